What follows belongs to an exercise in optimizing a design on an open flow for small area, a short achievable clock period and few clock cycles per item; a production flow would make more cautious choices.
Only simulation tests tie the RTL to the original design; equivalence was not proved.
Runs are listed by start time; runs that overlapped did not see each other's results, and the first one shown may already differ from the original design.
Some runs may be left out. An edit can pass the tests and still lose a function that they never use.
Power and IR drop assume default switching activity.

==> flow/config.mk <==
export PLATFORM = sky130hd
export DESIGN_NAME = emsd_decoder
export DESIGN_NICKNAME = emsd_decoder
export VERILOG_FILES = /design/flow/design.v
export SDC_FILE = /design/flow/constraint.sdc
export NUM_CORES = 4
export LEC_CHECK = 0
export CAP_MARGIN = 20
export CORE_MARGIN = 2
export CORE_UTILIZATION = 40
export SLEW_MARGIN = 20
==> flow/constraint.sdc <==
create_clock -name core_clock -period 12.0 [get_ports {clk}]
set_input_delay 2.4000 -clock core_clock [delete_from_list [all_inputs] [get_ports {clk}]]
set_output_delay 2.4000 -clock core_clock [all_outputs]
set_load 0.01 [all_outputs]
==> flow/design.v <==
module emsd_decoder (
    input  wire        clk,
    input  wire        rst,         
    input  wire        wr_en,
    input  wire [3:0]  wr_addr,
    input  wire [31:0] wr_data,
    input  wire [9:0]  width,
    input  wire [7:0]  offset,
    input  wire        start,
    output wire        busy,
    output reg  [2:0]  rcode,
    output reg  [2:0]  pos,
    output reg  [31:0] digits,
    output reg  [15:0] cursor,
    output reg  [9:0]  modw,
    output reg  [76:0] codes,       
    output reg         nobar,
    output reg         oob,
    output reg         cfgerr
);
    localparam SCAN_MAX = 512;
    localparam S_IDLE  = 3'd0,
               S_SKIP  = 3'd1,
               S_RUN   = 3'd2,
               S_CLS_A = 3'd3,
               S_CLS_B = 3'd4,
               S_VOTE  = 3'd5,
               S_XLATE = 3'd6,
               S_FIN   = 3'd7;
    reg [2:0]   state;
    reg [511:0] sl;
    reg [9:0]   w;        
    reg [7:0]   off;
    reg [15:0]  c;        
    reg [9:0]   n;        
    reg [3:0]   seg;      
    reg [2:0]   m;        
    reg [6:0]   acc;
    reg         a;        
    reg [9:0]   k;        
    reg [9:0]   dark, light;
    assign busy = (state != S_IDLE);
    function automatic in_range(input signed [18:0] idx, input [9:0] len);
        in_range = (idx >= 0) && (idx < $signed({9'd0, len}));
    endfunction
    function automatic sl_read(input signed [18:0] idx, input [9:0] len, input [511:0] buf_);
        sl_read = in_range(idx, len) ? buf_[idx[8:0]] : 1'b1;
    endfunction
    function automatic [2:0] seg_len(input [3:0] s);
        case (s)
            4'd0, 4'd10: seg_len = 3'd3;
            4'd5:        seg_len = 3'd5;
            default:     seg_len = 3'd7;
        endcase
    endfunction
    function automatic [4:0] lookup_left(input [6:0] v);
        case (v)
            7'd114: lookup_left = {1'b1, 4'd0};
            7'd102: lookup_left = {1'b1, 4'd1};
            7'd108: lookup_left = {1'b1, 4'd2};
            7'd66:  lookup_left = {1'b1, 4'd3};
            7'd92:  lookup_left = {1'b1, 4'd4};
            7'd78:  lookup_left = {1'b1, 4'd5};
            7'd80:  lookup_left = {1'b1, 4'd6};
            7'd68:  lookup_left = {1'b1, 4'd7};
            7'd72:  lookup_left = {1'b1, 4'd8};
            7'd116: lookup_left = {1'b1, 4'd9};
            default: lookup_left = 5'd0;
        endcase
    endfunction
    function automatic [4:0] lookup_right(input [6:0] v);
        case (v)
            7'd13: lookup_right = {1'b1, 4'd0};
            7'd25: lookup_right = {1'b1, 4'd1};
            7'd19: lookup_right = {1'b1, 4'd2};
            7'd61: lookup_right = {1'b1, 4'd3};
            7'd35: lookup_right = {1'b1, 4'd4};
            7'd49: lookup_right = {1'b1, 4'd5};
            7'd47: lookup_right = {1'b1, 4'd6};
            7'd59: lookup_right = {1'b1, 4'd7};
            7'd55: lookup_right = {1'b1, 4'd8};
            7'd11: lookup_right = {1'b1, 4'd9};
            default: lookup_right = 5'd0;
        endcase
    endfunction
    wire signed [18:0] idx_a    = $signed({3'd0, c});
    wire signed [18:0] idx_far  = $signed({3'd0, c}) + $signed({9'd0, n})
                                  - $signed({11'd0, off}) - 19'sd1;
    wire signed [18:0] idx_vote = $signed({3'd0, c}) - $signed({11'd0, off})
                                  + $signed({9'd0, k});
    wire signed [18:0] idx_meas = $signed({3'd0, c}) + $signed({9'd0, n});
    wire        v_a     = sl_read(idx_a, w, sl);
    wire        v_far   = sl_read(idx_far, w, sl);
    wire        v_vote  = sl_read(idx_vote, w, sl);
    wire        v_meas  = sl[idx_meas[8:0]];
    wire [9:0]  dark_nx  = dark  + {9'd0, ~v_vote};
    wire [9:0]  light_nx = light + {9'd0, v_vote};
    wire [9:0]  half     = {1'b0, n[9:1]};
    reg [2:0]  t_rcode;
    reg [2:0]  t_pos;
    reg [31:0] t_digits;
    reg        t_fail;
    reg [4:0]  t_lk;
    integer    i;
    always @(*) begin
        t_rcode  = 3'd1;
        t_pos    = 3'd0;
        t_digits = 32'd0;
        t_fail   = 1'b0;
        if (codes[6:0] != 7'd2) begin
            t_fail = 1'b1; t_rcode = 3'd2;
        end
        for (i = 0; i < 4; i = i + 1) begin
            t_lk = lookup_left(codes[7*(1+i) +: 7]);
            if (!t_fail && !t_lk[4]) begin
                t_fail = 1'b1; t_rcode = 3'd3; t_pos = i[2:0];
            end
            t_digits[28 - 4*i +: 4] = t_lk[3:0];
        end
        if (!t_fail && codes[41:35] != 7'd21) begin
            t_fail = 1'b1; t_rcode = 3'd4;
        end
        for (i = 0; i < 4; i = i + 1) begin
            t_lk = lookup_right(codes[7*(6+i) +: 7]);
            if (!t_fail && !t_lk[4]) begin
                t_fail = 1'b1; t_rcode = 3'd3; t_pos = 3'd4 + i[2:0];
            end
            t_digits[12 - 4*i +: 4] = t_lk[3:0];
        end
        if (!t_fail && codes[76:70] != 7'd2) begin
            t_fail = 1'b1; t_rcode = 3'd5;
        end
        if (t_fail) t_digits = 32'hFFFF_FFFF;
    end
    task automatic take_bit(input bit_v);
        reg [6:0] acc_nx;
        begin
            acc_nx = {acc[5:0], bit_v};
            c <= c + {6'd0, n};
            if (m == seg_len(seg) - 3'd1) begin
                codes[7*seg +: 7] <= acc_nx;
                acc <= 7'd0;
                m   <= 3'd0;
                seg <= seg + 4'd1;
                state <= (seg == 4'd10) ? S_XLATE : S_CLS_A;
            end else begin
                acc <= acc_nx;
                m   <= m + 3'd1;
                state <= S_CLS_A;
            end
        end
    endtask
    always @(posedge clk) begin
        if (wr_en && state == S_IDLE)
            sl[32*wr_addr +: 32] <= {wr_data[0],  wr_data[1],  wr_data[2],  wr_data[3],
                                     wr_data[4],  wr_data[5],  wr_data[6],  wr_data[7],
                                     wr_data[8],  wr_data[9],  wr_data[10], wr_data[11],
                                     wr_data[12], wr_data[13], wr_data[14], wr_data[15],
                                     wr_data[16], wr_data[17], wr_data[18], wr_data[19],
                                     wr_data[20], wr_data[21], wr_data[22], wr_data[23],
                                     wr_data[24], wr_data[25], wr_data[26], wr_data[27],
                                     wr_data[28], wr_data[29], wr_data[30], wr_data[31]};
    end
    always @(posedge clk) begin
        if (rst) begin
            state  <= S_IDLE;
            rcode  <= 3'd0;
            pos    <= 3'd0;
            digits <= 32'hFFFF_FFFF;
            cursor <= 16'd0;
            modw   <= 10'd0;
            codes  <= 77'd0;
            nobar  <= 1'b0;
            oob    <= 1'b0;
            cfgerr <= 1'b0;
            w      <= 10'd0;
            off    <= 8'd0;
            c      <= 16'd0;
            n      <= 10'd0;
            seg    <= 4'd0;
            m      <= 3'd0;
            acc    <= 7'd0;
            a      <= 1'b0;
            k      <= 10'd0;
            dark   <= 10'd0;
            light  <= 10'd0;
        end else begin
            case (state)
                S_IDLE: if (start) begin
                    cfgerr <= 1'b0;
                    oob    <= 1'b0;
                    w      <= width;
                    off    <= offset;
                    c      <= 16'd0;
                    n      <= 10'd0;
                    if (width == 10'd0 || width > SCAN_MAX) begin
                        cfgerr <= 1'b1;
                        state  <= S_FIN;
                    end else begin
                        state  <= S_SKIP;
                    end
                end
                S_SKIP: begin
                    if (c[9:0] < w && sl[c[8:0]])
                        c <= c + 16'd1;
                    else
                        state <= S_RUN;
                end
                S_RUN: begin
                    if ({1'b0, c} + {7'd0, n} < {7'd0, w} && !v_meas) begin
                        n <= n + 10'd1;
                    end else begin
                        cursor <= c;
                        modw   <= n;
                        nobar  <= (n == 10'd0);
                        seg    <= 4'd0;
                        m      <= 3'd0;
                        acc    <= 7'd0;
                        state  <= S_CLS_A;
                    end
                end
                S_CLS_A: begin
                    a <= v_a;
                    if (!in_range(idx_a, w)) oob <= 1'b1;
                    state <= S_CLS_B;
                end
                S_CLS_B: begin
                    if (!in_range(idx_far, w)) oob <= 1'b1;
                    if (a == v_far) begin
                        take_bit(a);
                    end else begin
                        k     <= 10'd0;
                        dark  <= 10'd0;
                        light <= 10'd0;
                        state <= S_VOTE;
                    end
                end
                S_VOTE: begin
                    if (k == n) begin
                        take_bit(1'b0);               
                    end else begin
                        if (!in_range(idx_vote, w)) oob <= 1'b1;
                        dark  <= dark_nx;
                        light <= light_nx;
                        k     <= k + 10'd1;
                        if (dark_nx > half)
                            take_bit(1'b0);
                        else if (light_nx > half)
                            take_bit(1'b1);
                    end
                end
                S_XLATE: begin
                    cursor <= c;
                    rcode  <= t_rcode;
                    pos    <= t_pos;
                    digits <= t_digits;
                    state  <= S_IDLE;
                end
                S_FIN: state <= S_IDLE;
                default: state <= S_IDLE;
            endcase
        end
    end
endmodule
==> flow/run.sh <==
#!/bin/bash
# synth_recipe.tcl (not shown) runs the flow's synth.tcl, then flattens the netlist and writes it again
# the make line also repeats each setting of config.mk as NAME=value (left out here)
make -C /OpenROAD-flow-scripts/flow DESIGN_CONFIG=/design/flow/config.mk WORK_HOME=/design/flow/orfs CLKGATE_MAP_FILE= SYNTH_SCRIPT=/design/flow/synth_recipe.tcl finish
==> results.ini, run 1 <==
[cts]
cts.repair.resized=0
clock_sinks=747
clock_latency_ns=0.75
postCtsHoldBufs=0
tritoncts=done
clk_path_buf_depth=3
htree_num_levels=3
clockRootBuffer=clkbuf_16
cts_setup_buffers=0
cts_made_buffers=90
clk_pin_slew_ns=0.07

[global_route]
first_global_vias=40900
antenna_found_initial=14
grt_start_max_net_pins=147
grt_pass1_wl_um=295000
gr-total-overflow=0
grt.total_usage_pct=28.6

[sta]
hold_viol_final=0
finalClockSkew_ns=0.0651
layout_min_cycle_time_ns=9.78
slew_viol_final=0
worstMarginPinSlew_ns=1.32
fmax_mhz=102
fin_crit_sh_pct=81.5
setup_ws_ns=2.22
fin_setup_tns_ns=0
max_slew_margin_pct=11.9
rsz0062_at_grt=false
report.final.setup_viol=0

[yosys]
synth_top_area_share_pct=28.3
yosysMostFrequentCell=mux4_2
syn-instance-count=4469
ys.warnings.count=1
synth_area_leader_cell=edfxtp_1
synth.distinct_cells=104
yosys-top-cells-area=edfxtp_1, mux4_2, mux2_2
synth.avg_cell_area_sq_um=12.2
synth_flop_cell=edfxtp_1
synth_common_cells=mux4_2, edfxtp_1, mux2_2, nand2_1, dfxtp_1
synth_edf_count=512
synth-seq-cells=747
seq_area_frac_synth_pct=36.9
ys_async_sr_fraction_pct=0
synth_area_sq_um=54400

[detailed_routing]
via_per_inst=6.90
drt_iter0_drc=5981
wl_met1_um=76100
dr_wl_met2_um=89600
dr.max_layer_used=met5
drt_wl_total_um=203000
dr.pass1.iters=6
wl_met3_um=24900
vias=43700
drc_errors=0
post_drt_wl_per_cell_um=32.0
ant_nets=0

[setup_path]
crit_type=reg2reg
critical_path_arrival_ns=10.36
path_common_cell=o21ai_0
crit_path_top_delay_cell=xnor2_1
required_ns=12.58
path_max_fanout=18
critPathLaunchType=flip-flop
end_kind=flip-flop
cpPeakStageDelay_ns=0.90
worstRegToRegCells=34

[place]
dp_slack_ns=2.41
gp_congestion=0.953
dpl.hpwl_um=129000
port_buffers=202
post_dp_cell_area_sq_um=57700

[floorplan]
num_io_pins=203
row_count=135
initial_core_util_pct=40.2
chipHeight_um=373
dieWidth_um=373
coreArea_sq_um=135000
dieArea_sq_um=139000

[final_layout]
area_growth_pct=11.8
final_nets=4645
fillers=12400
multiInputGateArea_sq_um=32300
seq_area_sq_um=20100
final_area_sq_um=60800
drive_above_1_share_pct=29.9

[power]
p_leak_nw=20.4
ir_drop_mv=0.371
power_density_nw_per_um2=275

[status]
status=complete, no violations

[flow_run]
cap_viol_max_count=0

[worst_hold_path]
whs_path_depth=2
min_path_type=reg2reg

[sequential cells by signal (all words and copies together) (netlist names), named ones only]
register  flops
rcode         3
dark         10
a             1
pos           3
acc           6
state         3
w            10
sl          512
n            10
cfgerr        1
k            10
nobar         1
codes        66
c            16
modw         10
digits       32
cursor       16
seg           4
oob           1
off           8
light        10
m             3
[worst paths after layout]
| path | startpoint | endpoint | slack (ns) |
|---|---|---|---|
| worst min register to register | w[1]$_SDFFE_PP0P_ | w[1]$_SDFFE_PP0P_ | 0.46 |
| worst max-delay path | c[1]$_SDFFE_PP0P_ | codes[43]$_SDFFE_PP0P_ | 2.22 |
| worst min-delay path | w[1]$_SDFFE_PP0P_ | w[1]$_SDFFE_PP0P_ | 0.46 |
| worst max register to register | c[1]$_SDFFE_PP0P_ | codes[43]$_SDFFE_PP0P_ | 2.22 |
[cells by family after synthesis]
group / count (synthesis) / share of synthesized area [%]
fa+ha+maj: 121 / 2.85
flops: 747 / 36.9
xor+xnor: 95 / 1.56
mux: 1190 / 35.3
simple gates: 987 / 8.57
buf+inv: 510 / 4.05
compound gates: 819 / 10.7
[stage by stage]
step                cells  util (%)  total power (W)  hold WS, ns
floorplan            4469         -           0.0109        0.436
global placement     6155      42.7           0.0135        0.443
detailed placement   6155      42.7           0.0136        0.450
CTS                  6323      45.0           0.0165        0.457
global route         6324      45.0           0.0173        0.474
finish               6330      45.0           0.0167        0.455
[layer usage]
layer  up-vias  global-route usage [%]
met5         -                   0.349
met4         6                    14.9
met3       614                    7.98
met2      3140                    42.9
met1     22000                    37.5
li1      17900                       -
[report_power, final]
group | switching, W | internal (W)
sequential | 0.000826 | 0.00378
clock | 0.00124 | 0.00164
combinational | 0.00496 | 0.00426
total | 0.00702 | 0.00968
[placed cells by master, fill, tap and decap left out, types with 26 or more instances in the layout]
master,n
mux4_2,536
edfxtp_1,512
mux2_2,484
nand2_1,388
dfxtp_1,233
nor2_1,193
a21oi_1,179
clkdlybuf4s50_1,175
mux2i_1,170
inv_1,118
o21ai_0,117
ha_1,113
clkbuf_16,92
nand3_1,91
buf_4,83
a22o_1,68
o211ai_1,61
nor3_1,56
nand4_1,46
xor2_1,45
xnor2_1,44
nor2b_1,40
o32ai_1,40
a31oi_1,38
nand2b_1,31
a22oi_1,31
buf_2,26
[final cells by class]
cell class | instances | area share (%)
timing repair buffer | 291 | 4.35
inverter | 124 | 0.770
clock buffer | 117 | 4.09
clock inverter | 51 | 0.924
tap | 1781 | 3.66
multi-input combinational | 3212 | 53.1
antenna | 7 | 0.0288
sequential | 747 | 33.0
[critical path, delay by kind of cell, from the launching register on]
family	cells	cell delay (ns)
compound gates	15	3.66
fa+ha+maj	5	1.67
flops	1	0.44
xor+xnor	2	1.01
simple gates	11	2.61
buf+inv	1	0.23
Testbench counts, summed over its fixed seeds: cycles 35,636, items 192.
==> run 2, diff against run 1 <==
==> flow/design.v (replaced) <==
module emsd_decoder (
    input  wire        clk,
    input  wire        rst,         
    input  wire        wr_en,
    input  wire [3:0]  wr_addr,
    input  wire [31:0] wr_data,
    input  wire [9:0]  width,
    input  wire [7:0]  offset,
    input  wire        start,
    output wire        busy,
    output reg  [2:0]  rcode,
    output reg  [2:0]  pos,
    output reg  [31:0] digits,
    output reg  [15:0] cursor,
    output reg  [9:0]  modw,
    output wire [76:0] codes,       
    output reg         nobar,
    output reg         oob,
    output reg         cfgerr
);
    localparam S_IDLE  = 4'd0,
               S_SKIP  = 4'd1,
               S_SKIPW = 4'd2,
               S_MEAS  = 4'd3,
               S_MEASW = 4'd4,
               S_SETUP = 4'd5,
               S_FAST  = 4'd6,
               S_DRAIN = 4'd7,
               S_SL1   = 4'd8,
               S_SL2   = 4'd9,
               S_SL3   = 4'd10,
               S_VOTE  = 4'd11,
               S_XLATE = 4'd12;
    reg [3:0]   state;
    reg [511:0] sl;
    reg [9:0]   w;         
    reg [7:0]   off;
    reg [9:0]   p;         
    reg [9:0]   n;         
    reg [66:0]  mods;      
    reg [4:0]   g;         
    reg         vb;        
    reg [15:0]  c;
    reg [6:0]   mcnt;
    reg         areg;
    reg [9:0]   k;
    reg [9:0]   dark, light;
    assign busy = (state != S_IDLE);
    assign codes = {4'd0, mods[2:0],                   
                    mods[9:3],   mods[16:10], mods[23:17], mods[30:24],
                    2'd0, mods[35:31],                 
                    mods[42:36], mods[49:43], mods[56:50], mods[63:57],
                    4'd0, mods[66:64]};                
    always @(posedge clk) begin
        if (wr_en && state == S_IDLE)
            sl[32*wr_addr +: 32] <= {wr_data[0],  wr_data[1],  wr_data[2],  wr_data[3],
                                     wr_data[4],  wr_data[5],  wr_data[6],  wr_data[7],
                                     wr_data[8],  wr_data[9],  wr_data[10], wr_data[11],
                                     wr_data[12], wr_data[13], wr_data[14], wr_data[15],
                                     wr_data[16], wr_data[17], wr_data[18], wr_data[19],
                                     wr_data[20], wr_data[21], wr_data[22], wr_data[23],
                                     wr_data[24], wr_data[25], wr_data[26], wr_data[27],
                                     wr_data[28], wr_data[29], wr_data[30], wr_data[31]};
    end
    reg  signed [17:0] xa;           
    reg  signed [17:0] xb;           
    reg  [63:0]        pr;           
    wire [3:0]  wa0 = xa[8:5];
    wire [3:0]  wa1 = xa[8:5] + 4'd1;
    wire [31:0] wd0 = sl[32*wa0 +: 32];
    wire [31:0] wd1 = sl[32*wa1 +: 32];
    always @(posedge clk) begin
        pr <= {wd1, wd0};
        xb <= xa;
    end
    wire [31:0] raw = pr[xb[4:0] +: 32];
    wire signed [18:0] lim = $signed({9'd0, w}) - $signed({xb[17], xb});    
    wire [5:0]  hi32 = lim[18] ? 6'd0 : (lim >= 19'sd32 ? 6'd32 : lim[5:0]);
    wire [6:0]  hi64 = lim[18] ? 7'd0 : (lim >= 19'sd64 ? 7'd64 : lim[6:0]);
    reg  [31:0] vm32;
    reg  [63:0] vm64;
    integer i, j, q, u;
    always @(*) begin
        for (u = 0; u < 32; u = u + 1) vm32[u] = (u < hi32);
        for (u = 0; u < 64; u = u + 1) vm64[u] = (u < hi64);
    end
    wire [31:0] s    = raw | ~vm32;           
    wire        inr0 = !xb[17] && (lim > 19'sd0);
    wire        s0   = raw[0] | ~inr0;
    wire [63:0] pm   = pr | ~vm64;            
    wire [63:0] dk   = ~pm;
    wire [63:0] le_p = dk ^ (dk - 64'd1);     
    wire [63:0] lt   = pm & ~le_p;            
    reg  [5:0]  ctz_dk, ctz_lt, ctz_pm;
    always @(*) begin
        ctz_dk = 6'd0; ctz_lt = 6'd0; ctz_pm = 6'd0;
        for (j = 63; j >= 0; j = j - 1) begin
            if (dk[j]) ctz_dk = j[5:0];
            if (lt[j]) ctz_lt = j[5:0];
            if (pm[j]) ctz_pm = j[5:0];
        end
    end
    reg [31:0] ln1;
    reg [15:0] ln2;
    reg [9:0]  ln3;
    reg [7:0]  ln4;
    reg [5:0]  ln5;
    reg [4:0]  ln6;
    reg [3:0]  ln7;
    reg [3:0]  ln8;
    function automatic cls(input [7:0] win, input [3:0] nn, input [2:0] o);
        reg [3:0] cnt;
        reg aa, ff;
        integer t;
        begin
            cnt = 4'd0;
            for (t = 0; t < 8; t = t + 1)
                if (t < nn) cnt = cnt + {3'd0, win[t]};
            aa = win[o];
            ff = win[nn - 4'd1];
            cls = (aa == ff) ? aa : (cnt > {1'b0, nn[3:1]});
        end
    endfunction
    always @(*) begin
        for (i = 0; i < 32; i = i + 1) ln1[31 - i] = s[i];
        for (i = 0; i < 16; i = i + 1) ln2[15 - i] = cls({6'd0, s[2*i +: 2]}, 4'd2, off[2:0]);
        for (i = 0; i < 10; i = i + 1) ln3[9 - i]  = cls({5'd0, s[3*i +: 3]}, 4'd3, off[2:0]);
        for (i = 0; i < 8;  i = i + 1) ln4[7 - i]  = cls({4'd0, s[4*i +: 4]}, 4'd4, off[2:0]);
        for (i = 0; i < 6;  i = i + 1) ln5[5 - i]  = cls({3'd0, s[5*i +: 5]}, 4'd5, off[2:0]);
        for (i = 0; i < 5;  i = i + 1) ln6[4 - i]  = cls({2'd0, s[6*i +: 6]}, 4'd6, off[2:0]);
        for (i = 0; i < 4;  i = i + 1) ln7[3 - i]  = cls({1'd0, s[7*i +: 7]}, 4'd7, off[2:0]);
        for (i = 0; i < 4;  i = i + 1) ln8[3 - i]  = cls(s[8*i +: 8], 4'd8, off[2:0]);
    end
    reg [66:0] mods_fast;
    always @(*) begin
        case (n[3:0])
            4'd1:    mods_fast = {mods[34:0], ln1};
            4'd2:    mods_fast = {mods[50:0], ln2};
            4'd3:    mods_fast = {mods[56:0], ln3};
            4'd4:    mods_fast = {mods[58:0], ln4};
            4'd5:    mods_fast = {mods[60:0], ln5};
            4'd6:    mods_fast = {mods[61:0], ln6};
            default: mods_fast = {mods[62:0], (n[3:0] == 4'd7) ? ln7 : ln8};
        endcase
    end
    reg [5:0] kn;
    reg [4:0] gm1;
    reg [4:0] ph;    
    always @(*) begin
        case (n[3:0])
            4'd1:    begin kn = 6'd32; gm1 = 5'd2;  ph = 5'd29; end
            4'd2:    begin kn = 6'd32; gm1 = 5'd4;  ph = 5'd26; end
            4'd3:    begin kn = 6'd30; gm1 = 5'd6;  ph = 5'd9;  end
            4'd4:    begin kn = 6'd32; gm1 = 5'd8;  ph = 5'd20; end
            4'd5:    begin kn = 6'd30; gm1 = 5'd11; ph = 5'd25; end
            4'd6:    begin kn = 6'd30; gm1 = 5'd13; ph = 5'd18; end
            4'd7:    begin kn = 6'd28; gm1 = 5'd16; ph = 5'd7;  end
            default: begin kn = 6'd32; gm1 = 5'd16; ph = 5'd8;  end
        endcase
    end
    wire [15:0] cur_end = {6'd0, p} + {n, 6'd0} + {5'd0, n, 1'b0} + {6'd0, n};    
    wire        fast_ok = (n != 10'd0) && (n <= 10'd8) && ({2'd0, off} < n);
    wire [9:0]  half    = {1'b0, n[9:1]};
    wire [9:0]  dark_nx  = dark  + {9'd0, ~s0};
    wire [9:0]  light_nx = light + {9'd0, s0};
    function automatic [4:0] lookup_left(input [6:0] v);
        case (v)
            7'd114: lookup_left = {1'b1, 4'd0};
            7'd102: lookup_left = {1'b1, 4'd1};
            7'd108: lookup_left = {1'b1, 4'd2};
            7'd66:  lookup_left = {1'b1, 4'd3};
            7'd92:  lookup_left = {1'b1, 4'd4};
            7'd78:  lookup_left = {1'b1, 4'd5};
            7'd80:  lookup_left = {1'b1, 4'd6};
            7'd68:  lookup_left = {1'b1, 4'd7};
            7'd72:  lookup_left = {1'b1, 4'd8};
            7'd116: lookup_left = {1'b1, 4'd9};
            default: lookup_left = 5'd0;
        endcase
    endfunction
    function automatic [4:0] lookup_right(input [6:0] v);
        case (v)
            7'd13: lookup_right = {1'b1, 4'd0};
            7'd25: lookup_right = {1'b1, 4'd1};
            7'd19: lookup_right = {1'b1, 4'd2};
            7'd61: lookup_right = {1'b1, 4'd3};
            7'd35: lookup_right = {1'b1, 4'd4};
            7'd49: lookup_right = {1'b1, 4'd5};
            7'd47: lookup_right = {1'b1, 4'd6};
            7'd59: lookup_right = {1'b1, 4'd7};
            7'd55: lookup_right = {1'b1, 4'd8};
            7'd11: lookup_right = {1'b1, 4'd9};
            default: lookup_right = 5'd0;
        endcase
    endfunction
    reg [2:0]  t_rcode;
    reg [2:0]  t_pos;
    reg [31:0] t_digits;
    reg        t_fail;
    reg [4:0]  t_lk;
    always @(*) begin
        t_rcode  = 3'd1;
        t_pos    = 3'd0;
        t_digits = 32'd0;
        t_fail   = 1'b0;
        if (codes[6:0] != 7'd2) begin
            t_fail = 1'b1; t_rcode = 3'd2;
        end
        for (q = 0; q < 4; q = q + 1) begin
            t_lk = lookup_left(codes[7*(1+q) +: 7]);
            if (!t_fail && !t_lk[4]) begin
                t_fail = 1'b1; t_rcode = 3'd3; t_pos = q[2:0];
            end
            t_digits[28 - 4*q +: 4] = t_lk[3:0];
        end
        if (!t_fail && codes[41:35] != 7'd21) begin
            t_fail = 1'b1; t_rcode = 3'd4;
        end
        for (q = 0; q < 4; q = q + 1) begin
            t_lk = lookup_right(codes[7*(6+q) +: 7]);
            if (!t_fail && !t_lk[4]) begin
                t_fail = 1'b1; t_rcode = 3'd3; t_pos = 3'd4 + q[2:0];
            end
            t_digits[12 - 4*q +: 4] = t_lk[3:0];
        end
        if (!t_fail && codes[76:70] != 7'd2) begin
            t_fail = 1'b1; t_rcode = 3'd5;
        end
        if (t_fail) t_digits = 32'hFFFF_FFFF;
    end
    task automatic take_bit(input bit_v);
        begin
            mods <= {mods[65:0], bit_v};
            c    <= c + {6'd0, n};
            xa   <= $signed({2'd0, c}) + $signed({8'd0, n});
            mcnt <= mcnt + 7'd1;
            state <= (mcnt == 7'd66) ? S_XLATE : S_SL1;
        end
    endtask
    always @(posedge clk) begin
        if (rst) begin
            state  <= S_IDLE;
            rcode  <= 3'd0;
            pos    <= 3'd0;
            digits <= 32'hFFFF_FFFF;
            cursor <= 16'd0;
            modw   <= 10'd0;
            mods   <= 67'd0;
            nobar  <= 1'b0;
            oob    <= 1'b0;
            cfgerr <= 1'b0;
            xa     <= 18'sd0;
            vb     <= 1'b0;
        end else begin
            vb <= 1'b0;
            if (vb) mods <= mods_fast;
            case (state)
                S_IDLE: if (start) begin
                    oob <= 1'b0;
                    w   <= width;
                    off <= offset;
                    if (width == 10'd0 || width > 10'd512) begin
                        cfgerr <= 1'b1;
                    end else begin
                        cfgerr <= 1'b0;
                        state  <= S_SKIP;
                    end
                end
                S_SKIP: begin
                    if (dk == 64'd0) begin
                        if (lim <= 19'sd64) begin
                            p     <= w;
                            n     <= 10'd0;
                            state <= S_SETUP;
                        end else begin
                            xa    <= xb + 18'sd64;
                            state <= S_SKIPW;
                        end
                    end else begin
                        p <= xb[9:0] + {4'd0, ctz_dk};
                        if (lt != 64'd0) begin
                            n     <= {4'd0, ctz_lt} - {4'd0, ctz_dk};
                            state <= S_SETUP;
                        end else begin
                            n     <= 10'd64 - {4'd0, ctz_dk};
                            xa    <= xb + 18'sd64;
                            state <= S_MEASW;
                        end
                    end
                end
                S_SKIPW: state <= S_SKIP;
                S_MEAS: begin
                    if (pm != 64'd0) begin
                        n     <= n + {4'd0, ctz_pm};
                        state <= S_SETUP;
                    end else begin
                        n     <= n + 10'd64;
                        xa    <= xb + 18'sd64;
                        state <= S_MEASW;
                    end
                end
                S_MEASW: state <= S_MEAS;
                S_SETUP: begin
                    modw   <= n;
                    nobar  <= (n == 10'd0);
                    cursor <= cur_end;
                    if (n == 10'd0) begin
                        mods  <= {67{1'b1}};
                        oob   <= 1'b1;
                        state <= S_XLATE;
                    end else if (fast_ok) begin
                        oob   <= (cur_end > {6'd0, w} + {8'd0, off});
                        xa    <= $signed({8'd0, p}) - $signed({13'd0, ph}) - $signed({10'd0, off});
                        g     <= gm1;
                        state <= S_FAST;
                    end else begin
                        c     <= {6'd0, p};
                        mcnt  <= 7'd0;
                        xa    <= $signed({8'd0, p});
                        state <= S_SL1;
                    end
                end
                S_FAST: begin
                    vb <= 1'b1;
                    xa <= xa + $signed({12'd0, kn});
                    g  <= g - 5'd1;
                    if (g == 5'd0) state <= S_DRAIN;
                end
                S_DRAIN: state <= S_XLATE;
                S_SL1: begin
                    xa    <= $signed({2'd0, c}) + $signed({8'd0, n}) - $signed({10'd0, off}) - 18'sd1;
                    state <= S_SL2;
                end
                S_SL2: begin
                    areg  <= s0;
                    if (!inr0) oob <= 1'b1;
                    xa    <= $signed({2'd0, c}) - $signed({10'd0, off});
                    state <= S_SL3;
                end
                S_SL3: begin
                    if (!inr0) oob <= 1'b1;
                    if (areg == s0) begin
                        take_bit(areg);
                    end else begin
                        dark  <= 10'd0;
                        light <= 10'd0;
                        k     <= 10'd0;
                        xa    <= xa + 18'sd1;
                        state <= S_VOTE;
                    end
                end
                S_VOTE: begin
                    if (!inr0) oob <= 1'b1;
                    if (dark_nx > half)
                        take_bit(1'b0);
                    else if (light_nx > half)
                        take_bit(1'b1);
                    else if (k == n - 10'd1)
                        take_bit(1'b0);
                    else begin
                        dark  <= dark_nx;
                        light <= light_nx;
                        k     <= k + 10'd1;
                        xa    <= xa + 18'sd1;
                    end
                end
                S_XLATE: begin
                    rcode  <= t_rcode;
                    pos    <= t_pos;
                    digits <= t_digits;
                    xa     <= 18'sd0;
                    state  <= S_IDLE;
                end
                default: state <= S_IDLE;
            endcase
        end
    end
endmodule
==> results.ini, run 2 <==
[setup_path]
r2r-start=xb[4]$_DFF_P_
path_max_fanout=63
cpPeakStageDelay_ns=0.78
crit_type=reg2reg
crit_path_top_delay_cell=mux2i_1
r2r-end=n[5]$_DFFE_PP_
end_kind=flip-flop
worstRegToRegCells=28
required_ns=12.47
critical_path_arrival_ns=10.01
critPathLaunchType=flip-flop
r2r_setup_slack_ns=2.46

[global_route]
grt.total_usage_pct=26.8
first_global_vias=53300
gr-total-overflow=0
antenna_found_initial=6
grt_start_max_net_pins=180
grt_pass1_wl_um=347000

[sta]
fin_setup_tns_ns=0
slew_viol_final=0
finalClockSkew_ns=0.0576
fmax_mhz=105
rsz0062_at_grt=false
report.final.setup_viol=0
worstMarginPinSlew_ns=1.20
layout_min_cycle_time_ns=9.54
fin_crit_sh_pct=79.5
hold_viol_final=0
setup_ws_ns=2.46
max_slew_margin_pct=19.9

[cts]
clock_sinks=848
clk_pin_slew_ns=0.07
htree_num_levels=3
cts_setup_buffers=0
tritoncts=done
clock_latency_ns=0.76
cts.repair.resized=0
clk_path_buf_depth=3
postCtsHoldBufs=0
cts_made_buffers=100
clockRootBuffer=clkbuf_16

[final_layout]
final_common_cell=nand2_1
area_growth_pct=10.9
final_nets=6682
num_antenna_cells=0
layout_common_cells=nand2_1, edfxtp_1, mux2_2, nor2_1, a21oi_1
top_regs=sl (512), mods (67), pr (64)
largest_register_ffs=512
drive_above_1_share_pct=20.0
top_register=sl
final_area_sq_um=73200

[worst_hold_path]
hold_start=xa[17]$_SDFFE_PP0P_
worst_hold_path.endpoint=xb[17]$_DFF_P_
whs_path_depth=0
min_path_type=reg2reg

[detailed_routing]
drc_errors=0
dr.pass1.iters=13
drt_wl_total_um=232000
post_drt_wl_per_cell_um=26.9
via_per_inst=6.44
dr_wl_met2_um=109000
wl_met3_um=17200
dr.max_layer_used=met5
drt_iter0_drc=6897
ant_nets=0
wl_met1_um=95700
vias=55400

[floorplan]
dieArea_sq_um=168000
dieWidth_um=410
initial_core_util_pct=40.2
row_count=149
chipHeight_um=410
num_io_pins=203
coreArea_sq_um=164000

[power]
p_leak_nw=25.1
ir_drop_mv=0.156
power_density_nw_per_um2=169

[yosys]
synth_edf_count=609
yosys-top-cells-area=edfxtp_1, mux4_2, mux2_2
seq_area_frac_synth_pct=34.9
synth-seq-cells=848
synth_area_leader_cell=edfxtp_1
synth.avg_cell_area_sq_um=10.2
synth_area_sq_um=66000
yosysMostFrequentCell=nand2_1
synth_common_cells=nand2_1, edfxtp_1, mux2_2, nor2_1, clkbuf_1
ys.warnings.count=1
synth.distinct_cells=112
synth_top_area_share_pct=27.7
synth_flop_cell=edfxtp_1
syn-instance-count=6452
ys_async_sr_fraction_pct=0

[place]
dpl.hpwl_um=159000
gp_congestion=0.993
post_dp_cell_area_sq_um=69800
dp_slack_ns=2.79
port_buffers=192

[status]
status=complete, no violations

[flow_run]
cap_viol_max_count=0

-- run 2: cell types whose count changed in the layout (fill, tap and decap cells not counted), sizes merged, moves of 91 or more --
cell and delta:
nor2 +243, nand2 +261, mux4 -171, o21ai +208, ha +108, mux2i -91, edfxtp +97, a21oi +211
-- run 2: kinds of logic (layout without fill, tap and decap cells) --
kind of cell / Yosys count / in the layout / share of synthesized area (%)
AOI/OAI and AO/OA: 1597 / 1597 / 16.2
buffers and inverters: 745 / 708 / 4.37
adders and majority gates: 305 / 305 / 6.43
muxes: 973 / 973 / 22.7
other: 1 / 10 / 0.00568
and+or+nand+nor: 1750 / 1750 / 12.2
DFF: 848 / 848 / 34.9
xor gates and xnor gates: 233 / 233 / 3.10
-- run 2: cell type report --
cell class	count	area, sq um
flip-flops and latches	848	23100
well taps	2189	2740
fillers	15600	91200
inverters	191	717
repair buffers	328	2990
multi-input cells	4868	40300
clock inverters	45	553
clock buffers	144	2850
-- run 2: stage by stage --
step	instances	util, %	hold WS, ns	total power (W)
3_3_place_gp	8424	42.5	0.405	0.00907
3_5_place_dp	8424	42.5	0.404	0.00916
4_1_cts	8613	44.5	0.415	0.0124
5_1_grt	8613	44.5	0.430	0.0131
6_report	8613	44.5	0.415	0.0124
2_1_floorplan	6461	-	0.329	0.00763
-- run 2: worst max-delay path, delay by kind of cell, from the launching register on --
| kind | cells | cell delay (ns) |
|---|---|---|
| buf+inv | 4 | 1.36 |
| fa+ha+maj | 2 | 0.79 |
| compound gates | 16 | 4.17 |
| xor+xnor | 1 | 0.08 |
| mux | 1 | 0.78 |
| simple gates | 4 | 1.73 |
| flops | 1 | 0.31 |
-- run 2: worst max-delay path by stage --
stage | start | to | slack (ns)
2_1_floorplan | xb[1]$_DFF_P_ | dark[0]$_SDFFCE_PN0P_ | 2.13
3_5_place_dp | xb[4]$_DFF_P_ | mods[12]$_SDFF_PP0_ | 2.79
4_1_cts | xb[4]$_DFF_P_ | n[5]$_DFFE_PP_ | 2.75
3_3_place_gp | xb[4]$_DFF_P_ | mods[12]$_SDFF_PP0_ | 2.89
6_report | xb[4]$_DFF_P_ | n[5]$_DFFE_PP_ | 2.46
5_1_grt | xb[4]$_DFF_P_ | mods[9]$_SDFF_PP0_ | 1.76
-- run 2: power breakdown --
group,total [W],internal (W),switching [W]
logic,0.00519,0.00216,0.00303
clock network,0.00318,0.00184,0.00134
registers,0.00401,0.00359,0.000420
total,0.0124,0.00759,0.00479
-- run 2: metal layers --
metal / vias up / GRT usage, %
met4: 8 / 9.91
met1: 27800 / 35.9
met5: - / 0
met2: 2539 / 43.7
met3: 512 / 3.95
li1: 24600 / -
Testbench counts for the RTL of run 2, summed over its fixed seeds: cycles 6,090, items 192.
==> run 3, diff against run 2 <==
==> flow/design.v (replaced) <==
module emsd_decoder (
    input  wire        clk,
    input  wire        rst,         
    input  wire        wr_en,
    input  wire [3:0]  wr_addr,
    input  wire [31:0] wr_data,
    input  wire [9:0]  width,
    input  wire [7:0]  offset,
    input  wire        start,
    output wire        busy,
    output wire [2:0]  rcode,
    output wire [2:0]  pos,
    output wire [31:0] digits,
    output reg  [15:0] cursor,
    output reg  [9:0]  modw,
    output wire [76:0] codes,       
    output reg         nobar,
    output reg         oob,
    output reg         cfgerr
);
    localparam S_IDLE  = 4'd0,
               S_SKIP  = 4'd1,
               S_SKIPW = 4'd2,
               S_MEAS  = 4'd3,
               S_MEASW = 4'd4,
               S_SETUP = 4'd5,
               S_FAST  = 4'd6,
               S_DRAIN = 4'd7,
               S_SL1   = 4'd8,
               S_SL2   = 4'd9,
               S_SL3   = 4'd10,
               S_VOTE  = 4'd11;
    reg [3:0]   state;
    reg [511:0] sl;
    reg [9:0]   w;         
    reg [7:0]   off;
    reg [9:0]   p;         
    reg [9:0]   n;         
    reg [66:0]  mods;      
    reg         valid;     
    reg [4:0]   g;         
    reg         vb;        
    reg [15:0]  c;         
    reg         fresh;     
    reg         areg;
    reg [9:0]   k;
    reg [9:0]   dark, light;
    assign busy = (state != S_IDLE);
    integer i, j, q, u;
    always @(posedge clk) begin
        if (wr_en && state == S_IDLE)
            sl[32*wr_addr +: 32] <= {wr_data[0],  wr_data[1],  wr_data[2],  wr_data[3],
                                     wr_data[4],  wr_data[5],  wr_data[6],  wr_data[7],
                                     wr_data[8],  wr_data[9],  wr_data[10], wr_data[11],
                                     wr_data[12], wr_data[13], wr_data[14], wr_data[15],
                                     wr_data[16], wr_data[17], wr_data[18], wr_data[19],
                                     wr_data[20], wr_data[21], wr_data[22], wr_data[23],
                                     wr_data[24], wr_data[25], wr_data[26], wr_data[27],
                                     wr_data[28], wr_data[29], wr_data[30], wr_data[31]};
    end
    reg  signed [12:0] xa;           
    reg  [5:0]         xr;           
    reg                xneg;         
    reg  [6:0]         hl;           
    reg  [31:0]        ev, od;       
    wire [2:0]  ie = xa[8:6] + {2'd0, xa[5]};    
    wire [2:0]  io = xa[8:6];                    
    wire signed [13:0] lim = $signed({4'd0, w}) - $signed({xa[12], xa});
    always @(posedge clk) begin
        ev   <= sl[64*ie +: 32];
        od   <= sl[64*io + 32 +: 32];
        xr   <= xa[5:0];
        xneg <= xa[12];
        hl   <= (state == S_IDLE || lim >= 14'sd64) ? 7'd64 : (lim[13] ? 7'd0 : lim[6:0]);
    end
    wire [63:0] eo   = {od, ev};
    wire [127:0] eo2 = {eo, eo};
    wire [31:0] raw  = eo2[xr +: 32];
    reg  [63:0] vm;
    always @(*) for (u = 0; u < 64; u = u + 1) vm[u] = (u < hl);
    wire [31:0] s    = raw | ~vm[31:0];       
    wire        inr0 = !xneg && vm[0];
    wire        s0   = raw[0] | ~inr0;
    wire [63:0] pm   = eo | ~vm;              
    function automatic [13:0] runfind(input [63:0] px);    
        reg [63:0] pf;
        reg fd, fl;
        reg [5:0] pd, pl;
        integer t;
        begin
            pf[0] = ~px[0];
            for (t = 1; t < 64; t = t + 1) pf[t] = pf[t-1] | ~px[t];
            fd = 1'b0; fl = 1'b0; pd = 6'd0; pl = 6'd0;
            for (t = 63; t >= 0; t = t - 1) begin
                if (~px[t]) begin fd = 1'b1; pd = t[5:0]; end
                if (t > 0 && px[t] && pf[t-1]) begin fl = 1'b1; pl = t[5:0]; end
            end
            runfind = {fd, fl, pd, pl};
        end
    endfunction
    wire [13:0] rf_b = runfind(pm);
    wire        s_fd = rf_b[13], s_fl = rf_b[12];
    wire [5:0]  s_pd = rf_b[11:6], s_pl = rf_b[5:0];
    wire [5:0]  s_n  = s_pl - s_pd;
    wire        m_fl   = pm[0] | s_fl;
    wire [5:0]  ctz_pm = pm[0] ? 6'd0 : s_pl;
    reg [31:0] ln1;
    reg [15:0] ln2;
    reg [9:0]  ln3;
    reg [7:0]  ln4;
    reg [5:0]  ln5;
    reg [4:0]  ln6;
    reg [3:0]  ln7;
    reg [3:0]  ln8;
    function automatic cls(input [7:0] win, input [3:0] nn, input [2:0] o);
        reg [3:0] cnt;
        reg aa, ff;
        integer t;
        begin
            cnt = 4'd0;
            for (t = 0; t < 8; t = t + 1)
                if (t < nn) cnt = cnt + {3'd0, win[t]};
            aa = win[o];
            ff = win[nn - 4'd1];
            cls = (aa == ff) ? aa : (cnt > {1'b0, nn[3:1]});
        end
    endfunction
    always @(*) begin
        for (i = 0; i < 32; i = i + 1) ln1[31 - i] = s[i];
        for (i = 0; i < 16; i = i + 1) ln2[15 - i] = cls({6'd0, s[2*i +: 2]}, 4'd2, off[2:0]);
        for (i = 0; i < 10; i = i + 1) ln3[9 - i]  = cls({5'd0, s[3*i +: 3]}, 4'd3, off[2:0]);
        for (i = 0; i < 8;  i = i + 1) ln4[7 - i]  = cls({4'd0, s[4*i +: 4]}, 4'd4, off[2:0]);
        for (i = 0; i < 6;  i = i + 1) ln5[5 - i]  = cls({3'd0, s[5*i +: 5]}, 4'd5, off[2:0]);
        for (i = 0; i < 5;  i = i + 1) ln6[4 - i]  = cls({2'd0, s[6*i +: 6]}, 4'd6, off[2:0]);
        for (i = 0; i < 4;  i = i + 1) ln7[3 - i]  = cls({1'd0, s[7*i +: 7]}, 4'd7, off[2:0]);
        for (i = 0; i < 4;  i = i + 1) ln8[3 - i]  = cls(s[8*i +: 8], 4'd8, off[2:0]);
    end
    reg [66:0] mods_fast;
    always @(*) begin
        case (n[3:0])
            4'd1:    mods_fast = {mods[34:0], ln1};
            4'd2:    mods_fast = {mods[50:0], ln2};
            4'd3:    mods_fast = {mods[56:0], ln3};
            4'd4:    mods_fast = {mods[58:0], ln4};
            4'd5:    mods_fast = {mods[60:0], ln5};
            4'd6:    mods_fast = {mods[61:0], ln6};
            default: mods_fast = {mods[62:0], (n[3:0] == 4'd7) ? ln7 : ln8};
        endcase
    end
    function automatic [15:0] geom(input [3:0] nn);    
        case (nn)
            4'd1:    geom = {6'd32, 5'd2,  5'd29};
            4'd2:    geom = {6'd32, 5'd4,  5'd26};
            4'd3:    geom = {6'd30, 5'd6,  5'd9 };
            4'd4:    geom = {6'd32, 5'd8,  5'd20};
            4'd5:    geom = {6'd30, 5'd11, 5'd25};
            4'd6:    geom = {6'd30, 5'd13, 5'd18};
            4'd7:    geom = {6'd28, 5'd16, 5'd7 };
            default: geom = {6'd32, 5'd16, 5'd8 };
        endcase
    endfunction
    wire [15:0] geo_n = geom(n[3:0]);
    wire [15:0] geo_s = geom(s_n[3:0]);
    wire [5:0]  kn    = geo_n[15:10];
    wire [9:0]  half     = {1'b0, n[9:1]};
    wire [9:0]  dark_nx  = dark  + {9'd0, ~s0};
    wire [9:0]  light_nx = light + {9'd0, s0};
    wire [15:0] c_nx     = c + {6'd0, n};
    wire [10:0] cc       = (c[15:11] != 5'd0) ? 11'd2047 : c[10:0];
    wire [10:0] cc_nx    = (c_nx[15:11] != 5'd0) ? 11'd2047 : c_nx[10:0];
    wire        s_cfg  = (width == 10'd0) || (width > 10'd512);
    wire        s_fast = !fresh && s_fd && s_fl && ({4'd0, s_pl} <= width) &&
                         (s_n <= 6'd8) && ({2'd0, offset} < {2'd0, s_n});
    assign codes = {4'd0, mods[2:0],                   
                    mods[9:3],   mods[16:10], mods[23:17], mods[30:24],
                    2'd0, mods[35:31],                 
                    mods[42:36], mods[49:43], mods[56:50], mods[63:57],
                    4'd0, mods[66:64]};                
    function automatic [4:0] lookup_left(input [6:0] v);
        case (v)
            7'd114: lookup_left = {1'b1, 4'd0};
            7'd102: lookup_left = {1'b1, 4'd1};
            7'd108: lookup_left = {1'b1, 4'd2};
            7'd66:  lookup_left = {1'b1, 4'd3};
            7'd92:  lookup_left = {1'b1, 4'd4};
            7'd78:  lookup_left = {1'b1, 4'd5};
            7'd80:  lookup_left = {1'b1, 4'd6};
            7'd68:  lookup_left = {1'b1, 4'd7};
            7'd72:  lookup_left = {1'b1, 4'd8};
            7'd116: lookup_left = {1'b1, 4'd9};
            default: lookup_left = 5'd0;
        endcase
    endfunction
    reg [2:0]  t_rcode;
    reg [2:0]  t_pos;
    reg [31:0] t_digits;
    reg        t_fail;
    reg [4:0]  t_lk;
    always @(*) begin
        t_rcode  = 3'd1;
        t_pos    = 3'd0;
        t_digits = 32'd0;
        t_fail   = 1'b0;
        if (codes[6:0] != 7'd2) begin
            t_fail = 1'b1; t_rcode = 3'd2;
        end
        for (q = 0; q < 4; q = q + 1) begin
            t_lk = lookup_left(codes[7*(1+q) +: 7]);
            if (!t_fail && !t_lk[4]) begin
                t_fail = 1'b1; t_rcode = 3'd3; t_pos = q[2:0];
            end
            t_digits[28 - 4*q +: 4] = t_lk[3:0];
        end
        if (!t_fail && codes[41:35] != 7'd21) begin
            t_fail = 1'b1; t_rcode = 3'd4;
        end
        for (q = 0; q < 4; q = q + 1) begin
            t_lk = lookup_left(~codes[7*(6+q) +: 7]);    
            if (!t_fail && !t_lk[4]) begin
                t_fail = 1'b1; t_rcode = 3'd3; t_pos = 3'd4 + q[2:0];
            end
            t_digits[12 - 4*q +: 4] = t_lk[3:0];
        end
        if (!t_fail && codes[76:70] != 7'd2) begin
            t_fail = 1'b1; t_rcode = 3'd5;
        end
        if (t_fail) t_digits = 32'hFFFF_FFFF;
    end
    assign rcode  = valid ? t_rcode  : 3'd0;
    assign pos    = valid ? t_pos    : 3'd0;
    assign digits = valid ? t_digits : 32'hFFFF_FFFF;
    task automatic take_bit(input bit_v);
        begin
            mods <= {mods[65:0], bit_v};
            c    <= c_nx;
            xa   <= $signed({2'd0, cc_nx});
            if (mods[66]) begin           
                valid  <= 1'b1;
                cursor <= c_nx;
                xa    <= 13'sd0;
                state <= S_IDLE;
            end else
                state <= S_SL1;
        end
    endtask
    always @(posedge clk) begin
        if (rst) begin
            state  <= S_IDLE;
            cursor <= 16'd0;
            modw   <= 10'd0;
            mods   <= 67'd0;
            valid  <= 1'b0;
            nobar  <= 1'b0;
            oob    <= 1'b0;
            cfgerr <= 1'b0;
            xa     <= 13'sd0;
            vb     <= 1'b0;
            fresh  <= 1'b1;
        end else begin
            vb <= 1'b0;
            if (vb) mods <= mods_fast;
            fresh <= (state != S_IDLE) || (wr_en && wr_addr[3:1] == 3'd0);
            case (state)
                S_IDLE: if (start) begin
                    oob <= 1'b0;
                    w   <= width;
                    off <= offset;
                    if (s_cfg) begin
                        cfgerr <= 1'b1;
                    end else begin
                        cfgerr <= 1'b0;
                        if (s_fast) begin
                            p     <= {4'd0, s_pd};
                            n     <= {4'd0, s_n};
                            modw  <= {4'd0, s_n};
                            nobar <= 1'b0;
                            xa    <= $signed({7'd0, s_pd}) - $signed({8'd0, geo_s[4:0]})
                                     - $signed({5'd0, offset});
                            g     <= geo_s[9:5];
                            state <= S_FAST;
                        end else begin
                            state <= S_SKIPW;     
                        end
                    end
                end
                S_SKIP: begin
                    if (!rf_b[13]) begin
                        if (hl != 7'd64 || xa == 13'sd448) begin
                            p     <= w;
                            n     <= 10'd0;
                            state <= S_SETUP;
                        end else begin
                            xa    <= xa + 13'sd64;
                            state <= S_SKIPW;
                        end
                    end else begin
                        p <= {xa[9:6], s_pd};
                        if (rf_b[12]) begin
                            n     <= {4'd0, rf_b[5:0]} - {4'd0, rf_b[11:6]};
                            state <= S_SETUP;
                        end else begin
                            n     <= 10'd64 - {4'd0, rf_b[11:6]};
                            xa    <= xa + 13'sd64;
                            state <= S_MEASW;
                        end
                    end
                end
                S_SKIPW: state <= S_SKIP;
                S_MEAS: begin
                    if (m_fl) begin
                        n     <= n + {4'd0, ctz_pm};
                        state <= S_SETUP;
                    end else begin
                        n     <= n + 10'd64;
                        xa    <= xa + 13'sd64;
                        state <= S_MEASW;
                    end
                end
                S_MEASW: state <= S_MEAS;
                S_SETUP: begin
                    modw   <= n;
                    nobar  <= (n == 10'd0);
                    if (n == 10'd0) begin
                        mods   <= {67{1'b1}};
                        oob    <= 1'b1;
                        cursor <= {6'd0, p};
                        valid  <= 1'b1;
                        xa     <= 13'sd0;
                        state  <= S_IDLE;
                    end else if ((n <= 10'd8) && ({2'd0, off} < n)) begin
                        xa    <= $signed({3'd0, p}) - $signed({8'd0, geo_n[4:0]})
                                 - $signed({5'd0, off});
                        g     <= geo_n[9:5];
                        state <= S_FAST;
                    end else begin
                        c      <= {6'd0, p};
                        mods   <= 67'd1;         
                        xa     <= $signed({3'd0, p});
                        state  <= S_SL1;
                    end
                end
                S_FAST: begin
                    vb     <= 1'b1;
                    xa     <= xa + $signed({7'd0, kn});
                    g      <= g - 5'd1;
                    if (g == 5'd0) state <= S_DRAIN;
                end
                S_DRAIN: begin
                    oob    <= (xa > $signed({3'd0, w}));
                    cursor <= {3'd0, xa} + {8'd0, off};
                    valid <= 1'b1;
                    xa    <= 13'sd0;
                    state <= S_IDLE;
                end
                S_SL1: begin
                    xa    <= $signed({2'd0, cc}) + $signed({3'd0, n}) - $signed({5'd0, off}) - 13'sd1;
                    state <= S_SL2;
                end
                S_SL2: begin
                    areg  <= s0;
                    if (!inr0) oob <= 1'b1;
                    xa    <= $signed({2'd0, cc}) - $signed({5'd0, off});
                    state <= S_SL3;
                end
                S_SL3: begin
                    if (!inr0) oob <= 1'b1;
                    if (areg == s0) begin
                        take_bit(areg);
                    end else begin
                        dark  <= 10'd0;
                        light <= 10'd0;
                        k     <= 10'd0;
                        xa    <= xa + 13'sd1;
                        state <= S_VOTE;
                    end
                end
                S_VOTE: begin
                    if (!inr0) oob <= 1'b1;
                    if (dark_nx > half)
                        take_bit(1'b0);
                    else if (light_nx > half)
                        take_bit(1'b1);
                    else if (k == n - 10'd1)
                        take_bit(1'b0);
                    else begin
                        dark  <= dark_nx;
                        light <= light_nx;
                        k     <= k + 10'd1;
                        xa    <= xa + 13'sd1;
                    end
                end
                default: state <= S_IDLE;
            endcase
        end
    end
endmodule
==> results.ini, run 3 <==
[sta]
fmax_mhz=98.9
rsz0062_at_grt=false
report.final.setup_viol=0
fin_setup_tns_ns=0
slew_viol_final=0
finalClockSkew_ns=0.0687
layout_min_cycle_time_ns=10.11
hold_ws_ns=0.473
max_slew_margin_pct=22.3
fin_crit_sh_pct=84.2
hold_viol_final=0
worstMarginPinSlew_ns=1.16

[yosys]
synth_comb_area_leader=compound AO/OA/AOI/OAI gates
muxShareOfSynthArea_pct=11.7
yosys-top-cells-area=edfxtp_1, mux4_2, dfxtp_1
synthXorXnorAreaFrac_pct=2.44
yosysMostFrequentCell=nand2_1
synth_compound_area_share_pct=21.7
synth_common_cells=nand2_1, o21ai_0, edfxtp_1, clkbuf_1, nor2_1
synth.avg_cell_area_sq_um=9.22
synth.distinct_cells=102
synth_simple_gate_area_share_pct=15.3
syn-instance-count=6503
synth_flop_cell=edfxtp_1
ys_async_sr_fraction_pct=0
seq_area_frac_synth_pct=36.6
synth_edf_count=602
synth-seq-cells=796
synth_top_area_share_pct=30.2
ys.warnings.count=2
synth-adder-area-share_pct=6.99
synth_area_sq_um=59900
synth_area_leader_cell=edfxtp_1

[cts]
clk_path_buf_depth=3
cts_made_buffers=94
clock_sinks=796
cts.repair.resized=0
clock_latency_ns=0.76
postCtsHoldBufs=0
tritoncts=done
clk_pin_slew_ns=0.07
htree_num_levels=3
clockRootBuffer=clkbuf_16
cts_setup_buffers=0

[final_layout]
top_regs=sl (512), mods (67)
area_growth_pct=11.0
largest_register_ffs=512
layout_common_cells=nand2_1, o21ai_0, edfxtp_1, nor2_1, a21oi_1
fillers=14400
final_nets=6735
drive_above_1_share_pct=11.0
final_common_cell=nand2_1
top_register=sl
layoutNonFillerInstCount=8417

[floorplan]
dieArea_sq_um=153000
dieWidth_um=391
coreArea_sq_um=149000
initial_core_util_pct=40.2
num_io_pins=203
row_count=142
chipHeight_um=391

[place]
port_buffers=192
placed_cells=8236
dpl.hpwl_um=162000
gp_congestion=0.995

[global_route]
first_global_vias=52500
gr-total-overflow=0
grt_pass1_wl_um=348000
antenna_found_initial=6
grt_start_max_net_pins=179
grt.total_usage_pct=30.0

[detailed_routing]
via_per_inst=6.53
drt_iter0_drc=6623
post_drt_wl_per_cell_um=27.9
dr.pass1.iters=9
drt_wl_total_um=235000
ant_nets=0
vias=55000
drc_errors=0

[setup_path]
cp-startpoint=hl[4]$_SDFF_PP0_
path_max_fanout=23
cpPeakStageDelay_ns=0.90
critical_path_arrival_ns=10.44
required_ns=12.34
cp_top_family=simple AND/OR/NAND/NOR gates
crit_type=reg2reg
cp.depth=26
r2r-start=hl[4]$_SDFF_PP0_
path_common_cell=o21ai_0
critPathLaunchType=flip-flop
crit_path_top_delay_cell=dfxtp_1
worstRegToRegCells=26
end_kind=flip-flop
cp-endpoint=p[4]$_DFFE_PP_
r2r-end=p[4]$_DFFE_PP_
critPathBufInv=1
r2r_setup_slack_ns=1.89

[flow_run]
cap_viol_max_count=0

[status]
status=complete, no violations

[worst_hold_path]
hold_start=modw[1]$_SDFFE_PP0P_
min_path_type=reg2reg

==> run 3: cell families after synthesis <==
kind of cell / after synthesis
compound gates: 2017
xor+xnor: 167
fa+ha+maj: 303
buf+inv: 797
flops: 796
mux: 393
other cells: 1
simple gates: 2029
==> run 3: stage by stage <==
step / util (%) / worst slack, ns / cell area (sq um)
after global routing: 44.6 / 1.28 / 66500
after global placement: 42.4 / 2.40 / 63300
final: 44.6 / 1.89 / 66500
after detailed placement: 42.4 / 2.10 / 63300
after floorplan: - / 2.99 / 60000
after CTS: 44.6 / 2.07 / 66500
==> run 3: tightest hold or removal path: stages (launching register included) <==
cell and delay [ns]:
dfxtp_1 0.33, nand2_2 0.06, a21oi_2 0.04
==> run 3: final cells by class <==
type / instances / area [sq um] / share of cell area [%]
clock buffers: 133 / 2630 / 3.95
clock inverters: 45 / 548 / 0.824
flip-flops and latches: 796 / 22000 / 33.0
diodes: 3 / 7.51 / 0.0113
inverters: 256 / 961 / 1.44
multi-input cells: 4919 / 35100 / 52.7
well taps: 1944 / 2430 / 3.66
repair buffers: 321 / 2900 / 4.36
==> run 3: per-layer routing <==
metal,global-route usage (%),wire length [um],share of wire (%)
met3,5.38,21800,9.3
met1,40.2,95100,40
met5,0,48,0.020
met4,13.9,11800,5.0
met2,47.0,106000,45
==> run 3: worst min path at each step <==
stage                      endpoint  slack, ns  depth (start not counted)
3_5_place_dp   modw[2]$_SDFFE_PP0P_       0.46                          2
5_1_grt        modw[2]$_SDFFE_PP0P_       0.48                          2
2_1_floorplan          xneg$_DFF_P_       0.33                          0
3_3_place_gp   modw[1]$_SDFFE_PP0P_       0.45                          2
4_1_cts        modw[1]$_SDFFE_PP0P_       0.48                          2
6_report       modw[1]$_SDFFE_PP0P_       0.47                          2
Testbench counts for the RTL of run 3, summed over its fixed seeds: cycles 5,517, items 192.
Power of run 3 is not shown: the default activity estimate is doubtful for this run.
==> run 4, diff against run 3 <==
==> flow/design.v (replaced) <==
module emsd_decoder (
    input  wire        clk,
    input  wire        rst,         
    input  wire        wr_en,
    input  wire [3:0]  wr_addr,
    input  wire [31:0] wr_data,
    input  wire [9:0]  width,
    input  wire [7:0]  offset,
    input  wire        start,
    output wire        busy,
    output wire [2:0]  rcode,
    output wire [2:0]  pos,
    output wire [31:0] digits,
    output reg  [15:0] cursor,
    output reg  [9:0]  modw,
    output wire [76:0] codes,       
    output reg         nobar,
    output reg         oob,
    output reg         cfgerr
);
    localparam S_IDLE  = 4'd0,
               S_GWAIT = 4'd1,
               S_GSKIP = 4'd2,
               S_GMEAS = 4'd3,
               S_SETUP = 4'd4,
               S_FAST  = 4'd5,
               S_DRAIN = 4'd6,
               S_SL1   = 4'd7,
               S_SL2   = 4'd8,
               S_SL3   = 4'd9,
               S_VOTE  = 4'd10,
               S_SLN   = 4'd11,
               S_GWAIT1 = 4'd12,
               S_SETUP2 = 4'd13,
               S_SL1B  = 4'd14;
    reg [3:0]   state;
    reg [511:0] sl;
    reg [9:0]   w;         
    reg [7:0]   off;
    reg [9:0]   p;         
    reg [9:0]   n;         
    reg [66:0]  mods;      
    reg         valid;     
    reg [4:0]   g;         
    reg         vb;        
    reg [15:0]  c;         
    reg         areg;
    reg [9:0]   k;
    reg [9:0]   dark, light;
    assign busy = (state != S_IDLE);
    integer i, q, u;
    always @(posedge clk) begin
        if (wr_en && state == S_IDLE)
            sl[32*wr_addr +: 32] <= {wr_data[0],  wr_data[1],  wr_data[2],  wr_data[3],
                                     wr_data[4],  wr_data[5],  wr_data[6],  wr_data[7],
                                     wr_data[8],  wr_data[9],  wr_data[10], wr_data[11],
                                     wr_data[12], wr_data[13], wr_data[14], wr_data[15],
                                     wr_data[16], wr_data[17], wr_data[18], wr_data[19],
                                     wr_data[20], wr_data[21], wr_data[22], wr_data[23],
                                     wr_data[24], wr_data[25], wr_data[26], wr_data[27],
                                     wr_data[28], wr_data[29], wr_data[30], wr_data[31]};
    end
    reg  signed [12:0] xa;           
    reg  [31:0]        sr;           
    reg  [5:0]         shi, slo;     
    wire [2:0]   ie  = xa[8:6] + {2'd0, xa[5]};    
    wire [2:0]   io  = xa[8:6];                    
    wire [63:0]  eo  = {sl[64*io + 32 +: 32], sl[64*ie +: 32]};
    wire [127:0] eo2 = {eo, eo};
    wire [31:0]  raw = eo2[xa[5:0] +: 32];
    wire signed [13:0] lim = $signed({4'd0, w}) - $signed({xa[12], xa});
    wire [12:0]  nxa = -xa;
    wire [5:0]   hi  = (lim >= 14'sd32) ? 6'd32 : (lim[13] ? 6'd0 : lim[5:0]);
    wire [5:0]   lo  = !xa[12] ? 6'd0 : (xa <= -13'sd32 ? 6'd32 : nxa[5:0]);
    always @(posedge clk) begin
        sr  <= raw;
        shi <= hi;
        slo <= lo;
    end
    reg  [31:0]  vm;
    always @(*) for (u = 0; u < 32; u = u + 1) vm[u] = (u < shi) && (u >= slo);
    wire [31:0] s    = sr | ~vm;         
    wire        sinr = vm[0];
    wire        s0   = s[0];
    function automatic [13:0] runfind(input [63:0] px);    
        reg [63:0] pf;
        reg fd, fl;
        reg [5:0] pd, pl;
        integer t;
        begin
            pf[0] = ~px[0];
            for (t = 1; t < 64; t = t + 1) pf[t] = pf[t-1] | ~px[t];
            fd = 1'b0; fl = 1'b0; pd = 6'd0; pl = 6'd0;
            for (t = 63; t >= 0; t = t - 1) begin
                if (~px[t]) begin fd = 1'b1; pd = t[5:0]; end
                if (t > 0 && px[t] && pf[t-1]) begin fl = 1'b1; pl = t[5:0]; end
            end
            runfind = {fd, fl, pd, pl};
        end
    endfunction
    function automatic [15:0] geom(input [2:0] nn);    
        case (nn)
            3'd1:    geom = {6'd32, 5'd2,  5'd29};
            3'd2:    geom = {6'd32, 5'd4,  5'd26};
            3'd3:    geom = {6'd30, 5'd6,  5'd9 };
            3'd4:    geom = {6'd32, 5'd8,  5'd20};
            3'd5:    geom = {6'd30, 5'd11, 5'd25};
            3'd6:    geom = {6'd30, 5'd13, 5'd18};
            default: geom = {6'd28, 5'd16, 5'd7 };
        endcase
    endfunction
    reg  [13:0] rf1;                        
    reg         i_ok;                       
    reg  [5:0]  i_pd, i_pl;
    reg  [2:0]  i_n;
    reg  signed [7:0] i_x;                  
    reg  [1:0]  fresh;                      
    wire [5:0]  rf_n  = rf1[5:0] - rf1[11:6];
    wire [15:0] rf_g  = geom(rf_n[2:0]);
    always @(posedge clk) begin
        rf1  <= runfind(sl[63:0]);
        i_ok <= rf1[13] && rf1[12] && (rf_n <= 6'd7);
        i_pd <= rf1[11:6];
        i_pl <= rf1[5:0];
        i_n  <= rf_n[2:0];
        i_x  <= $signed({2'd0, rf1[11:6]}) - $signed({3'd0, rf_g[4:0]});
        fresh <= {fresh[0], wr_en && (wr_addr[3:1] == 3'd0)};
    end
    reg [31:0] ln1;
    reg [15:0] ln2;
    reg [9:0]  ln3;
    reg [7:0]  ln4;
    reg [5:0]  ln5;
    reg [4:0]  ln6;
    reg [3:0]  ln7;
    function automatic cls(input [6:0] win, input [2:0] nn, input [1:0] o);
        reg [2:0] cnt;
        reg aa, ff;
        integer t;
        begin
            cnt = 3'd0;
            for (t = 0; t < 7; t = t + 1)
                if (t < nn) cnt = cnt + {2'd0, win[t]};
            aa = win[o];
            ff = win[nn - 3'd1];
            cls = (aa == ff) ? aa : (cnt > {1'b0, nn[2:1]});
        end
    endfunction
    always @(*) begin
        for (i = 0; i < 32; i = i + 1) ln1[31 - i] = s[i];
        for (i = 0; i < 16; i = i + 1) ln2[15 - i] = cls({5'd0, s[2*i +: 2]}, 3'd2, off[1:0]);
        for (i = 0; i < 10; i = i + 1) ln3[9 - i]  = cls({4'd0, s[3*i +: 3]}, 3'd3, off[1:0]);
        for (i = 0; i < 8;  i = i + 1) ln4[7 - i]  = cls({3'd0, s[4*i +: 4]}, 3'd4, off[1:0]);
        for (i = 0; i < 6;  i = i + 1) ln5[5 - i]  = cls({2'd0, s[5*i +: 5]}, 3'd5, off[1:0]);
        for (i = 0; i < 5;  i = i + 1) ln6[4 - i]  = cls({1'd0, s[6*i +: 6]}, 3'd6, off[1:0]);
        for (i = 0; i < 4;  i = i + 1) ln7[3 - i]  = cls(s[7*i +: 7], 3'd7, off[1:0]);
    end
    reg [66:0] mods_fast;
    always @(*) begin
        case (n[2:0])
            3'd1:    mods_fast = {mods[34:0], ln1};
            3'd2:    mods_fast = {mods[50:0], ln2};
            3'd3:    mods_fast = {mods[56:0], ln3};
            3'd4:    mods_fast = {mods[58:0], ln4};
            3'd5:    mods_fast = {mods[60:0], ln5};
            3'd6:    mods_fast = {mods[61:0], ln6};
            default: mods_fast = {mods[62:0], ln7};
        endcase
    end
    wire [15:0] geo_n  = geom(n[2:0]);
    wire [5:0]  kn     = geo_n[15:10];
    wire [15:0] geo_i  = geom(i_n);
    wire        n_fast = (n != 10'd0) && (n <= 10'd7) &&
                         (n == 10'd1 || ({2'd0, off} < n && off <= 8'd3));
    wire [15:0] cur_f  = {{3{xa[12]}}, xa} + {8'd0, off};    
    wire [9:0]  half     = {1'b0, n[9:1]};
    wire        d_ge     = (dark  >= half);
    wire        l_ge     = (light >= half);
    wire        v_last   = (k == n - 10'd1);
    wire [15:0] c_nx     = c + {6'd0, n};
    wire [10:0] cc       = (c[15:11] != 5'd0) ? 11'd2047 : c[10:0];
    wire        s_cfg  = (width == 10'd0) || (width > 10'd512);
    wire        s_fast = (fresh == 2'b00) && i_ok && ({4'd0, i_pl} <= width) &&
                         (i_n == 3'd1 || ({2'd0, offset} < {7'd0, i_n} && offset <= 8'd3));
    assign codes = {4'd0, mods[2:0],                   
                    mods[9:3],   mods[16:10], mods[23:17], mods[30:24],
                    2'd0, mods[35:31],                 
                    mods[42:36], mods[49:43], mods[56:50], mods[63:57],
                    4'd0, mods[66:64]};                
    function automatic [4:0] lookup_left(input [6:0] v);
        case (v)
            7'd114: lookup_left = {1'b1, 4'd0};
            7'd102: lookup_left = {1'b1, 4'd1};
            7'd108: lookup_left = {1'b1, 4'd2};
            7'd66:  lookup_left = {1'b1, 4'd3};
            7'd92:  lookup_left = {1'b1, 4'd4};
            7'd78:  lookup_left = {1'b1, 4'd5};
            7'd80:  lookup_left = {1'b1, 4'd6};
            7'd68:  lookup_left = {1'b1, 4'd7};
            7'd72:  lookup_left = {1'b1, 4'd8};
            7'd116: lookup_left = {1'b1, 4'd9};
            default: lookup_left = 5'd0;
        endcase
    endfunction
    reg [2:0]  t_rcode;
    reg [2:0]  t_pos;
    reg [31:0] t_digits;
    reg        t_fail;
    reg [4:0]  t_lk;
    always @(*) begin
        t_rcode  = 3'd1;
        t_pos    = 3'd0;
        t_digits = 32'd0;
        t_fail   = 1'b0;
        if (codes[6:0] != 7'd2) begin
            t_fail = 1'b1; t_rcode = 3'd2;
        end
        for (q = 0; q < 4; q = q + 1) begin
            t_lk = lookup_left(codes[7*(1+q) +: 7]);
            if (!t_fail && !t_lk[4]) begin
                t_fail = 1'b1; t_rcode = 3'd3; t_pos = q[2:0];
            end
            t_digits[28 - 4*q +: 4] = t_lk[3:0];
        end
        if (!t_fail && codes[41:35] != 7'd21) begin
            t_fail = 1'b1; t_rcode = 3'd4;
        end
        for (q = 0; q < 4; q = q + 1) begin
            t_lk = lookup_left(~codes[7*(6+q) +: 7]);
            if (!t_fail && !t_lk[4]) begin
                t_fail = 1'b1; t_rcode = 3'd3; t_pos = 3'd4 + q[2:0];
            end
            t_digits[12 - 4*q +: 4] = t_lk[3:0];
        end
        if (!t_fail && codes[76:70] != 7'd2) begin
            t_fail = 1'b1; t_rcode = 3'd5;
        end
        if (t_fail) t_digits = 32'hFFFF_FFFF;
    end
    assign rcode  = valid ? t_rcode  : 3'd0;
    assign pos    = valid ? t_pos    : 3'd0;
    assign digits = valid ? t_digits : 32'hFFFF_FFFF;
    task automatic take_bit(input bit_v);
        begin
            mods <= {mods[65:0], bit_v};
            c    <= c_nx;
            if (mods[66]) begin           
                valid  <= 1'b1;
                cursor <= c_nx;
                xa     <= 13'sd0;
                state  <= S_IDLE;
            end else
                state  <= S_SLN;
        end
    endtask
    always @(posedge clk) begin
        if (rst) begin
            state  <= S_IDLE;
            cursor <= 16'd0;
            modw   <= 10'd0;
            mods   <= 67'd0;
            valid  <= 1'b0;
            nobar  <= 1'b0;
            oob    <= 1'b0;
            cfgerr <= 1'b0;
            xa     <= 13'sd0;
            vb     <= 1'b0;
        end else begin
            vb <= 1'b0;
            if (vb) mods <= mods_fast;
            case (state)
                S_IDLE: if (start) begin
                    oob <= 1'b0;
                    w   <= width;
                    off <= offset;
                    p     <= {4'd0, i_pd};
                    n     <= {7'd0, i_n};
                    xa    <= $signed({{5{i_x[7]}}, i_x}) - $signed({5'd0, offset});
                    g     <= geo_i[9:5];
                    if (s_cfg) begin
                        cfgerr <= 1'b1;
                    end else begin
                        cfgerr <= 1'b0;
                        state  <= s_fast ? S_FAST : S_GWAIT;
                    end
                end
                S_GWAIT: begin
                    xa    <= 13'sd0;
                    state <= S_GWAIT1;
                end
                S_GWAIT1: begin                    
                    p     <= 10'd0;
                    xa    <= 13'sd1;
                    state <= S_GSKIP;
                end
                S_GSKIP: begin                     
                    if (!sinr) begin
                        n     <= 10'd0;            
                        state <= S_SETUP;
                    end else if (!s0) begin
                        n     <= 10'd1;
                        xa    <= xa + 13'sd1;
                        state <= S_GMEAS;
                    end else begin
                        p     <= p + 10'd1;
                        xa    <= xa + 13'sd1;
                    end
                end
                S_GMEAS: begin                     
                    if (sinr && !s0) begin
                        n     <= n + 10'd1;
                        xa    <= xa + 13'sd1;
                    end else
                        state <= S_SETUP;
                end
                S_SETUP: begin
                    modw   <= n;
                    nobar  <= (n == 10'd0);
                    if (n == 10'd0) begin
                        mods   <= {67{1'b1}};
                        oob    <= 1'b1;
                        cursor <= {6'd0, p};
                        valid  <= 1'b1;
                        xa     <= 13'sd0;
                        state  <= S_IDLE;
                    end else if (n_fast) begin
                        xa    <= $signed({3'd0, p}) - $signed({5'd0, off});
                        g     <= geo_n[9:5];
                        state <= S_SETUP2;
                    end else begin
                        c      <= {6'd0, p};
                        mods   <= 67'd1;         
                        xa     <= $signed({3'd0, p});
                        state  <= S_SL1;
                    end
                end
                S_SETUP2: begin
                    xa    <= xa - $signed({8'd0, geo_n[4:0]});
                    state <= S_FAST;
                end
                S_FAST: begin
                    vb     <= 1'b1;
                    xa     <= xa + $signed({7'd0, kn});
                    g      <= g - 5'd1;
                    if (g == 5'd0) state <= S_DRAIN;
                end
                S_DRAIN: begin
                    oob    <= (n[2:0] == 3'd1) ? ((cur_f > {6'd0, w}) || ({2'd0, off} > p))
                                               : (xa > $signed({3'd0, w}));
                    cursor <= cur_f;
                    modw   <= n;
                    nobar  <= 1'b0;
                    valid  <= 1'b1;
                    xa     <= 13'sd0;
                    state  <= S_IDLE;
                end
                S_SLN: begin                       
                    xa    <= $signed({2'd0, cc});
                    state <= S_SL1;
                end
                S_SL1: begin                       
                    xa    <= $signed({2'd0, cc}) + $signed({3'd0, n});
                    state <= S_SL1B;
                end
                S_SL1B: begin                      
                    areg  <= s0;
                    if (!sinr) oob <= 1'b1;
                    xa    <= xa + $signed({5'h1f, ~off});
                    state <= S_SL2;
                end
                S_SL2: begin                       
                    xa    <= $signed({2'd0, cc}) - $signed({5'd0, off});
                    state <= S_SL3;
                end
                S_SL3: begin                       
                    if (!sinr) oob <= 1'b1;
                    if (areg == s0) begin
                        take_bit(areg);
                    end else begin
                        dark  <= 10'd0;
                        light <= 10'd0;
                        k     <= 10'd0;
                        xa    <= xa + 13'sd1;
                        state <= S_VOTE;
                    end
                end
                S_VOTE: begin                      
                    if (!sinr) oob <= 1'b1;
                    if (!s0 && d_ge)
                        take_bit(1'b0);
                    else if (s0 && l_ge)
                        take_bit(1'b1);
                    else if (v_last)
                        take_bit(1'b0);
                    else begin
                        dark  <= dark  + {9'd0, ~s0};
                        light <= light + {9'd0, s0};
                        k     <= k + 10'd1;
                        xa    <= xa + 13'sd1;
                    end
                end
                default: state <= S_IDLE;
            endcase
        end
    end
endmodule
==> results.ini, run 4 <==
[setup_path]
critical_path_arrival_ns=4.44
r2r-end=xa[10]$_SDFFE_PP0P_
r2r-start=n[1]$_DFFE_PP_
cp-endpoint=digits[25]
crit_type=reg2out
path_max_fanout=32
r2r_setup_slack_ns=5.84
cp-startpoint=mods[52]$_SDFF_PP0_
critPathLaunchType=flip-flop
end_kind=output port
worstRegToRegCells=22
required_ns=9.60

[power]
ir_drop_mv=0.147
power_density_nw_per_um2=259
p_leak_nw=23.5

[yosys]
synth_comb_area_leader=compound AO/OA/AOI/OAI gates
synth_simple_gate_area_share_pct=16.6
synth_compound_area_share_pct=20.6
synth_area_leader_cell=edfxtp_1
yosys-top-cells-area=edfxtp_1, o21ai_0, nand2_1
ys_async_sr_fraction_pct=0
synth_common_cells=nand2_1, o21ai_0, edfxtp_1, clkbuf_1, nor2_1
synth_area_sq_um=57500
synth.avg_cell_area_sq_um=8.86
ys.warnings.count=2
seq_area_frac_synth_pct=38.3
synth.distinct_cells=107
synth-seq-cells=800
synth-adder-area-share_pct=6.16
syn-instance-count=6491
yosysMostFrequentCell=nand2_1
synth_top_area_share_pct=31.4
muxShareOfSynthArea_pct=10.0
synth_edf_count=602
synth_flop_cell=edfxtp_1
synthXorXnorAreaFrac_pct=2.54

[floorplan]
num_io_pins=203
dieWidth_um=383
initial_core_util_pct=40.2
row_count=139
dieArea_sq_um=147000
chipHeight_um=383
coreArea_sq_um=143000

[place]
dp_slack_ns=5.88
placed_cells=8141
port_buffers=192
dpl.hpwl_um=145000
gp_congestion=0.968

[cts]
cts_made_buffers=92
tritoncts=done
clk_path_buf_depth=3
htree_num_levels=3
postCtsHoldBufs=0
clockRootBuffer=clkbuf_16
clock_sinks=800
clk_pin_slew_ns=0.06
cts_setup_buffers=0
cts.repair.resized=0
clock_latency_ns=0.75

[detailed_routing]
drc_errors=0
dr.pass1.iters=10
ant_nets=0
vias=51900
post_drt_wl_per_cell_um=25.3
drt_wl_total_um=210000
drt_iter0_drc=6673
via_per_inst=6.24

[sta]
worstMarginPinSlew_ns=1.20
hold_ws_ns=0.352
hold_viol_final=0
rsz0062_at_grt=false
fin_crit_sh_pct=57.0
max_slew_margin_pct=20.1
report.final.setup_viol=0
layout_min_cycle_time_ns=6.84
fin_setup_tns_ns=0
setup_ws_ns=5.16
finalClockSkew_ns=0.0629
fmax_mhz=146
slew_viol_final=0

[final_layout]
seq_area_sq_um=22100
final_nets=6636
multiInputGateArea_sq_um=32400
largest_register_ffs=512
top_regs=sl (512), mods (67), sr (32)
top_register=sl
final_common_cell=nand2_1
drive_above_1_share_pct=9.27
area_growth_pct=10.7
layout_common_cells=nand2_1, o21ai_0, edfxtp_1, nor2_1, a21oi_1
layoutNonFillerInstCount=8311
fillers=13900

[worst_hold_path]
min_path_type=reg2reg

[global_route]
antenna_found_initial=5
first_global_vias=48200
gr-total-overflow=0
grt.total_usage_pct=27.8
grt_pass1_wl_um=314000
grt_start_max_net_pins=167

[flow_run]
cap_viol_max_count=0

[status]
status=complete, no violations

[run 4: through the flow]
stage | total power [W] | cell area [sq um] | utilization, %
finish | 0.0165 | 63700 | 44.5
global route | 0.0175 | 63700 | 44.5
global placement | 0.0133 | 60600 | 42.3
CTS | 0.0164 | 63700 | 44.5
detailed placement | 0.0135 | 60600 | 42.4
floorplan | 0.0108 | 57500 | -
[run 4: layout make-up]
cell class | instances | area share (%)
Timing Repair Buffer | 307 | 4.41
Inverter | 268 | 1.58
Multi-Input combinational cell | 4863 | 50.9
Sequential cell | 800 | 34.6
Clock buffer | 116 | 3.90
Clock inverter | 52 | 0.839
Tap cell | 1903 | 3.74
Antenna cell | 2 | 0.00786
[run 4: kinds of logic (layout without fill, tap and decap cells)]
kind of cell	Yosys count	in the layout
other	1	12
buffers and inverters	837	743
adders and majority gates	262	262
DFF	800	800
AOI/OAI and AO/OA	1925	1925
xor gates and xnor gates	166	166
muxes	356	356
and+or+nand+nor	2144	2144
[run 4: how the worst min path moves through the flow]
stage,from,to,cells after the start
after floorplan,rf1[0]$_SDFF_PP1_,i_pl[0]$_DFF_P_,0
after global placement,fresh[0]$_DFF_P_,fresh[1]$_DFF_P_,0
after detailed placement,fresh[0]$_DFF_P_,fresh[1]$_DFF_P_,0
after CTS,fresh[0]$_DFF_P_,fresh[1]$_DFF_P_,0
after global routing,fresh[0]$_DFF_P_,fresh[1]$_DFF_P_,0
final,fresh[0]$_DFF_P_,fresh[1]$_DFF_P_,0
[run 4: critical path: stages (launching register included)]
cell	delay, ns
dfxtp_1	0.71
xnor2_1	0.13
or3_1	0.34
mux2i_1	0.13
nand2b_1	0.10
o211ai_1	0.19
nor2b_1	0.36
and2_1	0.28
nand2_1	0.13
nor4_2	0.29
buf_4	0.35
o311ai_0	0.19
clkdlybuf4s50_1	0.51
[run 4: layer usage]
layer  GRT usage, %  vias to the layer above  routed length (um)
met5              0                        -                  13
li1               -                    23600                   -
met4           12.6                        2               10300
met2           42.9                     2588               94000
met3           4.25                      438               18600
met1           38.4                    25300               87000
[run 4: power breakdown]
group	switching, W	internal, W
Clock	0.00122	0.00162
Combinational	0.00542	0.00333
Sequential	0.000774	0.00411
Testbench counts for the RTL of run 4, summed over its fixed seeds: cycles 5,305, items 192.
==> run 5, diff against run 4 <==
--- a/flow/design.v
+++ b/flow/design.v
@@ -8,9 +8,9 @@
     input  wire [7:0]  offset,
     input  wire        start,
     output wire        busy,
-    output wire [2:0]  rcode,
-    output wire [2:0]  pos,
-    output wire [31:0] digits,
+    output reg  [2:0]  rcode,
+    output reg  [2:0]  pos,
+    output reg  [31:0] digits,
     output reg  [15:0] cursor,
     output reg  [9:0]  modw,
     output wire [76:0] codes,       
@@ -32,23 +32,24 @@
                S_SLN   = 4'd11,
                S_GWAIT1 = 4'd12,
                S_SETUP2 = 4'd13,
-               S_SL1B  = 4'd14;
+               S_SL1B  = 4'd14,
+               S_XLATE = 4'd15;
     reg [3:0]   state;
     reg [511:0] sl;
     reg [9:0]   w;         
     reg [7:0]   off;
-    reg [9:0]   p;         
-    reg [9:0]   n;         
     reg [66:0]  mods;      
-    reg         valid;     
+    wire [9:0]  n = modw;
+    wire [9:0]  p = cursor[9:0];
+    reg  [7:1]  nsel;      
+    reg  [5:0]  kn_r;      
     reg [4:0]   g;         
     reg         vb;        
-    reg [15:0]  c;         
     reg         areg;
     reg [9:0]   k;
     reg [9:0]   dark, light;
     assign busy = (state != S_IDLE);
-    integer i, q, u;
+    integer i, q, u, v;
     always @(posedge clk) begin
         if (wr_en && state == S_IDLE)
             sl[32*wr_addr +: 32] <= {wr_data[0],  wr_data[1],  wr_data[2],  wr_data[3],
@@ -82,22 +83,6 @@
     wire [31:0] s    = sr | ~vm;         
     wire        sinr = vm[0];
     wire        s0   = s[0];
-    function automatic [13:0] runfind(input [63:0] px);    
-        reg [63:0] pf;
-        reg fd, fl;
-        reg [5:0] pd, pl;
-        integer t;
-        begin
-            pf[0] = ~px[0];
-            for (t = 1; t < 64; t = t + 1) pf[t] = pf[t-1] | ~px[t];
-            fd = 1'b0; fl = 1'b0; pd = 6'd0; pl = 6'd0;
-            for (t = 63; t >= 0; t = t - 1) begin
-                if (~px[t]) begin fd = 1'b1; pd = t[5:0]; end
-                if (t > 0 && px[t] && pf[t-1]) begin fl = 1'b1; pl = t[5:0]; end
-            end
-            runfind = {fd, fl, pd, pl};
-        end
-    endfunction
     function automatic [15:0] geom(input [2:0] nn);    
         case (nn)
             3'd1:    geom = {6'd32, 5'd2,  5'd29};
@@ -109,22 +94,59 @@
             default: geom = {6'd28, 5'd16, 5'd7 };
         endcase
     endfunction
-    reg  [13:0] rf1;                        
-    reg         i_ok;                       
+    localparam Q_SCAN = 2'd0, Q_FIN = 2'd1, Q_DONE = 2'd2, Q_FAIL = 2'd3;
+    reg  [1:0]  qst;
+    reg  [2:0]  qb;                         
+    reg         qph;                        
     reg  [5:0]  i_pd, i_pl;
     reg  [2:0]  i_n;
     reg  signed [7:0] i_x;                  
-    reg  [1:0]  fresh;                      
-    wire [5:0]  rf_n  = rf1[5:0] - rf1[11:6];
-    wire [15:0] rf_g  = geom(rf_n[2:0]);
+    wire [7:0]  qbyte = sl[8*qb +: 8];
+    reg  [2:0]  q_d, q_l, q_l2;             
+    reg         q_hl2;
+    always @(*) begin
+        q_d = 3'd0; q_l = 3'd0; q_l2 = 3'd0; q_hl2 = 1'b0;
+        for (v = 7; v >= 0; v = v - 1) begin
+            if (!qbyte[v]) q_d = v[2:0];
+            if (qbyte[v])  q_l = v[2:0];
+        end
+        for (v = 7; v >= 1; v = v - 1)
+            if (qbyte[v] && (v > q_d)) begin q_l2 = v[2:0]; q_hl2 = 1'b1; end
+    end
+    wire [5:0]  q_n  = i_pl - i_pd;
+    wire [15:0] q_g  = geom(q_n[2:0]);
     always @(posedge clk) begin
-        rf1  <= runfind(sl[63:0]);
-        i_ok <= rf1[13] && rf1[12] && (rf_n <= 6'd7);
-        i_pd <= rf1[11:6];
-        i_pl <= rf1[5:0];
-        i_n  <= rf_n[2:0];
-        i_x  <= $signed({2'd0, rf1[11:6]}) - $signed({3'd0, rf_g[4:0]});
-        fresh <= {fresh[0], wr_en && (wr_addr[3:1] == 3'd0)};
+        if (rst || (wr_en && wr_addr[3:1] == 3'd0)) begin
+            qst <= Q_SCAN;
+            qb  <= 3'd0;
+            qph <= 1'b0;
+        end else case (qst)
+            Q_SCAN: begin
+                if (!qph && qbyte != 8'hFF) begin
+                    i_pd <= {qb, q_d};
+                    if (q_hl2) begin
+                        i_pl <= {qb, q_l2};
+                        qst  <= Q_FIN;
+                    end else begin
+                        qph  <= 1'b1;
+                        qb   <= qb + 3'd1;
+                        if (qb == 3'd7) qst <= Q_FAIL;
+                    end
+                end else if (qph && qbyte != 8'h00) begin
+                    i_pl <= {qb, q_l};
+                    qst  <= Q_FIN;
+                end else begin
+                    qb   <= qb + 3'd1;
+                    if (qb == 3'd7) qst <= Q_FAIL;
+                end
+            end
+            Q_FIN: begin
+                i_n <= q_n[2:0];
+                i_x <= $signed({2'd0, i_pd}) - $signed({3'd0, q_g[4:0]});
+                qst <= (q_n <= 6'd7) ? Q_DONE : Q_FAIL;
+            end
+            default: ;
+        endcase
     end
     reg [31:0] ln1;
     reg [15:0] ln2;
@@ -157,18 +179,19 @@
     end
     reg [66:0] mods_fast;
     always @(*) begin
-        case (n[2:0])
-            3'd1:    mods_fast = {mods[34:0], ln1};
-            3'd2:    mods_fast = {mods[50:0], ln2};
-            3'd3:    mods_fast = {mods[56:0], ln3};
-            3'd4:    mods_fast = {mods[58:0], ln4};
-            3'd5:    mods_fast = {mods[60:0], ln5};
-            3'd6:    mods_fast = {mods[61:0], ln6};
-            default: mods_fast = {mods[62:0], ln7};
-        endcase
+        mods_fast = ({67{nsel[1]}} & {mods[34:0], ln1})
+                  | ({67{nsel[2]}} & {mods[50:0], ln2})
+                  | ({67{nsel[3]}} & {mods[56:0], ln3})
+                  | ({67{nsel[4]}} & {mods[58:0], ln4})
+                  | ({67{nsel[5]}} & {mods[60:0], ln5})
+                  | ({67{nsel[6]}} & {mods[61:0], ln6})
+                  | ({67{nsel[7]}} & {mods[62:0], ln7});
     end
     wire [15:0] geo_n  = geom(n[2:0]);
-    wire [5:0]  kn     = geo_n[15:10];
+    function automatic [7:1] onehot(input [2:0] nn);
+        integer t;
+        for (t = 1; t < 8; t = t + 1) onehot[t] = (nn == t);
+    endfunction
     wire [15:0] geo_i  = geom(i_n);
     wire        n_fast = (n != 10'd0) && (n <= 10'd7) &&
                          (n == 10'd1 || ({2'd0, off} < n && off <= 8'd3));
@@ -177,10 +200,11 @@
     wire        d_ge     = (dark  >= half);
     wire        l_ge     = (light >= half);
     wire        v_last   = (k == n - 10'd1);
+    wire [15:0] c        = cursor;
     wire [15:0] c_nx     = c + {6'd0, n};
     wire [10:0] cc       = (c[15:11] != 5'd0) ? 11'd2047 : c[10:0];
     wire        s_cfg  = (width == 10'd0) || (width > 10'd512);
-    wire        s_fast = (fresh == 2'b00) && i_ok && ({4'd0, i_pl} <= width) &&
+    wire        s_fast = (qst == Q_DONE) && ({4'd0, i_pl} <= width) &&
                          (i_n == 3'd1 || ({2'd0, offset} < {7'd0, i_n} && offset <= 8'd3));
     assign codes = {4'd0, mods[2:0],                   
                     mods[9:3],   mods[16:10], mods[23:17], mods[30:24],
@@ -237,19 +261,13 @@
         end
         if (t_fail) t_digits = 32'hFFFF_FFFF;
     end
-    assign rcode  = valid ? t_rcode  : 3'd0;
-    assign pos    = valid ? t_pos    : 3'd0;
-    assign digits = valid ? t_digits : 32'hFFFF_FFFF;
     task automatic take_bit(input bit_v);
         begin
             mods <= {mods[65:0], bit_v};
-            c    <= c_nx;
-            if (mods[66]) begin           
-                valid  <= 1'b1;
-                cursor <= c_nx;
-                xa     <= 13'sd0;
-                state  <= S_IDLE;
-            end else
+            cursor <= c_nx;
+            if (mods[66])                 
+                state  <= S_XLATE;
+            else
                 state  <= S_SLN;
         end
     endtask
@@ -259,7 +277,9 @@
             cursor <= 16'd0;
             modw   <= 10'd0;
             mods   <= 67'd0;
-            valid  <= 1'b0;
+            rcode  <= 3'd0;
+            pos    <= 3'd0;
+            digits <= 32'hFFFF_FFFF;
             nobar  <= 1'b0;
             oob    <= 1'b0;
             cfgerr <= 1'b0;
@@ -273,10 +293,14 @@
                     oob <= 1'b0;
                     w   <= width;
                     off <= offset;
-                    p     <= {4'd0, i_pd};
-                    n     <= {7'd0, i_n};
+                    if (!s_cfg) begin
+                        cursor <= {10'd0, i_pd};
+                        modw   <= {7'd0, i_n};
+                    end
                     xa    <= $signed({{5{i_x[7]}}, i_x}) - $signed({5'd0, offset});
                     g     <= geo_i[9:5];
+                    kn_r  <= geo_i[15:10];
+                    nsel  <= onehot(i_n);
                     if (s_cfg) begin
                         cfgerr <= 1'b1;
                     end else begin
@@ -289,46 +313,43 @@
                     state <= S_GWAIT1;
                 end
                 S_GWAIT1: begin                    
-                    p     <= 10'd0;
+                    cursor <= 16'd0;
                     xa    <= 13'sd1;
                     state <= S_GSKIP;
                 end
                 S_GSKIP: begin                     
                     if (!sinr) begin
-                        n     <= 10'd0;            
+                        modw     <= 10'd0;            
                         state <= S_SETUP;
                     end else if (!s0) begin
-                        n     <= 10'd1;
+                        modw     <= 10'd1;
                         xa    <= xa + 13'sd1;
                         state <= S_GMEAS;
                     end else begin
-                        p     <= p + 10'd1;
+                        cursor <= cursor + 16'd1;
                         xa    <= xa + 13'sd1;
                     end
                 end
                 S_GMEAS: begin                     
                     if (sinr && !s0) begin
-                        n     <= n + 10'd1;
+                        modw     <= n + 10'd1;
                         xa    <= xa + 13'sd1;
                     end else
                         state <= S_SETUP;
                 end
                 S_SETUP: begin
-                    modw   <= n;
                     nobar  <= (n == 10'd0);
                     if (n == 10'd0) begin
                         mods   <= {67{1'b1}};
                         oob    <= 1'b1;
-                        cursor <= {6'd0, p};
-                        valid  <= 1'b1;
-                        xa     <= 13'sd0;
-                        state  <= S_IDLE;
+                        state  <= S_XLATE;
                     end else if (n_fast) begin
                         xa    <= $signed({3'd0, p}) - $signed({5'd0, off});
                         g     <= geo_n[9:5];
+                        kn_r  <= geo_n[15:10];
+                        nsel  <= onehot(n[2:0]);
                         state <= S_SETUP2;
                     end else begin
-                        c      <= {6'd0, p};
                         mods   <= 67'd1;         
                         xa     <= $signed({3'd0, p});
                         state  <= S_SL1;
@@ -340,18 +361,21 @@
                 end
                 S_FAST: begin
                     vb     <= 1'b1;
-                    xa     <= xa + $signed({7'd0, kn});
+                    xa     <= xa + $signed({7'd0, kn_r});
                     g      <= g - 5'd1;
                     if (g == 5'd0) state <= S_DRAIN;
                 end
                 S_DRAIN: begin
-                    oob    <= (n[2:0] == 3'd1) ? ((cur_f > {6'd0, w}) || ({2'd0, off} > p))
+                    oob    <= nsel[1] ? ((cur_f > {6'd0, w}) || ({2'd0, off} > p))
                                                : (xa > $signed({3'd0, w}));
                     cursor <= cur_f;
-                    modw   <= n;
                     nobar  <= 1'b0;
-                    valid  <= 1'b1;
-                    xa     <= 13'sd0;
+                    state  <= S_XLATE;
+                end
+                S_XLATE: begin
+                    rcode  <= t_rcode;
+                    pos    <= t_pos;
+                    digits <= t_digits;
                     state  <= S_IDLE;
                 end
                 S_SLN: begin                       
==> results.ini, run 5 <==
[floorplan]
dieArea_sq_um=144000
chipHeight_um=380
row_count=137
num_io_pins=203
coreArea_sq_um=140000
initial_core_util_pct=40.4
dieWidth_um=380

[final_layout]
post-route-util_pct=45.0
layoutNonFillerInstCount=7851
final_common_cell=nand2_1
top_register=sl
area_growth_pct=11.3
top_regs=sl (512), mods (67)
fillers=13500
final_nets=6210
layout_common_cells=nand2_1, o21ai_0, edfxtp_1, nor2_1, a21oi_1
drive_above_1_share_pct=10.1
largest_register_ffs=512
num_antenna_cells=0

[yosys]
synth_compound_area_share_pct=22.1
yosys-top-cells-area=edfxtp_1, dfxtp_1, mux4_2
synth_simple_gate_area_share_pct=14.0
ys.warnings.count=1
synthXorXnorAreaFrac_pct=2.36
yosysMostFrequentCell=nand2_1
syn-instance-count=6033
synth.avg_cell_area_sq_um=9.37
ys_async_sr_fraction_pct=0
synth-seq-cells=800
synth-adder-area-share_pct=6.14
synth_top_area_share_pct=31.8
synth_area_leader_cell=edfxtp_1
synth_common_cells=nand2_1, o21ai_0, edfxtp_1, clkbuf_1, nor2_1
synth_comb_area_leader=compound AO/OA/AOI/OAI gates
synth.distinct_cells=106
synth_edf_count=598
muxShareOfSynthArea_pct=11.1
synth_flop_cell=edfxtp_1
synth_area_sq_um=56500
seq_area_frac_synth_pct=38.9

[power]
p_seq_share_pct=28.8
power_density_nw_per_um2=287
p_int_w=0.00982
p_leak_nw=23.0
p_sw_share_pct=45.7
switching_power_w=0.00825
p_total_w=0.0181
ir_drop_mv=0.213
combPwrFrac_pct=54.6
clockPowerShare_pct=16.6

[sta]
fin_crit_sh_pct=49.1
fmax_mhz=170
layout_min_cycle_time_ns=5.89
slew_viol_final=0
fin_setup_tns_ns=0
hold_viol_final=0
rsz0062_at_grt=false
max_slew_margin_pct=13.6
worstMarginPinSlew_ns=1.26
finalClockSkew_ns=0.0520
setup_ws_ns=6.11
report.final.setup_viol=0

[place]
gp_congestion=0.967
dp_slack_ns=5.64
dpl.hpwl_um=140000
port_buffers=192
placed_cells=7685

[cts]
cts.repair.resized=0
cts_made_buffers=93
cts_setup_buffers=0
clock_latency_ns=0.75
tritoncts=done
postCtsHoldBufs=0
clockRootBuffer=clkbuf_16
clock_sinks=800
clk_path_buf_depth=3
htree_num_levels=3
clk_pin_slew_ns=0.06

[setup_path]
path_max_fanout=18
end_kind=flip-flop
crit_type=reg2reg
critical_path_arrival_ns=6.46
required_ns=12.57
critPathLaunchType=flip-flop

[detailed_routing]
via_per_inst=6.43
drt_wl_total_um=205000
drt_iter0_drc=6839
ant_nets=0
vias=50500
dr.pass1.iters=11
drc_errors=0
post_drt_wl_per_cell_um=26.1

[global_route]
gr-total-overflow=0
first_global_vias=47400
grt.total_usage_pct=27.5
grt_start_max_net_pins=160
grt_pass1_wl_um=309000
antenna_found_initial=4

[flow_run]
cap_viol_max_count=0

[status]
status=complete, no violations

[worst_hold_path]
min_path_type=reg2reg

## run 5: cell types whose count changed after synthesis, sizes merged, moves of 41 or more
cell    previous run  this run
nand2           1064       870
nor2             440       349
a221o             13        54
a21oi            379       259
a22oi             40       130
clkbuf           467       410
o22ai             29        73
o21ai            843       666
## run 5: power by group through the flow
stage	Clock, W	Sequential [W]	Combinational (W)
floorplan	0	0.00487	0.00697
global placement	0	0.00518	0.00947
detailed placement	0	0.00521	0.00962
CTS	0.00304	0.00516	0.00967
global route	0.00313	0.00528	0.0107
finish	0.00300	0.00520	0.00987
## run 5: metrics by stage
step / area (sq um) / hold WS [ns]
after floorplan: 56600 / 0.446
after global placement: 59700 / 0.444
after detailed placement: 59700 / 0.462
after CTS: 62800 / 0.470
after global routing: 62900 / 0.486
final: 62900 / 0.466
## run 5: critical path, stage by stage (launching register included)
cell,delay (ns)
dfxtp_1,0.53
or4_1,0.66
o211ai_1,0.81
inv_1,0.14
fa_1,0.54
inv_1,0.05
ha_1,0.18
fa_1,0.46
ha_1,0.33
ha_1,0.21
xor2_1,0.22
inv_1,0.09
o21ai_0,0.08
o21ai_0,0.15
a2111oi_0,1.13
o31ai_1,0.14
## run 5: metal layers
| metal | routed length [um] | up-vias | GRT usage [%] |
|---|---|---|---|
| met5 | 0 | - | 0 |
| met4 | 8980 | 0 | 11.1 |
| met3 | 18300 | 431 | 4.01 |
| met2 | 93100 | 2694 | 43.0 |
| met1 | 84600 | 24800 | 38.1 |
| li1 | - | 22500 | - |
## run 5: layout make-up
cell class              instances  area, sq um  area share, %
clock buffers                 115         2500           3.98
clock inverters                49          676           1.07
inverters                     238          893           1.42
multi-input cells            4467        31600           50.3
flip-flops and latches        800        22000           35.0
well taps                    1876         2350           3.73
repair buffers                306         2830           4.50
## run 5: kinds of logic (layout without fill, tap and decap cells)
| family | count (synthesis) | after routing |
|---|---|---|
| multiplexers | 403 | 403 |
| AND/OR/NAND/NOR | 1758 | 1758 |
| other | 1 | 10 |
| buffers and inverters | 775 | 708 |
| flip-flops | 800 | 800 |
| AO/OA/AOI/OAI | 1889 | 1889 |
| adder cells (fa/ha/maj) | 255 | 255 |
| XOR/XNOR | 152 | 152 |
## run 5: worst paths after layout
check / slack [ns] / depth (start not counted) / endpoint / start
worst min-delay path: 0.47 / 2 / pos[1]$_SDFFE_PP0P_ / pos[1]$_SDFFE_PP0P_
worst max register to register: 6.11 / 15 / mods[3]$_SDFF_PP0_ / shi[5]$_SDFF_PP1_
worst min register to register: 0.47 / 2 / pos[1]$_SDFFE_PP0P_ / pos[1]$_SDFFE_PP0P_
worst max-delay path: 6.11 / 15 / mods[3]$_SDFF_PP0_ / shi[5]$_SDFF_PP1_
Testbench counts for the RTL of run 5, summed over its fixed seeds: cycles 5,497, items 192.
==> run 6, diff against run 5 <==
--- a/flow/design.v
+++ b/flow/design.v
@@ -63,8 +63,10 @@
     end
     reg  signed [12:0] xa;           
     reg  [31:0]        sr;           
-    reg  [5:0]         shi, slo;     
-    wire [2:0]   ie  = xa[8:6] + {2'd0, xa[5]};    
+    reg  [31:0]        vmr;          
+    reg  [2:0]         xie;          
+    reg  signed [12:0] xn;           
+    wire [2:0]   ie  = xie;                        
     wire [2:0]   io  = xa[8:6];                    
     wire [63:0]  eo  = {sl[64*io + 32 +: 32], sl[64*ie +: 32]};
     wire [127:0] eo2 = {eo, eo};
@@ -73,15 +75,14 @@
     wire [12:0]  nxa = -xa;
     wire [5:0]   hi  = (lim >= 14'sd32) ? 6'd32 : (lim[13] ? 6'd0 : lim[5:0]);
     wire [5:0]   lo  = !xa[12] ? 6'd0 : (xa <= -13'sd32 ? 6'd32 : nxa[5:0]);
+    reg  [31:0]  vm;
+    always @(*) for (u = 0; u < 32; u = u + 1) vm[u] = (u < hi) && (u >= lo);
     always @(posedge clk) begin
         sr  <= raw;
-        shi <= hi;
-        slo <= lo;
+        vmr <= vm;
     end
-    reg  [31:0]  vm;
-    always @(*) for (u = 0; u < 32; u = u + 1) vm[u] = (u < shi) && (u >= slo);
-    wire [31:0] s    = sr | ~vm;         
-    wire        sinr = vm[0];
+    wire [31:0] s    = sr | ~vmr;        
+    wire        sinr = vmr[0];
     wire        s0   = s[0];
     function automatic [15:0] geom(input [2:0] nn);    
         case (nn)
@@ -284,8 +285,10 @@
             oob    <= 1'b0;
             cfgerr <= 1'b0;
             xa     <= 13'sd0;
+            xie    <= 3'd0;
             vb     <= 1'b0;
         end else begin
+            xn = xa;
             vb <= 1'b0;
             if (vb) mods <= mods_fast;
             case (state)
@@ -297,7 +300,7 @@
                         cursor <= {10'd0, i_pd};
                         modw   <= {7'd0, i_n};
                     end
-                    xa    <= $signed({{5{i_x[7]}}, i_x}) - $signed({5'd0, offset});
+                    xn    = $signed({{5{i_x[7]}}, i_x}) - $signed({5'd0, offset});
                     g     <= geo_i[9:5];
                     kn_r  <= geo_i[15:10];
                     nsel  <= onehot(i_n);
@@ -309,12 +312,12 @@
                     end
                 end
                 S_GWAIT: begin
-                    xa    <= 13'sd0;
+                    xn    = 13'sd0;
                     state <= S_GWAIT1;
                 end
                 S_GWAIT1: begin                    
                     cursor <= 16'd0;
-                    xa    <= 13'sd1;
+                    xn    = 13'sd1;
                     state <= S_GSKIP;
                 end
                 S_GSKIP: begin                     
@@ -323,17 +326,17 @@
                         state <= S_SETUP;
                     end else if (!s0) begin
                         modw     <= 10'd1;
-                        xa    <= xa + 13'sd1;
+                        xn    = xa + 13'sd1;
                         state <= S_GMEAS;
                     end else begin
                         cursor <= cursor + 16'd1;
-                        xa    <= xa + 13'sd1;
+                        xn    = xa + 13'sd1;
                     end
                 end
                 S_GMEAS: begin                     
                     if (sinr && !s0) begin
                         modw     <= n + 10'd1;
-                        xa    <= xa + 13'sd1;
+                        xn    = xa + 13'sd1;
                     end else
                         state <= S_SETUP;
                 end
@@ -344,24 +347,24 @@
                         oob    <= 1'b1;
                         state  <= S_XLATE;
                     end else if (n_fast) begin
-                        xa    <= $signed({3'd0, p}) - $signed({5'd0, off});
+                        xn    = $signed({3'd0, p}) - $signed({5'd0, off});
                         g     <= geo_n[9:5];
                         kn_r  <= geo_n[15:10];
                         nsel  <= onehot(n[2:0]);
                         state <= S_SETUP2;
                     end else begin
                         mods   <= 67'd1;         
-                        xa     <= $signed({3'd0, p});
+                        xn     = $signed({3'd0, p});
                         state  <= S_SL1;
                     end
                 end
                 S_SETUP2: begin
-                    xa    <= xa - $signed({8'd0, geo_n[4:0]});
+                    xn    = xa - $signed({8'd0, geo_n[4:0]});
                     state <= S_FAST;
                 end
                 S_FAST: begin
                     vb     <= 1'b1;
-                    xa     <= xa + $signed({7'd0, kn_r});
+                    xn     = xa + $signed({7'd0, kn_r});
                     g      <= g - 5'd1;
                     if (g == 5'd0) state <= S_DRAIN;
                 end
@@ -379,21 +382,21 @@
                     state  <= S_IDLE;
                 end
                 S_SLN: begin                       
-                    xa    <= $signed({2'd0, cc});
+                    xn    = $signed({2'd0, cc});
                     state <= S_SL1;
                 end
                 S_SL1: begin                       
-                    xa    <= $signed({2'd0, cc}) + $signed({3'd0, n});
+                    xn    = $signed({2'd0, cc}) + $signed({3'd0, n});
                     state <= S_SL1B;
                 end
                 S_SL1B: begin                      
                     areg  <= s0;
                     if (!sinr) oob <= 1'b1;
-                    xa    <= xa + $signed({5'h1f, ~off});
+                    xn    = xa + $signed({5'h1f, ~off});
                     state <= S_SL2;
                 end
                 S_SL2: begin                       
-                    xa    <= $signed({2'd0, cc}) - $signed({5'd0, off});
+                    xn    = $signed({2'd0, cc}) - $signed({5'd0, off});
                     state <= S_SL3;
                 end
                 S_SL3: begin                       
@@ -404,7 +407,7 @@
                         dark  <= 10'd0;
                         light <= 10'd0;
                         k     <= 10'd0;
-                        xa    <= xa + 13'sd1;
+                        xn    = xa + 13'sd1;
                         state <= S_VOTE;
                     end
                 end
@@ -420,11 +423,13 @@
                         dark  <= dark  + {9'd0, ~s0};
                         light <= light + {9'd0, s0};
                         k     <= k + 10'd1;
-                        xa    <= xa + 13'sd1;
+                        xn    = xa + 13'sd1;
                     end
                 end
                 default: state <= S_IDLE;
             endcase
+            xa  <= xn;
+            xie <= xn[8:6] + {2'd0, xn[5]};
         end
     end
 endmodule
==> flow/flow/run.sh (new file) <==
#!/bin/bash
# The standard ORFS layout (standard.sh, unchanged synthesis), with
# repair_timing asked to keep a larger setup margin so that the resizer also
# works on paths that already meet the 12 ns clock.  The clock, the SDC and
# every other setting are the standard flow's.  make's full output goes to standard.log.
set -euo pipefail
bash standard.sh SETUP_SLACK_MARGIN=7.5 finish > standard.log 2>&1
==> flow/standard.sh (new file) <==
#!/bin/bash
# synth_recipe.tcl (not shown) runs the flow's synth.tcl, then flattens the netlist and writes it again
# the make line also repeats each setting of config.mk as NAME=value (left out here)
make -C /OpenROAD-flow-scripts/flow DESIGN_CONFIG=/design/flow/config.mk WORK_HOME=/design/flow/orfs CLKGATE_MAP_FILE= SYNTH_SCRIPT=/design/flow/synth_recipe.tcl "${@:-finish}"
removed: flow/run.sh
==> results.ini, run 6 <==
[cts]
tritoncts=done
clock_sinks=823
cts_made_buffers=96
clock_latency_ns=0.76
clockRootBuffer=clkbuf_16
clk_pin_slew_ns=0.06
clk_path_buf_depth=3
postCtsHoldBufs=0
htree_num_levels=3

[final_layout]
final_common_cell=edfxtp_1
layoutNonFillerInstCount=7458
layout_common_cells=edfxtp_1, nand2_1, a22o_1, nor2_1, a21oi_1
area_growth_pct=13.7
drive_above_1_share_pct=16.2
top_register=sl
top_regs=sl (512), mods (67)
final_nets=5808
largest_register_ffs=512

[detailed_routing]
drt_iter0_drc=6232
drt_wl_total_um=207000
via_per_inst=6.56
vias=48900
ant_nets=0
drc_errors=0
post_drt_wl_per_cell_um=27.8
dr.pass1.iters=12

[setup_path]
crit_type=reg2reg
required_ns=12.56
critical_path_arrival_ns=5.10
end_kind=flip-flop
path_max_fanout=6
critPathLaunchType=flip-flop
r2r_setup_slack_ns=7.46

[place]
dpl.hpwl_um=140000
gp_congestion=1.00
port_buffers=192
placed_cells=7210

[sta]
layout_min_cycle_time_ns=4.54
fmax_mhz=220
slew_viol_final=0
fin_setup_tns_ns=0
rsz0062_at_grt=true
report.final.setup_viol=0
hold_ws_ns=0.447
max_slew_margin_pct=24.0
hold_viol_final=0
finalClockSkew_ns=0.0667
fin_crit_sh_pct=37.8
worstMarginPinSlew_ns=1.14

[global_route]
antenna_found_initial=8
grt.total_usage_pct=27.7
first_global_vias=45200
grt_start_max_net_pins=143
gr-total-overflow=0
grt_pass1_wl_um=304000

[floorplan]
chipHeight_um=379
dieWidth_um=379
coreArea_sq_um=140000
initial_core_util_pct=40.3
num_io_pins=203
row_count=137
dieArea_sq_um=144000

[yosys]
synth_flop_cell=edfxtp_1
ys_async_sr_fraction_pct=0
seq_area_frac_synth_pct=39.9
ys.warnings.count=1
synth_area_sq_um=56400
synth.avg_cell_area_sq_um=10.2
synth-seq-cells=823
syn-instance-count=5531
synth_top_area_share_pct=31.9
synth_area_leader_cell=edfxtp_1
synth.distinct_cells=88
synth_edf_count=598
synth_common_cells=edfxtp_1, nand2_1, nor2_1, a22o_1, clkbuf_1
yosysMostFrequentCell=edfxtp_1
yosys-top-cells-area=edfxtp_1, dfxtp_1, mux4_2

[status]
status=complete, no violations

[power]
p_leak_nw=22.9
power_density_nw_per_um2=314
ir_drop_mv=0.191

[flow_run]
cap_viol_max_count=0

[worst_hold_path]
min_path_type=reg2reg

[run 6: changes by cell type after synthesis, sizes merged, moves of 46 or more]
cell and delta:
nand2 -435, o21ai -425, a22o +384, mux2 +116, nor2 +55, a22oi -50, inv -47, a221o -46
[run 6: report_power, final]
part           switching [W]  internal (W)  leakage (nW)
clock                0.00132       0.00166          1.52
combinational        0.00667       0.00459          13.8
sequential           0.00116       0.00475          7.58
total                0.00915        0.0110          22.9
[run 6: repair_timing]
action	CTS	global route
cloned	3	4
setup buffers	24	34
setup endpoints to repair	861	499
gates resized for setup	129	80
pin swaps	24	31
[run 6: worst max-delay path, cell delays in order, from the launching register on]
cell and delay, ns:
dfxtp_4 0.36, clkinvlp_4 0.14, ha_4 0.24, nor2_4 0.06, and2_4 0.16, nor3_4 0.20, ha_2 0.20, and3_4 0.18
ha_4 0.20, nand3_2 0.05, o211ai_1 0.09, ha_1 0.37, buf_4 0.15, buf_4 0.13, a311oi_1 0.31, nor2_2 0.13
a211oi_2 0.22, and3_1 0.18, o211a_1 0.20, and2_4 0.17, o32ai_2 0.09, ha_4 0.18, ha_4 0.15, xor2_1 0.14
nor2_1 0.05
[run 6: path summary, 6_finish.rpt]
path                                      startpoint                end  cells after the start
worst min-delay path              qb[1]$_SDFFE_PP0P_  i_pd[4]$_DFFE_PP_                      0
worst max register to register  modw[1]$_SDFFE_PP0P_  xie[2]$_SDFF_PP0_                     24
worst min register to register    qb[1]$_SDFFE_PP0P_  i_pd[4]$_DFFE_PP_                      0
worst max-delay path            modw[1]$_SDFFE_PP0P_  xie[2]$_SDFF_PP0_                     24
[run 6: final cells by class]
type | count | area, sq um
timing repair buffer | 358 | 3390
clock inverter | 50 | 492
clock buffer | 127 | 2630
inverter | 200 | 769
sequential | 823 | 22600
antenna | 5 | 12.5
multi-input combinational | 4019 | 31900
tap | 1876 | 2350
fill | 13000 | 75600
[run 6: routing by layer]
metal | GRT usage [%] | vias to the layer above | part of all wire (%)
li1 | - | 21400 | -
met1 | 37.6 | 24300 | 41
met2 | 44.4 | 2784 | 46
met3 | 4.22 | 512 | 8.6
met4 | 11.0 | 4 | 4.5
met5 | 0 | - | 0.014
[run 6: kinds of logic (layout without fill, tap and decap cells)]
| family | count (synthesis) | after routing | share of synthesized area (%) |
|---|---|---|---|
| AND/OR/NAND/NOR | 1364 | 1370 | 11.3 |
| flip-flops | 823 | 823 | 39.9 |
| buffers and inverters | 704 | 735 | 4.91 |
| multiplexers | 495 | 495 | 12.8 |
| AO/OA/AOI/OAI | 1723 | 1723 | 22.4 |
| other | 1 | 15 | 0.00665 |
| adder cells (fa/ha/maj) | 264 | 264 | 6.34 |
| XOR/XNOR | 157 | 157 | 2.44 |
[run 6: stage by stage]
| stage | setup WS (ns) | util [%] | cell area (sq um) | total power (W) |
|---|---|---|---|---|
| 3_5_place_dp | 5.75 | 42.7 | 59600 | 0.0165 |
| 4_1_cts | 7.24 | 45.4 | 63400 | 0.0197 |
| 3_3_place_gp | 5.79 | 42.7 | 59600 | 0.0163 |
| 5_1_grt | 7.27 | 45.9 | 64100 | 0.0213 |
| 6_report | 7.46 | 45.9 | 64100 | 0.0201 |
| 2_1_floorplan | 5.53 | - | 56500 | 0.0131 |
Testbench counts for the RTL of run 6, summed over its fixed seeds: cycles 5,497, items 192.
==> run 7, diff against run 6 <==
==> flow/flow/run.sh (replaced) <==
#!/bin/bash
# The standard ORFS layout (standard.sh, unchanged synthesis), with
#  - repair_timing asked to keep a larger setup margin, so that the resizer
#    also works on paths that already meet the 12 ns clock;
#  - the port buffers that buffer_ports inserts made plain buf_2 cells
#    (every input and output still gets its buffer).
# The clock, the SDC and every other setting are the standard flow's.  make's full output
# goes to standard.log (ORFS keeps each step's log under orfs/logs).
set -euo pipefail
bash standard.sh SETUP_SLACK_MARGIN=7.5 "BUFFER_PORTS_ARGS=-buffer_cell sky130_fd_sc_hd__buf_2" finish > standard.log 2>&1
==> results.ini, run 7 <==
[yosys]
synth_comb_area_leader=compound AO/OA/AOI/OAI gates
synth-adder-area-share_pct=6.34
synth-seq-cells=823
synth_top_area_share_pct=31.9
synth_area_leader_cell=edfxtp_1
ys_async_sr_fraction_pct=0
synth_compound_area_share_pct=22.4
synthXorXnorAreaFrac_pct=2.44
synth_simple_gate_area_share_pct=11.3
yosysMostFrequentCell=edfxtp_1
muxShareOfSynthArea_pct=12.8
synth_flop_cell=edfxtp_1
synth_area_sq_um=56400
synth.avg_cell_area_sq_um=10.2
synth.distinct_cells=88
synth_common_cells=edfxtp_1, nand2_1, nor2_1, a22o_1, clkbuf_1
synth_edf_count=598
seq_area_frac_synth_pct=39.9
syn-instance-count=5531
ys.warnings.count=1
yosys-top-cells-area=edfxtp_1, dfxtp_1, mux4_2

[final_layout]
final_area_sq_um=62400
drive_above_1_share_pct=17.8
largest_register_ffs=512
seq_area_sq_um=22500
fillers=13200
area_growth_pct=10.8
top_register=sl
final_nets=5766
layout_common_cells=edfxtp_1, nand2_1, a22o_1, nor2_1, a21oi_1
layoutNonFillerInstCount=7418
final_common_cell=edfxtp_1
top_regs=sl (512), mods (67)
multiInputGateArea_sq_um=31600

[global_route]
gr-total-overflow=0
grt_start_max_net_pins=185
grt.total_usage_pct=27.5
antenna_found_initial=7
grt_pass1_wl_um=302000
first_global_vias=45100

[power]
p_seq_share_pct=30.0
switching_power_w=0.00903
p_sw_share_pct=45.5
power_density_nw_per_um2=318
combPwrFrac_pct=54.7
p_int_w=0.0108
clockPowerShare_pct=15.4
p_leak_nw=22.8
ir_drop_mv=0.167

[setup_path]
crit_type=in2reg
critPathLaunchType=input pin
r2r_setup_slack_ns=7.51
cp-endpoint=sl[355]$_DFFE_PP_
path_max_fanout=19
crit_chain=buf_2, inv_1, ha_1, xnor2_1, nor2b_1, nand2_1, buf_4, a22o_1
worstRegToRegCells=22
critPathBufInv=3
cp-startpoint=wr_addr[1]
r2r-end=xie[2]$_SDFF_PP0_
end_kind=flip-flop
cp_top_family=simple AND/OR/NAND/NOR gates
required_ns=12.48
cpPeakStageDelay_ns=0.66
critical_path_arrival_ns=5.10
cp.depth=8
crit_path_top_delay_cell=nand2_1
r2r-start=modw[1]$_SDFFE_PP0P_

[sta]
finalClockSkew_ns=0.0641
report.final.setup_viol=0
rsz0062_at_grt=true
fmax_mhz=216
slew_viol_final=0
fin_crit_sh_pct=38.5
fin_setup_tns_ns=0
layout_min_cycle_time_ns=4.62
worstMarginPinSlew_ns=1.12
max_slew_margin_pct=25.0
hold_viol_final=0

[detailed_routing]
ant_nets=0
drc_errors=0
drt_wl_total_um=205000
post_drt_wl_per_cell_um=27.6
dr.pass1.iters=13
via_per_inst=6.55
drt_iter0_drc=6380
vias=48600

[floorplan]
initial_core_util_pct=40.3
row_count=137
chipHeight_um=379
dieWidth_um=379
coreArea_sq_um=140000
num_io_pins=203
dieArea_sq_um=144000

[cts]
clk_pin_slew_ns=0.06
clk_path_buf_depth=3
cts_made_buffers=96
clockRootBuffer=clkbuf_16
clock_sinks=823
clock_latency_ns=0.77
postCtsHoldBufs=0
htree_num_levels=3
tritoncts=done

[place]
placed_cells=7206
post_dp_cell_area_sq_um=58600
gp_congestion=1.03
port_buffers=192
dpl.hpwl_um=139000

[status]
status=complete, no violations

[worst_hold_path]
min_path_type=reg2reg

[flow_run]
cap_viol_max_count=0

run 7: cell type report:
class | instances | area share, %
diodes | 6 | 0.0240
inverters | 200 | 1.23
well taps | 1876 | 3.76
clock buffers | 121 | 4.14
multi-input cells | 4016 | 50.6
flip-flops and latches | 823 | 36.0
repair buffers | 319 | 3.17
clock inverters | 57 | 1.02
run 7: power by group through the flow:
stage	clock, W	sequential [W]	combinational, W
after floorplan	0	0.00533	0.00775
after global placement	0	0.00591	0.0102
after detailed placement	0	0.00593	0.0104
after CTS	0.00308	0.00588	0.0105
after global routing	0.00318	0.00605	0.0117
final	0.00305	0.00594	0.0108
run 7: metrics by stage:
stage | utilization (%) | hold WS, ns | total power (W) | setup slack, ns
global route | 44.7 | 0.447 | 0.0210 | 7.32
detailed placement | 42.0 | 0.419 | 0.0163 | 6.37
finish | 44.7 | 0.438 | 0.0198 | 7.38
floorplan | - | 0.446 | 0.0131 | 5.53
global placement | 42.0 | 0.417 | 0.0161 | 6.44
CTS | 44.5 | 0.433 | 0.0195 | 7.24
run 7: layer usage:
| layer | track usage (%) | wire length [um] |
|---|---|---|
| met5 | 0 | 0 |
| met3 | 5.29 | 18600 |
| met2 | 43.4 | 93400 |
| met1 | 36.6 | 83100 |
| met4 | 12.1 | 9590 |
run 7: cell families after synthesis:
kind of cell / count (synthesis)
DFF: 823
muxes: 495
and+or+nand+nor: 1364
adders and majority gates: 264
xor gates and xnor gates: 157
AOI/OAI and AO/OA: 1723
buffers and inverters: 704
other: 1
run 7: worst reg2reg max path, stage by stage (launching register included):
cell and delay, ns:
dfxtp_4 0.41, clkinvlp_4 0.20, ha_4 0.21, mux2i_2 0.18, and2_4 0.21, nor3_4 0.05, ha_2 0.20, and3_4 0.16
ha_4 0.21, nand3_2 0.05, o211ai_1 0.11, ha_2 0.41, nand3_2 0.09, o211ai_1 0.24, nor2_1 0.08, xnor2_1 0.15
a221oi_2 0.29, nand4_1 0.12, or4_4 0.45, ha_4 0.19, ha_4 0.15, xor2_1 0.15, nor2_1 0.06
run 7: how the worst min path moves through the flow:
stage | start | to | slack [ns] | cells after the start
3_5_place_dp | qb[2]$_SDFFE_PP0P_ | i_pd[5]$_DFFE_PP_ | 0.42 | 0
6_report | qb[2]$_SDFFE_PP0P_ | i_pd[5]$_DFFE_PP_ | 0.44 | 0
2_1_floorplan | qb[1]$_SDFFE_PP0P_ | i_pd[4]$_DFFE_PP_ | 0.45 | 0
5_1_grt | qb[2]$_SDFFE_PP0P_ | i_pd[5]$_DFFE_PP_ | 0.45 | 0
3_3_place_gp | qb[2]$_SDFFE_PP0P_ | i_pd[5]$_DFFE_PP_ | 0.42 | 0
4_1_cts | qb[2]$_SDFFE_PP0P_ | i_pd[5]$_DFFE_PP_ | 0.43 | 0
run 7: what timing repair did:
item,CTS,global route
endpoints found under the setup margin,207,286
pin swaps,3,10
cloned,0,3
setup buffers,15,9
resized for setup,42,42
==> run 8, diff against run 7 <==
--- a/flow/design.v
+++ b/flow/design.v
@@ -46,21 +46,18 @@
     reg [4:0]   g;         
     reg         vb;        
     reg         areg;
-    reg [9:0]   k;
-    reg [9:0]   dark, light;
-    assign busy = (state != S_IDLE);
+    reg [9:0]   dl, ll;    
+    reg         busy_r;    
+    reg  [3:0]  sn;        
+    assign busy = busy_r;
     integer i, q, u, v;
-    always @(posedge clk) begin
-        if (wr_en && state == S_IDLE)
-            sl[32*wr_addr +: 32] <= {wr_data[0],  wr_data[1],  wr_data[2],  wr_data[3],
-                                     wr_data[4],  wr_data[5],  wr_data[6],  wr_data[7],
-                                     wr_data[8],  wr_data[9],  wr_data[10], wr_data[11],
-                                     wr_data[12], wr_data[13], wr_data[14], wr_data[15],
-                                     wr_data[16], wr_data[17], wr_data[18], wr_data[19],
-                                     wr_data[20], wr_data[21], wr_data[22], wr_data[23],
-                                     wr_data[24], wr_data[25], wr_data[26], wr_data[27],
-                                     wr_data[28], wr_data[29], wr_data[30], wr_data[31]};
-    end
+    reg  [31:0] wr_rev;
+    integer wi, wj;
+    always @(*) for (wj = 0; wj < 32; wj = wj + 1) wr_rev[wj] = wr_data[31 - wj];
+    always @(posedge clk)
+        for (wi = 0; wi < 16; wi = wi + 1)
+            if (wr_en && state == S_IDLE && wr_addr == wi)
+                sl[32*wi +: 32] <= wr_rev;
     reg  signed [12:0] xa;           
     reg  [31:0]        sr;           
     reg  [31:0]        vmr;          
@@ -198,9 +195,26 @@
                          (n == 10'd1 || ({2'd0, off} < n && off <= 8'd3));
     wire [15:0] cur_f  = {{3{xa[12]}}, xa} + {8'd0, off};    
     wire [9:0]  half     = {1'b0, n[9:1]};
-    wire        d_ge     = (dark  >= half);
-    wire        l_ge     = (light >= half);
-    wire        v_last   = (k == n - 10'd1);
+    wire        d_ge     = (dl == 10'd1);
+    wire        l_ge     = (ll == 10'd1);
+    wire        v_last   = !n[0] && (s0 ? (ll == 10'd2 && dl == 10'd1)
+                                        : (dl == 10'd2 && ll == 10'd1));
+    reg                sh_a;         
+    reg  signed [12:0] sh_b;
+    always @(*) begin
+        sh_a = 1'b0;
+        sh_b = 13'sd1;
+        case (state)
+            S_SETUP:  begin sh_a = 1'b1; sh_b = n_fast ? -$signed({5'd0, off}) : 13'sd0; end
+            S_SETUP2: sh_b = -$signed({8'd0, geo_n[4:0]});
+            S_SLN:    begin sh_a = 1'b1; sh_b = 13'sd0; end
+            S_SL1:    begin sh_a = 1'b1; sh_b = $signed({3'd0, n}); end
+            S_SL1B:   sh_b = $signed({5'h1f, ~off});
+            S_SL2:    begin sh_a = 1'b1; sh_b = -$signed({5'd0, off}); end
+            default:  ;
+        endcase
+    end
+    wire signed [12:0] sh_s = (sh_a ? $signed({2'd0, cc}) : xa) + sh_b;
     wire [15:0] c        = cursor;
     wire [15:0] c_nx     = c + {6'd0, n};
     wire [10:0] cc       = (c[15:11] != 5'd0) ? 11'd2047 : c[10:0];
@@ -267,14 +281,15 @@
             mods <= {mods[65:0], bit_v};
             cursor <= c_nx;
             if (mods[66])                 
-                state  <= S_XLATE;
+                sn  = S_XLATE;
             else
-                state  <= S_SLN;
+                sn  = S_SLN;
         end
     endtask
     always @(posedge clk) begin
         if (rst) begin
             state  <= S_IDLE;
+            busy_r <= 1'b0;
             cursor <= 16'd0;
             modw   <= 10'd0;
             mods   <= 67'd0;
@@ -289,6 +304,7 @@
             vb     <= 1'b0;
         end else begin
             xn = xa;
+            sn = state;
             vb <= 1'b0;
             if (vb) mods <= mods_fast;
             case (state)
@@ -308,110 +324,109 @@
                         cfgerr <= 1'b1;
                     end else begin
                         cfgerr <= 1'b0;
-                        state  <= s_fast ? S_FAST : S_GWAIT;
+                        sn  = s_fast ? S_FAST : S_GWAIT;
                     end
                 end
                 S_GWAIT: begin
                     xn    = 13'sd0;
-                    state <= S_GWAIT1;
+                    sn = S_GWAIT1;
                 end
                 S_GWAIT1: begin                    
                     cursor <= 16'd0;
                     xn    = 13'sd1;
-                    state <= S_GSKIP;
+                    sn = S_GSKIP;
                 end
                 S_GSKIP: begin                     
+                    xn    = sh_s;
                     if (!sinr) begin
                         modw     <= 10'd0;            
-                        state <= S_SETUP;
+                        sn = S_SETUP;
                     end else if (!s0) begin
                         modw     <= 10'd1;
-                        xn    = xa + 13'sd1;
-                        state <= S_GMEAS;
+                        sn = S_GMEAS;
                     end else begin
                         cursor <= cursor + 16'd1;
-                        xn    = xa + 13'sd1;
                     end
                 end
                 S_GMEAS: begin                     
+                    xn    = sh_s;
                     if (sinr && !s0) begin
                         modw     <= n + 10'd1;
-                        xn    = xa + 13'sd1;
                     end else
-                        state <= S_SETUP;
+                        sn = S_SETUP;
                 end
                 S_SETUP: begin
                     nobar  <= (n == 10'd0);
                     if (n == 10'd0) begin
                         mods   <= {67{1'b1}};
                         oob    <= 1'b1;
-                        state  <= S_XLATE;
+                        sn  = S_XLATE;
                     end else if (n_fast) begin
-                        xn    = $signed({3'd0, p}) - $signed({5'd0, off});
+                        xn    = sh_s;
                         g     <= geo_n[9:5];
                         kn_r  <= geo_n[15:10];
                         nsel  <= onehot(n[2:0]);
-                        state <= S_SETUP2;
+                        sn = S_SETUP2;
                     end else begin
                         mods   <= 67'd1;         
-                        xn     = $signed({3'd0, p});
-                        state  <= S_SL1;
+                        xn     = sh_s;
+                        sn  = S_SL1;
                     end
                 end
                 S_SETUP2: begin
-                    xn    = xa - $signed({8'd0, geo_n[4:0]});
-                    state <= S_FAST;
+                    xn    = sh_s;
+                    sn = S_FAST;
                 end
                 S_FAST: begin
                     vb     <= 1'b1;
                     xn     = xa + $signed({7'd0, kn_r});
                     g      <= g - 5'd1;
-                    if (g == 5'd0) state <= S_DRAIN;
+                    if (g == 5'd0) sn = S_DRAIN;
                 end
                 S_DRAIN: begin
                     oob    <= nsel[1] ? ((cur_f > {6'd0, w}) || ({2'd0, off} > p))
                                                : (xa > $signed({3'd0, w}));
                     cursor <= cur_f;
                     nobar  <= 1'b0;
-                    state  <= S_XLATE;
+                    sn  = S_XLATE;
                 end
                 S_XLATE: begin
                     rcode  <= t_rcode;
                     pos    <= t_pos;
                     digits <= t_digits;
-                    state  <= S_IDLE;
+                    sn  = S_IDLE;
                 end
                 S_SLN: begin                       
-                    xn    = $signed({2'd0, cc});
-                    state <= S_SL1;
+                    xn    = sh_s;
+                    sn = S_SL1;
                 end
                 S_SL1: begin                       
-                    xn    = $signed({2'd0, cc}) + $signed({3'd0, n});
-                    state <= S_SL1B;
+                    xn    = sh_s;
+                    sn = S_SL1B;
                 end
                 S_SL1B: begin                      
                     areg  <= s0;
                     if (!sinr) oob <= 1'b1;
-                    xn    = xa + $signed({5'h1f, ~off});
-                    state <= S_SL2;
+                    xn    = sh_s;
+                    sn = S_SL2;
                 end
                 S_SL2: begin                       
-                    xn    = $signed({2'd0, cc}) - $signed({5'd0, off});
-                    state <= S_SL3;
+                    xn    = sh_s;
+                    sn = S_SL3;
                 end
                 S_SL3: begin                       
+                    xn    = sh_s;
                     if (!sinr) oob <= 1'b1;
                     if (areg == s0) begin
                         take_bit(areg);
                     end else begin
-                        dark  <= 10'd0;
-                        light <= 10'd0;
-                        k     <= 10'd0;
-                        xn    = xa + 13'sd1;
-                        state <= S_VOTE;
+                        dl    <= half + 10'd1;
+                        ll    <= half + 10'd1;
+                        sn = S_VOTE;
                     end
                 end
                 S_VOTE: begin                      
+                    xn    = sh_s;
                     if (!sinr) oob <= 1'b1;
                     if (!s0 && d_ge)
                         take_bit(1'b0);
@@ -420,15 +435,15 @@
                     else if (v_last)
                         take_bit(1'b0);
                     else begin
-                        dark  <= dark  + {9'd0, ~s0};
-                        light <= light + {9'd0, s0};
-                        k     <= k + 10'd1;
-                        xn    = xa + 13'sd1;
+                        if (s0) ll <= ll - 10'd1;
+                        else    dl <= dl - 10'd1;
                     end
                 end
-                default: state <= S_IDLE;
+                default: sn = S_IDLE;
             endcase
             xa  <= xn;
+            state  <= sn;
+            busy_r <= (sn != S_IDLE);
             xie <= xn[8:6] + {2'd0, xn[5]};
         end
     end
==> flow/flow/run.sh (replaced) <==
#!/bin/bash
# The standard ORFS layout (standard.sh, unchanged synthesis), with
#  - repair_timing asked to keep a larger setup margin, so that the resizer
#    also works on paths that already meet the 12 ns clock;
#  - the port buffers that buffer_ports inserts made plain buf_2 cells
#    (every input and output still gets its buffer);
#  - larger clock-tree sink clusters (fewer leaf buffers).
# The clock, the SDC and every other setting are the standard flow's.  make's full output
# goes to standard.log (ORFS keeps each step's log under orfs/logs).
set -euo pipefail
bash standard.sh SETUP_SLACK_MARGIN=7.5 "BUFFER_PORTS_ARGS=-buffer_cell sky130_fd_sc_hd__buf_2" \
    CTS_CLUSTER_SIZE=30 CTS_CLUSTER_DIAMETER=80 finish > standard.log 2>&1
==> results.ini, run 8 <==
[yosys]
yosys-top-cells-area=edfxtp_1, dfxtp_1, mux4_2
muxShareOfSynthArea_pct=11.9
synth_compound_area_share_pct=18.3
synth_area_sq_um=48900
ys_async_sr_fraction_pct=0
synth_edf_count=588
synth_area_leader_cell=edfxtp_1
synth_common_cells=edfxtp_1, a21oi_1, nand2_1, nor2_1, clkbuf_1
synth_simple_gate_area_share_pct=11.1
syn-instance-count=4576
yosysMostFrequentCell=edfxtp_1
ys.warnings.count=1
synthXorXnorAreaFrac_pct=2.46
synth_comb_area_leader=compound AO/OA/AOI/OAI gates
synth_top_area_share_pct=36.1
synth-adder-area-share_pct=6.35
seq_area_frac_synth_pct=45.4
synth.distinct_cells=90
synth_flop_cell=edfxtp_1
synth.avg_cell_area_sq_um=10.7
synth-seq-cells=814

[worst_hold_path]
hold_start=pos[2]$_SDFFE_PP0P_
whs_path_depth=2
worst_hold_path.endpoint=pos[2]$_SDFFE_PP0P_
min_path_type=reg2reg

[sta]
finalClockSkew_ns=0.0454
rsz0062_at_grt=true
max_slew_margin_pct=23.3
fin_setup_tns_ns=0
hold_viol_final=0
report.final.setup_viol=0
fmax_mhz=223
hold_ws_ns=0.469
layout_min_cycle_time_ns=4.48
slew_viol_final=0
fin_crit_sh_pct=37.4
worstMarginPinSlew_ns=1.14

[cts]
postCtsHoldBufs=0
cts_made_buffers=47
clk_pin_slew_ns=0.10
clock_sinks=814
clock_latency_ns=0.72
clk_path_buf_depth=3
htree_num_levels=2
tritoncts=done
clockRootBuffer=clkbuf_16

[floorplan]
dieWidth_um=354
initial_core_util_pct=40.2
num_io_pins=203
chipHeight_um=354
dieArea_sq_um=125000
coreArea_sq_um=122000
row_count=128

[final_layout]
final_nets=4839
top_register=sl
area_growth_pct=9.60
layoutNonFillerInstCount=6223
final_common_cell=edfxtp_1
fillers=11300
drive_above_1_share_pct=16.5
layout_common_cells=edfxtp_1, a21oi_1, nand2_1, nor2_1, dfxtp_1
top_regs=sl (512), mods (67)
largest_register_ffs=512

[detailed_routing]
drc_errors=0
dr.pass1.iters=12
via_per_inst=6.27
ant_nets=0
post_drt_wl_per_cell_um=25.8
drt_iter0_drc=5110
vias=39000
drt_wl_total_um=161000

[setup_path]
r2r_setup_slack_ns=7.52
r2r-start=off[5]$_DFFE_PP_
critical_path_arrival_ns=5.06
required_ns=12.58
path_max_fanout=4
crit_type=reg2reg
end_kind=flip-flop
critPathLaunchType=flip-flop
worstRegToRegCells=21
r2r-end=xie[2]$_SDFF_PP0_

[global_route]
grt.total_usage_pct=25.0
first_global_vias=36800
grt_start_max_net_pins=84
grt_pass1_wl_um=241000
gr-total-overflow=0
antenna_found_initial=9

[power]
p_leak_nw=18.9
ir_drop_mv=0.162
power_density_nw_per_um2=238

[flow_run]
cap_viol_max_count=0

[place]
gp_congestion=0.963
dpl.hpwl_um=111000
port_buffers=192
placed_cells=6116

[status]
status=complete, no violations

[run 8: cell types whose count changed after synthesis, sizes merged, moves of 46 or more]
cell	change
a31oi	-46
mux2	-130
nand3	-54
nand2	-90
clkbuf	-103
a21oi	+118
nor2	-98
a22o	-389
[run 8: how the worst max path moves through the flow]
stage,endpoint,depth (start not counted),startpoint
final,xie[2]$_SDFF_PP0_,21,off[5]$_DFFE_PP_
after global placement,modw[6]$_SDFFE_PP0P_,10,width[3]
after CTS,xie[2]$_SDFF_PP0_,20,off[3]$_DFFE_PP_
after floorplan,sl[64]$_DFFE_PP_,3,wr_addr[2]
after detailed placement,xie[2]$_SDFF_PP0_,20,modw[2]$_SDFFE_PP0P_
after global routing,xie[2]$_SDFF_PP0_,20,off[5]$_DFFE_PP_
[run 8: metal layers]
layer | vias up | track usage [%] | part of all wire [%] | wire, um
li1 | 17500 | - | - | -
met1 | 19200 | 33.2 | 40 | 65100
met2 | 1945 | 41.0 | 47 | 75600
met3 | 346 | 3.47 | 7.9 | 12600
met4 | 12 | 10.1 | 4.6 | 7350
met5 | - | 0 | 0.052 | 84
[run 8: worst max-delay path, stage by stage, from the launching register on]
cell and delay, ns:
edfxtp_1 0.43, or4_4 0.55, or3_4 0.34, o31a_1 0.27
a211oi_4 0.25, a21o_1 0.19, nand2_4 0.09, buf_6 0.17
o21a_1 0.17, o21ai_1 0.13, ha_1 0.27, inv_2 0.08
o21bai_2 0.09, a21o_1 0.17, a21oi_2 0.12, xnor2_1 0.13
a22oi_1 0.12, a31oi_2 0.30, ha_4 0.18, ha_4 0.12
xor2_1 0.15, nor2_1 0.05
[run 8: where the power goes]
| group | internal [W] | switching, W | total, W |
|---|---|---|---|
| sequential | 0.00340 | 0.000548 | 0.00395 |
| clock | 0.000834 | 0.00113 | 0.00196 |
| combinational | 0.00264 | 0.00421 | 0.00685 |
| total | 0.00688 | 0.00589 | 0.0128 |
[run 8: area by class of cell]
class                   instances  area [sq um]  area share [%]
clock buffers                  49          1210            2.27
well taps                    1625          2030            3.80
diodes                          2          5.00         0.00934
inverters                     178           677            1.26
repair buffers                318          1950            3.64
flip-flops and latches        814         22200            41.5
multi-input cells            3208         24900            46.5
clock inverters                29           548            1.02
[run 8: timing repair]
item,CTS,global route
endpoints found under the setup margin,20,53
pin swaps,16,20
setup buffers,13,13
resized for setup,22,49
[run 8: kinds of logic (layout without fill, tap and decap cells)]
logic type	Yosys count	count (layout)
and+or+nand+nor	1134	1134
adders and majority gates	228	228
AOI/OAI and AO/OA	1321	1321
buffers and inverters	563	574
muxes	378	378
DFF	814	814
xor gates and xnor gates	137	137
other	1	12
[run 8: metrics by stage]
step	cell area [sq um]	total power (W)	setup slack, ns	utilization, %
2_1_floorplan	48900	0.00859	7.46	-
3_3_place_gp	51300	0.0105	6.93	42.2
3_5_place_dp	51300	0.0106	6.88	42.2
4_1_cts	53200	0.0126	7.47	43.8
5_1_grt	53600	0.0136	7.31	44.1
6_report	53600	0.0128	7.52	44.1
Testbench counts for the RTL of run 8, summed over its fixed seeds: cycles 5,497, items 192.
==> run 9, diff against run 8 <==
--- a/flow/design.v
+++ b/flow/design.v
@@ -205,7 +205,7 @@
         sh_a = 1'b0;
         sh_b = 13'sd1;
         case (state)
-            S_SETUP:  begin sh_a = 1'b1; sh_b = n_fast ? -$signed({5'd0, off}) : 13'sd0; end
+            S_SETUP:  begin sh_a = 1'b1; sh_b = -$signed({5'd0, off}); end
             S_SETUP2: sh_b = -$signed({8'd0, geo_n[4:0]});
             S_SLN:    begin sh_a = 1'b1; sh_b = 13'sd0; end
             S_SL1:    begin sh_a = 1'b1; sh_b = $signed({3'd0, n}); end
@@ -369,7 +369,7 @@
                         sn = S_SETUP2;
                     end else begin
                         mods   <= 67'd1;         
-                        xn     = sh_s;
+                        xn     = $signed({3'd0, p});
                         sn  = S_SL1;
                     end
                 end
==> results.ini, run 9 <==
[status]
status=complete, no violations

[power]
power_density_nw_per_um2=237
ir_drop_mv=0.169
p_leak_nw=19.5

[yosys]
yosys-top-cells-area=edfxtp_1, dfxtp_1, mux4_2
syn-instance-count=4770
yosysMostFrequentCell=edfxtp_1
synth_flop_cell=edfxtp_1
synth_common_cells=edfxtp_1, nand2_1, nor2_1, clkbuf_1, a21oi_1
ys.warnings.count=1
seq_area_frac_synth_pct=44.5
synth.distinct_cells=91
synth_area_leader_cell=edfxtp_1
synth-seq-cells=814
synth_area_sq_um=49800
synth.avg_cell_area_sq_um=10.4
ys_async_sr_fraction_pct=0
synth_top_area_share_pct=35.4
synth_edf_count=588

[detailed_routing]
drt_iter0_drc=5329
dr.pass1.iters=10
drt_wl_total_um=168000
drc_errors=0
ant_nets=0
post_drt_wl_per_cell_um=26.3
via_per_inst=6.26
vias=40000

[final_layout]
layout_common_cells=edfxtp_1, nand2_1, nor2_1, a21oi_1, o21ai_0
largest_register_ffs=512
top_regs=sl (512), mods (67)
top_register=sl
drive_above_1_share_pct=15.1
final_nets=4999
final_common_cell=edfxtp_1
area_growth_pct=9.16

[sta]
hold_viol_final=0
hold_ws_ns=0.469
fmax_mhz=223
fin_setup_tns_ns=0
setup_ws_ns=7.52
fin_crit_sh_pct=37.4
layout_min_cycle_time_ns=4.48
max_slew_margin_pct=22.1
finalClockSkew_ns=0.0440
slew_viol_final=0
report.final.setup_viol=0
rsz0062_at_grt=true
worstMarginPinSlew_ns=1.16

[cts]
tritoncts=done
htree_num_levels=2
clock_latency_ns=0.72
clk_pin_slew_ns=0.08
clk_path_buf_depth=3
cts_made_buffers=51
clock_sinks=814
clockRootBuffer=clkbuf_16

[floorplan]
num_io_pins=203
coreArea_sq_um=124000
dieWidth_um=357
chipHeight_um=357
initial_core_util_pct=40.3
dieArea_sq_um=127000
row_count=129

[setup_path]
critical_path_arrival_ns=5.08
path_max_fanout=6
critPathLaunchType=flip-flop
end_kind=flip-flop
required_ns=12.60
crit_type=reg2reg

[flow_run]
cap_viol_max_count=0

[place]
dp_slack_ns=6.72
gp_congestion=0.936
port_buffers=192
dpl.hpwl_um=113000

[global_route]
grt_pass1_wl_um=249000
antenna_found_initial=9
gr-total-overflow=0
grt_start_max_net_pins=112
first_global_vias=37900
grt.total_usage_pct=25.7

[worst_hold_path]
min_path_type=reg2reg

run 9: per-layer routing:
metal / part of all wire (%) / GRT usage, % / vias to the layer above / routed length, um
met4: 4.1 / 9.78 / 12 / 6880
li1: - / - / 18000 / -
met5: 0.044 / 0 / - / 74
met1: 41 / 34.6 / 19800 / 69700
met3: 7.2 / 3.06 / 335 / 12100
met2: 47 / 42.3 / 1829 / 79300
run 9: report_power, final:
part	switching, W	total (W)	leakage, nW	internal, W
Clock	0.00117	0.00206	0.894	0.000892
Sequential	0.000370	0.00371	7.18	0.00334
Combinational	0.00445	0.00710	11.4	0.00266
run 9: stage by stage:
stage                     utilization [%]  instance area, sq um  total power [W]  std cells
after global placement               42.2                 52200           0.0105       6292
after detailed placement             42.2                 52200           0.0106       6292
after global routing                 44.0                 54400           0.0136       6398
after floorplan                         -                 49900          0.00853       4779
final                                44.0                 54400           0.0129       6398
after CTS                            43.8                 54100           0.0127       6383
run 9: cell type report:
cell class,count,area (sq um)
antenna,1,2.50
clock buffer,51,1280
clock inverter,36,594
fill,11700,69300
inverter,233,896
multi-input combinational,3319,25500
sequential,814,22200
tap,1637,2050
timing repair buffer,306,1860
timing repair inverter,1,5.00
run 9: logic make-up (layout without fill, tap and decap cells):
family,count (synthesis),in the layout,synth area share [%]
muxes,385,385,12.1
and+or+nand+nor,1237,1237,11.6
DFF,814,814,44.5
adders and majority gates,225,225,6.17
other,1,11,0.00753
xor gates and xnor gates,133,133,2.34
buffers and inverters,646,627,5.11
AOI/OAI and AO/OA,1329,1329,18.2
run 9: repair_timing:
item                                    4_1_cts  5_1_grt
endpoints found under the setup margin       16       40
pin swaps                                     0        4
hold buffers                                  0        0
gates resized for setup                      17       33
endpoints found under the hold margin         0        0
gates cloned                                  1        0
setup buffers                                 3       14
run 9: final timing paths:
path	start	slack, ns	end	depth (start not counted)
max reg2reg	modw[0]$_SDFFE_PP0P_	7.52	xie[2]$_SDFF_PP0_	20
max	modw[0]$_SDFFE_PP0P_	7.52	xie[2]$_SDFF_PP0_	20
min reg2reg	pos[1]$_SDFFE_PP0P_	0.47	pos[1]$_SDFFE_PP0P_	2
min	pos[1]$_SDFFE_PP0P_	0.47	pos[1]$_SDFFE_PP0P_	2
run 9: critical path, cell delays in order, from the launching register on:
cell        delay, ns
dfxtp_4          0.41
clkinvlp_4       0.13
ha_2             0.23
a211o_4          0.37
nor2_4           0.11
nor3_2           0.07
ha_1             0.28
nand2_1          0.05
o21ai_0          0.09
a221o_1          0.32
ha_1             0.31
a21o_1           0.18
a21oi_1          0.23
o21a_1           0.17
o21ai_0          0.15
a21oi_1          0.23
xnor2_1          0.09
a221o_1          0.40
ha_4             0.17
nor2b_1          0.12
mux2_4           0.26
Testbench counts for the RTL of run 9, summed over its fixed seeds: cycles 5,497, items 192.
==> run 10, diff against run 9 <==
--- a/flow/design.v
+++ b/flow/design.v
@@ -41,7 +41,7 @@
     reg [66:0]  mods;      
     wire [9:0]  n = modw;
     wire [9:0]  p = cursor[9:0];
-    reg  [7:1]  nsel;      
+    reg  [7:0]  nsel;      
     reg  [5:0]  kn_r;      
     reg [4:0]   g;         
     reg         vb;        
@@ -177,7 +177,8 @@
     end
     reg [66:0] mods_fast;
     always @(*) begin
-        mods_fast = ({67{nsel[1]}} & {mods[34:0], ln1})
+        mods_fast = ({67{nsel[0]}} & mods)
+                  | ({67{nsel[1]}} & {mods[34:0], ln1})
                   | ({67{nsel[2]}} & {mods[50:0], ln2})
                   | ({67{nsel[3]}} & {mods[56:0], ln3})
                   | ({67{nsel[4]}} & {mods[58:0], ln4})
@@ -221,6 +222,11 @@
     wire        s_cfg  = (width == 10'd0) || (width > 10'd512);
     wire        s_fast = (qst == Q_DONE) && ({4'd0, i_pl} <= width) &&
                          (i_n == 3'd1 || ({2'd0, offset} < {7'd0, i_n} && offset <= 8'd3));
+    wire [76:0] codes_t = {4'd0, mods_fast[2:0],
+                           mods_fast[9:3],   mods_fast[16:10], mods_fast[23:17], mods_fast[30:24],
+                           2'd0, mods_fast[35:31],
+                           mods_fast[42:36], mods_fast[49:43], mods_fast[56:50], mods_fast[63:57],
+                           4'd0, mods_fast[66:64]};
     assign codes = {4'd0, mods[2:0],                   
                     mods[9:3],   mods[16:10], mods[23:17], mods[30:24],
                     2'd0, mods[35:31],                 
@@ -251,27 +257,27 @@
         t_pos    = 3'd0;
         t_digits = 32'd0;
         t_fail   = 1'b0;
-        if (codes[6:0] != 7'd2) begin
+        if (codes_t[6:0] != 7'd2) begin
             t_fail = 1'b1; t_rcode = 3'd2;
         end
         for (q = 0; q < 4; q = q + 1) begin
-            t_lk = lookup_left(codes[7*(1+q) +: 7]);
+            t_lk = lookup_left(codes_t[7*(1+q) +: 7]);
             if (!t_fail && !t_lk[4]) begin
                 t_fail = 1'b1; t_rcode = 3'd3; t_pos = q[2:0];
             end
             t_digits[28 - 4*q +: 4] = t_lk[3:0];
         end
-        if (!t_fail && codes[41:35] != 7'd21) begin
+        if (!t_fail && codes_t[41:35] != 7'd21) begin
             t_fail = 1'b1; t_rcode = 3'd4;
         end
         for (q = 0; q < 4; q = q + 1) begin
-            t_lk = lookup_left(~codes[7*(6+q) +: 7]);
+            t_lk = lookup_left(~codes_t[7*(6+q) +: 7]);
             if (!t_fail && !t_lk[4]) begin
                 t_fail = 1'b1; t_rcode = 3'd3; t_pos = 3'd4 + q[2:0];
             end
             t_digits[12 - 4*q +: 4] = t_lk[3:0];
         end
-        if (!t_fail && codes[76:70] != 7'd2) begin
+        if (!t_fail && codes_t[76:70] != 7'd2) begin
             t_fail = 1'b1; t_rcode = 3'd5;
         end
         if (t_fail) t_digits = 32'hFFFF_FFFF;
@@ -319,7 +325,7 @@
                     xn    = $signed({{5{i_x[7]}}, i_x}) - $signed({5'd0, offset});
                     g     <= geo_i[9:5];
                     kn_r  <= geo_i[15:10];
-                    nsel  <= onehot(i_n);
+                    nsel  <= {onehot(i_n), 1'b0};
                     if (s_cfg) begin
                         cfgerr <= 1'b1;
                     end else begin
@@ -358,6 +364,7 @@
                 S_SETUP: begin
                     nobar  <= (n == 10'd0);
                     if (n == 10'd0) begin
+                        nsel   <= 8'd1;
                         mods   <= {67{1'b1}};
                         oob    <= 1'b1;
                         sn  = S_XLATE;
@@ -365,9 +372,10 @@
                         xn    = sh_s;
                         g     <= geo_n[9:5];
                         kn_r  <= geo_n[15:10];
-                        nsel  <= onehot(n[2:0]);
+                        nsel  <= {onehot(n[2:0]), 1'b0};
                         sn = S_SETUP2;
                     end else begin
+                        nsel   <= 8'd1;
                         mods   <= 67'd1;         
                         xn     = $signed({3'd0, p});
                         sn  = S_SL1;
@@ -388,7 +396,10 @@
                                                : (xa > $signed({3'd0, w}));
                     cursor <= cur_f;
                     nobar  <= 1'b0;
-                    sn  = S_XLATE;
+                    rcode  <= t_rcode;
+                    pos    <= t_pos;
+                    digits <= t_digits;
+                    sn  = S_IDLE;
                 end
                 S_XLATE: begin
                     rcode  <= t_rcode;
==> results.ini, run 10 <==
[final_layout]
top_register=sl
final_nets=5107
multiInputGateArea_sq_um=26700
top_regs=sl (512), mods (67)
drive_above_1_share_pct=17.9
post-route-util_pct=44.2
final_common_cell=edfxtp_1
area_growth_pct=9.65
layout_common_cells=edfxtp_1, nor2_1, nand2_1, o21ai_0, a21oi_1
fillers=11700
seq_area_sq_um=22300
largest_register_ffs=512

[detailed_routing]
dr_wl_met2_um=80400
wl_met1_um=69800
drt_iter0_drc=5626
drc_errors=0
drt_wl_total_um=174000
wl_met3_um=14600
post_drt_wl_per_cell_um=26.7
dr.pass1.iters=10
dr.max_layer_used=met5
ant_nets=0
via_per_inst=6.37
vias=41600

[yosys]
yosys-top-cells-area=edfxtp_1, dfxtp_1, mux4_2
synth_common_cells=edfxtp_1, nor2_1, nand2_1, a21oi_1, o21ai_0
synth_flop_cell=edfxtp_1
synth.avg_cell_area_sq_um=10.4
ys_async_sr_fraction_pct=0
synth_area_leader_cell=edfxtp_1
yosysMostFrequentCell=edfxtp_1
synth-seq-cells=815
ys.warnings.count=1
synth.distinct_cells=104
syn-instance-count=4866
synth_top_area_share_pct=34.9
synth_edf_count=589
seq_area_frac_synth_pct=43.8
synth_area_sq_um=50700

[floorplan]
num_io_pins=203
row_count=130
coreArea_sq_um=126000
initial_core_util_pct=40.3
dieWidth_um=360
dieArea_sq_um=130000
chipHeight_um=360

[global_route]
grt_start_max_net_pins=84
antenna_found_initial=9
grt_pass1_wl_um=259000
first_global_vias=39000
grt.total_usage_pct=25.9
gr-total-overflow=0

[worst_hold_path]
worst_hold_path.endpoint=i_pd[3]$_DFFE_PP_
whs_path_depth=0
hold_start=qb[0]$_SDFFE_PP0P_
min_path_type=reg2reg

[power]
p_seq_share_pct=26.5
ir_drop_mv=0.170
clockPowerShare_pct=13.7
switching_power_w=0.00694
power_density_nw_per_um2=260
p_leak_nw=19.6
p_int_w=0.00755
p_sw_share_pct=47.9
combPwrFrac_pct=59.8

[flow_run]
cap_viol_max_count=0

[sta]
finalClockSkew_ns=0.0654
max_slew_margin_pct=25.5
hold_viol_final=0
fmax_mhz=218
layout_min_cycle_time_ns=4.59
fin_setup_tns_ns=0
slew_viol_final=0
fin_crit_sh_pct=38.3
rsz0062_at_grt=true
report.final.setup_viol=0
worstMarginPinSlew_ns=1.12

[setup_path]
worstRegToRegCells=25
end_kind=flip-flop
critPathLaunchType=flip-flop
r2r-end=xie[2]$_SDFF_PP0_
crit_type=reg2reg
path_max_fanout=6
r2r_setup_slack_ns=7.41
r2r-start=modw[0]$_SDFFE_PP0P_
required_ns=12.61
critical_path_arrival_ns=5.20
crit_path_top_delay_cell=dfxtp_4
cpPeakStageDelay_ns=0.38

[cts]
htree_num_levels=2
clk_path_buf_depth=3
clock_latency_ns=0.72
clk_pin_slew_ns=0.10
clock_sinks=815
tritoncts=done
postCtsHoldBufs=0
clockRootBuffer=clkbuf_16
cts_made_buffers=48

[place]
gp_congestion=0.943
port_buffers=192
dpl.hpwl_um=116000

[status]
status=complete, no violations

==> run 10: cell types whose count changed after synthesis, sizes merged, moves of 24 or more <==
cell    before  now
a221oi      20   87
nand2      395  359
o21ai      272  330
a311oi      47   11
mux2        55   82
inv        226  195
o211ai      84   55
a21oi      282  355
a222oi      72   32
mux2i      161  110
a22oi      173  199
mux4       169  193
nor2       338  436
and4         3   32
==> run 10: what timing repair did <==
action,4_1_cts,5_1_grt
setup buffers,26,14
endpoints found under the setup margin,69,81
resized for setup,51,82
pin swaps,15,22
gates cloned,3,0
==> run 10: layout make-up <==
| type | count | share of cell area, % |
|---|---|---|
| Multi-Input combinational cell | 3449 | 47.9 |
| Sequential cell | 815 | 40.0 |
| Timing Repair Buffer | 324 | 3.76 |
| Tap cell | 1650 | 3.71 |
| Clock buffer | 57 | 2.22 |
| Inverter | 197 | 1.37 |
| Clock inverter | 29 | 0.994 |
| Antenna cell | 5 | 0.0225 |
==> run 10: worst max-delay path by stage <==
stage | start | to | slack [ns] | cells past startpoint
floorplan | offset[0] | xie[2]$_SDFF_PP0_ | 7.40 | 16
global placement | width[5] | cursor[5]$_SDFFE_PP0P_ | 6.55 | 11
detailed placement | modw[0]$_SDFFE_PP0P_ | xie[2]$_SDFF_PP0_ | 6.55 | 24
CTS | modw[0]$_SDFFE_PP0P_ | xie[2]$_SDFF_PP0_ | 7.36 | 24
global route | modw[0]$_SDFFE_PP0P_ | xie[2]$_SDFF_PP0_ | 7.20 | 24
finish | modw[0]$_SDFFE_PP0P_ | xie[2]$_SDFF_PP0_ | 7.41 | 25
==> run 10: power by group through the flow <==
stage                     sequential (W)  clock (W)  combinational, W
final                            0.00383    0.00199           0.00866
after global routing             0.00385    0.00211           0.00943
after CTS                        0.00381    0.00202           0.00827
after detailed placement         0.00388          0           0.00805
after global placement           0.00388          0           0.00793
after floorplan                  0.00356          0           0.00605
==> run 10: worst max-delay path, delay by kind of cell, from the launching register on <==
family | cells | cell delay [ns]
DFF | 1 | 0.38
xor gates and xnor gates | 1 | 0.11
buffers and inverters | 2 | 0.29
AOI/OAI and AO/OA | 8 | 1.23
adders and majority gates | 5 | 1.05
and+or+nand+nor | 9 | 1.45
==> run 10: metal layers <==
layer | global-route usage [%] | vias up
met3 | 3.84 | 449
met4 | 11.9 | 2
li1 | - | 18400
met2 | 41.8 | 2310
met1 | 34.5 | 20400
met5 | 0 | -
==> run 10: kinds of logic after synthesis <==
| family | count (synthesis) | share of synthesized area [%] |
|---|---|---|
| adders and majority gates | 221 | 5.98 |
| DFF | 815 | 43.8 |
| muxes | 385 | 12.6 |
| other | 1 | 0.00739 |
| AOI/OAI and AO/OA | 1396 | 18.2 |
| xor gates and xnor gates | 121 | 2.09 |
| and+or+nand+nor | 1316 | 12.3 |
| buffers and inverters | 611 | 5.03 |
==> run 10: stage by stage <==
step	std cells	area (sq um)	total power (W)	setup slack, ns	hold slack [ns]
2_1_floorplan	4875	50900	0.00961	7.40	0.449
3_3_place_gp	6392	52900	0.0118	6.55	0.441
3_5_place_dp	6392	52900	0.0119	6.55	0.442
4_1_cts	6507	55200	0.0141	7.36	0.465
5_1_grt	6524	55600	0.0154	7.20	0.483
6_report	6526	55600	0.0145	7.41	0.465
Testbench counts for the RTL of run 10, summed over its fixed seeds: cycles 5,305, items 192.
==> run 11, diff against run 10 <==
--- a/flow/design.v
+++ b/flow/design.v
@@ -41,7 +41,7 @@
     reg [66:0]  mods;      
     wire [9:0]  n = modw;
     wire [9:0]  p = cursor[9:0];
-    reg  [7:0]  nsel;      
+    reg  [7:1]  nsel;      
     reg  [5:0]  kn_r;      
     reg [4:0]   g;         
     reg         vb;        
@@ -69,11 +69,12 @@
     wire [127:0] eo2 = {eo, eo};
     wire [31:0]  raw = eo2[xa[5:0] +: 32];
     wire signed [13:0] lim = $signed({4'd0, w}) - $signed({xa[12], xa});
-    wire [12:0]  nxa = -xa;
     wire [5:0]   hi  = (lim >= 14'sd32) ? 6'd32 : (lim[13] ? 6'd0 : lim[5:0]);
-    wire [5:0]   lo  = !xa[12] ? 6'd0 : (xa <= -13'sd32 ? 6'd32 : nxa[5:0]);
     reg  [31:0]  vm;
-    always @(*) for (u = 0; u < 32; u = u + 1) vm[u] = (u < hi) && (u >= lo);
+    always @(*) begin
+        for (u = 0; u < 32; u = u + 1) vm[u] = (u < hi);
+        vm[0] = (hi != 6'd0) && !xa[12];
+    end
     always @(posedge clk) begin
         sr  <= raw;
         vmr <= vm;
@@ -177,8 +178,7 @@
     end
     reg [66:0] mods_fast;
     always @(*) begin
-        mods_fast = ({67{nsel[0]}} & mods)
-                  | ({67{nsel[1]}} & {mods[34:0], ln1})
+        mods_fast = ({67{nsel[1]}} & {mods[34:0], ln1})
                   | ({67{nsel[2]}} & {mods[50:0], ln2})
                   | ({67{nsel[3]}} & {mods[56:0], ln3})
                   | ({67{nsel[4]}} & {mods[58:0], ln4})
@@ -193,7 +193,7 @@
     endfunction
     wire [15:0] geo_i  = geom(i_n);
     wire        n_fast = (n != 10'd0) && (n <= 10'd7) &&
-                         (n == 10'd1 || ({2'd0, off} < n && off <= 8'd3));
+                         (n == 10'd1 ? ({2'd0, off} <= p) : ({2'd0, off} < n && off <= 8'd3));
     wire [15:0] cur_f  = {{3{xa[12]}}, xa} + {8'd0, off};    
     wire [9:0]  half     = {1'b0, n[9:1]};
     wire        d_ge     = (dl == 10'd1);
@@ -221,12 +221,7 @@
     wire [10:0] cc       = (c[15:11] != 5'd0) ? 11'd2047 : c[10:0];
     wire        s_cfg  = (width == 10'd0) || (width > 10'd512);
     wire        s_fast = (qst == Q_DONE) && ({4'd0, i_pl} <= width) &&
-                         (i_n == 3'd1 || ({2'd0, offset} < {7'd0, i_n} && offset <= 8'd3));
-    wire [76:0] codes_t = {4'd0, mods_fast[2:0],
-                           mods_fast[9:3],   mods_fast[16:10], mods_fast[23:17], mods_fast[30:24],
-                           2'd0, mods_fast[35:31],
-                           mods_fast[42:36], mods_fast[49:43], mods_fast[56:50], mods_fast[63:57],
-                           4'd0, mods_fast[66:64]};
+                         (i_n == 3'd1 ? ({2'd0, offset} <= {4'd0, i_pd}) : ({2'd0, offset} < {7'd0, i_n} && offset <= 8'd3));
     assign codes = {4'd0, mods[2:0],                   
                     mods[9:3],   mods[16:10], mods[23:17], mods[30:24],
                     2'd0, mods[35:31],                 
@@ -257,27 +252,27 @@
         t_pos    = 3'd0;
         t_digits = 32'd0;
         t_fail   = 1'b0;
-        if (codes_t[6:0] != 7'd2) begin
+        if (codes[6:0] != 7'd2) begin
             t_fail = 1'b1; t_rcode = 3'd2;
         end
         for (q = 0; q < 4; q = q + 1) begin
-            t_lk = lookup_left(codes_t[7*(1+q) +: 7]);
+            t_lk = lookup_left(codes[7*(1+q) +: 7]);
             if (!t_fail && !t_lk[4]) begin
                 t_fail = 1'b1; t_rcode = 3'd3; t_pos = q[2:0];
             end
             t_digits[28 - 4*q +: 4] = t_lk[3:0];
         end
-        if (!t_fail && codes_t[41:35] != 7'd21) begin
+        if (!t_fail && codes[41:35] != 7'd21) begin
             t_fail = 1'b1; t_rcode = 3'd4;
         end
         for (q = 0; q < 4; q = q + 1) begin
-            t_lk = lookup_left(~codes_t[7*(6+q) +: 7]);
+            t_lk = lookup_left(~codes[7*(6+q) +: 7]);
             if (!t_fail && !t_lk[4]) begin
                 t_fail = 1'b1; t_rcode = 3'd3; t_pos = 3'd4 + q[2:0];
             end
             t_digits[12 - 4*q +: 4] = t_lk[3:0];
         end
-        if (!t_fail && codes_t[76:70] != 7'd2) begin
+        if (!t_fail && codes[76:70] != 7'd2) begin
             t_fail = 1'b1; t_rcode = 3'd5;
         end
         if (t_fail) t_digits = 32'hFFFF_FFFF;
@@ -325,7 +320,7 @@
                     xn    = $signed({{5{i_x[7]}}, i_x}) - $signed({5'd0, offset});
                     g     <= geo_i[9:5];
                     kn_r  <= geo_i[15:10];
-                    nsel  <= {onehot(i_n), 1'b0};
+                    nsel  <= onehot(i_n);
                     if (s_cfg) begin
                         cfgerr <= 1'b1;
                     end else begin
@@ -364,7 +359,6 @@
                 S_SETUP: begin
                     nobar  <= (n == 10'd0);
                     if (n == 10'd0) begin
-                        nsel   <= 8'd1;
                         mods   <= {67{1'b1}};
                         oob    <= 1'b1;
                         sn  = S_XLATE;
@@ -372,10 +366,9 @@
                         xn    = sh_s;
                         g     <= geo_n[9:5];
                         kn_r  <= geo_n[15:10];
-                        nsel  <= {onehot(n[2:0]), 1'b0};
+                        nsel  <= onehot(n[2:0]);
                         sn = S_SETUP2;
                     end else begin
-                        nsel   <= 8'd1;
                         mods   <= 67'd1;         
                         xn     = $signed({3'd0, p});
                         sn  = S_SL1;
@@ -392,14 +385,11 @@
                     if (g == 5'd0) sn = S_DRAIN;
                 end
                 S_DRAIN: begin
-                    oob    <= nsel[1] ? ((cur_f > {6'd0, w}) || ({2'd0, off} > p))
+                    oob    <= nsel[1] ? (cur_f > {6'd0, w})
                                                : (xa > $signed({3'd0, w}));
                     cursor <= cur_f;
                     nobar  <= 1'b0;
-                    rcode  <= t_rcode;
-                    pos    <= t_pos;
-                    digits <= t_digits;
-                    sn  = S_IDLE;
+                    sn  = S_XLATE;
                 end
                 S_XLATE: begin
                     rcode  <= t_rcode;
==> results.ini, run 11 <==
[worst_hold_path]
whs_path_depth=2
min_path_type=reg2reg
hold_start=rcode[2]$_SDFFE_PP0N_
worst_hold_path.endpoint=rcode[2]$_SDFFE_PP0N_

[flow_run]
cap_viol_max_count=0

[setup_path]
critical_path_arrival_ns=5.08
crit_type=reg2reg
path_max_fanout=8
r2r-end=xie[2]$_SDFF_PP0_
critPathLaunchType=flip-flop
r2r-start=modw[0]$_SDFFE_PP0P_
end_kind=flip-flop
r2r_setup_slack_ns=7.49
required_ns=12.57
worstRegToRegCells=21

[cts]
postCtsHoldBufs=0
clock_sinks=814
cts_made_buffers=48
htree_num_levels=2
clk_pin_slew_ns=0.08
tritoncts=done
clockRootBuffer=clkbuf_16
clk_path_buf_depth=3
clock_latency_ns=0.68

[place]
gp_congestion=0.961
dp_slack_ns=6.74
dpl.hpwl_um=114000
port_buffers=192

[sta]
worstMarginPinSlew_ns=1.25
rsz0062_at_grt=true
max_slew_margin_pct=16.3
fin_setup_tns_ns=0
setup_ws_ns=7.49
finalClockSkew_ns=0.0486
fmax_mhz=222
fin_crit_sh_pct=37.6
layout_min_cycle_time_ns=4.51
hold_viol_final=0
report.final.setup_viol=0
slew_viol_final=0

[yosys]
synth_area_leader_cell=edfxtp_1
synth.distinct_cells=96
synth_area_sq_um=50500
yosysMostFrequentCell=edfxtp_1
synth_flop_cell=edfxtp_1
synth_common_cells=edfxtp_1, nor2_1, a21oi_1, clkbuf_1, nand2_1
yosys-top-cells-area=edfxtp_1, dfxtp_1, mux4_2
synth.avg_cell_area_sq_um=10.7
seq_area_frac_synth_pct=43.9
ys.warnings.count=1
synth-seq-cells=814
synth_top_area_share_pct=35.0
synth_edf_count=588
ys_async_sr_fraction_pct=0
syn-instance-count=4721

[detailed_routing]
drt_wl_total_um=169000
via_per_inst=6.41
drc_errors=0
vias=40800
dr.pass1.iters=12
ant_nets=0
post_drt_wl_per_cell_um=26.5
drt_iter0_drc=5737

[final_layout]
final_nets=4954
post-route-util_pct=43.8
fillers=11700
layout_common_cells=edfxtp_1, nor2_1, a21oi_1, nand2_1, o21ai_0
drive_above_1_share_pct=16.0
largest_register_ffs=512
final_common_cell=edfxtp_1
top_regs=sl (512), mods (67)
seq_area_sq_um=22200
multiInputGateArea_sq_um=26400
top_register=sl
area_growth_pct=8.82

[floorplan]
chipHeight_um=359
dieArea_sq_um=129000
num_io_pins=203
initial_core_util_pct=40.3
row_count=130
dieWidth_um=359
coreArea_sq_um=125000

[global_route]
antenna_found_initial=13
gr-total-overflow=0
grt.total_usage_pct=25.2
top_usage_layer=met2
grt_start_max_net_pins=103
first_global_vias=38400
grt_pass1_wl_um=252000
grtUsageMet1_pct=34.0
use_met3_pct=4.02
grt_use_met2_pct=41.0

[status]
status=complete, no violations

[power]
ir_drop_mv=0.157
p_leak_nw=19.4
power_density_nw_per_um2=216

-- run 11: cell types whose count changed after synthesis, sizes merged, moves of 35 or more --
cell | previous run | this run
nand2 | 359 | 293
mux2 | 82 | 47
nor2 | 436 | 365
a222oi | 32 | 77
o21ai | 330 | 239
a221oi | 87 | 31
a41oi | 7 | 42
a21oi | 355 | 316
mux2i | 110 | 176
-- run 11: worst max path at each step --
| stage | start | slack (ns) | endpoint |
|---|---|---|---|
| after floorplan | wr_en | 7.46 | sl[288]$_DFFE_PP_ |
| after global placement | modw[2]$_SDFFE_PP0P_ | 6.86 | xie[2]$_SDFF_PP0_ |
| after detailed placement | modw[2]$_SDFFE_PP0P_ | 6.74 | xie[2]$_SDFF_PP0_ |
| after CTS | off[0]$_DFFE_PP_ | 7.35 | xie[2]$_SDFF_PP0_ |
| after global routing | modw[0]$_SDFFE_PP0P_ | 7.32 | xie[2]$_SDFF_PP0_ |
| final | modw[0]$_SDFFE_PP0P_ | 7.49 | xie[2]$_SDFF_PP0_ |
-- run 11: layout make-up --
| type | instances | area share (%) |
|---|---|---|
| Antenna cell | 1 | 0.00455 |
| Clock buffer | 52 | 2.25 |
| Clock inverter | 28 | 0.726 |
| Inverter | 181 | 1.30 |
| Multi-Input combinational cell | 3321 | 48.1 |
| Sequential cell | 814 | 40.4 |
| Tap cell | 1650 | 3.76 |
| Timing Repair Buffer | 311 | 3.44 |
| Timing Repair inverter | 1 | 0.00911 |
-- run 11: repair_timing --
action,4_1_cts,5_1_grt
gates cloned,0,1
gates resized for setup,20,40
pin swaps,1,4
endpoints found under the setup margin,43,62
setup buffers,2,19
hold endpoints to repair,0,0
-- run 11: logic make-up after synthesis --
group	synth area share (%)
DFF	43.9
other	0.00743
buffers and inverters	4.66
xor gates and xnor gates	2.12
adders and majority gates	6.11
muxes	13.3
and+or+nand+nor	10.7
AOI/OAI and AO/OA	19.2
-- run 11: critical path, stage by stage, from the launching register on --
cell        delay [ns]
dfxtp_4           0.40
clkinvlp_4        0.16
ha_4              0.20
and2_2            0.23
o21a_1            0.20
ha_1              0.20
and3_1            0.17
ha_1              0.27
a222oi_1          0.22
o21ai_1           0.14
ha_1              0.38
buf_4             0.16
buf_4             0.13
o21a_1            0.09
nor2_1            0.11
xor2_1            0.17
o31ai_1           0.10
a211o_1           0.31
ha_2              0.20
ha_2              0.18
nor2b_1           0.12
mux2_4            0.26
-- run 11: where the power goes --
group	internal, W	switching, W	total [W]	leakage, nW
combinational	0.00241	0.00386	0.00627	11.4
sequential	0.00332	0.000383	0.00370	7.18
clock	0.000828	0.00107	0.00190	0.791
-- run 11: metal layers --
metal / vias up / share of wire, % / routed length (um)
met1: 20300 / 41 / 69800
met2: 1994 / 47 / 78500
met3: 345 / 8.0 / 13500
met5: - / 0.083 / 140
li1: 18100 / - / -
met4: 18 / 4.0 / 6720
-- run 11: per-stage QoR --
step           area [sq um]  std cells  power (W)  hold slack [ns]
2_1_floorplan         50600       4730    0.00798            0.449
3_3_place_gp          52900       6255    0.00970            0.459
3_5_place_dp          52900       6255    0.00979            0.458
4_1_cts               54600       6337     0.0117            0.471
5_1_grt               54900       6358     0.0126            0.494
6_report              55000       6359     0.0119            0.471
Testbench counts for the RTL of run 11, summed over its fixed seeds: cycles 5,497, items 192.
==> run 12, diff against run 11 <==
--- a/flow/design.v
+++ b/flow/design.v
@@ -69,12 +69,11 @@
     wire [127:0] eo2 = {eo, eo};
     wire [31:0]  raw = eo2[xa[5:0] +: 32];
     wire signed [13:0] lim = $signed({4'd0, w}) - $signed({xa[12], xa});
+    wire [12:0]  nxa = -xa;
     wire [5:0]   hi  = (lim >= 14'sd32) ? 6'd32 : (lim[13] ? 6'd0 : lim[5:0]);
+    wire [5:0]   lo  = !xa[12] ? 6'd0 : (xa <= -13'sd32 ? 6'd32 : nxa[5:0]);
     reg  [31:0]  vm;
-    always @(*) begin
-        for (u = 0; u < 32; u = u + 1) vm[u] = (u < hi);
-        vm[0] = (hi != 6'd0) && !xa[12];
-    end
+    always @(*) for (u = 0; u < 32; u = u + 1) vm[u] = (u < hi) && (u >= lo);
     always @(posedge clk) begin
         sr  <= raw;
         vmr <= vm;
@@ -193,7 +192,7 @@
     endfunction
     wire [15:0] geo_i  = geom(i_n);
     wire        n_fast = (n != 10'd0) && (n <= 10'd7) &&
-                         (n == 10'd1 ? ({2'd0, off} <= p) : ({2'd0, off} < n && off <= 8'd3));
+                         (n == 10'd1 || ({2'd0, off} < n && off <= 8'd3));
     wire [15:0] cur_f  = {{3{xa[12]}}, xa} + {8'd0, off};    
     wire [9:0]  half     = {1'b0, n[9:1]};
     wire        d_ge     = (dl == 10'd1);
@@ -221,7 +220,7 @@
     wire [10:0] cc       = (c[15:11] != 5'd0) ? 11'd2047 : c[10:0];
     wire        s_cfg  = (width == 10'd0) || (width > 10'd512);
     wire        s_fast = (qst == Q_DONE) && ({4'd0, i_pl} <= width) &&
-                         (i_n == 3'd1 ? ({2'd0, offset} <= {4'd0, i_pd}) : ({2'd0, offset} < {7'd0, i_n} && offset <= 8'd3));
+                         (i_n == 3'd1 || ({2'd0, offset} < {7'd0, i_n} && offset <= 8'd3));
     assign codes = {4'd0, mods[2:0],                   
                     mods[9:3],   mods[16:10], mods[23:17], mods[30:24],
                     2'd0, mods[35:31],                 
@@ -385,7 +384,7 @@
                     if (g == 5'd0) sn = S_DRAIN;
                 end
                 S_DRAIN: begin
-                    oob    <= nsel[1] ? (cur_f > {6'd0, w})
+                    oob    <= nsel[1] ? ((cur_f > {6'd0, w}) || ({2'd0, off} > p))
                                                : (xa > $signed({3'd0, w}));
                     cursor <= cur_f;
                     nobar  <= 1'b0;
--- a/flow/flow/run.sh
+++ b/flow/flow/run.sh
@@ -8,5 +8,5 @@
 # The clock, the SDC and every other setting are the standard flow's.  make's full output
 # goes to standard.log (ORFS keeps each step's log under orfs/logs).
 set -euo pipefail
-bash standard.sh SETUP_SLACK_MARGIN=7.5 "BUFFER_PORTS_ARGS=-buffer_cell sky130_fd_sc_hd__buf_2" \
+bash standard.sh SETUP_SLACK_MARGIN=8.0 "BUFFER_PORTS_ARGS=-buffer_cell sky130_fd_sc_hd__buf_2" \
     CTS_CLUSTER_SIZE=30 CTS_CLUSTER_DIAMETER=80 finish > standard.log 2>&1
==> results.ini, run 12 <==
[setup_path]
required_ns=12.60
r2r-start=off[3]$_DFFE_PP_
worstRegToRegCells=13
crit_path_top_delay_cell=fa_2
critPathBufInv=2
critPathLaunchType=input pin
path_common_cell=ha_4
cpPeakStageDelay_ns=0.35
critical_path_arrival_ns=4.81
r2r_setup_slack_ns=7.85
end_kind=flip-flop
crit_type=in2reg
r2r-end=xie[2]$_SDFF_PP0_
cp_top_family=adder cells
path_max_fanout=2
crit_chain=buf_8, ha_4, inv_2, fa_2, a21o_1, a21oi_2, nor2b_1, o21ai_1, nor2b_2, xnor2_1, mux2i_1, a22oi_2, ha_4, ha_4, nor2b_1, mux2_4

[power]
power_density_nw_per_um2=236
p_leak_nw=19.8
ir_drop_mv=0.155

[worst_hold_path]
hold_start=digits[28]$_SDFFE_PP1P_
worst_hold_path.endpoint=digits[28]$_SDFFE_PP1P_
min_path_type=reg2reg
whs_path_depth=1

[cts]
tritoncts=done
htree_num_levels=2
clk_pin_slew_ns=0.09
clk_path_buf_depth=3
clock_sinks=814
cts_made_buffers=48
clock_latency_ns=0.71
clockRootBuffer=clkbuf_16

[final_layout]
final_common_cell=edfxtp_1
layout_common_cells=edfxtp_1, nand2_1, nor2_1, a21oi_1, o21ai_0
largest_register_ffs=512
final_area_sq_um=55300
top_regs=sl (512), mods (67)
fillers=11600
top_register=sl
final_nets=5030
seq_area_sq_um=22300
area_growth_pct=11.0
multiInputGateArea_sq_um=25900
drive_above_1_share_pct=18.1

[sta]
finalClockSkew_ns=0.0634
rsz0062_at_grt=true
fin_setup_tns_ns=0
layout_min_cycle_time_ns=4.21
worstMarginPinSlew_ns=1.17
fmax_mhz=238
max_slew_margin_pct=21.2
setup_ws_ns=7.79
report.final.setup_viol=0
slew_viol_final=0
fin_crit_sh_pct=35.1
hold_viol_final=0

[floorplan]
dieWidth_um=357
num_io_pins=203
dieArea_sq_um=127000
initial_core_util_pct=40.3
row_count=129
chipHeight_um=357
coreArea_sq_um=124000

[global_route]
first_global_vias=37900
grt.total_usage_pct=25.5
gr-total-overflow=0
grt_start_max_net_pins=109
antenna_found_initial=7
grt_pass1_wl_um=249000

[place]
port_buffers=192
post_dp_cell_area_sq_um=52200
dpl.hpwl_um=115000
dp_slack_ns=6.47
gp_congestion=0.960

[yosys]
synth_area_sq_um=49800
ys_async_sr_fraction_pct=0
synth_edf_count=588
synth.distinct_cells=91
synth_common_cells=edfxtp_1, nand2_1, nor2_1, clkbuf_1, a21oi_1
synth-seq-cells=814
synth_flop_cell=edfxtp_1
yosys-top-cells-area=edfxtp_1, dfxtp_1, mux4_2
ys.warnings.count=1
synth_area_leader_cell=edfxtp_1
syn-instance-count=4770
seq_area_frac_synth_pct=44.5
yosysMostFrequentCell=edfxtp_1
synth_top_area_share_pct=35.4
synth.avg_cell_area_sq_um=10.4

[detailed_routing]
drt_iter0_drc=5521
ant_nets=0
dr.pass1.iters=11
post_drt_wl_per_cell_um=26.2
drc_errors=0
vias=40400
drt_wl_total_um=168000
via_per_inst=6.28

[status]
status=complete, no violations

[flow_run]
cap_viol_max_count=0

[run 12: cell types whose count changed after synthesis, sizes merged, moves of 20 or more]
| cell | delta |
|---|---|
| nand2 | +102 |
| a211o | -35 |
| a21oi | -34 |
| o21ai | +33 |
| nor2b | -20 |
| a311oi | +41 |
| nand4 | +33 |
| o21a | -22 |
| mux4 | -27 |
| inv | +51 |
| a41oi | -41 |
| nor2 | -27 |
[run 12: final cells by class]
| cell class | instances | share of cell area (%) |
|---|---|---|
| Multi-Input combinational cell | 3319 | 46.9 |
| Sequential cell | 814 | 40.3 |
| Timing Repair Buffer | 340 | 4.13 |
| Tap cell | 1637 | 3.71 |
| Clock buffer | 50 | 2.19 |
| Inverter | 233 | 1.68 |
| Clock inverter | 34 | 1.01 |
| Timing Repair inverter | 1 | 0.00905 |
| Antenna cell | 2 | 0.00905 |
[run 12: through the flow]
stage | instances | power, W | utilization, % | hold slack (ns)
final | 6430 | 0.0130 | 44.7 | 0.466
after global routing | 6428 | 0.0138 | 44.7 | 0.476
after CTS | 6396 | 0.0127 | 44.1 | 0.466
after detailed placement | 6285 | 0.0106 | 42.2 | 0.442
after global placement | 6284 | 0.0105 | 42.2 | 0.443
after floorplan | 4779 | 0.00856 | - | 0.446
[run 12: worst register-to-register path: cells and delay by family, from the launching register on]
kind                     cells  cell delay [ns]
AND/OR/NAND/NOR              4             1.48
AO/OA/AOI/OAI                5             1.12
flip-flops                   1             0.63
adder cells (fa/ha/maj)      2             0.35
multiplexers                 1             0.27
buffers and inverters        1             0.21
[run 12: worst max-delay path by stage]
stage                               startpoint                end  slack [ns]  cells past startpoint
after floorplan                      offset[0]  xie[2]$_SDFF_PP0_        7.29                     15
after global placement     state[2]$_SDFF_PP0_  xie[2]$_SDFF_PP0_        6.67                     19
after detailed placement   state[2]$_SDFF_PP0_  xie[2]$_SDFF_PP0_        6.47                     19
after CTS                 modw[0]$_SDFFE_PP0P_  xie[2]$_SDFF_PP0_        7.72                     20
after global routing                 offset[0]  xie[2]$_SDFF_PP0_        7.64                     16
final                                offset[0]  xie[2]$_SDFF_PP0_        7.79                     16
[run 12: logic make-up (layout without fill, tap and decap cells)]
family                     after synthesis  count (layout)  share of synthesized area [%]
other                                    1              12                        0.00753
adders and majority gates              225             225                           6.17
AOI/OAI and AO/OA                     1329            1329                           18.2
muxes                                  385             385                           12.1
xor gates and xnor gates               133             133                           2.34
and+or+nand+nor                       1237            1237                           11.6
DFF                                    814             814                           44.5
buffers and inverters                  646             658                           5.11
[run 12: layer usage]
| metal | wire length [um] | share of wire [%] | global-route usage, % | up-vias |
|---|---|---|---|---|
| met1 | 69700 | 41 | 34.8 | 20000 |
| li1 | - | - | - | 18100 |
| met5 | 62 | 0.037 | 0 | - |
| met4 | 7020 | 4.2 | 9.41 | 10 |
| met3 | 13200 | 7.8 | 3.44 | 341 |
| met2 | 78300 | 47 | 41.6 | 2009 |
[run 12: where the power goes]
| group | switching (W) | internal (W) |
|---|---|---|
| Sequential | 0.000321 | 0.00335 |
| Combinational | 0.00458 | 0.00280 |
| Clock | 0.00112 | 0.000861 |
| Total | 0.00603 | 0.00701 |
[run 12: timing repair]
| action | 4_1_cts | 5_1_grt |
|---|---|---|
| hold buffers | 0 | 0 |
| gates cloned | 2 | 1 |
| setup buffers | 25 | 31 |
| pin swaps | 17 | 49 |
| gates resized for setup | 120 | 98 |
| endpoints found under the setup margin | 185 | 124 |
Testbench counts for the RTL of run 12, summed over its fixed seeds: cycles 5,497, items 192.
==> run 13, diff against run 12 <==
--- a/flow/design.v
+++ b/flow/design.v
@@ -69,11 +69,12 @@
     wire [127:0] eo2 = {eo, eo};
     wire [31:0]  raw = eo2[xa[5:0] +: 32];
     wire signed [13:0] lim = $signed({4'd0, w}) - $signed({xa[12], xa});
-    wire [12:0]  nxa = -xa;
     wire [5:0]   hi  = (lim >= 14'sd32) ? 6'd32 : (lim[13] ? 6'd0 : lim[5:0]);
-    wire [5:0]   lo  = !xa[12] ? 6'd0 : (xa <= -13'sd32 ? 6'd32 : nxa[5:0]);
     reg  [31:0]  vm;
-    always @(*) for (u = 0; u < 32; u = u + 1) vm[u] = (u < hi) && (u >= lo);
+    always @(*) begin
+        for (u = 0; u < 32; u = u + 1) vm[u] = (u < hi);
+        vm[0] = (hi != 6'd0) && !xa[12];
+    end
     always @(posedge clk) begin
         sr  <= raw;
         vmr <= vm;
@@ -192,7 +193,7 @@
     endfunction
     wire [15:0] geo_i  = geom(i_n);
     wire        n_fast = (n != 10'd0) && (n <= 10'd7) &&
-                         (n == 10'd1 || ({2'd0, off} < n && off <= 8'd3));
+                         (n == 10'd1 ? ({2'd0, off} <= p) : ({2'd0, off} < n && off <= 8'd3));
     wire [15:0] cur_f  = {{3{xa[12]}}, xa} + {8'd0, off};    
     wire [9:0]  half     = {1'b0, n[9:1]};
     wire        d_ge     = (dl == 10'd1);
@@ -220,7 +221,7 @@
     wire [10:0] cc       = (c[15:11] != 5'd0) ? 11'd2047 : c[10:0];
     wire        s_cfg  = (width == 10'd0) || (width > 10'd512);
     wire        s_fast = (qst == Q_DONE) && ({4'd0, i_pl} <= width) &&
-                         (i_n == 3'd1 || ({2'd0, offset} < {7'd0, i_n} && offset <= 8'd3));
+                         (i_n == 3'd1 ? ({2'd0, offset} <= {4'd0, i_pd}) : ({2'd0, offset} < {7'd0, i_n} && offset <= 8'd3));
     assign codes = {4'd0, mods[2:0],                   
                     mods[9:3],   mods[16:10], mods[23:17], mods[30:24],
                     2'd0, mods[35:31],                 
@@ -384,7 +385,7 @@
                     if (g == 5'd0) sn = S_DRAIN;
                 end
                 S_DRAIN: begin
-                    oob    <= nsel[1] ? ((cur_f > {6'd0, w}) || ({2'd0, off} > p))
+                    oob    <= nsel[1] ? (cur_f > {6'd0, w})
                                                : (xa > $signed({3'd0, w}));
                     cursor <= cur_f;
                     nobar  <= 1'b0;
==> results.ini, run 13 <==
[detailed_routing]
via_per_inst=6.39
dr.pass1.iters=11
ant_nets=0
vias=40800
drt_iter0_drc=5445
drc_errors=0
post_drt_wl_per_cell_um=26.3
drt_wl_total_um=168000

[floorplan]
num_io_pins=203
coreArea_sq_um=125000
row_count=130
initial_core_util_pct=40.3
dieArea_sq_um=129000
dieWidth_um=359
chipHeight_um=359

[setup_path]
end_kind=flip-flop
crit_path_top_delay_cell=a221o_1
path_max_fanout=5
cpPeakStageDelay_ns=0.44
crit_type=reg2reg
critPathBufInv=2
crit_chain=clkinvlp_4, buf_6, ha_4, nor2_4, o21a_1, ha_2, a221o_1, ha_4, a211oi_2, nor2_1, o41a_1, a21oi_2, xnor2_2, a221o_1, a221o_1, ha_4, nor2b_1, mux2_4
critical_path_arrival_ns=4.87
cp_top_family=compound AO/OA/AOI/OAI gates
critPathLaunchType=flip-flop
required_ns=12.57

[power]
p_sw_share_pct=44.8
combPwrFrac_pct=53.5
ir_drop_mv=0.181
clockPowerShare_pct=16.2
p_seq_share_pct=30.4
power_density_nw_per_um2=218
p_leak_nw=19.7
p_int_w=0.00673
p_total_w=0.0122
switching_power_w=0.00546

[cts]
clock_sinks=814
cts_made_buffers=49
postCtsHoldBufs=0
clock_latency_ns=0.73
htree_num_levels=2
clk_pin_slew_ns=0.09
clockRootBuffer=clkbuf_16
clk_path_buf_depth=3
tritoncts=done

[place]
dpl.hpwl_um=114000
dp_slack_ns=6.79
port_buffers=192
gp_congestion=0.967

[global_route]
grt_use_met2_pct=40.8
top_usage_layer=met2
grtUsageMet1_pct=34.1
gr-total-overflow=0
use_met3_pct=3.67
first_global_vias=38800
grt_pass1_wl_um=253000
grt.total_usage_pct=25.2
antenna_found_initial=8
grt_start_max_net_pins=103

[yosys]
synth.avg_cell_area_sq_um=10.7
synth_common_cells=edfxtp_1, nor2_1, a21oi_1, clkbuf_1, nand2_1
ys.warnings.count=1
ys_async_sr_fraction_pct=0
yosys-top-cells-area=edfxtp_1, dfxtp_1, mux4_2
synth.distinct_cells=96
seq_area_frac_synth_pct=43.9
syn-instance-count=4721
synth_area_leader_cell=edfxtp_1
synth-seq-cells=814
synth_area_sq_um=50500
synth_flop_cell=edfxtp_1
synth_edf_count=588
yosysMostFrequentCell=edfxtp_1
synth_top_area_share_pct=35.0

[sta]
hold_viol_final=0
layout_min_cycle_time_ns=4.29
report.final.setup_viol=0
fmax_mhz=233
max_slew_margin_pct=21.6
setup_ws_ns=7.71
finalClockSkew_ns=0.0580
worstMarginPinSlew_ns=1.18
fin_crit_sh_pct=35.8
rsz0062_at_grt=true
fin_setup_tns_ns=0
slew_viol_final=0

[final_layout]
drive_above_1_share_pct=18.8
fillers=11700
layout_common_cells=edfxtp_1, nor2_1, a21oi_1, nand2_1, o21ai_0
top_register=sl
final_nets=4979
largest_register_ffs=512
area_growth_pct=10.8
top_regs=sl (512), mods (67)
final_common_cell=edfxtp_1

[status]
status=complete, no violations

[worst_hold_path]
min_path_type=reg2reg

[flow_run]
cap_viol_max_count=0

run 13: changes by cell type after synthesis, moves of 34 or more:
cell,before,now
nand2_1,393,293
a41oi_1,1,42
a21oi_1,282,316
a311oi_1,47,6
inv_1,224,168
a211o_1,8,43
run 13: logic make-up after synthesis:
group / after synthesis / synth area share [%]
compound gates: 1404 / 19.2
other cells: 1 / 0.00743
buf+inv: 595 / 4.66
mux: 419 / 13.3
fa+ha+maj: 225 / 6.11
simple gates: 1141 / 10.7
xor+xnor: 122 / 2.12
flops: 814 / 43.9
run 13: per-stage QoR:
stage	cells	util, %	hold slack [ns]	instance area, sq um
5_1_grt	6389	44.6	0.501	55900
2_1_floorplan	4730	-	0.449	50800
3_5_place_dp	6248	42.2	0.445	52900
4_1_cts	6367	44.2	0.467	55500
3_3_place_gp	6248	42.2	0.448	52900
6_report	6391	44.6	0.469	55900
run 13: cell type report:
type / count / area, sq um / area share [%]
Clock buffer: 53 / 1240 / 2.22
Timing Repair Buffer: 335 / 2250 / 4.02
Clock inverter: 34 / 534 / 0.955
Sequential cell: 814 / 22300 / 39.9
Tap cell: 1650 / 2060 / 3.69
Antenna cell: 2 / 5.00 / 0.00895
Inverter: 181 / 707 / 1.26
Multi-Input combinational cell: 3322 / 26800 / 48.0
run 13: final timing paths:
path                             to  slack, ns  cells past startpoint            startpoint
setup / recovery  xie[2]$_SDFF_PP0_       7.71                     18  modw[1]$_SDFFE_PP0P_
hold / removal    i_pd[5]$_DFFE_PP_       0.47                      0    qb[2]$_SDFFE_PP0P_
setup reg to reg  xie[2]$_SDFF_PP0_       7.71                     18  modw[1]$_SDFFE_PP0P_
hold reg to reg   i_pd[5]$_DFFE_PP_       0.47                      0    qb[2]$_SDFFE_PP0P_
run 13: worst reg2reg max path, stage by stage, from the launching register on:
cell	delay, ns
dfxtp_4	0.39
clkinvlp_4	0.14
buf_6	0.15
ha_4	0.18
nor2_4	0.09
o21a_1	0.15
ha_2	0.27
a221o_1	0.44
ha_4	0.25
a211oi_2	0.21
nor2_1	0.10
o41a_1	0.35
a21oi_2	0.18
xnor2_2	0.10
a221o_1	0.30
a221o_1	0.34
ha_4	0.19
nor2b_1	0.12
mux2_4	0.27
run 13: timing repair:
item                                    CTS  global route
setup buffers                            30            21
gates resized for setup                 147            74
endpoints found under the setup margin  265           208
pin swaps                                19            26
gates cloned                              2             1
run 13: metal layers:
layer | routed length (um) | up-vias | share of wire (%)
met2 | 78400 | 2031 | 47
met1 | 69700 | 20200 | 41
met5 | 60 | - | 0.036
met3 | 13100 | 360 | 7.8
li1 | - | 18200 | -
met4 | 7000 | 10 | 4.2
run 13: power by group through the flow:
stage | combinational, W | sequential [W] | clock, W
final | 0.00652 | 0.00370 | 0.00197
after global routing | 0.00707 | 0.00373 | 0.00211
after CTS | 0.00623 | 0.00369 | 0.00202
after detailed placement | 0.00603 | 0.00375 | 0
after global placement | 0.00596 | 0.00375 | 0
after floorplan | 0.00448 | 0.00351 | 0
Testbench counts for the RTL of run 13, summed over its fixed seeds: cycles 5,497, items 192.
==> run 14, diff against run 13 <==
--- a/flow/design.v
+++ b/flow/design.v
@@ -69,12 +69,11 @@
     wire [127:0] eo2 = {eo, eo};
     wire [31:0]  raw = eo2[xa[5:0] +: 32];
     wire signed [13:0] lim = $signed({4'd0, w}) - $signed({xa[12], xa});
+    wire [12:0]  nxa = -xa;
     wire [5:0]   hi  = (lim >= 14'sd32) ? 6'd32 : (lim[13] ? 6'd0 : lim[5:0]);
+    wire [5:0]   lo  = !xa[12] ? 6'd0 : (xa <= -13'sd32 ? 6'd32 : nxa[5:0]);
     reg  [31:0]  vm;
-    always @(*) begin
-        for (u = 0; u < 32; u = u + 1) vm[u] = (u < hi);
-        vm[0] = (hi != 6'd0) && !xa[12];
-    end
+    always @(*) for (u = 0; u < 32; u = u + 1) vm[u] = (u < hi) && (u >= lo);
     always @(posedge clk) begin
         sr  <= raw;
         vmr <= vm;
@@ -193,7 +192,7 @@
     endfunction
     wire [15:0] geo_i  = geom(i_n);
     wire        n_fast = (n != 10'd0) && (n <= 10'd7) &&
-                         (n == 10'd1 ? ({2'd0, off} <= p) : ({2'd0, off} < n && off <= 8'd3));
+                         (n == 10'd1 || ({2'd0, off} < n && off <= 8'd3));
     wire [15:0] cur_f  = {{3{xa[12]}}, xa} + {8'd0, off};    
     wire [9:0]  half     = {1'b0, n[9:1]};
     wire        d_ge     = (dl == 10'd1);
@@ -221,7 +220,7 @@
     wire [10:0] cc       = (c[15:11] != 5'd0) ? 11'd2047 : c[10:0];
     wire        s_cfg  = (width == 10'd0) || (width > 10'd512);
     wire        s_fast = (qst == Q_DONE) && ({4'd0, i_pl} <= width) &&
-                         (i_n == 3'd1 ? ({2'd0, offset} <= {4'd0, i_pd}) : ({2'd0, offset} < {7'd0, i_n} && offset <= 8'd3));
+                         (i_n == 3'd1 || ({2'd0, offset} < {7'd0, i_n} && offset <= 8'd3));
     assign codes = {4'd0, mods[2:0],                   
                     mods[9:3],   mods[16:10], mods[23:17], mods[30:24],
                     2'd0, mods[35:31],                 
@@ -385,7 +384,7 @@
                     if (g == 5'd0) sn = S_DRAIN;
                 end
                 S_DRAIN: begin
-                    oob    <= nsel[1] ? (cur_f > {6'd0, w})
+                    oob    <= nsel[1] ? ((cur_f > {6'd0, w}) || ({2'd0, off} > p))
                                                : (xa > $signed({3'd0, w}));
                     cursor <= cur_f;
                     nobar  <= 1'b0;
--- a/flow/flow/run.sh
+++ b/flow/flow/run.sh
@@ -8,5 +8,5 @@
 # The clock, the SDC and every other setting are the standard flow's.  make's full output
 # goes to standard.log (ORFS keeps each step's log under orfs/logs).
 set -euo pipefail
-bash standard.sh SETUP_SLACK_MARGIN=8.0 "BUFFER_PORTS_ARGS=-buffer_cell sky130_fd_sc_hd__buf_2" \
+bash standard.sh SETUP_SLACK_MARGIN=8.5 "BUFFER_PORTS_ARGS=-buffer_cell sky130_fd_sc_hd__buf_2" \
     CTS_CLUSTER_SIZE=30 CTS_CLUSTER_DIAMETER=80 finish > standard.log 2>&1
==> results.ini, run 14 <==
[status]
status=complete, no violations

[sta]
fin_crit_sh_pct=36.3
fin_setup_tns_ns=0
setup_ws_ns=7.65
slew_viol_final=0
rsz0062_at_grt=true
max_slew_margin_pct=33.6
hold_viol_final=0
worstMarginPinSlew_ns=0.997
fmax_mhz=230
report.final.setup_viol=0
layout_min_cycle_time_ns=4.35
finalClockSkew_ns=0.0491

[global_route]
grt_pass1_wl_um=262000
first_global_vias=39900
grt_start_max_net_pins=102
grt.total_usage_pct=27.0
gr-total-overflow=0
antenna_found_initial=7

[setup_path]
r2r-start=modw[1]$_SDFFE_PP0P_
cp_top_family=buffers and inverters
cpPeakStageDelay_ns=0.39
crit_type=reg2reg
worstRegToRegCells=29
required_ns=12.45
end_kind=flip-flop
r2r-end=g[4]$_DFFE_PP_
cp.depth=29
critical_path_arrival_ns=4.81
critPathLaunchType=flip-flop
r2r_setup_slack_ns=7.65
critPathBufInv=25
crit_path_top_delay_cell=dfxtp_4
path_common_cell=buf_4
path_max_fanout=3

[floorplan]
dieWidth_um=357
initial_core_util_pct=40.3
num_io_pins=203
dieArea_sq_um=127000
coreArea_sq_um=124000
chipHeight_um=357
row_count=129

[yosys]
seq_area_frac_synth_pct=44.5
synth_common_cells=edfxtp_1, nand2_1, nor2_1, clkbuf_1, a21oi_1
synthXorXnorAreaFrac_pct=2.34
synth_flop_cell=edfxtp_1
muxShareOfSynthArea_pct=12.1
ys_async_sr_fraction_pct=0
synth_comb_area_leader=compound AO/OA/AOI/OAI gates
synth_compound_area_share_pct=18.2
yosys-top-cells-area=edfxtp_1, dfxtp_1, mux4_2
synth_area_leader_cell=edfxtp_1
syn-instance-count=4770
yosysMostFrequentCell=edfxtp_1
synth_edf_count=588
synth.distinct_cells=91
synth.avg_cell_area_sq_um=10.4
ys.warnings.count=1
synth_top_area_share_pct=35.4
synth-adder-area-share_pct=6.17
synth-seq-cells=814
synth_area_sq_um=49800
synth_simple_gate_area_share_pct=11.6

[cts]
clock_latency_ns=0.70
clockRootBuffer=clkbuf_16
cts_made_buffers=49
clock_sinks=814
clk_pin_slew_ns=0.10
htree_num_levels=2
tritoncts=done
clk_path_buf_depth=3

[power]
p_leak_nw=21.5
ir_drop_mv=0.171
power_density_nw_per_um2=236

[detailed_routing]
vias=42100
ant_nets=0
drt_wl_total_um=179000
via_per_inst=6.33
dr.pass1.iters=12
drt_iter0_drc=5847
post_drt_wl_per_cell_um=26.8
drc_errors=0

[final_layout]
drive_above_1_share_pct=25.7
top_register=sl
final_common_cell=edfxtp_1
layout_common_cells=edfxtp_1, nand2_1, nor2_1, buf_4, a21oi_1
top_regs=sl (512), mods (67)
area_growth_pct=19.4
largest_register_ffs=512
final_area_sq_um=59500
final_nets=5258

[place]
dpl.hpwl_um=113000
gp_congestion=0.950
dp_slack_ns=6.61
port_buffers=192
post_dp_cell_area_sq_um=52400

[worst_hold_path]
min_path_type=reg2reg
whs_path_depth=2
worst_hold_path.endpoint=pos[2]$_SDFFE_PP0P_
hold_start=pos[2]$_SDFFE_PP0P_

[flow_run]
cap_viol_max_count=0

==> run 14: cell families (layout without fill, tap and decap cells) <==
logic type,after synthesis,count (layout)
AOI/OAI and AO/OA,1329,1329
xor gates and xnor gates,133,133
adders and majority gates,225,225
buffers and inverters,646,886
DFF,814,814
muxes,385,385
other,1,11
and+or+nand+nor,1237,1237
==> run 14: worst min-delay path, stage by stage, from the launching register on <==
cell	delay [ns]
dfxtp_2	0.34
nand2_1	0.05
a21oi_1	0.05
==> run 14: how the worst max path moves through the flow <==
stage,start,to,slack (ns)
after floorplan,offset[0],xie[2]$_SDFF_PP0_,7.30
after global placement,state[2]$_SDFF_PP0_,xie[2]$_SDFF_PP0_,6.69
after detailed placement,state[2]$_SDFF_PP0_,xie[2]$_SDFF_PP0_,6.61
after CTS,offset[0],xie[2]$_SDFF_PP0_,7.75
after global routing,modw[1]$_SDFFE_PP0P_,xie[2]$_SDFF_PP0_,7.50
final,modw[1]$_SDFFE_PP0P_,g[4]$_DFFE_PP_,7.65
==> run 14: stage by stage <==
step / total power [W] / hold WS [ns] / instances / util (%)
after detailed placement: 0.0106 / 0.452 / 6280 / 42.4
after global routing: 0.0148 / 0.481 / 6656 / 48.1
after floorplan: 0.00862 / 0.446 / 4779 / -
after CTS: 0.0136 / 0.470 / 6606 / 47.3
final: 0.0140 / 0.474 / 6657 / 48.1
after global placement: 0.0105 / 0.448 / 6280 / 42.4
==> run 14: layer usage <==
| metal | track usage [%] | up-vias | share of wire (%) |
|---|---|---|---|
| met5 | 0 | - | 0.039 |
| met4 | 10.7 | 12 | 4.6 |
| met3 | 3.77 | 441 | 8.0 |
| met2 | 44.4 | 2167 | 47 |
| met1 | 36.1 | 20900 | 40 |
| li1 | - | 18600 | - |
==> run 14: layout make-up <==
class / instances / area [sq um]
inverter: 233 / 948
clock buffer: 51 / 1230
fill: 11200 / 64100
clock inverter: 34 / 472
tap: 1637 / 2050
timing repair inverter: 1 / 5.00
antenna: 1 / 2.50
timing repair buffer: 567 / 5410
sequential: 814 / 22600
multi-input combinational: 3319 / 26800
==> run 14: power breakdown <==
group / internal, W / switching [W] / total, W
clock: 0.000828 / 0.00111 / 0.00194
sequential: 0.00336 / 0.000271 / 0.00363
combinational: 0.00346 / 0.00502 / 0.00847
==> run 14: timing repair <==
action,in CTS,in global routing
resized for setup,621,128
cloned,8,4
setup buffers,233,44
pin swaps,98,68
hold buffers,0,0
setup endpoints to repair,501,351
Testbench counts for the RTL of run 14, summed over its fixed seeds: cycles 5,497, items 192.
==> run 15, diff against run 14 <==
--- a/flow/design.v
+++ b/flow/design.v
@@ -63,6 +63,8 @@
     reg  [31:0]        vmr;          
     reg  [2:0]         xie;          
     reg  signed [12:0] xn;           
+    reg                xs;           
+    reg  [4:0]         ph_r;         
     wire [2:0]   ie  = xie;                        
     wire [2:0]   io  = xa[8:6];                    
     wire [63:0]  eo  = {sl[64*io + 32 +: 32], sl[64*ie +: 32]};
@@ -191,6 +193,7 @@
         for (t = 1; t < 8; t = t + 1) onehot[t] = (nn == t);
     endfunction
     wire [15:0] geo_i  = geom(i_n);
+    wire signed [12:0] xs32 = $signed({{5{i_x[7]}}, i_x}) + 13'sd32 - $signed({5'd0, offset});
     wire        n_fast = (n != 10'd0) && (n <= 10'd7) &&
                          (n == 10'd1 || ({2'd0, off} < n && off <= 8'd3));
     wire [15:0] cur_f  = {{3{xa[12]}}, xa} + {8'd0, off};    
@@ -206,7 +209,7 @@
         sh_b = 13'sd1;
         case (state)
             S_SETUP:  begin sh_a = 1'b1; sh_b = -$signed({5'd0, off}); end
-            S_SETUP2: sh_b = -$signed({8'd0, geo_n[4:0]});
+            S_SETUP2: sh_b = -$signed({8'd0, ph_r});
             S_SLN:    begin sh_a = 1'b1; sh_b = 13'sd0; end
             S_SL1:    begin sh_a = 1'b1; sh_b = $signed({3'd0, n}); end
             S_SL1B:   sh_b = $signed({5'h1f, ~off});
@@ -304,6 +307,7 @@
             vb     <= 1'b0;
         end else begin
             xn = xa;
+            xs = 1'b0;
             sn = state;
             vb <= 1'b0;
             if (vb) mods <= mods_fast;
@@ -317,6 +321,7 @@
                         modw   <= {7'd0, i_n};
                     end
                     xn    = $signed({{5{i_x[7]}}, i_x}) - $signed({5'd0, offset});
+                    xs    = 1'b1;
                     g     <= geo_i[9:5];
                     kn_r  <= geo_i[15:10];
                     nsel  <= onehot(i_n);
@@ -365,6 +370,7 @@
                         xn    = sh_s;
                         g     <= geo_n[9:5];
                         kn_r  <= geo_n[15:10];
+                        ph_r  <= geo_n[4:0];
                         nsel  <= onehot(n[2:0]);
                         sn = S_SETUP2;
                     end else begin
@@ -444,7 +450,7 @@
             xa  <= xn;
             state  <= sn;
             busy_r <= (sn != S_IDLE);
-            xie <= xn[8:6] + {2'd0, xn[5]};
+            xie <= xs ? xs32[8:6] : xn[8:6] + {2'd0, xn[5]};
         end
     end
 endmodule
--- a/flow/flow/run.sh
+++ b/flow/flow/run.sh
@@ -8,5 +8,5 @@
 # The clock, the SDC and every other setting are the standard flow's.  make's full output
 # goes to standard.log (ORFS keeps each step's log under orfs/logs).
 set -euo pipefail
-bash standard.sh SETUP_SLACK_MARGIN=8.5 "BUFFER_PORTS_ARGS=-buffer_cell sky130_fd_sc_hd__buf_2" \
+bash standard.sh SETUP_SLACK_MARGIN=8.0 "BUFFER_PORTS_ARGS=-buffer_cell sky130_fd_sc_hd__buf_2" \
     CTS_CLUSTER_SIZE=30 CTS_CLUSTER_DIAMETER=80 finish > standard.log 2>&1
==> results.ini, run 15 <==
[final_layout]
final_common_cell=edfxtp_1
final_nets=5121
fillers=11600
final_area_sq_um=56300
top_register=sl
top_regs=sl (512), mods (67)
post-route-util_pct=45.0
layout_common_cells=edfxtp_1, nand2_1, a21oi_1, nor2_1, o21ai_0
multiInputGateArea_sq_um=26300
seq_area_sq_um=22400
area_growth_pct=11.8
drive_above_1_share_pct=18.7
largest_register_ffs=512

[sta]
worstMarginPinSlew_ns=1.02
report.final.setup_viol=0
max_slew_margin_pct=31.8
fin_crit_sh_pct=36.0
fin_setup_tns_ns=0
slew_viol_final=0
fmax_mhz=232
hold_viol_final=0
hold_ws_ns=0.472
finalClockSkew_ns=0.0579
setup_ws_ns=7.68
layout_min_cycle_time_ns=4.32
rsz0062_at_grt=true

[power]
power_density_nw_per_um2=243
ir_drop_mv=0.145
p_leak_nw=19.8

[cts]
clock_latency_ns=0.71
htree_num_levels=2
clk_pin_slew_ns=0.11
postCtsHoldBufs=0
clk_path_buf_depth=3
cts_made_buffers=51
clock_sinks=819
tritoncts=done
clockRootBuffer=clkbuf_16

[yosys]
synth.distinct_cells=97
synth_edf_count=593
ys_async_sr_fraction_pct=0
seq_area_frac_synth_pct=44.4
synth_area_leader_cell=edfxtp_1
synth_top_area_share_pct=35.4
yosys-top-cells-area=edfxtp_1, dfxtp_1, mux4_2
synth_flop_cell=edfxtp_1
syn-instance-count=4805
synth-seq-cells=819
synth_common_cells=edfxtp_1, nand2_1, a21oi_1, nor2_1, clkbuf_1
ys.warnings.count=1
synth.avg_cell_area_sq_um=10.5
synth_area_sq_um=50300
yosysMostFrequentCell=edfxtp_1

[place]
dpl.hpwl_um=114000
gp_congestion=0.971
post_dp_cell_area_sq_um=52800
port_buffers=192
dp_slack_ns=6.56

[detailed_routing]
ant_nets=0
drc_errors=0
drt_iter0_drc=5596
via_per_inst=6.32
dr.pass1.iters=8
drt_wl_total_um=169000
vias=41200
post_drt_wl_per_cell_um=26.0

[worst_hold_path]
min_path_type=reg2reg

[status]
status=complete, no violations

[global_route]
first_global_vias=38800
grt_start_max_net_pins=86
grt_pass1_wl_um=250000
grt.total_usage_pct=25.4
antenna_found_initial=9
gr-total-overflow=0

[floorplan]
chipHeight_um=359
initial_core_util_pct=40.2
row_count=130
coreArea_sq_um=125000
num_io_pins=203
dieWidth_um=359
dieArea_sq_um=129000

[setup_path]
required_ns=12.65
end_kind=flip-flop
critPathLaunchType=flip-flop
path_max_fanout=5
critical_path_arrival_ns=4.97
crit_type=reg2reg

[flow_run]
cap_viol_max_count=0

==> run 15: cell count changes after synthesis, moves of 15 or more <==
cell and change:
nand3_1 +15, o211ai_1 -59, mux2i_1 -23, a311oi_1 -41
nand4_1 +17, a22oi_1 -48, a22o_1 +52, a21boi_0 +20
o22ai_1 +88, and3_1 -17, a21oi_1 +70, mux2_2 +21
nor3_1 -20, nand2_1 -22
==> run 15: worst max-delay path, cell delays in order, from the launching register on <==
cell	delay (ns)
dfxtp_4	0.38
buf_12	0.12
clkinvlp_4	0.14
nor2_4	0.18
a21oi_1	0.09
nor2_1	0.10
a21oi_1	0.05
a221o_1	0.28
ha_2	0.20
fa_2	0.37
a21o_1	0.19
a21oi_2	0.16
o21bai_1	0.10
a21oi_2	0.24
xor2_4	0.14
a221oi_2	0.28
a22oi_2	0.11
a31oi_2	0.29
ha_2	0.23
ha_4	0.14
nand3_1	0.07
or3_1	0.32
nand3_1	0.08
==> run 15: what timing repair did <==
action	in CTS	in global routing
gates cloned	4	4
setup buffers	26	50
pin swaps	13	29
gates resized for setup	131	76
endpoints found under the setup margin	215	111
==> run 15: area by class of cell <==
type,count,area share [%]
well taps,1650,3.67
clock buffers,52,2.29
multi-input cells,3366,46.6
flip-flops and latches,819,39.9
diodes,1,0.00444
repair buffers,376,4.91
inverters,221,1.53
clock inverters,36,1.11
==> run 15: metrics by stage <==
step                      total power [W]  cells
after floorplan                   0.00894   4814
after global placement             0.0110   6347
after detailed placement           0.0111   6347
after CTS                          0.0134   6465
after global routing               0.0145   6520
final                              0.0137   6521
==> run 15: final timing paths <==
| kind | from | end | slack, ns | cells past startpoint |
|---|---|---|---|---|
| min | pos[1]$_SDFFE_PP0N_ | pos[1]$_SDFFE_PP0N_ | 0.47 | 2 |
| min reg2reg | pos[1]$_SDFFE_PP0N_ | pos[1]$_SDFFE_PP0N_ | 0.47 | 2 |
| max reg2reg | state[1]$_SDFF_PP0_ | xie[2]$_SDFF_PP0_ | 7.68 | 22 |
| max | state[1]$_SDFF_PP0_ | xie[2]$_SDFF_PP0_ | 7.68 | 22 |
==> run 15: cell families (layout without fill, tap and decap cells) <==
group                      count (synthesis)  after routing  share of synthesized area, %
adders and majority gates                243            243                          6.61
other                                      1             11                       0.00745
buffers and inverters                    629            685                          5.02
muxes                                    377            377                          11.7
xor gates and xnor gates                 135            135                          2.35
AOI/OAI and AO/OA                       1389           1389                          18.4
DFF                                      819            819                          44.4
and+or+nand+nor                         1212           1212                          11.5
==> run 15: power breakdown <==
part / internal [W] / switching, W / total (W)
combinational: 0.00298 / 0.00461 / 0.00759
clock: 0.000916 / 0.00115 / 0.00207
sequential: 0.00344 / 0.000594 / 0.00404
==> run 15: layer usage <==
metal	routed length [um]	global-route usage, %	up-vias
met5	67	0	-
met3	13900	3.77	331
met4	6280	8.77	12
met1	69300	34.2	20400
met2	79700	41.7	2107
li1	-	-	18400
Testbench counts for the RTL of run 15, summed over its fixed seeds: cycles 5,497, items 192.
==> run 16, diff against run 15 <==
--- a/flow/design.v
+++ b/flow/design.v
@@ -156,16 +156,18 @@
     reg [4:0]  ln6;
     reg [3:0]  ln7;
     function automatic cls(input [6:0] win, input [2:0] nn, input [1:0] o);
-        reg [2:0] cnt;
+        reg [4:0] ge;           
         reg aa, ff;
-        integer t;
+        integer t, j;
         begin
-            cnt = 3'd0;
+            ge = 5'b00001;
             for (t = 0; t < 7; t = t + 1)
-                if (t < nn) cnt = cnt + {2'd0, win[t]};
+                if (t < nn)
+                    for (j = 4; j >= 1; j = j - 1)
+                        ge[j] = ge[j] | (win[t] & ge[j-1]);
             aa = win[o];
             ff = win[nn - 3'd1];
-            cls = (aa == ff) ? aa : (cnt > {1'b0, nn[2:1]});
+            cls = (aa == ff) ? aa : ge[nn[2:1] + 3'd1];
         end
     endfunction
     always @(*) begin
==> results.ini, run 16 <==
[yosys]
synth_area_sq_um=49200
synth_simple_gate_area_share_pct=11.7
synth_compound_area_share_pct=17.7
ys_async_sr_fraction_pct=0
synth_top_area_share_pct=36.2
synth.distinct_cells=96
synth_comb_area_leader=compound AO/OA/AOI/OAI gates
ys.warnings.count=1
syn-instance-count=4562
muxShareOfSynthArea_pct=14.5
seq_area_frac_synth_pct=45.4
synthXorXnorAreaFrac_pct=2.17
synth-adder-area-share_pct=3.88
synth_flop_cell=edfxtp_1
yosys-top-cells-area=edfxtp_1, mux4_2, dfxtp_1
yosysMostFrequentCell=edfxtp_1
synth.avg_cell_area_sq_um=10.8
synth_area_leader_cell=edfxtp_1
synth-seq-cells=819
synth_edf_count=593
synth_common_cells=edfxtp_1, a21oi_1, nand2_1, nor2_1, clkbuf_1

[setup_path]
required_ns=12.57
critPathLaunchType=flip-flop
path_max_fanout=6
r2r_setup_slack_ns=7.73
r2r-end=xie[2]$_SDFF_PP0_
critical_path_arrival_ns=4.84
worstRegToRegCells=25
crit_type=reg2reg
r2r-start=state[1]$_SDFF_PP0_
end_kind=flip-flop

[worst_hold_path]
min_path_type=reg2reg
whs_path_depth=0
hold_start=qb[1]$_SDFFE_PP0P_
worst_hold_path.endpoint=i_pd[4]$_DFFE_PP_

[global_route]
grt_start_max_net_pins=95
grt_pass1_wl_um=248000
antenna_found_initial=8
gr-total-overflow=0
first_global_vias=36900
grt.total_usage_pct=25.7

[final_layout]
area_growth_pct=11.4
final_nets=4749
post-route-util_pct=45.0
layout_common_cells=edfxtp_1, a21oi_1, nand2_1, nor2_1, o21ai_0
final_common_cell=edfxtp_1
top_register=sl
largest_register_ffs=512
top_regs=sl (512), mods (67)
drive_above_1_share_pct=20.5

[place]
port_buffers=192
gp_congestion=0.953
dp_slack_ns=6.57
dpl.hpwl_um=112000

[power]
power_density_nw_per_um2=234
ir_drop_mv=0.151
p_leak_nw=18.7

[sta]
rsz0062_at_grt=true
fin_setup_tns_ns=0
layout_min_cycle_time_ns=4.27
max_slew_margin_pct=24.2
hold_viol_final=0
slew_viol_final=0
worstMarginPinSlew_ns=1.14
fin_crit_sh_pct=35.6
setup_ws_ns=7.73
finalClockSkew_ns=0.0399
report.final.setup_viol=0
fmax_mhz=234

[flow_run]
cap_viol_max_count=0

[floorplan]
num_io_pins=203
dieWidth_um=355
chipHeight_um=355
initial_core_util_pct=40.4
coreArea_sq_um=122000
dieArea_sq_um=126000
row_count=128

[detailed_routing]
dr.pass1.iters=13
drc_errors=0
drt_iter0_drc=5441
vias=39800
post_drt_wl_per_cell_um=27.0
via_per_inst=6.40
ant_nets=0
drt_wl_total_um=167000

[cts]
htree_num_levels=2
clockRootBuffer=clkbuf_16
clk_pin_slew_ns=0.10
clock_sinks=819
clock_latency_ns=0.70
clk_path_buf_depth=3
cts_made_buffers=47
tritoncts=done

[status]
status=complete, no violations

[run 16: changes by cell type after synthesis, moves of 49 or more]
| cell | change |
|---|---|
| mux4_2 | +52 |
| o22ai_1 | -73 |
| o211ai_1 | +49 |
| inv_1 | -82 |
| a22o_1 | -53 |
| ha_1 | -58 |
[run 16: final cells by class]
type | instances | area [sq um]
fillers | 11200 | 67100
repair inverters | 1 | 8.76
diodes | 1 | 2.50
clock buffers | 54 | 1230
well taps | 1625 | 2030
inverters | 141 | 594
flip-flops and latches | 819 | 22400
multi-input cells | 3193 | 25400
repair buffers | 348 | 2530
clock inverters | 29 | 524
[run 16: logic make-up after synthesis]
kind of cell             Yosys count
buffers and inverters            559
multiplexers                     431
XOR/XNOR                         122
flip-flops                       819
AND/OR/NAND/NOR                 1182
AO/OA/AOI/OAI                   1302
adder cells (fa/ha/maj)          146
other                              1
[run 16: worst max-delay path by stage]
stage	start	to	slack [ns]	cells after the start
2_1_floorplan	offset[1]	xie[2]$_SDFF_PP0_	7.47	14
3_3_place_gp	state[3]$_SDFF_PP0_	xie[2]$_SDFF_PP0_	6.62	20
3_5_place_dp	state[3]$_SDFF_PP0_	xie[2]$_SDFF_PP0_	6.57	21
4_1_cts	state[1]$_SDFF_PP0_	xie[2]$_SDFF_PP0_	7.77	22
5_1_grt	state[1]$_SDFF_PP0_	xie[2]$_SDFF_PP0_	7.61	22
6_report	state[1]$_SDFF_PP0_	xie[2]$_SDFF_PP0_	7.73	25
[run 16: critical path, stage by stage (launching register included)]
cell	delay [ns]
dfxtp_4	0.37
buf_12	0.12
clkinvlp_4	0.14
buf_6	0.16
buf_8	0.12
nand2_2	0.06
o22ai_2	0.08
a22oi_1	0.18
nand2_1	0.08
o21ai_1	0.09
ha_2	0.21
inv_2	0.04
fa_2	0.33
nor2b_1	0.12
o21a_1	0.16
o211a_1	0.23
nor4_4	0.07
or2_4	0.27
a221oi_2	0.30
o221ai_2	0.17
a21oi_4	0.23
ha_4	0.17
ha_4	0.12
nor3b_2	0.15
nand3_1	0.10
o311ai_1	0.09
[run 16: per-stage QoR]
stage                     cells  hold slack (ns)  total power [W]  cell area (sq um)
after floorplan            4571            0.449          0.00837              49400
after global placement     6055            0.450           0.0103              51400
after detailed placement   6055            0.451           0.0103              51400
after CTS                  6171            0.462           0.0125              54100
after global routing       6210            0.473           0.0135              54800
final                      6211            0.453           0.0128              54800
[run 16: per-layer routing]
layer	vias to the layer above	global-route usage [%]	share of wire [%]
li1	17600	-	-
met4	6	9.31	4.3
met2	2032	41.6	46
met5	-	0	0.022
met1	19800	35.2	41
met3	346	3.59	8.1
[run 16: repair_timing]
action,4_1_cts,5_1_grt
cloned,8,1
resized for setup,147,86
hold buffers,0,0
pin swaps,23,39
setup endpoints to repair,159,99
setup buffers,25,38
[run 16: report_power, final]
part	total, W	leakage (nW)	switching, W	internal [W]
Clock	0.00197	0.827	0.00113	0.000832
Sequential	0.00414	7.25	0.000709	0.00344
Combinational	0.00673	10.7	0.00403	0.00270
Testbench counts for the RTL of run 16, summed over its fixed seeds: cycles 5,497, items 192.
==> run 17, diff against run 16 <==
--- a/flow/design.v
+++ b/flow/design.v
@@ -63,8 +63,6 @@
     reg  [31:0]        vmr;          
     reg  [2:0]         xie;          
     reg  signed [12:0] xn;           
-    reg                xs;           
-    reg  [4:0]         ph_r;         
     wire [2:0]   ie  = xie;                        
     wire [2:0]   io  = xa[8:6];                    
     wire [63:0]  eo  = {sl[64*io + 32 +: 32], sl[64*ie +: 32]};
@@ -195,7 +193,6 @@
         for (t = 1; t < 8; t = t + 1) onehot[t] = (nn == t);
     endfunction
     wire [15:0] geo_i  = geom(i_n);
-    wire signed [12:0] xs32 = $signed({{5{i_x[7]}}, i_x}) + 13'sd32 - $signed({5'd0, offset});
     wire        n_fast = (n != 10'd0) && (n <= 10'd7) &&
                          (n == 10'd1 || ({2'd0, off} < n && off <= 8'd3));
     wire [15:0] cur_f  = {{3{xa[12]}}, xa} + {8'd0, off};    
@@ -211,7 +208,7 @@
         sh_b = 13'sd1;
         case (state)
             S_SETUP:  begin sh_a = 1'b1; sh_b = -$signed({5'd0, off}); end
-            S_SETUP2: sh_b = -$signed({8'd0, ph_r});
+            S_SETUP2: sh_b = -$signed({8'd0, geo_n[4:0]});
             S_SLN:    begin sh_a = 1'b1; sh_b = 13'sd0; end
             S_SL1:    begin sh_a = 1'b1; sh_b = $signed({3'd0, n}); end
             S_SL1B:   sh_b = $signed({5'h1f, ~off});
@@ -309,7 +306,6 @@
             vb     <= 1'b0;
         end else begin
             xn = xa;
-            xs = 1'b0;
             sn = state;
             vb <= 1'b0;
             if (vb) mods <= mods_fast;
@@ -323,7 +319,6 @@
                         modw   <= {7'd0, i_n};
                     end
                     xn    = $signed({{5{i_x[7]}}, i_x}) - $signed({5'd0, offset});
-                    xs    = 1'b1;
                     g     <= geo_i[9:5];
                     kn_r  <= geo_i[15:10];
                     nsel  <= onehot(i_n);
@@ -372,7 +367,6 @@
                         xn    = sh_s;
                         g     <= geo_n[9:5];
                         kn_r  <= geo_n[15:10];
-                        ph_r  <= geo_n[4:0];
                         nsel  <= onehot(n[2:0]);
                         sn = S_SETUP2;
                     end else begin
@@ -452,7 +446,7 @@
             xa  <= xn;
             state  <= sn;
             busy_r <= (sn != S_IDLE);
-            xie <= xs ? xs32[8:6] : xn[8:6] + {2'd0, xn[5]};
+            xie <= xn[8:6] + {2'd0, xn[5]};
         end
     end
 endmodule
==> results.ini, run 17 <==
[detailed_routing]
via_per_inst=6.42
vias=39900
drc_errors=0
dr.pass1.iters=13
post_drt_wl_per_cell_um=26.6
drt_iter0_drc=5603
drt_wl_total_um=165000
ant_nets=0

[setup_path]
worstRegToRegCells=20
crit_path_top_delay_cell=or3_1
required_ns=12.59
critical_path_arrival_ns=4.80
cp.depth=14
cpPeakStageDelay_ns=0.32
crit_chain=buf_6, inv_16, ha_4, nor2b_1, o21ai_1, a21oi_2, o21a_1, or3_1, a31oi_2, o211ai_1, ha_2, ha_4, nor2b_1, mux2_4
critPathBufInv=2
path_max_fanout=3
critPathLaunchType=input pin
crit_type=in2reg
end_kind=flip-flop
cp_top_family=compound AO/OA/AOI/OAI gates

[cts]
clockRootBuffer=clkbuf_16
clock_latency_ns=0.70
clk_pin_slew_ns=0.09
tritoncts=done
htree_num_levels=2
cts_made_buffers=51
clock_sinks=814
clk_path_buf_depth=3
postCtsHoldBufs=0

[final_layout]
final_area_sq_um=54000
top_register=sl
post-route-util_pct=44.9
layout_common_cells=edfxtp_1, a21oi_1, nand2_1, nor2_1, o21ai_0
final_nets=4751
top_regs=sl (512), mods (67)
area_growth_pct=11.1
final_common_cell=edfxtp_1
drive_above_1_share_pct=19.4
largest_register_ffs=512

[yosys]
yosysMostFrequentCell=edfxtp_1
synth_top_area_share_pct=36.4
synth_edf_count=588
synth_common_cells=edfxtp_1, a21oi_1, nand2_1, nor2_1, clkbuf_1
ys_async_sr_fraction_pct=0
syn-instance-count=4588
yosys-top-cells-area=edfxtp_1, dfxtp_1, mux4_2
synth.distinct_cells=107
synth_flop_cell=edfxtp_1
synth-seq-cells=814
synth_area_sq_um=48500
seq_area_frac_synth_pct=45.7
synth_area_leader_cell=edfxtp_1
ys.warnings.count=1
synth.avg_cell_area_sq_um=10.6

[power]
p_seq_share_pct=30.4
p_leak_nw=18.1
switching_power_w=0.00620
p_sw_share_pct=46.7
ir_drop_mv=0.180
combPwrFrac_pct=54.3
clockPowerShare_pct=15.3
power_density_nw_per_um2=246
p_int_w=0.00708
p_total_w=0.0133

[place]
post_dp_cell_area_sq_um=50800
port_buffers=192
dpl.hpwl_um=112000
gp_congestion=0.975

[sta]
slew_viol_final=0
fmax_mhz=237
fin_crit_sh_pct=35.1
fin_setup_tns_ns=0
worstMarginPinSlew_ns=1.16
finalClockSkew_ns=0.0512
layout_min_cycle_time_ns=4.22
max_slew_margin_pct=22.4
rsz0062_at_grt=true
report.final.setup_viol=0
hold_viol_final=0

[worst_hold_path]
whs_path_depth=2
min_path_type=reg2reg

[global_route]
first_global_vias=37300
grt.total_usage_pct=25.6
grt_pass1_wl_um=246000
grt_start_max_net_pins=99
antenna_found_initial=11
gr-total-overflow=0

[floorplan]
num_io_pins=203
initial_core_util_pct=40.4
dieArea_sq_um=124000
row_count=127
coreArea_sq_um=120000
chipHeight_um=352
dieWidth_um=352

[flow_run]
cap_viol_max_count=0

[status]
status=complete, no violations

==> run 17: cell types whose count changed in the layout (fill, tap and decap cells not counted), moves of 13 or more <==
cell	delta
a21oi_1	+22
a22oi_1	+28
inv_1	-19
mux2i_1	-42
mux4_2	-45
nor2_1	+20
nor3_1	-13
o21ai_0	+19
o221ai_1	+21
o22ai_1	+70
==> run 17: power by group through the flow <==
stage / Sequential, W / Combinational [W] / Clock, W
global placement: 0.00406 / 0.00658 / 0
global route: 0.00407 / 0.00774 / 0.00217
detailed placement: 0.00407 / 0.00660 / 0
floorplan: 0.00363 / 0.00498 / 0
CTS: 0.00401 / 0.00684 / 0.00208
finish: 0.00403 / 0.00721 / 0.00203
==> run 17: routing by layer <==
layer  GRT usage (%)  wire length [um]  vias up
li1                -                 -    17800
met1            34.9             68700    19800
met2            42.0             77800     1998
met3            3.53             12700      310
met4            8.39              5970       10
met5               0                60        -
==> run 17: worst paths after layout <==
| check | start | end | slack [ns] |
|---|---|---|---|
| max | offset[1] | xie[2]$_SDFF_PP0_ | 7.78 |
| min | pos[2]$_SDFFE_PP0N_ | pos[2]$_SDFFE_PP0N_ | 0.46 |
| max reg2reg | modw[1]$_SDFFE_PP0P_ | xie[2]$_SDFF_PP0_ | 7.81 |
| min reg2reg | pos[2]$_SDFFE_PP0N_ | pos[2]$_SDFFE_PP0N_ | 0.46 |
==> run 17: final cells by class <==
class,count,area (sq um)
clock inverters,34,586
inverters,126,518
well taps,1612,2020
fillers,11200,66200
clock buffers,59,1310
multi-input cells,3244,25000
diodes,6,15.0
flip-flops and latches,814,22300
repair buffers,330,2240
==> run 17: kinds of logic after synthesis <==
logic type / share of synthesized area, %
AO/OA/AOI/OAI: 20.0
buffers and inverters: 4.59
flip-flops: 45.7
XOR/XNOR: 1.95
AND/OR/NAND/NOR: 11.9
multiplexers: 12.2
adder cells (fa/ha/maj): 3.56
other: 0.00772
==> run 17: what timing repair did <==
| action | in CTS | in global routing |
|---|---|---|
| endpoints found under the setup margin | 229 | 132 |
| resized for setup | 129 | 87 |
| setup buffers | 30 | 24 |
| pin swaps | 15 | 23 |
| gates cloned | 0 | 2 |
==> run 17: tightest hold or removal path, delay by kind of cell, from the launching register on <==
kind | cells | cell delay [ns]
and+or+nand+nor | 1 | 0.05
AOI/OAI and AO/OA | 1 | 0.05
DFF | 1 | 0.31
==> run 17: through the flow <==
step           worst slack (ns)  cells  hold WS, ns
5_1_grt                    7.65   6219        0.484
3_3_place_gp               6.81   6070        0.439
3_5_place_dp               6.76   6070        0.444
6_report                   7.78   6225        0.455
2_1_floorplan              7.40   4597        0.449
4_1_cts                    7.83   6193        0.455
Testbench counts for the RTL of run 17, summed over its fixed seeds: cycles 5,497, items 192.

==> re-timing with driven ports <==
How much do the figures lean on ideal ports? The routed layouts below were timed once more, with nothing changed but the port constraints. Step 1 assumes that a clkbuf_16 drives the clock port and a buf_2 every other input. Step 2 adds t to the input delays and takes it off the output delays; t is the mean of the earliest and latest rising clock arrival at the registers after step 1. Input paths then give back, and output paths get back, about the clock's delay inside the block. Slacks: ideal / step 1 / step 2; pairs: ideal / step 1.
| run | t (ns) | setup slack, ns | hold WS [ns] | worst setup path after step 2 |
|---|---|---|---|---|
| run 1 | 0.800 | 2.220 / 2.220 / 2.220 | 0.455 / 0.455 / 0.455 | register to register |
| run 2 | 0.808 | 2.459 / 2.459 / 2.459 | 0.415 / 0.415 / 0.415 | register to register |
| run 3 | 0.808 | 1.893 / 1.893 / 1.893 | 0.473 / 0.473 / 0.473 | register to register |
| run 4 | 0.788 | 5.162 / 5.091 / 5.839 | 0.352 / 0.352 / 0.352 | register to register |
| run 5 | 0.800 | 6.113 / 6.113 / 5.647 | 0.466 / 0.466 / 0.466 | input to register |
| run 6 | 0.802 | 7.459 / 7.456 / 6.767 | 0.447 / 0.447 / 0.447 | input to register |
| run 7 | 0.808 | 7.376 / 7.391 / 6.582 | 0.438 / 0.438 / 0.438 | input to register |
| run 8 | 0.764 | 7.515 / 7.515 / 7.110 | 0.469 / 0.469 / 0.469 | input to register |
| run 9 | 0.764 | 7.516 / 7.516 / 6.886 | 0.469 / 0.469 / 0.469 | input to register |
| run 10 | 0.762 | 7.407 / 7.407 / 6.984 | 0.465 / 0.465 / 0.465 | input to register |
| run 11 | 0.730 | 7.488 / 7.488 / 7.018 | 0.471 / 0.471 / 0.471 | input to register |
| run 12 | 0.751 | 7.790 / 7.806 / 7.055 | 0.466 / 0.466 / 0.466 | input to register |
| run 13 | 0.768 | 7.706 / 7.706 / 7.018 | 0.469 / 0.469 / 0.469 | input to register |
| run 14 | 0.752 | 7.645 / 7.645 / 7.000 | 0.474 / 0.474 / 0.474 | input to register |
| run 15 | 0.750 | 7.681 / 7.681 / 7.073 | 0.472 / 0.472 / 0.472 | input to register |
| run 16 | 0.742 | 7.729 / 7.729 / 7.074 | 0.453 / 0.453 / 0.453 | input to register |
| run 17 | 0.744 | 7.784 / 7.812 / 7.067 | 0.455 / 0.455 / 0.455 | input to register |
After both steps setup and hold are still met in every run listed. For run 7, which loses most, drivers alone change the setup slack by +0.015 ns; drivers and shift together by -0.794 ns.
